From an optimization exercise on the open Yosys and OpenROAD flow, aimed at small area and a short achievable clock period; shortcuts taken in it are not production practice. The RTL was checked by simulation tests, not by an equivalence proof against the original design. The runs stand in the order in which they began. Some may have run side by side, so a run need not build on the results above it, and the first need not be the original design. Not every run is shown, and edits may drop behaviour that the tests do not exercise. Power is estimated from default activity; no workload was simulated.

## flow/design.v

```verilog
module ddr_constraint #(
    parameter CW = 32
) (
    input  wire [CW-1:0] cycle,
    input  wire [2:0]  bank_state,
    input  wire [CW-1:0] bank_end_cycle,
    input  wire [CW-1:0] bank_last_write_end,
    input  wire        bank_ap,
    input  wire        any_writing,
    input  wire [CW-1:0] last_active_start,
    input  wire [CW-1:0] last_read_end,
    input  wire [CW-1:0] last_write_end,
    input  wire [7:0]  t_rrd,
    input  wire [7:0]  t_wtr,
    input  wire [7:0]  t_rtw,
    input  wire [7:0]  t_wr,
    input  wire [7:0]  t_rp,
    input  wire [7:0]  t_cas,
    input  wire [7:0]  t_wl,
    output reg  [4:0]  code_act,
    output reg  [4:0]  code_rd,
    output reg  [4:0]  code_wr,
    output reg  [4:0]  code_pre
);
    wire [CW-1:0] t_cas_x = {{(CW-8){1'b0}}, t_cas};
    wire [CW-1:0] t_rp_x = {{(CW-8){1'b0}}, t_rp};
    wire [CW-1:0] t_rrd_x = {{(CW-8){1'b0}}, t_rrd};
    wire [CW-1:0] t_rtw_x = {{(CW-8){1'b0}}, t_rtw};
    wire [CW-1:0] t_wl_x = {{(CW-8){1'b0}}, t_wl};
    wire [CW-1:0] t_wr_x = {{(CW-8){1'b0}}, t_wr};
    wire [CW-1:0] t_wtr_x = {{(CW-8){1'b0}}, t_wtr};
    localparam [2:0] S_IDLE = 3'd0, S_ACTIVATING = 3'd1, S_READING = 3'd3,
                     S_PRECHARGING = 3'd5;
    localparam [4:0] C_NONE = 5'd0, C_ACT_TO_ACT = 5'd1, C_ACT_TO_READ = 5'd2,
                     C_ACT_TO_WRITE = 5'd3, C_ACT_TO_PRE = 5'd4, C_READ_TO_WRITE = 5'd5,
                     C_READ_TO_PRE = 5'd6, C_WRITE_TO_READ = 5'd7, C_WRITE_TO_PRE = 5'd8,
                     C_PRE_TO_ACT = 5'd9, C_DATA_BUS = 5'd10, C_NO_ACT_READ = 5'd11,
                     C_NO_ACT_WRITE = 5'd12, C_ACT_OPEN_ROW = 5'd13, C_AP_READ = 5'd14,
                     C_AP_WRITE = 5'd15;
    wire [CW-1:0] c_plus_cas = cycle + t_cas_x;
    wire [CW-1:0] c_plus_wl  = cycle + t_wl_x;
    wire [CW-1:0] c_plus_rp  = cycle + t_rp_x;
    wire bank_closed = (bank_state == S_IDLE) || (bank_state == S_PRECHARGING);
    always @(*) begin
        if (bank_state == S_PRECHARGING)
            code_act = C_PRE_TO_ACT;
        else if (last_active_start + t_rrd_x > cycle)
            code_act = C_ACT_TO_ACT;
        else if (bank_state != S_IDLE)
            code_act = C_ACT_OPEN_ROW;
        else
            code_act = C_NONE;
        if (last_read_end > c_plus_cas || any_writing)
            code_rd = C_DATA_BUS;
        else if (bank_state == S_ACTIVATING)
            code_rd = C_ACT_TO_READ;
        else if (bank_closed)
            code_rd = C_NO_ACT_READ;
        else if (bank_ap)
            code_rd = C_AP_READ;
        else if (last_write_end + t_wtr_x > cycle)
            code_rd = C_WRITE_TO_READ;
        else
            code_rd = C_NONE;
        if (last_write_end > c_plus_wl || c_plus_wl < last_read_end)
            code_wr = C_DATA_BUS;
        else if (c_plus_wl < last_read_end + t_rtw_x)
            code_wr = C_READ_TO_WRITE;
        else if (bank_state == S_ACTIVATING)
            code_wr = C_ACT_TO_WRITE;
        else if (bank_closed)
            code_wr = C_NO_ACT_WRITE;
        else if (bank_ap)
            code_wr = C_AP_WRITE;
        else
            code_wr = C_NONE;
        if (bank_last_write_end + t_wr_x > cycle)
            code_pre = C_WRITE_TO_PRE;
        else if (bank_state == S_ACTIVATING)
            code_pre = C_ACT_TO_PRE;
        else if (bank_state == S_READING && bank_end_cycle > c_plus_rp)
            code_pre = C_READ_TO_PRE;
        else
            code_pre = C_NONE;
    end
endmodule
module ddr_bank_fsm #(
    parameter CW = 32
) (
    input  wire        clk,
    input  wire        rst,
    input  wire        hold,            
    input  wire [CW-1:0] cycle,
    input  wire        commit_act,
    input  wire        commit_rd,
    input  wire        commit_wr,
    input  wire        commit_pre,
    input  wire        commit_ap,
    input  wire [7:0]  t_rcd,
    input  wire [7:0]  t_wr,
    input  wire [7:0]  t_rp,
    input  wire [7:0]  t_cas,
    input  wire [7:0]  t_wl,
    input  wire [7:0]  t_btt,
    output reg  [2:0]  state,
    output reg  [CW-1:0] end_cycle,
    output reg  [CW-1:0] last_write_end,
    output reg         ap
);
    wire [CW-1:0] t_btt_x = {{(CW-8){1'b0}}, t_btt};
    wire [CW-1:0] t_cas_x = {{(CW-8){1'b0}}, t_cas};
    wire [CW-1:0] t_rcd_x = {{(CW-8){1'b0}}, t_rcd};
    wire [CW-1:0] t_rp_x = {{(CW-8){1'b0}}, t_rp};
    wire [CW-1:0] t_wl_x = {{(CW-8){1'b0}}, t_wl};
    wire [CW-1:0] t_wr_x = {{(CW-8){1'b0}}, t_wr};
    localparam [CW-1:0] ONE = 1;
    localparam [2:0] S_IDLE = 3'd0, S_ACTIVATING = 3'd1, S_ACTIVE = 3'd2,
                     S_READING = 3'd3, S_WRITING = 3'd4, S_PRECHARGING = 3'd5;
    wire [CW-1:0] next_cycle = cycle + ONE;
    reg [2:0]  c_state;
    reg [CW-1:0] c_end;
    reg [CW-1:0] c_lwe;
    reg        c_ap;
    reg [2:0]  p_state;
    reg [CW-1:0] p_end;
    reg        p_ap;
    always @(*) begin
        c_state = state;
        c_end   = end_cycle;
        c_lwe   = last_write_end;
        c_ap    = ap;
        if (commit_act) begin
            c_state = S_ACTIVATING;
            c_end   = cycle + t_rcd_x;
            c_ap    = 1'b0;
        end else if (commit_rd) begin
            c_state = S_READING;
            c_end   = cycle + t_cas_x + t_btt_x;
            c_ap    = commit_ap;
        end else if (commit_wr) begin
            c_state = S_WRITING;
            c_end   = cycle + t_wl_x + t_btt_x;
            c_lwe   = cycle + t_wl_x + t_btt_x;
            c_ap    = commit_ap;
        end else if (commit_pre) begin
            if (state == S_ACTIVE || state == S_READING) begin
                c_state = S_PRECHARGING;
                c_end   = cycle + t_rp_x;
                c_ap    = 1'b0;
            end
        end
        p_state = c_state;
        p_end   = c_end;
        p_ap    = c_ap;
        if (next_cycle >= c_end) begin
            case (c_state)
                S_ACTIVATING: p_state = S_ACTIVE;
                S_READING: begin
                    if (c_ap) begin
                        p_ap = 1'b0;
                        if ({1'b0, t_rp} + 9'd1 <= {1'b0, t_cas} + {1'b0, t_btt}) begin
                            p_state = S_IDLE;
                        end else begin
                            p_state = S_PRECHARGING;
                            p_end   = c_end + t_rp_x + ONE
                                      - t_cas_x - t_btt_x;
                        end
                    end else begin
                        p_state = S_ACTIVE;
                    end
                end
                S_WRITING: begin
                    if (c_ap) begin
                        p_ap = 1'b0;
                        if (t_wr == 8'd0 && t_rp == 8'd0) begin
                            p_state = S_IDLE;
                        end else begin
                            p_state = S_PRECHARGING;
                            p_end   = c_end + t_wr_x + t_rp_x;
                        end
                    end else begin
                        p_state = S_ACTIVE;
                    end
                end
                S_PRECHARGING: p_state = S_IDLE;
                default: ;
            endcase
        end
    end
    always @(posedge clk) begin
        if (rst) begin
            state          <= S_IDLE;
            end_cycle      <= {CW{1'b0}};
            last_write_end <= {CW{1'b0}};
            ap             <= 1'b0;
        end else if (!hold) begin
            state          <= p_state;
            end_cycle      <= p_end;
            last_write_end <= c_lwe;
            ap             <= p_ap;
        end
    end
endmodule
module ddr_timing_engine #(
    parameter NB = 8,
    parameter BW = 3,          
    parameter CW = 32          
) (
    input  wire             clk,
    input  wire             rst,
    input  wire [7:0]       cfg_trrd,
    input  wire [7:0]       cfg_trcd,
    input  wire [7:0]       cfg_twtr,
    input  wire [7:0]       cfg_trtw,
    input  wire [7:0]       cfg_twr,
    input  wire [7:0]       cfg_trp,
    input  wire [7:0]       cfg_cas,
    input  wire [7:0]       cfg_wl,
    input  wire [7:0]       cfg_btt,
    input  wire             cmd_valid,
    input  wire [2:0]       cmd_kind,
    input  wire             cmd_ap,
    input  wire             cmd_all,
    input  wire [BW-1:0]    cmd_bank,
    input  wire [2:0]       qry_kind,
    input  wire [BW-1:0]    qry_bank,
    output wire [4:0]       qry_code,
    output wire [4*NB-1:0]  can_issue,
    output wire [3*NB-1:0]  bank_state,
    output reg              fatal,
    output reg  [3:0]       fatal_inv,
    output reg  [4:0]       fatal_detail
);
    wire [CW-1:0] cfg_btt_x = {{(CW-8){1'b0}}, cfg_btt};
    wire [CW-1:0] cfg_cas_x = {{(CW-8){1'b0}}, cfg_cas};
    wire [CW-1:0] cfg_wl_x = {{(CW-8){1'b0}}, cfg_wl};
    localparam [CW-1:0] ONE = 1;
    localparam [2:0] S_WRITING = 3'd4;
    localparam [2:0] K_ACT = 3'd0, K_RD = 3'd1, K_WR = 3'd2, K_PRE = 3'd3, K_DUMMY = 3'd4;
    localparam [3:0] INV_CONSTRAINT = 4'd1, INV_PRE_ALL = 4'd7, INV_UNKNOWN_CMD = 4'd9;
    reg  [CW-1:0] cycle;
    reg  [CW-1:0] last_active_start;
    reg  [CW-1:0] last_read_end;
    reg  [CW-1:0] last_write_end;
    wire [2:0]  st   [0:NB-1];
    wire [CW-1:0] endc [0:NB-1];
    wire [CW-1:0] lwe  [0:NB-1];
    wire        apf  [0:NB-1];
    wire [4:0]  code [0:4*NB-1];    
    wire [NB-1:0] writing;
    wire any_writing = |writing;
    wire [4:0] cmd_code = (cmd_kind <= K_PRE) ? code[{cmd_bank, cmd_kind[1:0]}] : 5'd0;
    reg       do_commit;
    reg       raise;
    reg [3:0] raise_inv;
    reg [4:0] raise_detail;
    always @(*) begin
        do_commit    = 1'b0;
        raise        = 1'b0;
        raise_inv    = 4'd0;
        raise_detail = 5'd0;
        if (cmd_valid && !fatal) begin
            if (cmd_kind == K_PRE && cmd_all) begin
                raise     = 1'b1;
                raise_inv = INV_PRE_ALL;
            end else if (cmd_kind > K_DUMMY) begin
                raise        = 1'b1;
                raise_inv    = INV_UNKNOWN_CMD;
                raise_detail = {2'b00, cmd_kind};
            end else if (cmd_kind != K_DUMMY) begin
                if (cmd_code != 5'd0) begin
                    raise        = 1'b1;
                    raise_inv    = INV_CONSTRAINT;
                    raise_detail = cmd_code;
                end else begin
                    do_commit = 1'b1;
                end
            end
        end
    end
    wire hold = fatal || raise;
    genvar b, k;
    generate
        for (b = 0; b < NB; b = b + 1) begin : g_bank
            wire sel = do_commit && (cmd_bank == b);
            ddr_bank_fsm #(.CW(CW)) u_fsm (
                .clk(clk), .rst(rst), .hold(hold), .cycle(cycle),
                .commit_act(sel && cmd_kind == K_ACT),
                .commit_rd (sel && cmd_kind == K_RD),
                .commit_wr (sel && cmd_kind == K_WR),
                .commit_pre(sel && cmd_kind == K_PRE),
                .commit_ap (cmd_ap),
                .t_rcd(cfg_trcd), .t_wr(cfg_twr), .t_rp(cfg_trp),
                .t_cas(cfg_cas), .t_wl(cfg_wl), .t_btt(cfg_btt),
                .state(st[b]), .end_cycle(endc[b]), .last_write_end(lwe[b]), .ap(apf[b])
            );
            assign writing[b] = (st[b] == S_WRITING);
            assign bank_state[3*b +: 3] = st[b];
            ddr_constraint #(.CW(CW)) u_chk (
                .cycle(cycle),
                .bank_state(st[b]), .bank_end_cycle(endc[b]),
                .bank_last_write_end(lwe[b]), .bank_ap(apf[b]),
                .any_writing(any_writing),
                .last_active_start(last_active_start),
                .last_read_end(last_read_end), .last_write_end(last_write_end),
                .t_rrd(cfg_trrd), .t_wtr(cfg_twtr), .t_rtw(cfg_trtw), .t_wr(cfg_twr),
                .t_rp(cfg_trp), .t_cas(cfg_cas), .t_wl(cfg_wl),
                .code_act(code[4*b+0]), .code_rd(code[4*b+1]),
                .code_wr(code[4*b+2]), .code_pre(code[4*b+3])
            );
            for (k = 0; k < 4; k = k + 1) begin : g_kind
                assign can_issue[4*b+k] = (code[4*b+k] == 5'd0);
            end
        end
    endgenerate
    assign qry_code = (qry_kind <= K_PRE)   ? code[{qry_bank, qry_kind[1:0]}] :
                      (qry_kind == K_DUMMY) ? 5'd0 : 5'd16;
    always @(posedge clk) begin
        if (rst) begin
            cycle             <= {CW{1'b0}};
            last_active_start <= {CW{1'b0}};
            last_read_end     <= {CW{1'b0}};
            last_write_end    <= {CW{1'b0}};
            fatal             <= 1'b0;
            fatal_inv         <= 4'd0;
            fatal_detail      <= 5'd0;
        end else if (!fatal) begin
            if (raise) begin
                fatal        <= 1'b1;
                fatal_inv    <= raise_inv;
                fatal_detail <= raise_detail;
            end else begin
                cycle <= cycle + ONE;
                if (do_commit && cmd_kind == K_ACT)
                    last_active_start <= cycle;
                if (do_commit && cmd_kind == K_RD)
                    last_read_end <= cycle + cfg_cas_x + cfg_btt_x;
                if (do_commit && cmd_kind == K_WR)
                    last_write_end <= cycle + cfg_wl_x + cfg_btt_x;
            end
        end
    end
endmodule
```

## flow/config.mk

```make
export PLATFORM = sky130hd
export DESIGN_NAME = ddr_timing_engine
export DESIGN_NICKNAME = ddr_timing_engine
export VERILOG_FILES = /design/flow/design.v
export SDC_FILE = /design/flow/constraint.sdc
export NUM_CORES = 4
export LEC_CHECK = 0
export CAP_MARGIN = 20
export CORE_MARGIN = 2
export CORE_UTILIZATION = 25
export SLEW_MARGIN = 20
```

## flow/constraint.sdc

```tcl
create_clock -name core_clock -period 20.0 [get_ports {clk}]
set_input_delay 4.0000 -clock core_clock [delete_from_list [all_inputs] [get_ports {clk}]]
set_output_delay 4.0000 -clock core_clock [all_outputs]
set_load 0.01 [all_outputs]
```

## flow/run.sh

```bash
#!/bin/bash
# synth_recipe.tcl (not shown) runs the flow's synth.tcl, then flattens the netlist and writes it again
# the make line also repeats each setting of config.mk as NAME=value (left out here)
make -C /OpenROAD-flow-scripts/flow DESIGN_CONFIG=/design/flow/config.mk WORK_HOME=/design/flow/orfs CLKGATE_MAP_FILE= SYNTH_SCRIPT=/design/flow/synth_recipe.tcl finish
```

==> results.py, run 1 <==
metrics = {
    "status": {
        "outcome": "complete, no violations",
    },
    "floorplanning": {
        "initial_utilization_pct": 25.11,
        "core_region_area_mm2": 0.3922,
        "placement_rows": 230,
        "die-height_um": 631.7,
        "num_io_pins": 160,
        "design.die.area_mm2": 0.3990,
        "chipWidth_um": 631.7,
    },
    "place": {
        "gp_congestion": 1.098,
        "dpl.hpwl_um": 536000,
        "dpl.cell_count": 19420,
        "dp_slack_ps": 1308,
        "portBuffers": 158,
    },
    "pwr": {
        "peakVddDrop_mv": 0.08212,
        "cellPowerDensity_mw_per_mm2": 74.17,
        "static-leakage-power_nw": 51.35,
        "post-layout-total-power_mw": 8.720,
    },
    "cells_and_area": {
        "mostFrequentLayoutCells": "sky130_fd_sc_hd__ha_1 (1608), sky130_fd_sc_hd__nand2_1 (1491), sky130_fd_sc_hd__a21oi_1 (1417)",
        "nets": 16160,
        "syn2layout_area_growth_pct": 19.36,
        "layout.cells.most_common": "sky130_fd_sc_hd__ha_1",
        "non_filler_instance_count_after_layout": 19660,
        "final_layout_size_suffix_gt1_share_pct": 10.98,
    },
    "grt": {
        "grt_first_pass_wirelength_um": 894100,
        "globalRouteOverflowTotal": 0,
        "grt_util_all_layers_pct": 32.12,
        "number_of_antenna_violations_at_the_first_check_in_global_routing": 97,
        "pin_count_of_the_biggest_net_entering_global_routing": 91,
        "first_global_vias": 107600,
    },
    "critical_path": {
        "cpLargestDelayFamily": "compound AO/OA/AOI/OAI gates",
        "worst-endpoint-arrival_ps": 18900,
        "required_ps": 20730,
        "critical_path.n_buffers_inverters": 7,
        "timing.critical_path.from_type": "input port",
        "critical_path_fanout_max": 15,
        "cp_slowest_stage_delay_ps": 1000,
        "critical_path_class": "in2reg",
        "timing.critical_path.slowest_stage_cell": "sky130_fd_sc_hd__o311ai_0",
        "worstSetupEndpointType": "flip-flop",
    },
    "synth": {
        "synthesis.nets": 15470,
        "post_synth.cell_area_avg_um2": 7.238,
        "synth-edff-count": 0,
        "postSynth.asyncResetShare_pct": 0,
        "synth_top_flop_cell": "sky130_fd_sc_hd__dfxtp_1",
        "synth.distinct_cells": 130,
        "ys_warn_count": 3,
        "synth_cells": 13610,
        "seq_area_frac_synth_pct": 13.82,
        "synth.ff_latch_count": 680,
        "netlist_area_mm2": 0.09850,
    },
    "sta": {
        "timing_worst_slew_pin_value_ps": 1268,
        "clock-skew-final_ps": 56.95,
        "worst_slew_margin_relative_to_its_limit_pct": 15.21,
        "finalCriticalPeriod_ps": 18170,
        "aggregate_negative_setup_slack_ps": 0,
        "finalCritPeriodShare_pct": 90.87,
        "rsz_0062_raised_after_global_routing": "no",
        "timing.final.ws_setup_ps": 1825,
        "hold_viol": 0,
        "maxClockFrequency_mhz": 55.02,
        "drv_slew": 0,
        "timing.final.setup_violations": 0,
    },
    "cts": {
        "postCtsSetupRepairBufs": 0,
        "cts-buffers-inserted": 98,
        "tritoncts_num_sinks": 680,
        "cts.reportedPaths.clkPinSlew_ps": 60,
        "insertion_delay_ps": 810,
        "ctsHtreeMaxLevel": 3,
        "cts-resized-gates": 0,
        "postCtsHoldBufs": 0,
        "clock_path_buffers": 3,
        "cts_tree": "built",
        "clock_tree.root_cell": "sky130_fd_sc_hd__clkbuf_16",
    },
    "routing": {
        "routed_wire_length_per_instance_um": 33.96,
        "drtPass1Iterations": 6,
        "post-route-drc-count": 0,
        "vias": 115300,
        "route.antenna.remaining_nets": 0,
        "viasPerCell": 5.866,
        "drt-initial-drc-count": 14640,
        "routed_wl_um": 667700,
    },
    "job": {
        "cap_viol_max_count": 0,
    },
    "min_path": {
        "hp-class": "reg2reg",
    },
}
[worst reg2reg max path, delay by kind of cell (launching register included)]
family                   cells  cell delay, ps
flip-flops                   1             920
XOR/XNOR                     1             220
adder cells (fa/ha/maj)      4            1690
buffers and inverters        8            1470
AO/OA/AOI/OAI               30            7460
multiplexers                 1             220
AND/OR/NAND/NOR             13            2990
[logic make-up (layout without fill, tap and decap cells)]
| logic type | count (synthesis) | after routing | synth area share [%] |
|---|---|---|---|
| XOR/XNOR | 845 | 845 | 7.549 |
| multiplexers | 38 | 38 | 0.4331 |
| other | 1 | 52 | 0.003807 |
| buffers and inverters | 1441 | 2220 | 5.597 |
| AND/OR/NAND/NOR | 4653 | 4653 | 21.77 |
| adder cells (fa/ha/maj) | 1770 | 1770 | 23.72 |
| flip-flops | 680 | 680 | 13.82 |
| AO/OA/AOI/OAI | 4181 | 4181 | 27.11 |
[cell usage after synthesis, types with 27 or more instances]
cell type,count,area (um2)
sky130_fd_sc_hd__nor2_1,1369,5139
sky130_fd_sc_hd__nor3_1,327,1637
sky130_fd_sc_hd__nand4_1,227,1420
sky130_fd_sc_hd__and2_1,63,394.1
sky130_fd_sc_hd__or3_1,57,356.6
sky130_fd_sc_hd__or4_1,27,202.7
sky130_fd_sc_hd__nor4_1,63,394.1
sky130_fd_sc_hd__a31oi_1,97,606.8
sky130_fd_sc_hd__nand2b_1,126,788.3
sky130_fd_sc_hd__a221oi_1,97,849.6
sky130_fd_sc_hd__mux2i_1,28,280.3
sky130_fd_sc_hd__o221ai_1,137,1200
sky130_fd_sc_hd__buf_2,28,140.1
sky130_fd_sc_hd__fa_1,162,3243
sky130_fd_sc_hd__o21a_1,72,540.5
sky130_fd_sc_hd__o21bai_1,130,975.9
sky130_fd_sc_hd__o21ai_0,752,3764
sky130_fd_sc_hd__a21o_1,370,2778
sky130_fd_sc_hd__inv_1,825,3097
sky130_fd_sc_hd__nand3_1,386,1932
sky130_fd_sc_hd__a311oi_1,33,289.0
sky130_fd_sc_hd__dfxtp_1,680,13610
sky130_fd_sc_hd__o21ai_1,67,335.3
sky130_fd_sc_hd__a21oi_1,1422,7117
sky130_fd_sc_hd__a211o_1,38,332.8
sky130_fd_sc_hd__and4_1,35,306.5
sky130_fd_sc_hd__and3_1,162,1013
sky130_fd_sc_hd__xor2_1,217,1901
sky130_fd_sc_hd__xnor2_1,625,5474
sky130_fd_sc_hd__o31ai_1,35,262.8
sky130_fd_sc_hd__o211ai_1,159,1194
sky130_fd_sc_hd__ha_1,1608,20120
sky130_fd_sc_hd__a211oi_1,199,1494
sky130_fd_sc_hd__buf_1,50,187.7
sky130_fd_sc_hd__a22oi_1,105,788.3
sky130_fd_sc_hd__or2_2,30,187.7
sky130_fd_sc_hd__nor2b_1,160,1001
sky130_fd_sc_hd__o22ai_1,130,813.3
sky130_fd_sc_hd__clkbuf_1,508,1907
sky130_fd_sc_hd__nand2_1,1504,5645
[final timing paths]
path                                      start                            end  slack (ps)  depth (start not counted)
worst max-delay path                 cfg_trp[1]  g_bank[7].u_fsm.end_cycle[31]        1830                         57
worst min register to register  fatal_detail[3]                fatal_detail[3]         450                          2
worst min-delay path            fatal_detail[3]                fatal_detail[3]         450                          2
worst max register to register         cycle[1]  g_bank[7].u_fsm.end_cycle[31]        4970                         57
[registers in the layout (all words and copies together) (netlist names)]
signal                       count
g_bank.u_fsm.last_write_end    256
last_write_end                  32
fatal_detail                     4
g_bank.u_fsm.ap                  8
cycle                           32
fatal                            1
last_active_start               32
g_bank.u_fsm.state              24
last_read_end                   32
g_bank.u_fsm.end_cycle         256
fatal_inv                        3
[stage by stage]
stage / util, % / hold slack (ps) / instance area (um2)
floorplan: - / 435.6 / 98500
global placement: 28.96 / 442.0 / 113600
detailed placement: 28.98 / 448.1 / 113700
CTS: 29.92 / 459.7 / 117400
global route: 29.95 / 475.2 / 117500
finish: 29.97 / 454.2 / 117600
[per-layer routing]
layer / share of wire [%] / vias to the layer above / global-route usage (%)
met2: 41 / 6980 / 47.70
met5: 0.065 / - / 0.4589
met4: 9.5 / 34 / 25.27
met1: 39 / 55810 / 39.28
met3: 11 / 1825 / 8.320
li1: - / 50670 / -
[where the power goes]
part / total (mW) / internal (mW) / leakage [nW] / switching (mW)
sequential: 1.56 / 1.43 / 5.52 / 0.124
clock: 2.09 / 1.23 / 1.77 / 0.866
combinational: 5.07 / 1.92 / 44.1 / 3.15
total: 8.72 / 4.58 / 51.3 / 4.14
[final cells by class]
type                            instances  area (um2)
Fill cell                           42780      274700
Multi-Input combinational cell      11490       80840
Sequential cell                       680       13620
Timing Repair Buffer                 1194        9598
Tap cell                             5220        6531
Inverter                              842        3161
Clock buffer                          124        2711
Clock inverter                         60       987.2
Antenna cell                           51       127.6
==> run 2: changes to the inputs <==
==> flow/design.v (replaced) <==
module ddr_constraint (
    input  wire [2:0] state,
    input  wire       ap,
    input  wire       wr_busy,       
    input  wire       rd_busy,       
    input  wire       any_writing,
    input  wire       f_rrd,         
    input  wire       f_rdbus,       
    input  wire       f_wtr,         
    input  wire       f_wrbus,       
    input  wire       f_rtw,         
    output reg  [4:0] code_act,
    output reg  [4:0] code_rd,
    output reg  [4:0] code_wr,
    output reg  [4:0] code_pre
);
    localparam [2:0] S_IDLE = 3'd0, S_ACTIVATING = 3'd1, S_PRECHARGING = 3'd5;
    wire closed = (state == S_IDLE) || (state == S_PRECHARGING);
    always @(*) begin
        if (state == S_PRECHARGING)      code_act = 5'd9;
        else if (f_rrd)                  code_act = 5'd1;
        else if (state != S_IDLE)        code_act = 5'd13;
        else                             code_act = 5'd0;
        if (f_rdbus || any_writing)      code_rd = 5'd10;
        else if (state == S_ACTIVATING)  code_rd = 5'd2;
        else if (closed)                 code_rd = 5'd11;
        else if (ap)                     code_rd = 5'd14;
        else if (f_wtr)                  code_rd = 5'd7;
        else                             code_rd = 5'd0;
        if (f_wrbus)                     code_wr = 5'd10;
        else if (f_rtw)                  code_wr = 5'd5;
        else if (state == S_ACTIVATING)  code_wr = 5'd3;
        else if (closed)                 code_wr = 5'd12;
        else if (ap)                     code_wr = 5'd15;
        else                             code_wr = 5'd0;
        if (wr_busy)                     code_pre = 5'd8;
        else if (state == S_ACTIVATING)  code_pre = 5'd4;
        else if (rd_busy)                code_pre = 5'd6;
        else                             code_pre = 5'd0;
    end
endmodule
module ddr_bank_fsm (
    input  wire       clk,
    input  wire       rst,
    input  wire       hold,        
    input  wire       sel,         
    input  wire [1:0] kind,
    input  wire [2:0] l_state,
    input  wire [8:0] l_e,
    input  wire       l_ap,
    input  wire       l_p,
    input  wire [7:0] t_wr,
    input  wire [8:0] rp_p1,
    input  wire       idle_r,
    input  wire [8:0] rel_r,
    input  wire       idle_w,
    input  wire [8:0] rel_w,
    output reg  [2:0] state,
    output reg        ap,
    output wire       wr_busy,
    output reg        rd_busy
);
    localparam [2:0] S_IDLE = 3'd0, S_ACTIVATING = 3'd1, S_ACTIVE = 3'd2,
                     S_READING = 3'd3, S_WRITING = 3'd4, S_PRECHARGING = 3'd5;
    reg [8:0] e_cnt;
    reg [7:0] rc_cnt;
    assign wr_busy = (state == S_WRITING) || (rc_cnt != 8'd0);
    wire closed = (state == S_IDLE) || (state == S_PRECHARGING);
    wire load   = sel && !(kind == 2'd3 && closed);
    wire ends   = (e_cnt[8:1] == 8'd0);
    reg [2:0] p_state;
    reg [8:0] p_e;
    reg       p_ap;
    reg       p_rc;     
    always @(*) begin
        p_state = state;
        p_e     = e_cnt - 9'd1;
        p_ap    = ap;
        p_rc    = 1'b0;
        if (ends) begin
            case (state)
                S_ACTIVATING: p_state = S_ACTIVE;
                S_READING: begin
                    p_ap = 1'b0;
                    if (!ap)
                        p_state = S_ACTIVE;
                    else begin
                        p_state = idle_r ? S_IDLE : S_PRECHARGING;
                        p_e     = rel_r;
                    end
                end
                S_WRITING: begin
                    p_ap = 1'b0;
                    p_rc = 1'b1;
                    if (!ap)
                        p_state = S_ACTIVE;
                    else begin
                        p_state = idle_w ? S_IDLE : S_PRECHARGING;
                        p_e     = rel_w;
                    end
                end
                S_PRECHARGING: p_state = S_IDLE;
                default: ;
            endcase
        end
    end
    always @(posedge clk) begin
        if (rst) begin
            state   <= S_IDLE;
            ap      <= 1'b0;
            rc_cnt  <= t_wr;
            rd_busy <= 1'b0;
        end else if (!hold) begin
            if (load) begin
                state   <= l_state;
                e_cnt   <= l_e;
                ap      <= l_ap;
                rd_busy <= (kind == 2'd1) && l_p;
            end else begin
                state   <= p_state;
                e_cnt   <= p_e;
                ap      <= p_ap;
                rd_busy <= rd_busy && (e_cnt != rp_p1);
            end
            if ((load && kind == 2'd2) || (!load && p_rc))
                rc_cnt <= t_wr;
            else if (rc_cnt != 8'd0)
                rc_cnt <= rc_cnt - 8'd1;
        end
    end
endmodule
module ddr_timing_engine (
    input  wire        clk,
    input  wire        rst,
    input  wire [7:0]  cfg_trrd,
    input  wire [7:0]  cfg_trcd,
    input  wire [7:0]  cfg_twtr,
    input  wire [7:0]  cfg_trtw,
    input  wire [7:0]  cfg_twr,
    input  wire [7:0]  cfg_trp,
    input  wire [7:0]  cfg_cas,
    input  wire [7:0]  cfg_wl,
    input  wire [7:0]  cfg_btt,
    input  wire        cmd_valid,
    input  wire [2:0]  cmd_kind,
    input  wire        cmd_ap,
    input  wire        cmd_all,
    input  wire [2:0]  cmd_bank,
    input  wire [2:0]  qry_kind,
    input  wire [2:0]  qry_bank,
    output wire [4:0]  qry_code,
    output wire [31:0] can_issue,
    output wire [23:0] bank_state,
    output wire        fatal,
    output wire [3:0]  fatal_inv,
    output wire [4:0]  fatal_detail
);
    localparam [2:0] S_IDLE = 3'd0, S_ACTIVATING = 3'd1, S_ACTIVE = 3'd2,
                     S_READING = 3'd3, S_WRITING = 3'd4, S_PRECHARGING = 3'd5;
    wire [8:0] cb = {1'b0, cfg_cas} + {1'b0, cfg_btt};      
    wire [8:0] wb = {1'b0, cfg_wl} + {1'b0, cfg_btt};       
    wire [8:0] cb_m1 = cb - 9'd1;
    wire [8:0] wb_m1 = wb - 9'd1;
    wire [8:0] rp_p1 = {1'b0, cfg_trp} + 9'd1;
    wire       idle_r = (rp_p1 <= cb);
    wire [8:0] rel_r  = rp_p1 - cb;
    wire [8:0] rel_w  = {1'b0, cfg_twr} + {1'b0, cfg_trp};
    wire       idle_w = (rel_w == 9'd0);
    reg  [1:0] fenc;           
    reg  [3:0] fdet;
    assign fatal        = |fenc;
    assign fatal_inv    = {fenc[1] & fenc[0], fenc[1] & ~fenc[0], fenc[1] & ~fenc[0], |fenc};
    assign fatal_detail = {1'b0, fdet};
    wire [4:0]  code [0:31];
    wire [7:0]  writing;
    wire        any_writing = |writing;
    wire pre_all  = (cmd_kind == 3'd3) && cmd_all;
    wire reserved = cmd_kind[2] && (cmd_kind[1:0] != 2'b00);
    wire bank_cmd = !cmd_kind[2] && !pre_all;
    wire legal    = can_issue[{cmd_bank, cmd_kind[1:0]}];
    wire [4:0] cmd_code = code[{cmd_bank, cmd_kind[1:0]}];
    wire go     = cmd_valid && !fatal;
    wire raise  = go && (pre_all || reserved || (bank_cmd && !legal));
    wire commit = go && bank_cmd && legal;
    wire hold   = fatal || raise;
    wire [1:0] raise_enc = pre_all ? 2'd2 : reserved ? 2'd3 : 2'd1;
    wire [3:0] raise_det = pre_all ? 4'd0 : reserved ? {1'b0, cmd_kind} : cmd_code[3:0];
    always @(posedge clk) begin
        if (rst) begin
            fenc <= 2'd0;
            fdet <= 4'd0;
        end else begin
            fenc <= fenc | ({2{raise}} & raise_enc);
            fdet <= fdet | ({4{raise}} & raise_det);
        end
    end
    wire c_act = commit && (cmd_kind[1:0] == 2'd0);
    wire c_rd  = commit && (cmd_kind[1:0] == 2'd1);
    wire c_wr  = commit && (cmd_kind[1:0] == 2'd2);
    wire c_pre = commit && (cmd_kind[1:0] == 2'd3);
    reg  [2:0] l_state;
    reg  [8:0] l_e;
    reg        l_ap;
    always @(*) begin
        l_ap = 1'b0;
        l_e  = 9'd0;
        case (cmd_kind[1:0])
            2'd0: begin
                l_state = (cfg_trcd <= 8'd1) ? S_ACTIVE : S_ACTIVATING;
                l_e     = {1'b0, cfg_trcd} - 9'd1;
            end
            2'd1: begin
                if (cb != 9'd1) begin
                    l_state = S_READING;
                    l_e     = cb_m1;
                    l_ap    = cmd_ap;
                end else if (!cmd_ap) begin
                    l_state = S_ACTIVE;
                end else begin
                    l_state = idle_r ? S_IDLE : S_PRECHARGING;
                    l_e     = rel_r;
                end
            end
            2'd2: begin
                if (wb != 9'd1) begin
                    l_state = S_WRITING;
                    l_e     = wb_m1;
                    l_ap    = cmd_ap;
                end else if (!cmd_ap) begin
                    l_state = S_ACTIVE;
                end else begin
                    l_state = idle_w ? S_IDLE : S_PRECHARGING;
                    l_e     = rel_w;
                end
            end
            default: begin
                l_state = (cfg_trp <= 8'd1) ? S_IDLE : S_PRECHARGING;
                l_e     = {1'b0, cfg_trp} - 9'd1;
            end
        endcase
    end
    wire l_p = (cb_m1 > {1'b0, cfg_trp});      
    reg  [7:0] act_cnt;
    reg  signed [9:0] rd_rel, wr_rel;
    reg  f_rdbus, f_rdw, f_rtw, f_wrw, f_wtr;
    wire [7:0] act_src = c_act ? cfg_trrd : act_cnt;
    wire [7:0] act_nxt = (act_src == 8'd0) ? 8'd0 : act_src - 8'd1;
    wire signed [9:0] cb_s   = {1'b0, cb_m1};
    wire signed [9:0] wb_s   = {1'b0, wb_m1};
    wire signed [9:0] rd_nxt = c_rd ? cb_s :
                               (f_rdbus | f_rdw | f_rtw) ? rd_rel - 10'sd1 : rd_rel;
    wire signed [9:0] wr_nxt = c_wr ? wb_s :
                               (f_wrw | f_wtr) ? wr_rel - 10'sd1 : wr_rel;
    wire signed [9:0] cas_s  = {2'b00, cfg_cas};
    wire signed [9:0] wl_s   = {2'b00, cfg_wl};
    wire signed [9:0] rtw_s  = {2'b00, cfg_trtw};
    wire signed [9:0] wtr_s  = {2'b00, cfg_twtr};
    always @(posedge clk) begin
        if (rst) begin
            act_cnt <= cfg_trrd;
            rd_rel  <= 10'sd0;
            wr_rel  <= 10'sd0;
            f_rdbus <= 1'b0;
            f_rdw   <= 1'b0;
            f_rtw   <= (cfg_trtw > cfg_wl);
            f_wrw   <= 1'b0;
            f_wtr   <= (cfg_twtr != 8'd0);
        end else if (!hold) begin
            act_cnt <= act_nxt;
            rd_rel  <= rd_nxt;
            wr_rel  <= wr_nxt;
            f_rdbus <= (rd_nxt > cas_s);
            f_rdw   <= (rd_nxt > wl_s);
            f_rtw   <= (rd_nxt > wl_s - rtw_s);
            f_wrw   <= (wr_nxt > wl_s);
            f_wtr   <= (wr_nxt > 10'sd0 - wtr_s);
        end
    end
    wire f_rrd = (act_cnt != 8'd0);
    genvar b, k;
    generate
        for (b = 0; b < 8; b = b + 1) begin : g_bank
            wire [2:0] st;
            wire       apf, wrf, rpf;
            wire       sel = commit && (cmd_bank == b);
            ddr_bank_fsm u_fsm (
                .clk(clk), .rst(rst), .hold(hold),
                .sel(sel), .kind(cmd_kind[1:0]),
                .l_state(l_state), .l_e(l_e), .l_ap(l_ap), .l_p(l_p),
                .t_wr(cfg_twr), .rp_p1(rp_p1),
                .idle_r(idle_r), .rel_r(rel_r), .idle_w(idle_w), .rel_w(rel_w),
                .state(st), .ap(apf), .wr_busy(wrf), .rd_busy(rpf)
            );
            assign writing[b] = (st == S_WRITING);
            assign bank_state[3*b +: 3] = st;
            ddr_constraint u_chk (
                .state(st), .ap(apf), .wr_busy(wrf), .rd_busy(rpf),
                .any_writing(any_writing), .f_rrd(f_rrd),
                .f_rdbus(f_rdbus), .f_wtr(f_wtr),
                .f_wrbus(f_wrw | f_rdw), .f_rtw(f_rtw),
                .code_act(code[4*b+0]), .code_rd(code[4*b+1]),
                .code_wr(code[4*b+2]), .code_pre(code[4*b+3])
            );
            for (k = 0; k < 4; k = k + 1) begin : g_kind
                assign can_issue[4*b+k] = (code[4*b+k] == 5'd0);
            end
        end
    endgenerate
    assign qry_code = !qry_kind[2] ? code[{qry_bank, qry_kind[1:0]}] :
                      (qry_kind[1:0] == 2'b00) ? 5'd0 : 5'd16;
endmodule
==> run 2 against run 1 <==
- sequential power down 58%
- combinational power shrank about 80%
- highest routed layer unchanged
- first-iteration DRC count fell by 77%
- non-clock buffer count is 951 lower
- synthesized area down 76%
- via count is 78% lower
- global-route usage fell by 10 points
- clock power decreased by 76%
- clock skew decreased by 26 ps
- largest cell class unchanged
- synthesized cell count down 78%
==> results.py, run 2 <==
metrics = {
    "critical_path": {
        "cp_slowest_stage_delay_ps": 660,
        "setup_slack_reg_to_reg_ps": 13540,
        "critical_path_fanout_max": 28,
        "cell_repeated_most_along_the_worst_path": "sky130_fd_sc_hd__clkdlybuf4s50_1",
        "worst-endpoint-arrival_ps": 7500,
        "timing.critical_path.slowest_stage_cell": "sky130_fd_sc_hd__mux4_2",
        "worstSetupEndpointType": "primary output",
        "regToRegEndpoint": "f_wrw",
        "critical_path.n_buffers_inverters": 4,
        "cpLargestDelayFamily": "buffers and inverters",
        "worstPathCellList": "clkdlybuf4s50_1 > buf_4 > clkinv_1 > mux4_2 > o22ai_1 > nand2_1 > o311ai_0 > a21oi_1 > a311oi_1 > clkdlybuf4s50_1",
        "worst_r2r_startpoint": "g_bank[6].u_fsm.state[0]",
        "timing.reg2reg.worst_path_depth": 18,
        "timing.critical_path.from_type": "input port",
        "required_ps": 16000,
        "critical_path_class": "in2out",
    },
    "sta": {
        "worst_slew_margin_relative_to_its_limit_pct": 16.20,
        "rsz_0062_raised_after_global_routing": "no",
        "hold_viol": 0,
        "finalCriticalPeriod_ps": 11500,
        "drv_slew": 0,
        "maxClockFrequency_mhz": 86.97,
        "timing_worst_slew_pin_value_ps": 1252,
        "aggregate_negative_setup_slack_ps": 0,
        "clock-skew-final_ps": 31.09,
        "timing.final.setup_violations": 0,
        "finalCritPeriodShare_pct": 57.49,
    },
    "floorplanning": {
        "die-height_um": 309.8,
        "design.die.area_mm2": 0.09599,
        "core_region_area_mm2": 0.09305,
        "placement_rows": 112,
        "chipWidth_um": 309.8,
        "initial_utilization_pct": 25.13,
        "num_io_pins": 160,
    },
    "cells_and_area": {
        "register_containing_the_most_flip_flops_in_the_final_layout": "g_bank.u_fsm.e_cnt",
        "final_layout_size_suffix_gt1_share_pct": 7.519,
        "antenna-diode-count": 0,
        "layout.cells.most_common": "sky130_fd_sc_hd__nor2_1",
        "non_filler_instance_count_after_layout": 4353,
        "top_regs": "g_bank.u_fsm.e_cnt: 72 flops, g_bank.u_fsm.rc_cnt: 64 flops, g_bank.u_fsm.state: 24 flops",
        "post-route-util_pct": 29.50,
        "nets": 3300,
        "syn2layout_area_growth_pct": 17.41,
        "largest_register_ffs": 72,
        "mostFrequentLayoutCells": "sky130_fd_sc_hd__nor2_1 (289), sky130_fd_sc_hd__a21oi_1 (242), sky130_fd_sc_hd__nand2_1 (231)",
    },
    "routing": {
        "routed_wl_um": 108100,
        "post-route-drc-count": 0,
        "drt-initial-drc-count": 3379,
        "detail_route.wirelength.met1_um": 43690,
        "route.antenna.remaining_nets": 0,
        "vias": 25160,
        "viasPerCell": 5.780,
        "route.met3.wl_um": 11760,
        "top_signal_layer_used": "met5",
        "routed_wire_length_per_instance_um": 24.82,
        "drtPass1Iterations": 6,
        "met2WireLength_um": 46390,
    },
    "pwr": {
        "peakVddDrop_mv": 0.06032,
        "cellPowerDensity_mw_per_mm2": 79.43,
        "post-layout-total-power_mw": 2.180,
        "static-leakage-power_nw": 9.830,
    },
    "min_path": {
        "min_from": "rd_rel[9]",
        "hp-class": "reg2reg",
        "min_to": "rd_rel[9]",
        "min_path_cells": 2,
    },
    "place": {
        "dpl.hpwl_um": 81390,
        "portBuffers": 158,
        "gp_congestion": 1.047,
        "dpl.cell_count": 4302,
    },
    "synth": {
        "synth-edff-count": 146,
        "synth.most_common_cell": "sky130_fd_sc_hd__nor2_1",
        "postSynth.asyncResetShare_pct": 0,
        "seq_area_frac_synth_pct": 24.66,
        "synth_cells": 2975,
        "ys_warn_count": 3,
        "synth.ff_latch_count": 215,
        "netlist_top_cells_area": "sky130_fd_sc_hd__edfxtp_1 (19%), sky130_fd_sc_hd__ha_1 (6.8%), sky130_fd_sc_hd__dfxtp_1 (5.9%), sky130_fd_sc_hd__xor2_1 (5.4%), sky130_fd_sc_hd__a21oi_1 (5.2%)",
        "most_frequent_cells_after_synthesis": "sky130_fd_sc_hd__nor2_1 (291), sky130_fd_sc_hd__a21oi_1 (242), sky130_fd_sc_hd__nand2_1 (231)",
        "post_synth.cell_area_avg_um2": 7.859,
        "post-synth-top-area-cell": "sky130_fd_sc_hd__edfxtp_1",
        "synthesis.nets": 3197,
        "netlist_area_mm2": 0.02338,
        "post-synth-top-area-fraction_pct": 18.75,
        "synth_top_flop_cell": "sky130_fd_sc_hd__edfxtp_1",
        "synth.distinct_cells": 92,
    },
    "grt": {
        "grt_util_all_layers_pct": 21.67,
        "first_global_vias": 23350,
        "number_of_antenna_violations_at_the_first_check_in_global_routing": 6,
        "grt_first_pass_wirelength_um": 156100,
        "pin_count_of_the_biggest_net_entering_global_routing": 73,
        "globalRouteOverflowTotal": 0,
    },
    "cts": {
        "cts_tree": "built",
        "insertion_delay_ps": 600,
        "postCtsSetupRepairBufs": 0,
        "postCtsHoldBufs": 0,
        "cts-resized-gates": 0,
        "clock_path_buffers": 3,
        "ctsHtreeMaxLevel": 1,
        "clock_tree.root_cell": "sky130_fd_sc_hd__clkbuf_16",
        "cts.reportedPaths.clkPinSlew_ps": 60,
        "cts-buffers-inserted": 27,
        "tritoncts_num_sinks": 215,
    },
    "job": {
        "cap_viol_max_count": 0,
    },
    "status": {
        "outcome": "complete, no violations",
    },
}
==> run 2: area by class of cell <==
cell class                 instances  area [um2]
multi-input combinational       2423       16400
sequential                       215        5766
clock inverter                    14       162.7
tap                             1254        1569
fill                           10080       65600
timing repair buffer             243        2216
clock buffer                      36       709.4
inverter                         168       630.6
==> run 2: worst max-delay path by stage <==
stage / cells after the start / slack (ps) / to / startpoint
final: 10 / 8500 / qry_code[2] / qry_bank[0]
after global routing: 10 / 8310 / qry_code[2] / qry_bank[0]
after CTS: 10 / 8530 / qry_code[2] / qry_bank[0]
after detailed placement: 10 / 8530 / qry_code[2] / qry_bank[0]
after global placement: 10 / 8520 / qry_code[2] / qry_bank[0]
after floorplan: 8 / 10080 / qry_code[2] / qry_bank[0]
==> run 2: power breakdown <==
part / leakage, nW / internal [mW] / switching, mW
Sequential: 1.99 / 0.569 / 0.0814
Clock: 0.426 / 0.289 / 0.219
Combinational: 7.41 / 0.391 / 0.630
==> run 2: kinds of logic (layout without fill, tap and decap cells) <==
kind of cell / count (synthesis) / in the layout / share of synthesized area (%)
XOR/XNOR: 264 / 264 / 9.889
AO/OA/AOI/OAI: 898 / 898 / 25.70
buffers and inverters: 337 / 461 / 5.592
AND/OR/NAND/NOR: 1033 / 1033 / 22.02
flip-flops: 215 / 215 / 24.66
adder cells (fa/ha/maj): 136 / 136 / 7.406
multiplexers: 91 / 91 / 4.725
other: 1 / 1 / 0.01604
==> run 2: worst min-delay path: cells and delay by family (launching register included) <==
| family | cells | cell delay (ps) |
|---|---|---|
| compound gates | 1 | 50 |
| flops | 1 | 320 |
| simple gates | 1 | 60 |
==> run 2: per-stage QoR <==
step / setup slack (ps) / hold slack (ps) / instance area, um2
6_report: 8502 / 474.6 / 27450
5_1_grt: 8314 / 484.5 / 27450
4_1_cts: 8527 / 474.0 / 27430
3_5_place_dp: 8535 / 465.5 / 26560
3_3_place_gp: 8517 / 452.3 / 26550
2_1_floorplan: 10080 / 448.8 / 23380
==> run 2: metal layers <==
metal	vias to the layer above	global-route usage [%]
met5	-	0
met3	332	5.164
met4	8	10.66
met2	1428	33.43
met1	12090	28.25
li1	11310	-
==> run 3: changes to the inputs <==
==> flow/design.v (replaced) <==
module ddr_constraint (
    input  wire [2:0] state,
    input  wire       ap,
    input  wire       wr_busy,       
    input  wire       rd_busy,       
    input  wire       any_writing,
    input  wire       f_rrd,         
    input  wire       f_rdbus,       
    input  wire       f_wtr,         
    input  wire       f_wrbus,       
    input  wire       f_rtw,         
    output reg  [3:0] code_act,
    output reg  [3:0] code_rd,
    output reg  [3:0] code_wr,
    output reg  [3:0] code_pre
);
    localparam [2:0] S_IDLE = 3'd0, S_ACTIVATING = 3'd1, S_PRECHARGING = 3'd5;
    wire closed = (state == S_IDLE) || (state == S_PRECHARGING);
    always @(*) begin
        if (state == S_PRECHARGING)      code_act = 4'd9;
        else if (f_rrd)                  code_act = 4'd1;
        else if (state != S_IDLE)        code_act = 4'd13;
        else                             code_act = 4'd0;
        if (f_rdbus || any_writing)      code_rd = 4'd10;
        else if (state == S_ACTIVATING)  code_rd = 4'd2;
        else if (closed)                 code_rd = 4'd11;
        else if (ap)                     code_rd = 4'd14;
        else if (f_wtr)                  code_rd = 4'd7;
        else                             code_rd = 4'd0;
        if (f_wrbus)                     code_wr = 4'd10;
        else if (f_rtw)                  code_wr = 4'd5;
        else if (state == S_ACTIVATING)  code_wr = 4'd3;
        else if (closed)                 code_wr = 4'd12;
        else if (ap)                     code_wr = 4'd15;
        else                             code_wr = 4'd0;
        if (wr_busy)                     code_pre = 4'd8;
        else if (state == S_ACTIVATING)  code_pre = 4'd4;
        else if (rd_busy)                code_pre = 4'd6;
        else                             code_pre = 4'd0;
    end
endmodule
module ddr_bank_fsm (
    input  wire       clk,
    input  wire       rst,
    input  wire       run,         
    input  wire       sel,         
    input  wire [1:0] kind,
    input  wire [2:0] l_state,
    input  wire [8:0] l_e,
    input  wire       l_ap,
    input  wire       l_p,
    input  wire [7:0] t_wr,
    input  wire [7:0] t_rp,
    input  wire       idle_r,
    input  wire [8:0] rel_r,
    input  wire       idle_w,
    input  wire [8:0] rel_w,
    output reg  [2:0] state,
    output reg        ap,
    output wire       wr_busy,
    output reg        rd_busy
);
    localparam [2:0] S_IDLE = 3'd0, S_ACTIVATING = 3'd1, S_ACTIVE = 3'd2,
                     S_READING = 3'd3, S_WRITING = 3'd4, S_PRECHARGING = 3'd5;
    reg [8:0] e_cnt;
    reg [7:0] rc_cnt;
    wire       rc_nz = (rc_cnt != 8'd0);
    wire [8:0] e_bw;
    wire [7:0] rc_bw;
    genvar g;
    generate
        for (g = 0; g < 9; g = g + 1) begin : g_ebw
            if (g == 0) begin : g0
                assign e_bw[g] = run;
            end else begin : gn
                assign e_bw[g] = run && (e_cnt[g-1:0] == {g{1'b0}});
            end
        end
        for (g = 0; g < 8; g = g + 1) begin : g_rbw
            if (g == 0) begin : g0
                assign rc_bw[g] = run && rc_nz;
            end else begin : gn
                assign rc_bw[g] = run && rc_nz && (rc_cnt[g-1:0] == {g{1'b0}});
            end
        end
    endgenerate
    wire [8:0] e_dec  = e_cnt ^ e_bw;
    wire [7:0] rc_dec = rc_cnt ^ rc_bw;
    assign wr_busy = (state == S_WRITING) || rc_nz;
    wire closed = (state == S_IDLE) || (state == S_PRECHARGING);
    wire load   = sel && !(kind == 2'd3 && closed);
    wire ends   = (e_cnt[8:1] == 8'd0);
    wire step   = run && ends;           
    wire is_w   = (state == S_WRITING);
    reg [2:0] p_state;
    always @(*) begin
        case (state)
            S_ACTIVATING:  p_state = S_ACTIVE;
            S_READING:     p_state = !ap ? S_ACTIVE : idle_r ? S_IDLE : S_PRECHARGING;
            S_WRITING:     p_state = !ap ? S_ACTIVE : idle_w ? S_IDLE : S_PRECHARGING;
            S_PRECHARGING: p_state = S_IDLE;
            default:       p_state = state;
        endcase
    end
    always @(posedge clk) begin
        if (rst)
            state <= S_IDLE;
        else if (load)
            state <= l_state;
        else if (step)
            state <= p_state;
        if (rst)
            ap <= 1'b0;
        else if (load)
            ap <= l_ap;
        else if (step)
            ap <= 1'b0;
        if (load)
            e_cnt <= l_e;
        else if (step)
            e_cnt <= is_w ? rel_w : rel_r;
        else
            e_cnt <= e_dec;
        if (rst || (sel && kind == 2'd2) || (step && is_w))
            rc_cnt <= t_wr;
        else
            rc_cnt <= rc_dec;
        if (rst)
            rd_busy <= 1'b0;
        else if (load)
            rd_busy <= (kind == 2'd1) && l_p;
        else if (run && e_dec == {1'b0, t_rp})
            rd_busy <= 1'b0;
    end
endmodule
module ddr_timing_engine (
    input  wire        clk,
    input  wire        rst,
    input  wire [7:0]  cfg_trrd,
    input  wire [7:0]  cfg_trcd,
    input  wire [7:0]  cfg_twtr,
    input  wire [7:0]  cfg_trtw,
    input  wire [7:0]  cfg_twr,
    input  wire [7:0]  cfg_trp,
    input  wire [7:0]  cfg_cas,
    input  wire [7:0]  cfg_wl,
    input  wire [7:0]  cfg_btt,
    input  wire        cmd_valid,
    input  wire [2:0]  cmd_kind,
    input  wire        cmd_ap,
    input  wire        cmd_all,
    input  wire [2:0]  cmd_bank,
    input  wire [2:0]  qry_kind,
    input  wire [2:0]  qry_bank,
    output wire [4:0]  qry_code,
    output wire [31:0] can_issue,
    output wire [23:0] bank_state,
    output wire        fatal,
    output wire [3:0]  fatal_inv,
    output wire [4:0]  fatal_detail
);
    localparam [2:0] S_IDLE = 3'd0, S_ACTIVATING = 3'd1, S_ACTIVE = 3'd2,
                     S_READING = 3'd3, S_WRITING = 3'd4, S_PRECHARGING = 3'd5;
    function [9:0] add10(input [9:0] a, input [9:0] b, input cin);
        integer i;
        reg c;
        begin
            c = cin;
            for (i = 0; i < 10; i = i + 1) begin
                add10[i] = a[i] ^ b[i] ^ c;
                c = (a[i] & b[i]) | (c & (a[i] ^ b[i]));
            end
        end
    endfunction
    function [9:0] dec10(input [9:0] a, input en);
        integer i;
        reg bw;
        begin
            bw = en;
            for (i = 0; i < 10; i = i + 1) begin
                dec10[i] = a[i] ^ bw;
                bw = bw & ~a[i];
            end
        end
    endfunction
    function gt10(input [9:0] a, input [9:0] b);
        integer i;
        reg g;
        begin
            g = 1'b0;
            for (i = 0; i < 10; i = i + 1)
                g = (a[i] & ~b[i]) | (g & ~(a[i] ^ b[i]));
            gt10 = g;
        end
    endfunction
    wire [9:0] btt_m1 = dec10({2'b00, cfg_btt}, 1'b1);                  
    wire [8:0] cb_m1  = add10({2'b00, cfg_cas}, btt_m1, 1'b0);          
    wire [8:0] wb_m1  = add10({2'b00, cfg_wl},  btt_m1, 1'b0);          
    wire [8:0] trcd_m1 = dec10({2'b00, cfg_trcd}, 1'b1);
    wire [8:0] trp_m1  = dec10({2'b00, cfg_trp}, 1'b1);
    wire [9:0] rel_r_w = add10({2'b00, cfg_trp}, ~{1'b0, cb_m1}, 1'b1);  
    wire       idle_r  = rel_r_w[9] || (rel_r_w == 10'd0);
    wire [8:0] rel_r   = rel_r_w[8:0];
    wire [8:0] rel_w   = add10({2'b00, cfg_twr}, {2'b00, cfg_trp}, 1'b0);
    wire       idle_w  = (cfg_twr == 8'd0) && (cfg_trp == 8'd0);
    wire       l_p     = gt10({1'b0, cb_m1}, {2'b00, cfg_trp});          
    reg  [1:0] fenc;           
    reg  [3:0] fdet;
    assign fatal        = |fenc;
    assign fatal_inv    = {fenc[1] & fenc[0], fenc[1] & ~fenc[0], fenc[1] & ~fenc[0], |fenc};
    assign fatal_detail = {1'b0, fdet};
    wire [2:0]  st   [0:7];
    wire [7:0]  apf, wrf, rpf;
    wire [3:0]  code [0:31];     
    wire [7:0]  writing;
    wire        any_writing = |writing;
    wire        f_rrd, f_wrbus;
    reg         f_rdbus, f_rdw, f_rtw, f_wrw, f_wtr;
    wire [3:0] cc_act, cc_rd, cc_wr, cc_pre;
    ddr_constraint u_cmd_chk (
        .state(st[cmd_bank]), .ap(apf[cmd_bank]),
        .wr_busy(wrf[cmd_bank]), .rd_busy(rpf[cmd_bank]),
        .any_writing(any_writing), .f_rrd(f_rrd),
        .f_rdbus(f_rdbus), .f_wtr(f_wtr), .f_wrbus(f_wrbus), .f_rtw(f_rtw),
        .code_act(cc_act), .code_rd(cc_rd), .code_wr(cc_wr), .code_pre(cc_pre)
    );
    wire [3:0] cmd_code = (cmd_kind[1:0] == 2'd0) ? cc_act :
                          (cmd_kind[1:0] == 2'd1) ? cc_rd  :
                          (cmd_kind[1:0] == 2'd2) ? cc_wr  : cc_pre;
    wire pre_all  = (cmd_kind == 3'd3) && cmd_all;
    wire reserved = cmd_kind[2] && (cmd_kind[1:0] != 2'b00);
    wire bank_cmd = !cmd_kind[2] && !pre_all;
    wire legal    = (cmd_code == 4'd0);
    wire go     = cmd_valid && !fatal;
    wire raise  = go && (pre_all || reserved || (bank_cmd && !legal));
    wire commit = go && bank_cmd && legal;
    wire run    = !(fatal || raise);
    wire [1:0] raise_enc = pre_all ? 2'd2 : reserved ? 2'd3 : 2'd1;
    wire [3:0] raise_det = pre_all ? 4'd0 : reserved ? {1'b0, cmd_kind} : cmd_code;
    always @(posedge clk) begin
        if (rst) begin
            fenc <= 2'd0;
            fdet <= 4'd0;
        end else begin
            fenc <= fenc | ({2{raise}} & raise_enc);
            fdet <= fdet | ({4{raise}} & raise_det);
        end
    end
    wire c_act = commit && (cmd_kind[1:0] == 2'd0);
    wire c_rd  = commit && (cmd_kind[1:0] == 2'd1);
    wire c_wr  = commit && (cmd_kind[1:0] == 2'd2);
    reg  [2:0] l_state;
    reg  [8:0] l_e;
    reg        l_ap;
    always @(*) begin
        l_ap = 1'b0;
        l_e  = 9'd0;
        case (cmd_kind[1:0])
            2'd0: begin
                l_state = (cfg_trcd[7:1] == 7'd0) ? S_ACTIVE : S_ACTIVATING;
                l_e     = trcd_m1;
            end
            2'd1: begin
                if (cb_m1 != 9'd0) begin
                    l_state = S_READING;
                    l_e     = cb_m1;
                    l_ap    = cmd_ap;
                end else if (!cmd_ap) begin
                    l_state = S_ACTIVE;
                end else begin
                    l_state = idle_r ? S_IDLE : S_PRECHARGING;
                    l_e     = rel_r;
                end
            end
            2'd2: begin
                if (wb_m1 != 9'd0) begin
                    l_state = S_WRITING;
                    l_e     = wb_m1;
                    l_ap    = cmd_ap;
                end else if (!cmd_ap) begin
                    l_state = S_ACTIVE;
                end else begin
                    l_state = idle_w ? S_IDLE : S_PRECHARGING;
                    l_e     = rel_w;
                end
            end
            default: begin
                l_state = (cfg_trp[7:1] == 7'd0) ? S_IDLE : S_PRECHARGING;
                l_e     = trp_m1;
            end
        endcase
    end
    reg  [7:0] act_cnt;
    reg  [9:0] rd_off, wr_off;
    assign f_rrd   = (act_cnt != 8'd0);
    assign f_wrbus = f_wrw | f_rdw;
    wire [7:0] act_src = (rst || c_act) ? cfg_trrd : act_cnt;
    wire [7:0] act_nxt = dec10({2'b00, act_src}, !rst && run && (act_src != 8'd0));
    wire [9:0] cb_off = {cb_m1[8], ~cb_m1[8], cb_m1[7:0]};              
    wire [9:0] wb_off = {wb_m1[8], ~wb_m1[8], wb_m1[7:0]};
    wire [9:0] rd_nxt = rst ? 10'd256 : c_rd ? cb_off :
                        dec10(rd_off, run && (f_rdbus | f_rdw | f_rtw));
    wire [9:0] wr_nxt = rst ? 10'd256 : c_wr ? wb_off :
                        dec10(wr_off, run && (f_wrw | f_wtr));
    wire [9:0] cas_off   = {2'b01, cfg_cas};
    wire [9:0] wl_off    = {2'b01, cfg_wl};
    wire [9:0] wlrtw_off = add10({2'b00, cfg_wl}, {2'b00, ~cfg_trtw}, 1'b1);   
    wire [9:0] wtr_off   = add10({2'b00, ~cfg_twtr}, 10'd0, 1'b1);            
    always @(posedge clk) begin
        act_cnt <= act_nxt;
        rd_off  <= rd_nxt;
        wr_off  <= wr_nxt;
        f_rdbus <= gt10(rd_nxt, cas_off);
        f_rdw   <= gt10(rd_nxt, wl_off);
        f_rtw   <= gt10(rd_nxt, wlrtw_off);
        f_wrw   <= gt10(wr_nxt, wl_off);
        f_wtr   <= gt10(wr_nxt, wtr_off);
    end
    genvar b, k;
    generate
        for (b = 0; b < 8; b = b + 1) begin : g_bank
            wire sel = commit && (cmd_bank == b);
            ddr_bank_fsm u_fsm (
                .clk(clk), .rst(rst), .run(run),
                .sel(sel), .kind(cmd_kind[1:0]),
                .l_state(l_state), .l_e(l_e), .l_ap(l_ap), .l_p(l_p),
                .t_wr(cfg_twr), .t_rp(cfg_trp),
                .idle_r(idle_r), .rel_r(rel_r), .idle_w(idle_w), .rel_w(rel_w),
                .state(st[b]), .ap(apf[b]), .wr_busy(wrf[b]), .rd_busy(rpf[b])
            );
            assign writing[b] = (st[b] == S_WRITING);
            assign bank_state[3*b +: 3] = st[b];
            ddr_constraint u_chk (
                .state(st[b]), .ap(apf[b]), .wr_busy(wrf[b]), .rd_busy(rpf[b]),
                .any_writing(any_writing), .f_rrd(f_rrd),
                .f_rdbus(f_rdbus), .f_wtr(f_wtr), .f_wrbus(f_wrbus), .f_rtw(f_rtw),
                .code_act(code[4*b+0]), .code_rd(code[4*b+1]),
                .code_wr(code[4*b+2]), .code_pre(code[4*b+3])
            );
            for (k = 0; k < 4; k = k + 1) begin : g_kind
                assign can_issue[4*b+k] = (code[4*b+k] == 4'd0);
            end
        end
    endgenerate
    wire [3:0] qc_act, qc_rd, qc_wr, qc_pre;
    ddr_constraint u_qry_chk (
        .state(st[qry_bank]), .ap(apf[qry_bank]),
        .wr_busy(wrf[qry_bank]), .rd_busy(rpf[qry_bank]),
        .any_writing(any_writing), .f_rrd(f_rrd),
        .f_rdbus(f_rdbus), .f_wtr(f_wtr), .f_wrbus(f_wrbus), .f_rtw(f_rtw),
        .code_act(qc_act), .code_rd(qc_rd), .code_wr(qc_wr), .code_pre(qc_pre)
    );
    wire [3:0] q_code = (qry_kind[1:0] == 2'd0) ? qc_act :
                        (qry_kind[1:0] == 2'd1) ? qc_rd  :
                        (qry_kind[1:0] == 2'd2) ? qc_wr  : qc_pre;
    assign qry_code = !qry_kind[2] ? {1'b0, q_code} :
                      (qry_kind[1:0] == 2'b00) ? 5'd0 : 5'd16;
endmodule
==> flow/flow/run.sh (new file) <==
#!/bin/bash
# The standard layout (standard.sh, unchanged synthesis) with two
# changes to how the layout is built:
#  - port buffers are the small sky130_fd_sc_hd__buf_1 instead of the
#    resizer's default pick (every input and output still gets a buffer);
#  - clock tree synthesis without dummy loads.
# The full output of the ORFS run goes to standard.log in this folder; ORFS's
# own per-step logs stay under orfs/logs/.
set -euo pipefail
export BUFFER_PORTS_ARGS="-buffer_cell sky130_fd_sc_hd__buf_1"
export CTS_ARGS="-sink_clustering_enable -repair_clock_nets -dont_use_dummy_load"
bash standard.sh > standard.log 2>&1
==> flow/standard.sh (new file) <==
#!/bin/bash
# synth_recipe.tcl (not shown) runs the flow's synth.tcl, then flattens the netlist and writes it again
# the make line also repeats each setting of config.mk as NAME=value (left out here)
make -C /OpenROAD-flow-scripts/flow DESIGN_CONFIG=/design/flow/config.mk WORK_HOME=/design/flow/orfs CLKGATE_MAP_FILE= SYNTH_SCRIPT=/design/flow/synth_recipe.tcl "${@:-finish}"
--- a/flow/config.mk
+++ b/flow/config.mk
@@ -5,7 +5,8 @@
 export SDC_FILE = /design/flow/constraint.sdc
 export NUM_CORES = 4
 export LEC_CHECK = 0
+export ABC_AREA = 1
 export CAP_MARGIN = 20
 export CORE_MARGIN = 2
-export CORE_UTILIZATION = 25
+export CORE_UTILIZATION = 55
 export SLEW_MARGIN = 20
removed: flow/run.sh
==> run 3 against run 2 <==
- still clean on timing, DRC and antenna
- first-iteration DRC count fell by 37%
- critical path depth rose by 10
- via count down 21%
- non-clock buffer count is 60 lower
- design area down 28%
- clock skew fell by 3.3 ps
- worst hold slack worse by 16 ps
- clock-buffer cell count decreased by 9
- combinational power is 13% lower
- sequential power shrank 3%
==> results.py, run 3 <==
metrics = {
    "synth": {
        "post-synth-top-area-cell": "sky130_fd_sc_hd__dfxtp_1",
        "most_frequent_cells_after_synthesis": "sky130_fd_sc_hd__nand2_1 (577), sky130_fd_sc_hd__inv_1 (411), sky130_fd_sc_hd__nor2_1 (314)",
        "post-synth-top-area-fraction_pct": 23.62,
        "synth_cells": 2789,
        "postSynth.asyncResetShare_pct": 0,
        "synth.ff_latch_count": 215,
        "synth.most_common_cell": "sky130_fd_sc_hd__nand2_1",
        "seq_area_frac_synth_pct": 23.62,
        "netlist_area_mm2": 0.01822,
        "synth-edff-count": 0,
        "synth.distinct_cells": 69,
        "synth_top_flop_cell": "sky130_fd_sc_hd__dfxtp_1",
        "netlist_top_cells_area": "sky130_fd_sc_hd__dfxtp_1 (24%), sky130_fd_sc_hd__nand2_1 (12%), sky130_fd_sc_hd__ha_1 (8.8%), sky130_fd_sc_hd__inv_1 (8.5%), sky130_fd_sc_hd__nor2_1 (6.5%)",
        "ys_warn_count": 3,
        "synthesis.nets": 3042,
        "post_synth.cell_area_avg_um2": 6.535,
    },
    "critical_path": {
        "worst_setup_path_endpoint": "qry_code[1]",
        "setup_slack_reg_to_reg_ps": 13190,
        "required_ps": 16000,
        "critical_path_class": "in2out",
        "worst-endpoint-arrival_ps": 6620,
        "timing.critical_path.from_type": "input port",
        "worstSetupEndpointType": "primary output",
        "critical_path_fanout_max": 6,
        "timing.reg2reg.worst_path_depth": 27,
        "timing.critical_path.from": "qry_bank[1]",
        "worst_r2r_startpoint": "g_bank[2].u_fsm.state[1]",
        "regToRegEndpoint": "act_cnt[7]",
    },
    "sta": {
        "rsz_0062_raised_after_global_routing": "no",
        "hold_viol": 0,
        "timing.final.ws_setup_ps": 9377,
        "maxClockFrequency_mhz": 94.14,
        "worst_slew_margin_relative_to_its_limit_pct": 15.68,
        "timing_worst_slew_pin_value_ps": 1256,
        "finalCritPeriodShare_pct": 53.11,
        "finalCriticalPeriod_ps": 10620,
        "aggregate_negative_setup_slack_ps": 0,
        "timing.final.setup_violations": 0,
        "clock-skew-final_ps": 27.82,
        "drv_slew": 0,
    },
    "grt": {
        "pin_count_of_the_biggest_net_entering_global_routing": 57,
        "grt_util_all_layers_pct": 38.87,
        "number_of_antenna_violations_at_the_first_check_in_global_routing": 0,
        "grt_first_pass_wirelength_um": 102600,
        "globalRouteOverflowTotal": 0,
        "first_global_vias": 18750,
    },
    "cts": {
        "postCtsSetupRepairBufs": 0,
        "cts-buffers-inserted": 27,
        "cts.reportedPaths.clkPinSlew_ps": 60,
        "ctsHtreeMaxLevel": 1,
        "cts_tree": "built",
        "clock_path_buffers": 3,
        "tritoncts_num_sinks": 215,
        "insertion_delay_ps": 550,
        "postCtsHoldBufs": 0,
        "cts-resized-gates": 0,
        "clock_tree.root_cell": "sky130_fd_sc_hd__clkbuf_16",
    },
    "floorplanning": {
        "core_region_area_mm2": 0.03262,
        "initial_utilization_pct": 55.87,
        "placement_rows": 66,
        "num_io_pins": 160,
        "design.die.area_mm2": 0.03461,
        "die-height_um": 186.0,
        "chipWidth_um": 186.0,
    },
    "cells_and_area": {
        "syn2layout_area_growth_pct": 8.451,
        "final-seq-area_mm2": 0.004304,
        "num-fill-cells": 3178,
        "largest_register_ffs": 72,
        "non_filler_instance_count_after_layout": 3342,
        "post-route-cell-area_mm2": 0.01977,
        "final_layout_size_suffix_gt1_share_pct": 5.071,
        "mostFrequentLayoutCells": "sky130_fd_sc_hd__nand2_1 (577), sky130_fd_sc_hd__inv_1 (411), sky130_fd_sc_hd__nor2_1 (314)",
        "nets": 3154,
        "register_containing_the_most_flip_flops_in_the_final_layout": "g_bank.u_fsm.e_cnt",
        "multiInputGateArea_mm2": 0.01178,
        "top_regs": "g_bank.u_fsm.e_cnt: 72 flops, g_bank.u_fsm.rc_cnt: 64 flops, g_bank.u_fsm.state: 24 flops",
        "layout.cells.most_common": "sky130_fd_sc_hd__nand2_1",
    },
    "job": {
        "cap_viol_max_count": 0,
    },
    "routing": {
        "vias": 19840,
        "routed_wl_um": 67710,
        "drt-initial-drc-count": 2123,
        "drtPass1Iterations": 6,
        "routed_wire_length_per_instance_um": 20.26,
        "post-route-drc-count": 0,
        "route.antenna.remaining_nets": 0,
        "viasPerCell": 5.936,
    },
    "min_path": {
        "min_path_cells": 2,
        "hp-class": "reg2reg",
    },
    "place": {
        "gp_congestion": 1.010,
        "dpl.cell_count": 3314,
        "placedInstanceArea_mm2": 0.01909,
        "portBuffers": 158,
        "dpl.hpwl_um": 50550,
        "dp_slack_ps": 9395,
    },
    "pwr": {
        "static-leakage-power_nw": 9.317,
        "cellPowerDensity_mw_per_mm2": 98.04,
        "peakVddDrop_mv": 0.06174,
    },
    "status": {
        "outcome": "complete, no violations",
    },
}
[run 3: changes by cell type in the layout (fill, tap and decap cells not counted), sizes merged, moves of 107 or more]
cell and delta:
a21oi -107, clkdlybuf4s50 -156, dfxtp +146, edfxtp -146
inv +270, nand2 +361
[run 3: cells by family (layout without fill, tap and decap cells)]
group / count (synthesis) / in the layout / synth area share [%]
AND/OR/NAND/NOR: 1184 / 1184 / 28.13
AO/OA/AOI/OAI: 601 / 601 / 19.85
buffers and inverters: 545 / 655 / 11.79
flip-flops: 215 / 215 / 23.62
adder cells (fa/ha/maj): 164 / 164 / 12.74
XOR/XNOR: 72 / 72 / 3.460
multiplexers: 7 / 7 / 0.3913
other: 1 / 2 / 0.02058
[run 3: worst min path at each step]
stage	slack, ps	from	endpoint
2_1_floorplan	440	g_bank[1].u_fsm.rc_cnt[7]	g_bank[1].u_fsm.rc_cnt[7]
5_1_grt	490	fdet[1]	fdet[1]
3_5_place_dp	450	g_bank[3].u_fsm.rc_cnt[7]	g_bank[3].u_fsm.rc_cnt[7]
3_3_place_gp	450	g_bank[3].u_fsm.rc_cnt[7]	g_bank[3].u_fsm.rc_cnt[7]
6_report	460	g_bank[3].u_fsm.rc_cnt[7]	g_bank[3].u_fsm.rc_cnt[7]
4_1_cts	460	g_bank[3].u_fsm.rc_cnt[7]	g_bank[3].u_fsm.rc_cnt[7]
[run 3: area by class of cell]
class | count | area share (%)
Clock buffer | 27 | 3.418
Tap cell | 442 | 2.798
Antenna cell | 1 | 0.01266
Sequential cell | 215 | 21.78
Inverter | 445 | 8.451
Timing Repair Buffer | 183 | 3.950
Multi-Input combinational cell | 2029 | 59.59
[run 3: metal layers]
layer	share of wire, %	vias to the layer above	global-route usage (%)
li1	-	9387	-
met2	44	1120	63.43
met5	0	-	0
met1	39	9055	48.07
met4	6.1	0	21.70
met3	10	275	7.513
[run 3: critical path, cell delays in order]
cell,delay (ps)
sky130_fd_sc_hd__buf_1,140
sky130_fd_sc_hd__inv_1,50
sky130_fd_sc_hd__nor2_1,220
sky130_fd_sc_hd__inv_1,170
sky130_fd_sc_hd__nor2_1,170
sky130_fd_sc_hd__inv_1,70
sky130_fd_sc_hd__o22ai_1,160
sky130_fd_sc_hd__a2111oi_0,100
sky130_fd_sc_hd__a21oi_1,160
sky130_fd_sc_hd__inv_1,60
sky130_fd_sc_hd__nor2_1,120
sky130_fd_sc_hd__inv_1,50
sky130_fd_sc_hd__nor2_1,240
sky130_fd_sc_hd__inv_1,120
sky130_fd_sc_hd__nand2_1,100
sky130_fd_sc_hd__nand2_1,50
sky130_fd_sc_hd__a21oi_1,130
sky130_fd_sc_hd__nor3_1,70
sky130_fd_sc_hd__a311oi_1,230
sky130_fd_sc_hd__buf_1,180
[run 3: per-stage QoR]
stage / hold WS [ps] / power [mW] / util (%)
4_1_cts: 460.5 / 1.917 / 60.59
5_1_grt: 490.4 / 2.081 / 60.59
6_report: 458.7 / 1.938 / 60.59
2_1_floorplan: 435.0 / 1.267 / -
3_5_place_dp: 450.4 / 1.504 / 58.52
3_3_place_gp: 446.2 / 1.480 / 58.52
[run 3: where the power goes]
group          internal, mW  switching, mW  leakage (nW)
Sequential            0.552         0.0821          1.79
Clock                 0.234          0.181         0.333
Combinational         0.328          0.561          7.19
==> run 4: changes to the inputs <==
--- a/flow/design.v
+++ b/flow/design.v
@@ -50,7 +50,7 @@
     input  wire       l_ap,
     input  wire       l_p,
     input  wire [7:0] t_wr,
-    input  wire [7:0] t_rp,
+    input  wire [8:0] t_rp_p1,     
     input  wire       idle_r,
     input  wire [8:0] rel_r,
     input  wire       idle_w,
@@ -129,7 +129,7 @@
             rd_busy <= 1'b0;
         else if (load)
             rd_busy <= (kind == 2'd1) && l_p;
-        else if (run && e_dec == {1'b0, t_rp})
+        else if (run && e_cnt == t_rp_p1)
             rd_busy <= 1'b0;
     end
 endmodule
@@ -198,6 +198,7 @@
     wire [8:0] wb_m1  = add10({2'b00, cfg_wl},  btt_m1, 1'b0);          
     wire [8:0] trcd_m1 = dec10({2'b00, cfg_trcd}, 1'b1);
     wire [8:0] trp_m1  = dec10({2'b00, cfg_trp}, 1'b1);
+    wire [8:0] trp_p1  = add10({2'b00, cfg_trp}, 10'd0, 1'b1);
     wire [9:0] rel_r_w = add10({2'b00, cfg_trp}, ~{1'b0, cb_m1}, 1'b1);  
     wire       idle_r  = rel_r_w[9] || (rel_r_w == 10'd0);
     wire [8:0] rel_r   = rel_r_w[8:0];
@@ -324,7 +325,7 @@
                 .clk(clk), .rst(rst), .run(run),
                 .sel(sel), .kind(cmd_kind[1:0]),
                 .l_state(l_state), .l_e(l_e), .l_ap(l_ap), .l_p(l_p),
-                .t_wr(cfg_twr), .t_rp(cfg_trp),
+                .t_wr(cfg_twr), .t_rp_p1(trp_p1),
                 .idle_r(idle_r), .rel_r(rel_r), .idle_w(idle_w), .rel_w(rel_w),
                 .state(st[b]), .ap(apf[b]), .wr_busy(wrf[b]), .rd_busy(rpf[b])
             );
==> flow/flow/run.sh (replaced) <==
#!/bin/bash
# The standard layout (standard.sh, unchanged synthesis) with three
# changes to how the layout is built:
#  - port buffers are the small sky130_fd_sc_hd__buf_1 instead of the
#    resizer's default pick (every input and output still gets a buffer);
#  - clock tree synthesis without dummy loads;
set -euo pipefail
export BUFFER_PORTS_ARGS="-buffer_cell sky130_fd_sc_hd__buf_1"
export CTS_ARGS="-sink_clustering_enable -repair_clock_nets -dont_use_dummy_load"
export SETUP_SLACK_MARGIN=10.5
bash standard.sh > standard.log 2>&1
--- a/flow/config.mk
+++ b/flow/config.mk
@@ -8,5 +8,5 @@
 export ABC_AREA = 1
 export CAP_MARGIN = 20
 export CORE_MARGIN = 2
-export CORE_UTILIZATION = 55
+export CORE_UTILIZATION = 45
 export SLEW_MARGIN = 20
==> run 4 against run 3 <==
- sequential share of layout area fell by 0.34 points
- still clean
- design area rose by 1.6%
- critical path type unchanged
- clock power rose by 4%
- largest cell class unchanged
- clock-buffer cell count rose by 1
==> results.py, run 4 <==
metrics = {
    "status": {
        "outcome": "complete, no violations",
    },
    "critical_path": {
        "timing.critical_path.from_type": "input port",
        "critical_path_fanout_max": 4,
        "timing.reg2reg.worst_path_depth": 36,
        "critical_path_class": "in2out",
        "worst-endpoint-arrival_ps": 6000,
        "worstSetupEndpointType": "primary output",
        "required_ps": 16000,
    },
    "place": {
        "placedInstanceArea_mm2": 0.01898,
        "portBuffers": 158,
        "dpl.cell_count": 3312,
        "dpl.hpwl_um": 53790,
        "gp_congestion": 1.023,
    },
    "synth": {
        "synthesized_area_fraction_occupied_by_adder_cells_pct": 13.46,
        "postSynth.asyncResetShare_pct": 0,
        "dominant_combinational_cell_family_by_area_after_synthesis": "simple AND/OR/NAND/NOR gates",
        "synth_top_flop_cell": "sky130_fd_sc_hd__dfxtp_1",
        "most_frequent_cells_after_synthesis": "sky130_fd_sc_hd__nand2_1 (489), sky130_fd_sc_hd__inv_1 (421), sky130_fd_sc_hd__nor2_1 (290)",
        "netlist_area_mm2": 0.01790,
        "post_synth.cell_area_avg_um2": 6.619,
        "post-synth-top-area-cell": "sky130_fd_sc_hd__dfxtp_1",
        "ys_warn_count": 3,
        "synthesis.nets": 2965,
        "synth-compound-area-share_pct": 20.64,
        "synth.ff_latch_count": 215,
        "seq_area_frac_synth_pct": 24.04,
        "synth_cells": 2705,
        "post_synth_mux_area_share_pct": 0.4473,
        "post-synth-top-area-fraction_pct": 24.04,
        "synth-simple-area-share_pct": 25.93,
        "netlist_top_cells_area": "sky130_fd_sc_hd__dfxtp_1 (24%), sky130_fd_sc_hd__nand2_1 (10%), sky130_fd_sc_hd__ha_1 (9.4%), sky130_fd_sc_hd__inv_1 (8.8%), sky130_fd_sc_hd__o21ai_0 (6.6%)",
        "yosys.area_share.xor_xnor_pct": 3.620,
        "synth-edff-count": 0,
        "synth.most_common_cell": "sky130_fd_sc_hd__nand2_1",
        "synth.distinct_cells": 65,
    },
    "floorplanning": {
        "die-height_um": 203.5,
        "initial_utilization_pct": 45.37,
        "num_io_pins": 160,
        "core_region_area_mm2": 0.03946,
        "placement_rows": 73,
        "design.die.area_mm2": 0.04140,
        "chipWidth_um": 203.5,
    },
    "routing": {
        "routed_wl_um": 71740,
        "vias": 19510,
        "post-route-drc-count": 0,
        "viasPerCell": 5.796,
        "drtPass1Iterations": 6,
        "route.antenna.remaining_nets": 0,
        "routed_wire_length_per_instance_um": 21.31,
        "drt-initial-drc-count": 2180,
    },
    "sta": {
        "hold_viol": 0,
        "final_hold_slack_ps": 459.2,
        "clock-skew-final_ps": 30.31,
        "worst_slew_margin_relative_to_its_limit_pct": 25.65,
        "maxClockFrequency_mhz": 99.98,
        "rsz_0062_raised_after_global_routing": "yes",
        "timing.final.setup_violations": 0,
        "timing_worst_slew_pin_value_ps": 1115,
        "finalCritPeriodShare_pct": 50.01,
        "aggregate_negative_setup_slack_ps": 0,
        "finalCriticalPeriod_ps": 10000,
        "drv_slew": 0,
    },
    "cells_and_area": {
        "largest_register_ffs": 72,
        "antenna-diode-count": 0,
        "post-route-cell-area_mm2": 0.02008,
        "num-fill-cells": 4082,
        "non_filler_instance_count_after_layout": 3366,
        "nets": 3103,
        "final_layout_size_suffix_gt1_share_pct": 7.462,
        "register_containing_the_most_flip_flops_in_the_final_layout": "g_bank.u_fsm.e_cnt",
        "syn2layout_area_growth_pct": 12.15,
        "mostFrequentLayoutCells": "sky130_fd_sc_hd__nand2_1 (483), sky130_fd_sc_hd__inv_1 (411), sky130_fd_sc_hd__nor2_1 (286)",
        "layout.cells.most_common": "sky130_fd_sc_hd__nand2_1",
        "top_regs": "g_bank.u_fsm.e_cnt: 72 flops, g_bank.u_fsm.rc_cnt: 64 flops, g_bank.u_fsm.state: 24 flops",
    },
    "grt": {
        "globalRouteOverflowTotal": 0,
        "grt_first_pass_wirelength_um": 106800,
        "pin_count_of_the_biggest_net_entering_global_routing": 61,
        "number_of_antenna_violations_at_the_first_check_in_global_routing": 0,
        "first_global_vias": 18160,
        "grt_util_all_layers_pct": 33.84,
    },
    "min_path": {
        "min_path_cells": 2,
        "hp-class": "reg2reg",
    },
    "cts": {
        "insertion_delay_ps": 570,
        "cts-buffers-inserted": 28,
        "cts.reportedPaths.clkPinSlew_ps": 50,
        "clock_path_buffers": 3,
        "ctsHtreeMaxLevel": 1,
        "cts_tree": "built",
        "clock_tree.root_cell": "sky130_fd_sc_hd__clkbuf_16",
        "postCtsHoldBufs": 0,
        "tritoncts_num_sinks": 215,
    },
    "job": {
        "cap_viol_max_count": 0,
    },
    "pwr": {
        "peakVddDrop_mv": 0.06083,
        "post-layout-total-power_mw": 1.993,
        "cellPowerDensity_mw_per_mm2": 99.26,
        "static-leakage-power_nw": 9.364,
    },
}
## run 4: cell types whose count changed after synthesis, sizes merged, moves of 16 or more
cell / delta
nand2: -96
o211ai: -37
o21ai: +26
nor2: -24
nand3: +22
buf: -18
a211oi: +17
or2: -16
## run 4: critical path: stages
cell and delay [ps]:
sky130_fd_sc_hd__buf_12 110, sky130_fd_sc_hd__clkinv_8 60, sky130_fd_sc_hd__nand2_8 70, sky130_fd_sc_hd__inv_4 30
sky130_fd_sc_hd__nand3_2 40, sky130_fd_sc_hd__o211ai_1 140, sky130_fd_sc_hd__a2111o_1 420, sky130_fd_sc_hd__nor2_1 120
sky130_fd_sc_hd__nand2_1 100, sky130_fd_sc_hd__nand2_2 110, sky130_fd_sc_hd__o21ai_2 80, sky130_fd_sc_hd__o21ai_2 170
sky130_fd_sc_hd__a21oi_1 100, sky130_fd_sc_hd__a2111oi_2 250, sky130_fd_sc_hd__buf_2 200
## run 4: stage by stage
step | util [%] | setup WS [ps]
final | 50.88 | 9998
after global routing | 50.88 | 9855
after CTS | 50.53 | 10110
after detailed placement | 48.09 | 9547
after global placement | 48.05 | 9637
after floorplan | - | 10280
## run 4: logic make-up (layout without fill, tap and decap cells)
group	count (synthesis)	after routing
compound gates	623	623
xor+xnor	74	74
fa+ha+maj	171	171
buf+inv	546	681
flops	215	215
mux	8	8
other cells	1	1
simple gates	1067	1068
## run 4: worst paths after layout
check | end | startpoint | slack (ps)
max | qry_code[3] | qry_bank[0] | 10000
min | fdet[1] | fdet[1] | 460
max reg2reg | f_rtw | g_bank[4].u_fsm.state[1] | 13770
min reg2reg | fdet[1] | fdet[1] | 460
## run 4: layer usage
metal  GRT usage, %  share of wire, %  wire length, um
met5              0                 0                0
met1          42.64                40            28620
met2          55.05                45            32100
met4          19.55               6.5             4651
met3          5.193               8.9             6361
## run 4: power by group
part | internal (mW) | switching [mW] | total [mW] | leakage [nW]
Sequential | 0.555 | 0.118 | 0.673 | 1.79
Combinational | 0.340 | 0.551 | 0.891 | 7.23
Clock | 0.243 | 0.187 | 0.430 | 0.345
## run 4: layout make-up
cell class | count | area (um2) | area share, %
Sequential cell | 215 | 4304 | 21.44
Clock buffer | 28 | 700.7 | 3.490
Timing Repair Buffer | 203 | 978.4 | 4.873
Inverter | 450 | 1712 | 8.525
Multi-Input combinational cell | 1945 | 11730 | 58.40
Tap cell | 525 | 656.9 | 3.272
## run 4: what timing repair did
item	4_1_cts	5_1_grt
gates resized for setup	36	31
setup buffers	17	8
pin swaps	20	11
cloned	1	0
endpoints found under the setup margin	25	42
endpoints found under the hold margin	0	0
==> run 5: changes to the inputs <==
--- a/flow/design.v
+++ b/flow/design.v
@@ -50,7 +50,8 @@
     input  wire       l_ap,
     input  wire       l_p,
     input  wire [7:0] t_wr,
-    input  wire [8:0] t_rp_p1,     
+    input  wire [7:0] t_rp,
+    input  wire       rp_nz,       
     input  wire       idle_r,
     input  wire [8:0] rel_r,
     input  wire       idle_w,
@@ -90,7 +91,9 @@
     wire closed = (state == S_IDLE) || (state == S_PRECHARGING);
     wire load   = sel && !(kind == 2'd3 && closed);
     wire ends   = (e_cnt[8:1] == 8'd0);
-    wire step   = run && ends;           
+    wire step   = run && ends;
+    wire phase  = rd_busy && rp_nz;      
+    wire pass   = step && !phase;        
     wire is_w   = (state == S_WRITING);
     reg [2:0] p_state;
     always @(*) begin
@@ -107,21 +110,21 @@
             state <= S_IDLE;
         else if (load)
             state <= l_state;
-        else if (step)
+        else if (pass)
             state <= p_state;
         if (rst)
             ap <= 1'b0;
         else if (load)
             ap <= l_ap;
-        else if (step)
+        else if (pass)
             ap <= 1'b0;
         if (load)
             e_cnt <= l_e;
         else if (step)
-            e_cnt <= is_w ? rel_w : rel_r;
+            e_cnt <= phase ? {1'b0, t_rp} : is_w ? rel_w : rel_r;
         else
             e_cnt <= e_dec;
-        if (rst || (sel && kind == 2'd2) || (step && is_w))
+        if (rst || (sel && kind == 2'd2) || (pass && is_w))
             rc_cnt <= t_wr;
         else
             rc_cnt <= rc_dec;
@@ -129,7 +132,7 @@
             rd_busy <= 1'b0;
         else if (load)
             rd_busy <= (kind == 2'd1) && l_p;
-        else if (run && e_cnt == t_rp_p1)
+        else if (step)
             rd_busy <= 1'b0;
     end
 endmodule
@@ -193,18 +196,25 @@
             gt10 = g;
         end
     endfunction
-    wire [9:0] btt_m1 = dec10({2'b00, cfg_btt}, 1'b1);                  
-    wire [8:0] cb_m1  = add10({2'b00, cfg_cas}, btt_m1, 1'b0);          
-    wire [8:0] wb_m1  = add10({2'b00, cfg_wl},  btt_m1, 1'b0);          
+    wire [9:0] cas_x = {2'b00, cfg_cas};
+    wire [9:0] wl_x  = {2'b00, cfg_wl};
+    wire [9:0] btt_x = {2'b00, cfg_btt};
+    wire [9:0] rpn_x = {2'b00, ~cfg_trp};                               
+    wire [8:0] cb_m1  = add10(~(cas_x ^ btt_x), {cas_x[8:0] | btt_x[8:0], 1'b0}, 1'b0);
+    wire [8:0] wb_m1  = add10(~(wl_x ^ btt_x),  {wl_x[8:0] | btt_x[8:0], 1'b0}, 1'b0);
+    wire       rd_imm = (cfg_cas == 8'd0) && (cfg_btt == 8'd1);           
+    wire       wr_imm = (cfg_wl == 8'd0) && (cfg_btt == 8'd1);            
     wire [8:0] trcd_m1 = dec10({2'b00, cfg_trcd}, 1'b1);
     wire [8:0] trp_m1  = dec10({2'b00, cfg_trp}, 1'b1);
-    wire [8:0] trp_p1  = add10({2'b00, cfg_trp}, 10'd0, 1'b1);
-    wire [9:0] rel_r_w = add10({2'b00, cfg_trp}, ~{1'b0, cb_m1}, 1'b1);  
-    wire       idle_r  = rel_r_w[9] || (rel_r_w == 10'd0);
-    wire [8:0] rel_r   = rel_r_w[8:0];
+    wire [9:0] tt_s = cas_x ^ btt_x ^ rpn_x;
+    wire [9:0] tt_c = (cas_x & btt_x) | (cas_x & rpn_x) | (btt_x & rpn_x);
+    wire [9:0] tt   = add10(tt_s, {tt_c[8:0], 1'b0}, 1'b0);
+    wire       idle_r  = tt[9] | tt[8];                                  
+    wire [8:0] rel_r   = add10({2'b00, ~tt[7:0]}, 10'd0, 1'b1);          
     wire [8:0] rel_w   = add10({2'b00, cfg_twr}, {2'b00, cfg_trp}, 1'b0);
     wire       idle_w  = (cfg_twr == 8'd0) && (cfg_trp == 8'd0);
-    wire       l_p     = gt10({1'b0, cb_m1}, {2'b00, cfg_trp});          
+    wire       l_p     = tt[9] | (tt[8] & (tt[7:0] != 8'd0));            
+    wire [8:0] cb_rp   = {tt[9], tt[7:0]};                               
     reg  [1:0] fenc;           
     reg  [3:0] fdet;
     assign fatal        = |fenc;
@@ -262,9 +272,9 @@
                 l_e     = trcd_m1;
             end
             2'd1: begin
-                if (cb_m1 != 9'd0) begin
+                if (!rd_imm) begin
                     l_state = S_READING;
-                    l_e     = cb_m1;
+                    l_e     = l_p ? cb_rp[8:0] : cb_m1;
                     l_ap    = cmd_ap;
                 end else if (!cmd_ap) begin
                     l_state = S_ACTIVE;
@@ -274,7 +284,7 @@
                 end
             end
             2'd2: begin
-                if (wb_m1 != 9'd0) begin
+                if (!wr_imm) begin
                     l_state = S_WRITING;
                     l_e     = wb_m1;
                     l_ap    = cmd_ap;
@@ -325,7 +335,7 @@
                 .clk(clk), .rst(rst), .run(run),
                 .sel(sel), .kind(cmd_kind[1:0]),
                 .l_state(l_state), .l_e(l_e), .l_ap(l_ap), .l_p(l_p),
-                .t_wr(cfg_twr), .t_rp_p1(trp_p1),
+                .t_wr(cfg_twr), .t_rp(cfg_trp), .rp_nz(cfg_trp != 8'd0),
                 .idle_r(idle_r), .rel_r(rel_r), .idle_w(idle_w), .rel_w(rel_w),
                 .state(st[b]), .ap(apf[b]), .wr_busy(wrf[b]), .rd_busy(rpf[b])
             );
@@ -343,17 +353,35 @@
             end
         end
     endgenerate
-    wire [3:0] qc_act, qc_rd, qc_wr, qc_pre;
-    ddr_constraint u_qry_chk (
-        .state(st[qry_bank]), .ap(apf[qry_bank]),
-        .wr_busy(wrf[qry_bank]), .rd_busy(rpf[qry_bank]),
-        .any_writing(any_writing), .f_rrd(f_rrd),
-        .f_rdbus(f_rdbus), .f_wtr(f_wtr), .f_wrbus(f_wrbus), .f_rtw(f_rtw),
-        .code_act(qc_act), .code_rd(qc_rd), .code_wr(qc_wr), .code_pre(qc_pre)
-    );
-    wire [3:0] q_code = (qry_kind[1:0] == 2'd0) ? qc_act :
-                        (qry_kind[1:0] == 2'd1) ? qc_rd  :
-                        (qry_kind[1:0] == 2'd2) ? qc_wr  : qc_pre;
-    assign qry_code = !qry_kind[2] ? {1'b0, q_code} :
-                      (qry_kind[1:0] == 2'b00) ? 5'd0 : 5'd16;
+    wire [7:0] b_pre, b_idle, b_actg, b_ap, b_wrb, b_rdb, qsel;
+    genvar q;
+    generate
+        for (q = 0; q < 8; q = q + 1) begin : g_q
+            assign b_pre[q]  = (st[q] == S_PRECHARGING);
+            assign b_idle[q] = (st[q] == S_IDLE);
+            assign b_actg[q] = (st[q] == S_ACTIVATING);
+            assign b_ap[q]   = apf[q];
+            assign b_wrb[q]  = wrf[q];
+            assign b_rdb[q]  = rpf[q];
+            assign qsel[q]   = (qry_bank == q);
+        end
+    endgenerate
+    wire q_pre  = |(qsel & b_pre);
+    wire q_idle = |(qsel & b_idle);
+    wire q_actg = |(qsel & b_actg);
+    wire q_ap   = |(qsel & b_ap);
+    wire q_wrb  = |(qsel & b_wrb);
+    wire q_rdb  = |(qsel & b_rdb);
+    wire q_open = !(q_pre | q_idle | q_actg);
+    wire rd_bus = f_rdbus | any_writing;
+    reg [3:0] qa, qr, qw, qp;
+    always @(*) begin
+        qa = q_pre ? 4'd9 : f_rrd ? 4'd1 : !q_idle ? 4'd13 : 4'd0;
+        qr = rd_bus ? 4'd10 : q_actg ? 4'd2 : !q_open ? 4'd11 : q_ap ? 4'd14 : f_wtr ? 4'd7 : 4'd0;
+        qw = f_wrbus ? 4'd10 : f_rtw ? 4'd5 : q_actg ? 4'd3 : !q_open ? 4'd12 : q_ap ? 4'd15 : 4'd0;
+        qp = q_wrb ? 4'd8 : q_actg ? 4'd4 : q_rdb ? 4'd6 : 4'd0;
+    end
+    wire [3:0] kd = {qry_kind == 3'd3, qry_kind == 3'd2, qry_kind == 3'd1, qry_kind == 3'd0};
+    assign qry_code = {qry_kind[2] & (qry_kind[1:0] != 2'b00),
+                       ({4{kd[0]}} & qa) | ({4{kd[1]}} & qr) | ({4{kd[2]}} & qw) | ({4{kd[3]}} & qp)};
 endmodule
--- a/flow/flow/run.sh
+++ b/flow/flow/run.sh
@@ -7,5 +7,5 @@
 set -euo pipefail
 export BUFFER_PORTS_ARGS="-buffer_cell sky130_fd_sc_hd__buf_1"
 export CTS_ARGS="-sink_clustering_enable -repair_clock_nets -dont_use_dummy_load"
-export SETUP_SLACK_MARGIN=10.5
+export SETUP_SLACK_MARGIN=11
 bash standard.sh > standard.log 2>&1
==> run 5 against run 4 <==
- clock power is 3% lower
- largest power group unchanged
- worst setup slack better by 240 ps
- combinational power down 8.1%
- sequential power shrank 8.0%
- cell count is 0.62% higher
- critical path depth down 3
- design area hardly changed
==> results.py, run 5 <==
metrics = {
    "cells_and_area": {
        "syn2layout_area_growth_pct": 12.57,
        "num-fill-cells": 4152,
        "nets": 3133,
        "register_containing_the_most_flip_flops_in_the_final_layout": "g_bank.u_fsm.e_cnt",
        "final_layout_size_suffix_gt1_share_pct": 6.448,
        "top_regs": "g_bank.u_fsm.e_cnt: 72 flops, g_bank.u_fsm.rc_cnt: 64 flops, g_bank.u_fsm.state: 24 flops",
        "largest_register_ffs": 72,
        "mostFrequentLayoutCells": "sky130_fd_sc_hd__nand2_1 (533), sky130_fd_sc_hd__inv_1 (445), sky130_fd_sc_hd__nor2_1 (270)",
        "post-route-util_pct": 51.58,
        "antenna-diode-count": 0,
        "layout.cells.most_common": "sky130_fd_sc_hd__nand2_1",
    },
    "routing": {
        "routed_wl_um": 70620,
        "vias": 19270,
        "viasPerCell": 5.688,
        "detail_route.wirelength.met1_um": 28630,
        "drt-initial-drc-count": 1732,
        "met2WireLength_um": 32840,
        "route.antenna.remaining_nets": 0,
        "routed_wire_length_per_instance_um": 20.85,
        "top_signal_layer_used": "met4",
        "post-route-drc-count": 0,
        "drtPass1Iterations": 6,
        "route.met3.wl_um": 5366,
    },
    "critical_path": {
        "timing.reg2reg.worst_path_depth": 33,
        "required_ps": 16000,
        "worst_r2r_startpoint": "g_bank[6].u_fsm.state[1]",
        "setup_slack_reg_to_reg_ps": 14170,
        "timing.critical_path.from_type": "input port",
        "worst-endpoint-arrival_ps": 5760,
        "worstSetupEndpointType": "primary output",
        "regToRegEndpoint": "act_cnt[7]",
        "critical_path_fanout_max": 4,
        "timing.critical_path.from": "qry_bank[0]",
        "worst_setup_path_endpoint": "qry_code[3]",
        "critical_path_class": "in2out",
    },
    "synth": {
        "netlist_top_cells_area": "sky130_fd_sc_hd__dfxtp_1 (24%), sky130_fd_sc_hd__nand2_1 (11%), sky130_fd_sc_hd__inv_1 (9.7%), sky130_fd_sc_hd__ha_1 (9.3%), sky130_fd_sc_hd__o21ai_0 (7.5%)",
        "netlist_area_mm2": 0.01783,
        "most_frequent_cells_after_synthesis": "sky130_fd_sc_hd__nand2_1 (537), sky130_fd_sc_hd__inv_1 (459), sky130_fd_sc_hd__nor2_1 (275)",
        "post-synth-top-area-cell": "sky130_fd_sc_hd__dfxtp_1",
        "post_synth.cell_area_avg_um2": 6.530,
        "synthesis.nets": 2993,
        "synth_top_flop_cell": "sky130_fd_sc_hd__dfxtp_1",
        "post-synth-top-area-fraction_pct": 24.14,
        "synth.distinct_cells": 58,
        "synth-edff-count": 0,
        "ys_warn_count": 3,
        "synth.ff_latch_count": 215,
        "synth_cells": 2731,
        "synth.most_common_cell": "sky130_fd_sc_hd__nand2_1",
        "seq_area_frac_synth_pct": 24.14,
        "postSynth.asyncResetShare_pct": 0,
    },
    "sta": {
        "aggregate_negative_setup_slack_ps": 0,
        "finalCriticalPeriod_ps": 9764,
        "rsz_0062_raised_after_global_routing": "yes",
        "final_hold_slack_ps": 467.6,
        "timing.final.setup_violations": 0,
        "finalCritPeriodShare_pct": 48.82,
        "timing.final.ws_setup_ps": 10240,
        "hold_viol": 0,
        "maxClockFrequency_mhz": 102.4,
        "drv_slew": 0,
        "timing_worst_slew_pin_value_ps": 1187,
        "worst_slew_margin_relative_to_its_limit_pct": 20.47,
        "clock-skew-final_ps": 50.96,
    },
    "grt": {
        "pin_count_of_the_biggest_net_entering_global_routing": 60,
        "grt_util_all_layers_pct": 33.58,
        "globalRouteOverflowTotal": 0,
        "first_global_vias": 18280,
        "grt_first_pass_wirelength_um": 106400,
        "number_of_antenna_violations_at_the_first_check_in_global_routing": 0,
    },
    "place": {
        "dpl.hpwl_um": 54380,
        "portBuffers": 158,
        "gp_congestion": 0.9632,
        "dp_slack_ps": 9511,
    },
    "status": {
        "outcome": "complete, no violations",
    },
    "cts": {
        "tritoncts_num_sinks": 215,
        "clock_tree.root_cell": "sky130_fd_sc_hd__clkbuf_16",
        "clock_path_buffers": 3,
        "insertion_delay_ps": 570,
        "cts_tree": "built",
        "cts-buffers-inserted": 27,
        "postCtsHoldBufs": 0,
        "cts.reportedPaths.clkPinSlew_ps": 50,
        "ctsHtreeMaxLevel": 1,
    },
    "floorplanning": {
        "die-height_um": 203.1,
        "num_io_pins": 160,
        "initial_utilization_pct": 45.82,
        "core_region_area_mm2": 0.03892,
        "chipWidth_um": 203.1,
        "placement_rows": 72,
        "design.die.area_mm2": 0.04124,
    },
    "job": {
        "cap_viol_max_count": 0,
    },
    "pwr": {
        "cellPowerDensity_mw_per_mm2": 92.53,
        "static-leakage-power_nw": 9.451,
        "peakVddDrop_mv": 0.06512,
    },
    "min_path": {
        "hp-class": "reg2reg",
    },
}
[run 5: cell type report]
type                            instances  area (um2)  area share [%]
Clock buffer                           27       675.6           3.366
Inverter                              472        1828           9.106
Multi-Input combinational cell       1953       11630           57.92
Sequential cell                       215        4304           21.44
Tap cell                              518       648.1           3.229
Timing Repair Buffer                  201       982.2           4.893
Timing Repair inverter                  1       8.758         0.04363
[run 5: where the power goes]
| part | leakage, nW | internal (mW) | total (mW) | switching (mW) |
|---|---|---|---|---|
| clock network | 0.333 | 0.235 | 0.419 | 0.184 |
| registers | 1.79 | 0.545 | 0.619 | 0.0742 |
| logic | 7.33 | 0.306 | 0.819 | 0.513 |
[run 5: worst min path at each step]
stage | slack, ps | to | cells after the start | start
floorplan | 450 | g_bank[2].u_fsm.e_cnt[8] | 2 | g_bank[2].u_fsm.e_cnt[8]
global placement | 460 | fdet[3] | 1 | fdet[3]
detailed placement | 460 | fdet[3] | 1 | fdet[3]
CTS | 470 | fdet[3] | 1 | fdet[3]
global route | 490 | g_bank[7].u_fsm.rc_cnt[3] | 2 | g_bank[7].u_fsm.rc_cnt[3]
finish | 470 | fdet[3] | 1 | fdet[3]
[run 5: critical path, stage by stage]
cell and delay, ps:
sky130_fd_sc_hd__buf_12 130, sky130_fd_sc_hd__nor3_4 310, sky130_fd_sc_hd__inv_1 120, sky130_fd_sc_hd__o22ai_2 200
sky130_fd_sc_hd__nor4_4 80, sky130_fd_sc_hd__buf_4 160, sky130_fd_sc_hd__buf_4 130, sky130_fd_sc_hd__nand2_2 90
sky130_fd_sc_hd__a21oi_2 70, sky130_fd_sc_hd__a211oi_2 220, sky130_fd_sc_hd__o41ai_2 100, sky130_fd_sc_hd__buf_2 150
[run 5: timing repair]
item / 4_1_cts / 5_1_grt
endpoints found under the hold margin: 0 / 0
setup buffers: 12 / 7
endpoints found under the setup margin: 58 / 64
pin swaps: 12 / 23
resized for setup: 50 / 54
cloned: 0 / 2
[run 5: logic make-up after synthesis]
logic type,count (synthesis),synth area share [%]
compound gates,630,20.59
fa+ha+maj,173,13.82
mux,8,0.4491
buf+inv,564,12.41
other cells,1,0.02103
flops,215,24.14
simple gates,1101,26.66
xor+xnor,39,1.916
[run 5: routing by layer]
metal / up-vias / GRT usage [%]
met2: 814 / 56.81
met3: 193 / 6.164
li1: 9317 / -
met4: 0 / 15.46
met5: - / 0
met1: 8941 / 41.40
[run 5: metrics by stage]
stage	power (mW)	instances	area, um2
after floorplan	1.178	2731	17900
after global placement	1.389	3338	18880
after detailed placement	1.406	3338	18880
after CTS	1.832	3377	19800
after global routing	2.000	3387	20070
final	1.858	3387	20070
==> run 6: changes to the inputs <==
==> flow/flow/run.sh (replaced) <==
#!/bin/bash
# The standard layout (standard.sh, unchanged synthesis) with these
# changes to how the layout is built:
#  - port buffers are the small sky130_fd_sc_hd__buf_1 instead of the
#    resizer's default pick (every input and output still gets a buffer);
#  - clock tree synthesis with clkbuf_4/clkbuf_8 and without dummy loads;
set -euo pipefail
export BUFFER_PORTS_ARGS="-buffer_cell sky130_fd_sc_hd__buf_1"
export CTS_ARGS="-sink_clustering_enable -repair_clock_nets -dont_use_dummy_load -buf_list {sky130_fd_sc_hd__clkbuf_4 sky130_fd_sc_hd__clkbuf_8} -root_buf sky130_fd_sc_hd__clkbuf_8"
export SETUP_SLACK_MARGIN=11
bash standard.sh > standard.log 2>&1
--- a/flow/config.mk
+++ b/flow/config.mk
@@ -8,5 +8,5 @@
 export ABC_AREA = 1
 export CAP_MARGIN = 20
 export CORE_MARGIN = 2
-export CORE_UTILIZATION = 45
+export CORE_UTILIZATION = 50
 export SLEW_MARGIN = 20
==> run 6 against run 5 <==
- largest power group unchanged
- clock skew fell by 18 ps
- largest cell class unchanged
- cell count fell by 0.94%
- sequential power barely moved
- still clean
- critical path depth did not move
- fmax barely moved
- critical path type unchanged
==> results.py, run 6 <==
metrics = {
    "critical_path": {
        "critical_path_fanout_max": 4,
        "worst-endpoint-arrival_ps": 5760,
        "setup_slack_reg_to_reg_ps": 13780,
        "timing.critical_path.from_type": "input port",
        "timing.reg2reg.worst_path_depth": 36,
        "regToRegEndpoint": "f_wtr",
        "worstSetupEndpointType": "primary output",
        "worst_r2r_startpoint": "g_bank[6].u_fsm.state[1]",
        "required_ps": 16000,
        "critical_path_class": "in2out",
    },
    "floorplanning": {
        "initial_utilization_pct": 50.50,
        "placement_rows": 69,
        "core_region_area_mm2": 0.03531,
        "chipWidth_um": 192.9,
        "num_io_pins": 160,
        "die-height_um": 192.9,
        "design.die.area_mm2": 0.03719,
    },
    "synth": {
        "netlist_area_mm2": 0.01783,
        "most_frequent_cells_after_synthesis": "sky130_fd_sc_hd__nand2_1 (537), sky130_fd_sc_hd__inv_1 (459), sky130_fd_sc_hd__nor2_1 (275)",
        "synth_top_flop_cell": "sky130_fd_sc_hd__dfxtp_1",
        "synth.most_common_cell": "sky130_fd_sc_hd__nand2_1",
        "ys_warn_count": 3,
        "synth-edff-count": 0,
        "synth_cells": 2731,
        "synth.ff_latch_count": 215,
        "post_synth.cell_area_avg_um2": 6.530,
        "postSynth.asyncResetShare_pct": 0,
        "post-synth-top-area-fraction_pct": 24.14,
        "netlist_top_cells_area": "sky130_fd_sc_hd__dfxtp_1 (24%), sky130_fd_sc_hd__nand2_1 (11%), sky130_fd_sc_hd__inv_1 (9.7%), sky130_fd_sc_hd__ha_1 (9.3%), sky130_fd_sc_hd__o21ai_0 (7.5%)",
        "seq_area_frac_synth_pct": 24.14,
        "post-synth-top-area-cell": "sky130_fd_sc_hd__dfxtp_1",
        "synthesis.nets": 2993,
        "synth.distinct_cells": 58,
    },
    "grt": {
        "globalRouteOverflowTotal": 0,
        "first_global_vias": 18120,
        "grt_first_pass_wirelength_um": 102800,
        "number_of_antenna_violations_at_the_first_check_in_global_routing": 1,
        "grt-busiest-layer": "met2",
        "grt_util_met1_pct": 45.05,
        "pin_count_of_the_biggest_net_entering_global_routing": 61,
        "met3_usage_pct": 7.438,
        "global_route_track_usage_on_met2_pct": 59.59,
        "grt_util_all_layers_pct": 36.66,
    },
    "cts": {
        "cts.reportedPaths.clkPinSlew_ps": 60,
        "tritoncts_num_sinks": 215,
        "clock_path_buffers": 3,
        "clock_tree.root_cell": "sky130_fd_sc_hd__clkbuf_8",
        "postCtsHoldBufs": 0,
        "ctsHtreeMaxLevel": 2,
        "insertion_delay_ps": 600,
        "cts-buffers-inserted": 41,
        "cts_tree": "built",
    },
    "sta": {
        "timing.final.setup_violations": 0,
        "rsz_0062_raised_after_global_routing": "yes",
        "timing_worst_slew_pin_value_ps": 1171,
        "maxClockFrequency_mhz": 102.4,
        "drv_slew": 0,
        "finalCriticalPeriod_ps": 9763,
        "worst_slew_margin_relative_to_its_limit_pct": 21.65,
        "hold_viol": 0,
        "clock-skew-final_ps": 33.37,
        "aggregate_negative_setup_slack_ps": 0,
        "finalCritPeriodShare_pct": 48.82,
    },
    "routing": {
        "routed_wire_length_per_instance_um": 20.68,
        "drtPass1Iterations": 6,
        "route.antenna.remaining_nets": 0,
        "post-route-drc-count": 0,
        "vias": 19630,
        "viasPerCell": 5.852,
        "drt-initial-drc-count": 1979,
        "routed_wl_um": 69380,
    },
    "pwr": {
        "peakVddDrop_mv": 0.08106,
        "post-layout-total-power_mw": 1.812,
        "cellPowerDensity_mw_per_mm2": 90.36,
        "static-leakage-power_nw": 9.464,
    },
    "min_path": {
        "hp-class": "reg2reg",
        "min_to": "fdet[2]",
        "min_path_cells": 2,
        "min_from": "fdet[2]",
    },
    "job": {
        "cap_viol_max_count": 0,
    },
    "place": {
        "dpl.hpwl_um": 52410,
        "portBuffers": 158,
        "gp_congestion": 1.009,
    },
    "cells_and_area": {
        "register_containing_the_most_flip_flops_in_the_final_layout": "g_bank.u_fsm.e_cnt",
        "largest_register_ffs": 72,
        "post-route-util_pct": 56.78,
        "mostFrequentLayoutCells": "sky130_fd_sc_hd__nand2_1 (532), sky130_fd_sc_hd__inv_1 (443), sky130_fd_sc_hd__nor2_1 (267)",
        "top_regs": "g_bank.u_fsm.e_cnt: 72 flops, g_bank.u_fsm.rc_cnt: 64 flops, g_bank.u_fsm.state: 24 flops",
        "num-fill-cells": 3580,
        "final_layout_size_suffix_gt1_share_pct": 7.639,
        "nets": 3157,
        "syn2layout_area_growth_pct": 12.44,
        "layout.cells.most_common": "sky130_fd_sc_hd__nand2_1",
    },
    "status": {
        "outcome": "complete, no violations",
    },
}
-- run 6: cell counts after synthesis --
No cell type changed its count.
-- run 6: how the worst max path moves through the flow --
stage | cells past startpoint | end | slack (ps) | from
3_3_place_gp | 11 | qry_code[3] | 9640 | qry_bank[0]
2_1_floorplan | 10 | qry_code[3] | 10640 | qry_bank[0]
6_report | 12 | qry_code[3] | 10240 | qry_bank[0]
5_1_grt | 12 | qry_code[3] | 10100 | qry_bank[1]
4_1_cts | 12 | qry_code[3] | 10190 | qry_bank[0]
3_5_place_dp | 11 | qry_code[3] | 9580 | qry_bank[0]
-- run 6: repair_timing --
action | CTS | global route
endpoints found under the setup margin | 91 | 51
gates cloned | 0 | 2
gates resized for setup | 49 | 61
setup buffers | 16 | 16
pin swaps | 18 | 13
-- run 6: where the power goes --
part	switching, mW	internal [mW]	leakage [nW]
clock	0.181	0.180	0.295
combinational	0.519	0.311	7.38
sequential	0.0755	0.546	1.79
-- run 6: cells by family (layout without fill, tap and decap cells) --
family,Yosys count,in the layout,share of synthesized area [%]
other,1,2,0.02103
buffers and inverters,564,725,12.41
AND/OR/NAND/NOR,1101,1102,26.66
AO/OA/AOI/OAI,630,630,20.59
multiplexers,8,8,0.4491
flip-flops,215,215,24.14
adder cells (fa/ha/maj),173,173,13.82
XOR/XNOR,39,39,1.916
-- run 6: routing by layer --
metal,share of wire (%),vias up,wire (um)
met1,39,8956,27380
met2,45,1043,31380
met5,0.025,-,17
met3,9.5,264,6605
met4,5.8,2,4001
li1,-,9369,-
-- run 6: final cells by class --
type	instances	area [um2]	area share [%]
Antenna cell	1	2.502	0.01248
Clock buffer	41	564.3	2.814
Inverter	472	1828	9.117
Multi-Input combinational cell	1953	11670	58.22
Sequential cell	215	4304	21.47
Tap cell	461	576.8	2.877
Timing Repair Buffer	211	1092	5.448
Timing Repair inverter	1	8.758	0.04368
-- run 6: per-stage QoR --
step / area [um2] / cells / hold slack, ps / setup WS [ps]
after CTS: 19650 / 3336 / 470.5 / 10190
after global placement: 18790 / 3279 / 453.3 / 9635
after global routing: 20050 / 3354 / 499.5 / 10100
final: 20050 / 3355 / 464.6 / 10240
after floorplan: 17900 / 2731 / 445.1 / 10640
after detailed placement: 18800 / 3279 / 457.6 / 9575
-- run 6: worst max-delay path, cell delays in order --
cell                       delay [ps]
sky130_fd_sc_hd__buf_12           130
sky130_fd_sc_hd__nor3_4           350
sky130_fd_sc_hd__inv_2            110
sky130_fd_sc_hd__o22ai_4          210
sky130_fd_sc_hd__nor4_4            70
sky130_fd_sc_hd__buf_4            160
sky130_fd_sc_hd__buf_6            120
sky130_fd_sc_hd__nand2_2           70
sky130_fd_sc_hd__o21ai_1           80
sky130_fd_sc_hd__a211oi_2         230
sky130_fd_sc_hd__o41ai_1          100
sky130_fd_sc_hd__buf_2            140
==> run 7: changes to the inputs <==
--- a/flow/design.v
+++ b/flow/design.v
@@ -177,13 +177,9 @@
     endfunction
     function [9:0] dec10(input [9:0] a, input en);
         integer i;
-        reg bw;
         begin
-            bw = en;
-            for (i = 0; i < 10; i = i + 1) begin
-                dec10[i] = a[i] ^ bw;
-                bw = bw & ~a[i];
-            end
+            for (i = 0; i < 10; i = i + 1)
+                dec10[i] = a[i] ^ (en & ((a & ((10'd1 << i) - 10'd1)) == 10'd0));
         end
     endfunction
     function gt10(input [9:0] a, input [9:0] b);
@@ -192,7 +188,7 @@
         begin
             g = 1'b0;
             for (i = 0; i < 10; i = i + 1)
-                g = (a[i] & ~b[i]) | (g & ~(a[i] ^ b[i]));
+                g = (a[i] & ~b[i]) | (a[i] & g) | (~b[i] & g);
             gt10 = g;
         end
     endfunction
==> flow/flow/run.sh (replaced) <==
#!/bin/bash
# The standard layout (standard.sh, unchanged synthesis) with these
# changes to how the layout is built:
#  - port buffers are the small sky130_fd_sc_hd__buf_1 instead of the
#    resizer's default pick (every input and output still gets a buffer);
#  - clock tree synthesis with clkbuf_8 (12-sink clusters) and without dummy loads;
set -euo pipefail
export BUFFER_PORTS_ARGS="-buffer_cell sky130_fd_sc_hd__buf_1"
export CTS_ARGS="-sink_clustering_enable -repair_clock_nets -dont_use_dummy_load -buf_list {sky130_fd_sc_hd__clkbuf_8} -root_buf sky130_fd_sc_hd__clkbuf_8 -sink_clustering_size 12 -sink_clustering_max_diameter 60"
export SETUP_SLACK_MARGIN=11
bash standard.sh > standard.log 2>&1
==> run 7 against run 6 <==
- die area shrank 0.63%
- worst setup slack lost 210 ps
- non-clock buffer count shrank 8
- first-iteration DRC count grew 10%
- critical endpoint unchanged
- largest power group unchanged
==> results.py, run 7 <==
metrics = {
    "sta": {
        "timing.final.ws_setup_ps": 10020,
        "finalCriticalPeriod_ps": 9977,
        "drv_slew": 0,
        "maxClockFrequency_mhz": 100.2,
        "rsz_0062_raised_after_global_routing": "yes",
        "timing.final.setup_violations": 0,
        "final_hold_slack_ps": 465.5,
        "finalCritPeriodShare_pct": 49.88,
        "clock-skew-final_ps": 95.90,
        "aggregate_negative_setup_slack_ps": 0,
        "worst_slew_margin_relative_to_its_limit_pct": 28.40,
        "hold_viol": 0,
        "timing_worst_slew_pin_value_ps": 1069,
    },
    "synth": {
        "seq_area_frac_synth_pct": 24.29,
        "synth_top_flop_cell": "sky130_fd_sc_hd__dfxtp_1",
        "most_frequent_cells_after_synthesis": "sky130_fd_sc_hd__nand2_1 (601), sky130_fd_sc_hd__inv_1 (449), sky130_fd_sc_hd__nor2_1 (331)",
        "post-synth-top-area-fraction_pct": 24.29,
        "synth.most_common_cell": "sky130_fd_sc_hd__nand2_1",
        "ys_warn_count": 3,
        "synth_cells": 2844,
        "synth-edff-count": 0,
        "post-synth-top-area-cell": "sky130_fd_sc_hd__dfxtp_1",
        "synth.distinct_cells": 61,
        "post_synth.cell_area_avg_um2": 6.230,
        "netlist_area_mm2": 0.01772,
        "postSynth.asyncResetShare_pct": 0,
        "netlist_top_cells_area": "sky130_fd_sc_hd__dfxtp_1 (24%), sky130_fd_sc_hd__nand2_1 (13%), sky130_fd_sc_hd__inv_1 (9.5%), sky130_fd_sc_hd__o21ai_0 (8.2%), sky130_fd_sc_hd__nor2_1 (7.0%)",
        "synth.ff_latch_count": 215,
        "synthesis.nets": 3039,
    },
    "floorplanning": {
        "design.die.area_mm2": 0.03696,
        "die-height_um": 192.2,
        "initial_utilization_pct": 51.04,
        "num_io_pins": 160,
        "core_region_area_mm2": 0.03471,
        "chipWidth_um": 192.2,
        "placement_rows": 68,
    },
    "place": {
        "placedInstanceArea_mm2": 0.01868,
        "dpl.cell_count": 3382,
        "dpl.hpwl_um": 54450,
        "dp_slack_ps": 9611,
        "portBuffers": 158,
        "gp_congestion": 1.021,
    },
    "status": {
        "outcome": "complete, no violations",
    },
    "cells_and_area": {
        "mostFrequentLayoutCells": "sky130_fd_sc_hd__nand2_1 (598), sky130_fd_sc_hd__inv_1 (440), sky130_fd_sc_hd__nor2_1 (323)",
        "post-route-util_pct": 56.23,
        "final_layout_size_suffix_gt1_share_pct": 6.212,
        "non_filler_instance_count_after_layout": 3434,
        "nets": 3175,
        "register_containing_the_most_flip_flops_in_the_final_layout": "g_bank.u_fsm.e_cnt",
        "largest_register_ffs": 72,
        "post-route-cell-area_mm2": 0.01952,
        "syn2layout_area_growth_pct": 10.18,
        "num-fill-cells": 3527,
        "top_regs": "g_bank.u_fsm.e_cnt: 72 flops, g_bank.u_fsm.rc_cnt: 64 flops, g_bank.u_fsm.state: 24 flops",
        "layout.cells.most_common": "sky130_fd_sc_hd__nand2_1",
    },
    "cts": {
        "clock_path_buffers": 3,
        "insertion_delay_ps": 670,
        "cts.reportedPaths.clkPinSlew_ps": 70,
        "clock_tree.root_cell": "sky130_fd_sc_hd__clkbuf_8",
        "postCtsHoldBufs": 0,
        "tritoncts_num_sinks": 215,
        "cts-buffers-inserted": 28,
        "ctsHtreeMaxLevel": 1,
        "cts_tree": "built",
    },
    "pwr": {
        "post-layout-total-power_mw": 1.793,
        "power_report.internal_total_mw": 0.9867,
        "cellPowerDensity_mw_per_mm2": 91.88,
        "power.combinational.fraction_pct": 48.3,
        "pwr-share-seq_pct": 35.2,
        "sw_frac_of_total_pct": 44.98,
        "static-leakage-power_nw": 9.248,
        "share_clk_of_total_power_pct": 16.5,
        "power_spent_charging_and_discharging_nets_mw": 0.8068,
        "peakVddDrop_mv": 0.06018,
    },
    "critical_path": {
        "worst-endpoint-arrival_ps": 5980,
        "critical_path_fanout_max": 5,
        "critical_path_class": "in2out",
        "critical_path_cell_count": 15,
        "worstPathCellList": "buf_8 > inv_8 > nor3_4 > inv_2 > buf_4 > o22ai_2 > nor4_4 > inv_1 > nor3_2 > nand2_1 > nand2_2 > o21ai_2 > a221oi_2 > o41ai_2 > buf_2",
        "critical_path.n_buffers_inverters": 6,
        "cp_slowest_stage_delay_ps": 290,
        "timing.critical_path.from_type": "input port",
        "required_ps": 16000,
        "cpLargestDelayFamily": "simple AND/OR/NAND/NOR gates",
        "timing.critical_path.slowest_stage_cell": "sky130_fd_sc_hd__nor4_4",
        "timing.reg2reg.worst_path_depth": 23,
        "worstSetupEndpointType": "primary output",
    },
    "routing": {
        "drt-initial-drc-count": 2177,
        "post-route-drc-count": 0,
        "routed_wire_length_per_instance_um": 20.54,
        "drtPass1Iterations": 8,
        "vias": 20150,
        "route.antenna.remaining_nets": 0,
        "viasPerCell": 5.869,
        "routed_wl_um": 70540,
    },
    "grt": {
        "number_of_antenna_violations_at_the_first_check_in_global_routing": 4,
        "grt_first_pass_wirelength_um": 104500,
        "globalRouteOverflowTotal": 0,
        "first_global_vias": 18320,
        "grt_util_all_layers_pct": 37.26,
        "pin_count_of_the_biggest_net_entering_global_routing": 36,
    },
    "min_path": {
        "min_path_cells": 2,
        "hp-class": "reg2reg",
    },
    "job": {
        "cap_viol_max_count": 0,
    },
}
## run 7: cell count changes after synthesis, sizes merged, moves of 7 or more
cell / before / now
nor2: 291 / 338
xor2: 32 / 43
nand2: 541 / 615
a21oi: 123 / 138
o211ai: 92 / 82
nand3: 128 / 173
o21ai: 284 / 297
mux2i: 8 / 1
inv: 464 / 457
ha: 133 / 66
## run 7: final timing paths
check | startpoint | to | slack, ps
max | qry_bank[2] | qry_code[3] | 10020
min | g_bank[5].u_fsm.ap | g_bank[5].u_fsm.ap | 470
max reg2reg | g_bank[1].u_fsm.state[1] | g_bank[7].u_fsm.e_cnt[8] | 14090
min reg2reg | g_bank[5].u_fsm.ap | g_bank[5].u_fsm.ap | 470
## run 7: per-layer routing
layer | wire length (um) | global-route usage, % | up-vias
met5 | 35 | 0 | -
met4 | 3209 | 14.18 | 6
met3 | 7248 | 7.747 | 235
met2 | 31840 | 61.83 | 1027
met1 | 28220 | 47.41 | 9272
li1 | - | - | 9613
## run 7: cell type report
| cell class | count | area, um2 | area share [%] |
|---|---|---|---|
| Timing Repair Buffer | 203 | 996.0 | 5.102 |
| Clock buffer | 28 | 385.4 | 1.974 |
| Tap cell | 455 | 569.3 | 2.916 |
| Antenna cell | 1 | 2.502 | 0.01282 |
| Multi-Input combinational cell | 2069 | 11490 | 58.86 |
| Inverter | 463 | 1774 | 9.089 |
| Sequential cell | 215 | 4304 | 22.05 |
## run 7: cells by family after synthesis
logic type      after synthesis  synth area share [%]
simple gates               1266                 30.68
other cells                   1               0.02117
buf+inv                     560                 12.32
compound gates              642                 20.81
mux                           2                0.1201
xor+xnor                     52                 2.571
fa+ha+maj                   106                 9.181
flops                       215                 24.29
## run 7: worst min-delay path, cell delays in order (launching register included)
cell and delay [ps]:
sky130_fd_sc_hd__dfxtp_1 310, sky130_fd_sc_hd__nand2_1 60, sky130_fd_sc_hd__a21oi_1 50
## run 7: repair_timing
item | 4_1_cts | 5_1_grt
setup buffers | 10 | 13
setup endpoints to repair | 14 | 52
pin swaps | 11 | 12
gates cloned | 0 | 0
resized for setup | 28 | 52
## run 7: power by group through the flow
stage | Sequential [mW] | Clock [mW] | Combinational, mW
2_1_floorplan | 0.617 | 0 | 0.620
3_3_place_gp | 0.633 | 0 | 0.818
3_5_place_dp | 0.636 | 0 | 0.834
4_1_cts | 0.628 | 0.297 | 0.844
5_1_grt | 0.644 | 0.312 | 0.974
6_report | 0.631 | 0.295 | 0.867
==> run 8: changes to the inputs <==
--- a/flow/flow/run.sh
+++ b/flow/flow/run.sh
@@ -7,5 +7,5 @@
 set -euo pipefail
 export BUFFER_PORTS_ARGS="-buffer_cell sky130_fd_sc_hd__buf_1"
 export CTS_ARGS="-sink_clustering_enable -repair_clock_nets -dont_use_dummy_load -buf_list {sky130_fd_sc_hd__clkbuf_8} -root_buf sky130_fd_sc_hd__clkbuf_8 -sink_clustering_size 12 -sink_clustering_max_diameter 60"
-export SETUP_SLACK_MARGIN=11
+export SETUP_SLACK_MARGIN=12
 bash standard.sh > standard.log 2>&1
==> run 8 against run 7 <==
- still clean
- routed wire length rose by 0.24%
- clock power decreased by 2%
- worst hold slack better by 7.7 ps
- fmax increased by 0.90%
- largest cell class unchanged
- largest power group unchanged
==> results.py, run 8 <==
metrics = {
    "sta": {
        "timing.final.setup_violations": 0,
        "clock-skew-final_ps": 56.91,
        "aggregate_negative_setup_slack_ps": 0,
        "finalCritPeriodShare_pct": 49.44,
        "maxClockFrequency_mhz": 101.1,
        "hold_viol": 0,
        "finalCriticalPeriod_ps": 9888,
        "drv_slew": 0,
        "timing_worst_slew_pin_value_ps": 1043,
        "worst_slew_margin_relative_to_its_limit_pct": 30.16,
        "rsz_0062_raised_after_global_routing": "yes",
    },
    "routing": {
        "routed_wl_um": 70710,
        "route.antenna.remaining_nets": 0,
        "viasPerCell": 5.888,
        "post-route-drc-count": 0,
        "routed_wire_length_per_instance_um": 20.57,
        "drt-initial-drc-count": 1905,
        "vias": 20240,
        "drtPass1Iterations": 7,
    },
    "place": {
        "dpl.cell_count": 3380,
        "gp_congestion": 1.025,
        "dpl.hpwl_um": 54250,
        "portBuffers": 158,
    },
    "pwr": {
        "static-leakage-power_nw": 9.290,
        "sw_frac_of_total_pct": 45.11,
        "cellPowerDensity_mw_per_mm2": 91.75,
        "pwr-share-seq_pct": 34.6,
        "peakVddDrop_mv": 0.06225,
        "share_clk_of_total_power_pct": 15.9,
        "power.combinational.fraction_pct": 49.5,
        "power_spent_charging_and_discharging_nets_mw": 0.8224,
        "power_report.internal_total_mw": 1.001,
    },
    "cells_and_area": {
        "final_layout_size_suffix_gt1_share_pct": 8.591,
        "layout.cells.most_common": "sky130_fd_sc_hd__nand2_1",
        "mostFrequentLayoutCells": "sky130_fd_sc_hd__nand2_1 (592), sky130_fd_sc_hd__inv_1 (423), sky130_fd_sc_hd__nor2_1 (323)",
        "syn2layout_area_growth_pct": 12.16,
        "largest_register_ffs": 72,
        "nets": 3177,
        "non_filler_instance_count_after_layout": 3438,
        "top_regs": "g_bank.u_fsm.e_cnt: 72 flops, g_bank.u_fsm.rc_cnt: 64 flops, g_bank.u_fsm.state: 24 flops",
        "register_containing_the_most_flip_flops_in_the_final_layout": "g_bank.u_fsm.e_cnt",
    },
    "grt": {
        "pin_count_of_the_biggest_net_entering_global_routing": 46,
        "first_global_vias": 18470,
        "grt_util_all_layers_pct": 37.37,
        "number_of_antenna_violations_at_the_first_check_in_global_routing": 3,
        "grt_first_pass_wirelength_um": 104900,
        "globalRouteOverflowTotal": 0,
    },
    "cts": {
        "clock_path_buffers": 3,
        "insertion_delay_ps": 620,
        "clock_tree.root_cell": "sky130_fd_sc_hd__clkbuf_8",
        "ctsHtreeMaxLevel": 1,
        "cts_tree": "built",
        "cts-buffers-inserted": 27,
        "tritoncts_num_sinks": 215,
        "cts.reportedPaths.clkPinSlew_ps": 60,
        "postCtsHoldBufs": 0,
    },
    "synth": {
        "synth.ff_latch_count": 215,
        "most_frequent_cells_after_synthesis": "sky130_fd_sc_hd__nand2_1 (601), sky130_fd_sc_hd__inv_1 (449), sky130_fd_sc_hd__nor2_1 (331)",
        "post-synth-top-area-fraction_pct": 24.29,
        "ys_warn_count": 3,
        "post_synth.cell_area_avg_um2": 6.230,
        "netlist_area_mm2": 0.01772,
        "netlist_top_cells_area": "sky130_fd_sc_hd__dfxtp_1 (24%), sky130_fd_sc_hd__nand2_1 (13%), sky130_fd_sc_hd__inv_1 (9.5%), sky130_fd_sc_hd__o21ai_0 (8.2%), sky130_fd_sc_hd__nor2_1 (7.0%)",
        "seq_area_frac_synth_pct": 24.29,
        "synth.most_common_cell": "sky130_fd_sc_hd__nand2_1",
        "synth_cells": 2844,
        "postSynth.asyncResetShare_pct": 0,
        "synthesis.nets": 3039,
        "post-synth-top-area-cell": "sky130_fd_sc_hd__dfxtp_1",
        "synth_top_flop_cell": "sky130_fd_sc_hd__dfxtp_1",
        "synth.distinct_cells": 61,
        "synth-edff-count": 0,
    },
    "floorplanning": {
        "initial_utilization_pct": 51.04,
        "core_region_area_mm2": 0.03471,
        "num_io_pins": 160,
        "die-height_um": 192.2,
        "placement_rows": 68,
        "design.die.area_mm2": 0.03696,
        "chipWidth_um": 192.2,
    },
    "status": {
        "outcome": "complete, no violations",
    },
    "critical_path": {
        "timing.reg2reg.worst_path_depth": 26,
        "worstSetupEndpointType": "primary output",
        "critical_path_fanout_max": 4,
        "critical_path_class": "in2out",
        "worst-endpoint-arrival_ps": 5890,
        "required_ps": 16000,
        "timing.critical_path.from_type": "input port",
    },
    "min_path": {
        "min_path_cells": 2,
        "hp-class": "reg2reg",
    },
    "job": {
        "cap_viol_max_count": 0,
    },
}
==> run 8: cell counts after synthesis <==
No cell type changed its count.
==> run 8: final cells by class <==
cell class	count	area, um2
antenna	3	7.507
tap	455	569.3
timing repair inverter	1	5.005
sequential	215	4304
inverter	463	1805
timing repair buffer	205	1109
fill	3530	14840
clock buffer	27	371.6
multi-input combinational	2069	11700
==> run 8: what timing repair did <==
item                       in CTS  in global routing
setup buffers                  22                  5
setup endpoints to repair     154                123
gates resized for setup       110                 57
cloned                          1                  0
pin swaps                      34                 25
==> run 8: power groups by stage <==
stage | clock, mW | sequential [mW] | combinational, mW
4_1_cts | 0.294 | 0.628 | 0.874
6_report | 0.290 | 0.630 | 0.902
5_1_grt | 0.310 | 0.644 | 1.01
3_3_place_gp | 0 | 0.634 | 0.827
3_5_place_dp | 0 | 0.636 | 0.842
2_1_floorplan | 0 | 0.617 | 0.627
==> run 8: kinds of logic after synthesis <==
kind of cell	share of synthesized area (%)
mux	0.1201
simple gates	30.68
xor+xnor	2.571
fa+ha+maj	9.181
buf+inv	12.32
compound gates	20.81
flops	24.29
other cells	0.02117
==> run 8: critical path, stage by stage <==
cell                        delay, ps
sky130_fd_sc_hd__buf_12           120
sky130_fd_sc_hd__clkinv_8          60
sky130_fd_sc_hd__nor3_4            50
sky130_fd_sc_hd__inv_2             80
sky130_fd_sc_hd__nor2_2            50
sky130_fd_sc_hd__a2111oi_4        330
sky130_fd_sc_hd__and2_4           210
sky130_fd_sc_hd__inv_2             40
sky130_fd_sc_hd__nor3_4           190
sky130_fd_sc_hd__nand2_2          100
sky130_fd_sc_hd__nand2_4          100
sky130_fd_sc_hd__o21ai_2           60
sky130_fd_sc_hd__a221oi_2         230
sky130_fd_sc_hd__o41ai_1          100
sky130_fd_sc_hd__buf_2            150
==> run 8: per-layer routing <==
layer | up-vias | track usage [%] | wire (um) | share of wire [%]
met3 | 208 | 8.368 | 7721 | 11
met4 | 4 | 12.51 | 2783 | 3.9
li1 | 9595 | - | - | -
met2 | 1084 | 61.47 | 31680 | 45
met1 | 9352 | 48.30 | 28500 | 40
met5 | - | 0 | 23 | 0.033
==> run 8: final timing paths <==
path                            start            endpoint  slack, ps
min                g_bank[5].u_fsm.ap  g_bank[5].u_fsm.ap        470
max                       qry_bank[0]         qry_code[3]      10110
min reg2reg        g_bank[5].u_fsm.ap  g_bank[5].u_fsm.ap        470
max reg2reg  g_bank[1].u_fsm.state[0]             f_rdbus      14650
==> run 8: per-stage QoR <==
stage | instance area, um2 | power, mW | util, % | setup slack [ps] | hold WS (ps)
after floorplan | 17890 | 1.244 | - | 10500 | 439.2
after global placement | 18730 | 1.461 | 53.96 | 9613 | 451.2
after detailed placement | 18740 | 1.478 | 53.98 | 9559 | 461.9
after CTS | 19640 | 1.796 | 56.59 | 9983 | 469.5
after global routing | 19860 | 1.963 | 57.22 | 9991 | 485.1
final | 19870 | 1.823 | 57.24 | 10110 | 473.2
==> run 9: changes to the inputs <==
--- a/flow/design.v
+++ b/flow/design.v
@@ -349,34 +349,41 @@
             end
         end
     endgenerate
-    wire [7:0] b_pre, b_idle, b_actg, b_ap, b_wrb, b_rdb, qsel;
+    wire [7:0] b_pre, b_idle, b_actg, b_cl, b_ca, b_oa, b_wrb, b_rdb, qsel;
     genvar q;
     generate
         for (q = 0; q < 8; q = q + 1) begin : g_q
             assign b_pre[q]  = (st[q] == S_PRECHARGING);
             assign b_idle[q] = (st[q] == S_IDLE);
             assign b_actg[q] = (st[q] == S_ACTIVATING);
-            assign b_ap[q]   = apf[q];
+            assign b_cl[q]   = b_pre[q] | b_idle[q];
+            assign b_ca[q]   = b_cl[q] | apf[q];
+            assign b_oa[q]   = !b_cl[q] & apf[q];
             assign b_wrb[q]  = wrf[q];
             assign b_rdb[q]  = rpf[q];
             assign qsel[q]   = (qry_bank == q);
         end
     endgenerate
-    wire q_pre  = |(qsel & b_pre);
-    wire q_idle = |(qsel & b_idle);
-    wire q_actg = |(qsel & b_actg);
-    wire q_ap   = |(qsel & b_ap);
-    wire q_wrb  = |(qsel & b_wrb);
-    wire q_rdb  = |(qsel & b_rdb);
-    wire q_open = !(q_pre | q_idle | q_actg);
-    wire rd_bus = f_rdbus | any_writing;
-    reg [3:0] qa, qr, qw, qp;
-    always @(*) begin
-        qa = q_pre ? 4'd9 : f_rrd ? 4'd1 : !q_idle ? 4'd13 : 4'd0;
-        qr = rd_bus ? 4'd10 : q_actg ? 4'd2 : !q_open ? 4'd11 : q_ap ? 4'd14 : f_wtr ? 4'd7 : 4'd0;
-        qw = f_wrbus ? 4'd10 : f_rtw ? 4'd5 : q_actg ? 4'd3 : !q_open ? 4'd12 : q_ap ? 4'd15 : 4'd0;
-        qp = q_wrb ? 4'd8 : q_actg ? 4'd4 : q_rdb ? 4'd6 : 4'd0;
-    end
+    wire P  = |(qsel & b_pre);
+    wire I  = |(qsel & b_idle);
+    wire G  = |(qsel & b_actg);
+    wire C  = |(qsel & b_cl);
+    wire CA = |(qsel & b_ca);
+    wire OA = |(qsel & b_oa);
+    wire W  = |(qsel & b_wrb);
+    wire R  = |(qsel & b_rdb);
+    wire rbus = f_rdbus | any_writing;
+    wire wx   = !f_wrbus & !f_rtw;
+    wire [3:0] qa = {P | (!f_rrd & !I), !P & !f_rrd & !I, 1'b0, !I | f_rrd};
+    wire [3:0] qr = {rbus | (!G & CA),
+                     !rbus & !G & !C & (CA | f_wtr),
+                     rbus | G | CA | f_wtr,
+                     !rbus & !G & (C | (!CA & f_wtr))};
+    wire [3:0] qw = {f_wrbus | (wx & !G & CA),
+                     !f_wrbus & (f_rtw | (!G & CA)),
+                     f_wrbus | (wx & G) | (wx & !G & OA),
+                     !f_wrbus & (f_rtw | G | OA)};
+    wire [3:0] qp = {W, !W & (G | R), !W & !G & R, 1'b0};
     wire [3:0] kd = {qry_kind == 3'd3, qry_kind == 3'd2, qry_kind == 3'd1, qry_kind == 3'd0};
     assign qry_code = {qry_kind[2] & (qry_kind[1:0] != 2'b00),
                        ({4{kd[0]}} & qa) | ({4{kd[1]}} & qr) | ({4{kd[2]}} & qw) | ({4{kd[3]}} & qp)};
--- a/flow/flow/run.sh
+++ b/flow/flow/run.sh
@@ -7,5 +7,5 @@
 set -euo pipefail
 export BUFFER_PORTS_ARGS="-buffer_cell sky130_fd_sc_hd__buf_1"
 export CTS_ARGS="-sink_clustering_enable -repair_clock_nets -dont_use_dummy_load -buf_list {sky130_fd_sc_hd__clkbuf_8} -root_buf sky130_fd_sc_hd__clkbuf_8 -sink_clustering_size 12 -sink_clustering_max_diameter 60"
-export SETUP_SLACK_MARGIN=12
+export SETUP_SLACK_MARGIN=11
 bash standard.sh > standard.log 2>&1
==> run 9 against run 8 <==
- still clean on timing, DRC and antenna
- non-clock buffer count is 18 lower
- worst hold slack better by 5.0 ps
- die area is 0.50% lower
- sequential cell count stayed put
- clock skew is 8.7 ps higher
- fmax is 2.3% higher
- critical endpoint is now qry_code[2]
==> results.py, run 9 <==
metrics = {
    "floorplanning": {
        "initial_utilization_pct": 50.90,
        "chipWidth_um": 191.8,
        "design.die.area_mm2": 0.03677,
        "die-height_um": 191.8,
        "placement_rows": 68,
        "core_region_area_mm2": 0.03463,
        "num_io_pins": 160,
    },
    "min_path": {
        "min_to": "fdet[3]",
        "hp-class": "reg2reg",
        "min_path_cells": 1,
        "min_from": "fdet[3]",
    },
    "cts": {
        "insertion_delay_ps": 650,
        "cts.reportedPaths.clkPinSlew_ps": 70,
        "ctsHtreeMaxLevel": 1,
        "postCtsHoldBufs": 0,
        "cts_tree": "built",
        "clock_tree.root_cell": "sky130_fd_sc_hd__clkbuf_8",
        "tritoncts_num_sinks": 215,
        "clock_path_buffers": 3,
        "cts-buffers-inserted": 28,
    },
    "grt": {
        "met3_usage_pct": 5.756,
        "global_route_track_usage_on_met2_pct": 61.86,
        "grt_util_all_layers_pct": 37.25,
        "pin_count_of_the_biggest_net_entering_global_routing": 68,
        "number_of_antenna_violations_at_the_first_check_in_global_routing": 1,
        "grt_util_met1_pct": 46.95,
        "globalRouteOverflowTotal": 0,
        "grt-busiest-layer": "met2",
        "grt_first_pass_wirelength_um": 104900,
        "first_global_vias": 18850,
    },
    "cells_and_area": {
        "antenna-diode-count": 0,
        "largest_register_ffs": 72,
        "nets": 3148,
        "post-route-cell-area_mm2": 0.01929,
        "mostFrequentLayoutCells": "sky130_fd_sc_hd__nand2_1 (610), sky130_fd_sc_hd__inv_1 (424), sky130_fd_sc_hd__o21ai_0 (297)",
        "register_containing_the_most_flip_flops_in_the_final_layout": "g_bank.u_fsm.e_cnt",
        "post-route-util_pct": 55.70,
        "syn2layout_area_growth_pct": 9.419,
        "non_filler_instance_count_after_layout": 3406,
        "final_layout_size_suffix_gt1_share_pct": 5.693,
        "layout.cells.most_common": "sky130_fd_sc_hd__nand2_1",
        "top_regs": "g_bank.u_fsm.e_cnt: 72 flops, g_bank.u_fsm.rc_cnt: 64 flops, g_bank.u_fsm.state: 24 flops",
    },
    "critical_path": {
        "critical_path_fanout_max": 4,
        "timing.critical_path.from_type": "input port",
        "regToRegEndpoint": "g_bank[2].u_fsm.rc_cnt[2]",
        "setup_slack_reg_to_reg_ps": 14550,
        "cp_slowest_stage_delay_ps": 250,
        "worst_r2r_startpoint": "g_bank[3].u_fsm.state[1]",
        "critical_path_class": "in2out",
        "timing.critical_path.slowest_stage_cell": "sky130_fd_sc_hd__nor4_4",
        "required_ps": 16000,
        "cell_repeated_most_along_the_worst_path": "sky130_fd_sc_hd__nor2_4",
        "worstSetupEndpointType": "primary output",
        "worst-endpoint-arrival_ps": 5670,
        "worstPathCellList": "buf_12 > nor2_4 > nand2_4 > inv_4 > a22oi_2 > nand3_2 > nor4_4 > inv_2 > buf_4 > nor2_4 > nand2_1 > nor2_1 > o21ai_0 > o211ai_1 > buf_2",
        "timing.reg2reg.worst_path_depth": 24,
    },
    "routing": {
        "routed_wl_um": 69320,
        "drtPass1Iterations": 8,
        "route.antenna.remaining_nets": 0,
        "post-route-drc-count": 0,
        "drt-initial-drc-count": 1934,
        "viasPerCell": 5.915,
        "routed_wire_length_per_instance_um": 20.35,
        "vias": 20150,
    },
    "sta": {
        "timing.final.setup_violations": 0,
        "maxClockFrequency_mhz": 103.5,
        "finalCritPeriodShare_pct": 48.33,
        "finalCriticalPeriod_ps": 9667,
        "timing_worst_slew_pin_value_ps": 1123,
        "hold_viol": 0,
        "drv_slew": 0,
        "aggregate_negative_setup_slack_ps": 0,
        "rsz_0062_raised_after_global_routing": "yes",
        "worst_slew_margin_relative_to_its_limit_pct": 25.16,
        "clock-skew-final_ps": 65.60,
    },
    "synth": {
        "synth.ff_latch_count": 215,
        "post_synth.cell_area_avg_um2": 6.251,
        "post-synth-top-area-fraction_pct": 24.42,
        "synth_cells": 2820,
        "most_frequent_cells_after_synthesis": "sky130_fd_sc_hd__nand2_1 (612), sky130_fd_sc_hd__inv_1 (434), sky130_fd_sc_hd__o21ai_0 (298)",
        "synthesis.nets": 3015,
        "synth-edff-count": 0,
        "postSynth.asyncResetShare_pct": 0,
        "seq_area_frac_synth_pct": 24.42,
        "netlist_area_mm2": 0.01763,
        "synth.most_common_cell": "sky130_fd_sc_hd__nand2_1",
        "ys_warn_count": 3,
        "synth.distinct_cells": 58,
        "post-synth-top-area-cell": "sky130_fd_sc_hd__dfxtp_1",
        "synth_top_flop_cell": "sky130_fd_sc_hd__dfxtp_1",
        "netlist_top_cells_area": "sky130_fd_sc_hd__dfxtp_1 (24%), sky130_fd_sc_hd__nand2_1 (13%), sky130_fd_sc_hd__inv_1 (9.2%), sky130_fd_sc_hd__o21ai_0 (8.5%), sky130_fd_sc_hd__nor2_1 (6.1%)",
    },
    "place": {
        "dpl.cell_count": 3366,
        "gp_congestion": 0.9902,
        "portBuffers": 158,
        "placedInstanceArea_mm2": 0.01859,
        "dpl.hpwl_um": 54040,
    },
    "pwr": {
        "peakVddDrop_mv": 0.06243,
        "cellPowerDensity_mw_per_mm2": 92.84,
        "post-layout-total-power_mw": 1.791,
        "static-leakage-power_nw": 8.964,
    },
    "status": {
        "outcome": "complete, no violations",
    },
    "job": {
        "cap_viol_max_count": 0,
    },
}
[run 9: cell count changes in the layout (fill, tap and decap cells not counted), moves of 12 or more]
cell,previous run,this run
sky130_fd_sc_hd__a21oi_1,128,113
sky130_fd_sc_hd__buf_4,42,29
sky130_fd_sc_hd__fa_1,28,40
sky130_fd_sc_hd__fa_2,12,0
sky130_fd_sc_hd__nand2_1,592,610
sky130_fd_sc_hd__nor2_1,323,282
sky130_fd_sc_hd__nor3_1,43,64
sky130_fd_sc_hd__o21ai_0,273,297
sky130_fd_sc_hd__o21ai_1,18,30
[run 9: area by class of cell]
cell class	count	area, um2
clock buffer	28	385.4
fill	3562	15340
inverter	456	1733
multi-input combinational	2064	11420
sequential	215	4304
tap	455	569.3
timing repair buffer	187	869.6
timing repair inverter	1	7.507
[run 9: through the flow]
stage / setup WS, ps / hold slack, ps
floorplan: 10710 / 446.8
global placement: 9881 / 457.3
detailed placement: 9897 / 461.9
CTS: 10210 / 474.1
global route: 10230 / 499.5
finish: 10330 / 478.2
[run 9: repair_timing]
action | CTS | global route
pin swaps | 7 | 3
setup buffers | 5 | 6
hold endpoints to repair | 0 | 0
gates cloned | 0 | 1
gates resized for setup | 36 | 25
setup endpoints to repair | 12 | 68
[run 9: worst max-delay path by stage]
stage,slack [ps],cells past startpoint,start,end
floorplan,10710,12,qry_bank[0],qry_code[1]
global placement,9880,14,qry_bank[2],qry_code[1]
detailed placement,9900,14,qry_bank[2],qry_code[1]
CTS,10210,14,qry_bank[0],qry_code[1]
global route,10230,14,qry_bank[0],qry_code[1]
finish,10330,15,qry_bank[0],qry_code[2]
[run 9: critical path, delay by kind of cell]
kind | cells | cell delay (ps)
compound gates | 3 | 360
simple gates | 7 | 750
buf+inv | 5 | 540
[run 9: metal layers]
layer,wire (um),vias to the layer above
li1,-,9605
met1,27610,9274
met2,31530,1041
met3,6245,227
met4,3928,0
met5,0,-
[run 9: cell families after synthesis]
group                    share of synthesized area [%]
adder cells (fa/ha/maj)                          9.228
other                                          0.02127
buffers and inverters                            11.88
AND/OR/NAND/NOR                                  30.54
AO/OA/AOI/OAI                                    21.61
multiplexers                                    0.1136
XOR/XNOR                                         2.186
flip-flops                                       24.42
[run 9: power by group]
part	internal (mW)	switching [mW]	total, mW	leakage (nW)
clock network	0.123	0.168	0.290	0.201
registers	0.550	0.0805	0.631	1.79
logic	0.316	0.554	0.870	6.98
total	0.988	0.802	1.79	8.96
==> run 10: changes to the inputs <==
--- a/flow/flow/run.sh
+++ b/flow/flow/run.sh
@@ -7,5 +7,5 @@
 set -euo pipefail
 export BUFFER_PORTS_ARGS="-buffer_cell sky130_fd_sc_hd__buf_1"
 export CTS_ARGS="-sink_clustering_enable -repair_clock_nets -dont_use_dummy_load -buf_list {sky130_fd_sc_hd__clkbuf_8} -root_buf sky130_fd_sc_hd__clkbuf_8 -sink_clustering_size 12 -sink_clustering_max_diameter 60"
-export SETUP_SLACK_MARGIN=11
+export SETUP_SLACK_MARGIN=10.5
 bash standard.sh > standard.log 2>&1
==> run 10 against run 9 <==
- critical path depth is 2 lower
- die area unchanged
- clock skew rose by 17 ps
- sequential cell count stayed put
- critical endpoint is now qry_code[0]
- clock power down 4%
- register-to-register slack better by 120 ps
- largest cell class unchanged
- non-clock buffer count is 2 higher
- synthesized cell count is the same
- sequential power about the same
==> results.py, run 10 <==
metrics = {
    "synth": {
        "netlist_top_cells_area": "sky130_fd_sc_hd__dfxtp_1 (24%), sky130_fd_sc_hd__nand2_1 (13%), sky130_fd_sc_hd__inv_1 (9.2%), sky130_fd_sc_hd__o21ai_0 (8.5%), sky130_fd_sc_hd__nor2_1 (6.1%)",
        "ys_warn_count": 3,
        "netlist_area_mm2": 0.01763,
        "most_frequent_cells_after_synthesis": "sky130_fd_sc_hd__nand2_1 (612), sky130_fd_sc_hd__inv_1 (434), sky130_fd_sc_hd__o21ai_0 (298)",
        "synth.distinct_cells": 58,
        "postSynth.asyncResetShare_pct": 0,
        "post_synth.cell_area_avg_um2": 6.251,
        "synth.most_common_cell": "sky130_fd_sc_hd__nand2_1",
        "synthesis.nets": 3015,
        "post-synth-top-area-fraction_pct": 24.42,
        "post-synth-top-area-cell": "sky130_fd_sc_hd__dfxtp_1",
        "seq_area_frac_synth_pct": 24.42,
        "synth-edff-count": 0,
        "synth_cells": 2820,
        "synth_top_flop_cell": "sky130_fd_sc_hd__dfxtp_1",
        "synth.ff_latch_count": 215,
    },
    "floorplanning": {
        "num_io_pins": 160,
        "design.die.area_mm2": 0.03677,
        "die-height_um": 191.8,
        "initial_utilization_pct": 50.90,
        "chipWidth_um": 191.8,
        "placement_rows": 68,
        "core_region_area_mm2": 0.03463,
    },
    "critical_path": {
        "setup_slack_reg_to_reg_ps": 14670,
        "timing.reg2reg.worst_path_depth": 26,
        "critical_path_fanout_max": 4,
        "worstSetupEndpointType": "primary output",
        "timing.critical_path.slowest_stage_cell": "sky130_fd_sc_hd__nor4_4",
        "critical_path.n_buffers_inverters": 5,
        "worst-endpoint-arrival_ps": 5680,
        "regToRegEndpoint": "g_bank[1].u_fsm.rc_cnt[2]",
        "critical_path_class": "in2out",
        "required_ps": 16000,
        "cp_slowest_stage_delay_ps": 310,
        "worstPathCellList": "buf_12 > inv_6 > nor3_2 > a22o_1 > nor4_4 > inv_2 > nor4_2 > o311a_1 > buf_4 > nand2_2 > nand2_1 > nand3_1 > buf_2",
        "cpLargestDelayFamily": "simple AND/OR/NAND/NOR gates",
        "worst_r2r_startpoint": "g_bank[1].u_fsm.state[1]",
        "timing.critical_path.from_type": "input port",
    },
    "cts": {
        "ctsHtreeMaxLevel": 1,
        "tritoncts_num_sinks": 215,
        "clock_tree.root_cell": "sky130_fd_sc_hd__clkbuf_8",
        "insertion_delay_ps": 620,
        "cts.reportedPaths.clkPinSlew_ps": 80,
        "cts-buffers-inserted": 26,
        "clock_path_buffers": 3,
        "postCtsHoldBufs": 0,
        "cts_tree": "built",
    },
    "min_path": {
        "min_path_cells": 2,
        "min_to": "g_bank[5].u_fsm.rc_cnt[3]",
        "min_from": "g_bank[5].u_fsm.rc_cnt[3]",
        "hp-class": "reg2reg",
    },
    "cells_and_area": {
        "layout.cells.most_common": "sky130_fd_sc_hd__nand2_1",
        "nets": 3147,
        "final_layout_size_suffix_gt1_share_pct": 5.186,
        "largest_register_ffs": 72,
        "top_regs": "g_bank.u_fsm.e_cnt: 72 flops, g_bank.u_fsm.rc_cnt: 64 flops, g_bank.u_fsm.state: 24 flops",
        "syn2layout_area_growth_pct": 9.065,
        "mostFrequentLayoutCells": "sky130_fd_sc_hd__nand2_1 (609), sky130_fd_sc_hd__inv_1 (425), sky130_fd_sc_hd__o21ai_0 (296)",
        "register_containing_the_most_flip_flops_in_the_final_layout": "g_bank.u_fsm.e_cnt",
        "non_filler_instance_count_after_layout": 3406,
    },
    "sta": {
        "finalCritPeriodShare_pct": 48.40,
        "rsz_0062_raised_after_global_routing": "yes",
        "hold_viol": 0,
        "aggregate_negative_setup_slack_ps": 0,
        "finalCriticalPeriod_ps": 9679,
        "drv_slew": 0,
        "timing.final.setup_violations": 0,
        "timing.final.ws_setup_ps": 10320,
        "clock-skew-final_ps": 82.22,
        "maxClockFrequency_mhz": 103.3,
        "timing_worst_slew_pin_value_ps": 1101,
        "worst_slew_margin_relative_to_its_limit_pct": 26.60,
    },
    "routing": {
        "post-route-drc-count": 0,
        "route.antenna.remaining_nets": 0,
        "routed_wire_length_per_instance_um": 20.62,
        "drtPass1Iterations": 8,
        "drt-initial-drc-count": 2297,
        "vias": 20220,
        "viasPerCell": 5.937,
        "routed_wl_um": 70250,
    },
    "place": {
        "portBuffers": 158,
        "dpl.hpwl_um": 54920,
        "gp_congestion": 1.045,
        "dpl.cell_count": 3369,
        "dp_slack_ps": 9683,
    },
    "grt": {
        "pin_count_of_the_biggest_net_entering_global_routing": 67,
        "globalRouteOverflowTotal": 0,
        "grt_util_all_layers_pct": 37.51,
        "number_of_antenna_violations_at_the_first_check_in_global_routing": 1,
        "first_global_vias": 18470,
        "grt_first_pass_wirelength_um": 105500,
    },
    "status": {
        "outcome": "complete, no violations",
    },
    "job": {
        "cap_viol_max_count": 0,
    },
    "pwr": {
        "peakVddDrop_mv": 0.06852,
        "static-leakage-power_nw": 8.930,
        "cellPowerDensity_mw_per_mm2": 92.73,
    },
}
## run 10: cell types whose count changed in the layout (fill, tap and decap cells not counted), sizes merged
cell	change
clkinvlp	-2
clkinv	+1
diode	+1
buf	+5
clkbuf	-5
## run 10: cells by family after synthesis
logic type,synth area share [%]
AOI/OAI and AO/OA,21.61
xor gates and xnor gates,2.186
adders and majority gates,9.228
buffers and inverters,11.88
DFF,24.42
muxes,0.1136
other,0.02127
and+or+nand+nor,30.54
## run 10: timing repair
item,CTS,global route
setup buffers,6,3
endpoints found under the setup margin,4,12
pin swaps,9,10
resized for setup,41,21
## run 10: metal layers
metal  global-route usage (%)  vias to the layer above  share of wire [%]
li1                         -                     9601                  -
met1                    47.65                     9326                 40
met2                    61.52                     1049                 45
met3                    6.468                      244                9.6
met4                    18.22                        0                5.7
met5                        0                        -                  0
## run 10: tightest hold or removal path: cells and delay by family, from the launching register on
family             cells  cell delay (ps)
AOI/OAI and AO/OA      1               60
DFF                    1              320
and+or+nand+nor        1               60
## run 10: per-stage QoR
step,power (mW),cell area (um2),hold WS (ps),util (%)
2_1_floorplan,1.231,17630,446.8,-
3_5_place_dp,1.474,18570,461.1,53.61
3_3_place_gp,1.451,18570,460.1,53.61
4_1_cts,1.759,19080,482.1,55.11
5_1_grt,1.916,19220,504.0,55.51
6_report,1.783,19220,479.7,55.52
## run 10: how the worst max path moves through the flow
stage | startpoint | end | slack (ps) | cells after the start
floorplan | qry_bank[0] | qry_code[1] | 10520 | 12
global placement | qry_bank[0] | qry_code[1] | 9660 | 14
detailed placement | qry_bank[0] | qry_code[1] | 9680 | 14
CTS | qry_bank[1] | qry_code[0] | 10160 | 15
global route | qry_bank[1] | qry_code[0] | 10220 | 13
finish | qry_bank[1] | qry_code[0] | 10320 | 13
## run 10: layout make-up
cell class              instances  area [um2]
multi-input cells            2064       11390
repair buffers                189       869.6
well taps                     455       569.3
fillers                      3534       15400
inverters                     456        1727
diodes                          1       2.502
clock buffers                  26       357.8
flip-flops and latches        215        4304
## run 10: report_power, final
group	internal, mW	switching, mW	total [mW]
combinational	0.314	0.560	0.873
sequential	0.550	0.0807	0.631
clock	0.115	0.164	0.279
==> run 11: changes to the inputs <==
--- a/flow/design.v
+++ b/flow/design.v
@@ -88,8 +88,7 @@
     wire [8:0] e_dec  = e_cnt ^ e_bw;
     wire [7:0] rc_dec = rc_cnt ^ rc_bw;
     assign wr_busy = (state == S_WRITING) || rc_nz;
-    wire closed = (state == S_IDLE) || (state == S_PRECHARGING);
-    wire load   = sel && !(kind == 2'd3 && closed);
+    wire load   = sel;
     wire ends   = (e_cnt[8:1] == 8'd0);
     wire step   = run && ends;
     wire phase  = rd_busy && rp_nz;      
@@ -253,6 +252,8 @@
             fdet <= fdet | ({4{raise}} & raise_det);
         end
     end
+    wire cmd_closed = (st[cmd_bank] == S_IDLE) || (st[cmd_bank] == S_PRECHARGING);
+    wire commit_ld  = commit && !(cmd_kind[1:0] == 2'd3 && cmd_closed);
     wire c_act = commit && (cmd_kind[1:0] == 2'd0);
     wire c_rd  = commit && (cmd_kind[1:0] == 2'd1);
     wire c_wr  = commit && (cmd_kind[1:0] == 2'd2);
@@ -326,7 +327,7 @@
     genvar b, k;
     generate
         for (b = 0; b < 8; b = b + 1) begin : g_bank
-            wire sel = commit && (cmd_bank == b);
+            wire sel = commit_ld && (cmd_bank == b);
             ddr_bank_fsm u_fsm (
                 .clk(clk), .rst(rst), .run(run),
                 .sel(sel), .kind(cmd_kind[1:0]),
==> run 11 against run 10 <==
- cell count is 0.88% lower
- design area is 0.37% higher
- critical path type unchanged
- register-to-register slack got worse by 670 ps
- largest cell class unchanged
- die area shrank 0.29%
- non-clock buffer count is 3 lower
- still clean
- clock skew decreased by 10 ps
==> results.py, run 11 <==
metrics = {
    "critical_path": {
        "regToRegEndpoint": "g_bank[1].u_fsm.state[1]",
        "timing.critical_path.slowest_stage_cell": "sky130_fd_sc_hd__nor4_4",
        "worstSetupEndpointType": "primary output",
        "critical_path_fanout_max": 5,
        "timing.reg2reg.worst_path_depth": 28,
        "cp_slowest_stage_delay_ps": 370,
        "timing.critical_path.from_type": "input port",
        "critical_path_class": "in2out",
        "required_ps": 16000,
        "worst_r2r_startpoint": "g_bank[6].u_fsm.state[1]",
        "worstPathCellList": "buf_12 > inv_8 > nor3_4 > inv_2 > nor3_4 > nor4_4 > buf_4 > inv_6 > nor4_4 > o21ai_1 > nand2_1 > o311ai_2 > buf_2",
        "setup_slack_reg_to_reg_ps": 14000,
        "worst-endpoint-arrival_ps": 5690,
    },
    "routing": {
        "drtPass1Iterations": 5,
        "post-route-drc-count": 0,
        "viasPerCell": 5.925,
        "routed_wl_um": 69370,
        "routed_wire_length_per_instance_um": 20.55,
        "vias": 20000,
        "drt-initial-drc-count": 1893,
        "route.antenna.remaining_nets": 0,
    },
    "cells_and_area": {
        "nets": 3119,
        "layout.cells.most_common": "sky130_fd_sc_hd__nand2_1",
        "register_containing_the_most_flip_flops_in_the_final_layout": "g_bank.u_fsm.e_cnt",
        "antenna-diode-count": 0,
        "top_regs": "g_bank.u_fsm.e_cnt: 72 flops, g_bank.u_fsm.rc_cnt: 64 flops, g_bank.u_fsm.state: 24 flops",
        "largest_register_ffs": 72,
        "mostFrequentLayoutCells": "sky130_fd_sc_hd__nand2_1 (608), sky130_fd_sc_hd__inv_1 (409), sky130_fd_sc_hd__nor2_1 (282)",
        "final_layout_size_suffix_gt1_share_pct": 5.580,
        "syn2layout_area_growth_pct": 9.796,
    },
    "cts": {
        "insertion_delay_ps": 610,
        "cts-buffers-inserted": 26,
        "cts_tree": "built",
        "cts.reportedPaths.clkPinSlew_ps": 70,
        "tritoncts_num_sinks": 215,
        "ctsHtreeMaxLevel": 1,
        "clock_path_buffers": 3,
        "clock_tree.root_cell": "sky130_fd_sc_hd__clkbuf_8",
        "postCtsHoldBufs": 0,
    },
    "synth": {
        "synth.most_common_cell": "sky130_fd_sc_hd__nand2_1",
        "postSynth.asyncResetShare_pct": 0,
        "post-synth-top-area-fraction_pct": 24.49,
        "netlist_area_mm2": 0.01757,
        "synth_top_flop_cell": "sky130_fd_sc_hd__dfxtp_1",
        "netlist_top_cells_area": "sky130_fd_sc_hd__dfxtp_1 (24%), sky130_fd_sc_hd__nand2_1 (13%), sky130_fd_sc_hd__inv_1 (8.9%), sky130_fd_sc_hd__o21ai_0 (7.8%), sky130_fd_sc_hd__nor2_1 (6.1%)",
        "synth-edff-count": 0,
        "seq_area_frac_synth_pct": 24.49,
        "synth_cells": 2792,
        "post-synth-top-area-cell": "sky130_fd_sc_hd__dfxtp_1",
        "ys_warn_count": 3,
        "post_synth.cell_area_avg_um2": 6.295,
        "synth.distinct_cells": 60,
        "synthesis.nets": 2988,
        "most_frequent_cells_after_synthesis": "sky130_fd_sc_hd__nand2_1 (611), sky130_fd_sc_hd__inv_1 (418), sky130_fd_sc_hd__nor2_1 (284)",
        "synth.ff_latch_count": 215,
    },
    "pwr": {
        "cellPowerDensity_mw_per_mm2": 91.03,
        "static-leakage-power_nw": 8.941,
        "peakVddDrop_mv": 0.06655,
    },
    "grt": {
        "pin_count_of_the_biggest_net_entering_global_routing": 52,
        "number_of_antenna_violations_at_the_first_check_in_global_routing": 0,
        "grt_util_all_layers_pct": 37.17,
        "first_global_vias": 18400,
        "globalRouteOverflowTotal": 0,
        "grt_first_pass_wirelength_um": 104500,
    },
    "floorplanning": {
        "num_io_pins": 160,
        "design.die.area_mm2": 0.03666,
        "die-height_um": 191.5,
        "core_region_area_mm2": 0.03454,
        "chipWidth_um": 191.5,
        "initial_utilization_pct": 50.88,
        "placement_rows": 68,
    },
    "job": {
        "cap_viol_max_count": 0,
    },
    "sta": {
        "timing.final.setup_violations": 0,
        "clock-skew-final_ps": 71.90,
        "timing_worst_slew_pin_value_ps": 1139,
        "finalCritPeriodShare_pct": 48.44,
        "final_hold_slack_ps": 476.8,
        "hold_viol": 0,
        "drv_slew": 0,
        "maxClockFrequency_mhz": 103.2,
        "rsz_0062_raised_after_global_routing": "yes",
        "aggregate_negative_setup_slack_ps": 0,
        "finalCriticalPeriod_ps": 9687,
        "worst_slew_margin_relative_to_its_limit_pct": 24.08,
    },
    "place": {
        "gp_congestion": 1.054,
        "dpl.hpwl_um": 53020,
        "portBuffers": 158,
    },
    "min_path": {
        "min_path_cells": 2,
        "min_to": "g_bank[4].u_fsm.e_cnt[8]",
        "min_from": "g_bank[4].u_fsm.e_cnt[8]",
        "hp-class": "reg2reg",
    },
    "status": {
        "outcome": "complete, no violations",
    },
}
==> run 11: changes by cell type after synthesis, moves of 9 or more <==
cell,previous run,this run
sky130_fd_sc_hd__o211ai_1,87,100
sky130_fd_sc_hd__clkinv_1,7,20
sky130_fd_sc_hd__o21ai_1,32,12
sky130_fd_sc_hd__o21ai_0,298,273
sky130_fd_sc_hd__inv_1,434,418
sky130_fd_sc_hd__nand4_1,38,51
sky130_fd_sc_hd__nand3b_1,21,12
==> run 11: logic make-up after synthesis <==
group,Yosys count,share of synthesized area (%)
and+or+nand+nor,1257,30.70
adders and majority gates,107,9.326
buffers and inverters,532,11.73
AOI/OAI and AO/OA,630,21.21
xor gates and xnor gates,47,2.342
DFF,215,24.49
other,1,0.02134
muxes,3,0.1780
==> run 11: worst max path at each step <==
| stage | from | to | depth (start not counted) |
|---|---|---|---|
| 2_1_floorplan | qry_bank[0] | qry_code[1] | 7 |
| 3_3_place_gp | qry_bank[2] | qry_code[1] | 12 |
| 3_5_place_dp | qry_bank[2] | qry_code[3] | 11 |
| 4_1_cts | qry_bank[0] | qry_code[1] | 13 |
| 5_1_grt | qry_bank[1] | qry_code[2] | 12 |
| 6_report | qry_bank[0] | qry_code[1] | 13 |
==> run 11: report_power, final <==
| part | internal [mW] | total, mW | switching (mW) |
|---|---|---|---|
| Clock | 0.115 | 0.280 | 0.166 |
| Combinational | 0.302 | 0.846 | 0.543 |
| Sequential | 0.552 | 0.630 | 0.0783 |
| Total | 0.969 | 1.76 | 0.787 |
==> run 11: what timing repair did <==
action,4_1_cts,5_1_grt
pin swaps,8,19
hold endpoints to repair,0,0
setup endpoints to repair,4,7
resized for setup,53,39
setup buffers,5,6
==> run 11: cell type report <==
cell class	instances	area (um2)
clock buffers	26	357.8
fillers	3539	15250
inverters	449	1723
multi-input cells	2045	11490
flip-flops and latches	215	4304
well taps	455	569.3
repair buffers	186	852.1
==> run 11: per-layer routing <==
| metal | up-vias | wire length, um | GRT usage, % |
|---|---|---|---|
| met5 | - | 0 | 0 |
| met4 | 0 | 3575 | 16.95 |
| met3 | 232 | 6465 | 6.921 |
| met2 | 1074 | 31800 | 61.94 |
| met1 | 9163 | 27530 | 46.47 |
| li1 | 9534 | - | - |
==> run 11: worst max-delay path: cells and delay by family <==
family / cells / cell delay (ps)
buffers and inverters: 6 / 730
AND/OR/NAND/NOR: 5 / 740
AO/OA/AOI/OAI: 2 / 220
==> run 11: metrics by stage <==
step                      setup slack, ps  power [mW]  cells  instance area, um2  utilization, %
after floorplan                     10570       1.219   2792               17570               -
final                               10310       1.756   3376               19300           55.86
after detailed placement             9807       1.450   3338               18490           53.52
after global placement               9809       1.433   3338               18490           53.52
after CTS                           10310       1.735   3369               19090           55.26
after global routing                10210       1.897   3376               19300           55.86
==> run 12: changes to the inputs <==
--- a/flow/design.v
+++ b/flow/design.v
@@ -88,7 +88,8 @@
     wire [8:0] e_dec  = e_cnt ^ e_bw;
     wire [7:0] rc_dec = rc_cnt ^ rc_bw;
     assign wr_busy = (state == S_WRITING) || rc_nz;
-    wire load   = sel;
+    wire closed = (state == S_IDLE) || (state == S_PRECHARGING);
+    wire load   = sel && !(kind == 2'd3 && closed);
     wire ends   = (e_cnt[8:1] == 8'd0);
     wire step   = run && ends;
     wire phase  = rd_busy && rp_nz;      
@@ -252,8 +253,6 @@
             fdet <= fdet | ({4{raise}} & raise_det);
         end
     end
-    wire cmd_closed = (st[cmd_bank] == S_IDLE) || (st[cmd_bank] == S_PRECHARGING);
-    wire commit_ld  = commit && !(cmd_kind[1:0] == 2'd3 && cmd_closed);
     wire c_act = commit && (cmd_kind[1:0] == 2'd0);
     wire c_rd  = commit && (cmd_kind[1:0] == 2'd1);
     wire c_wr  = commit && (cmd_kind[1:0] == 2'd2);
@@ -327,7 +326,7 @@
     genvar b, k;
     generate
         for (b = 0; b < 8; b = b + 1) begin : g_bank
-            wire sel = commit_ld && (cmd_bank == b);
+            wire sel = commit && (cmd_bank == b);
             ddr_bank_fsm u_fsm (
                 .clk(clk), .rst(rst), .run(run),
                 .sel(sel), .kind(cmd_kind[1:0]),
--- a/flow/config.mk
+++ b/flow/config.mk
@@ -8,5 +8,5 @@
 export ABC_AREA = 1
 export CAP_MARGIN = 20
 export CORE_MARGIN = 2
-export CORE_UTILIZATION = 50
+export CORE_UTILIZATION = 60
 export SLEW_MARGIN = 20
==> run 12 against run 11 <==
- still clean
- clock skew is 25 ps higher
- total power is 0.46% higher
- synthesized area is 0.30% higher
- worst hold slack worse by 1.4 ps
- first-iteration DRC count is 31% higher
- largest cell class unchanged
- largest power group unchanged
- highest routed layer unchanged
==> results.py, run 12 <==
metrics = {
    "routing": {
        "drt-initial-drc-count": 2472,
        "routed_wire_length_per_instance_um": 20.03,
        "viasPerCell": 6.234,
        "vias": 20740,
        "routed_wl_um": 66630,
        "post-route-drc-count": 0,
        "route.antenna.remaining_nets": 0,
        "drtPass1Iterations": 9,
    },
    "synth": {
        "ys_warn_count": 3,
        "yosys.area_share.xor_xnor_pct": 2.186,
        "synth.most_common_cell": "sky130_fd_sc_hd__nand2_1",
        "postSynth.asyncResetShare_pct": 0,
        "seq_area_frac_synth_pct": 24.42,
        "synthesis.nets": 3015,
        "netlist_top_cells_area": "sky130_fd_sc_hd__dfxtp_1 (24%), sky130_fd_sc_hd__nand2_1 (13%), sky130_fd_sc_hd__inv_1 (9.2%), sky130_fd_sc_hd__o21ai_0 (8.5%), sky130_fd_sc_hd__nor2_1 (6.1%)",
        "synth.ff_latch_count": 215,
        "dominant_combinational_cell_family_by_area_after_synthesis": "simple AND/OR/NAND/NOR gates",
        "synth-compound-area-share_pct": 21.61,
        "synth_cells": 2820,
        "post-synth-top-area-fraction_pct": 24.42,
        "synth.distinct_cells": 58,
        "netlist_area_mm2": 0.01763,
        "most_frequent_cells_after_synthesis": "sky130_fd_sc_hd__nand2_1 (612), sky130_fd_sc_hd__inv_1 (434), sky130_fd_sc_hd__o21ai_0 (298)",
        "synth_top_flop_cell": "sky130_fd_sc_hd__dfxtp_1",
        "synth-edff-count": 0,
        "synthesized_area_fraction_occupied_by_adder_cells_pct": 9.228,
        "post_synth.cell_area_avg_um2": 6.251,
        "post-synth-top-area-cell": "sky130_fd_sc_hd__dfxtp_1",
        "synth-simple-area-share_pct": 30.54,
        "post_synth_mux_area_share_pct": 0.1136,
    },
    "sta": {
        "finalCritPeriodShare_pct": 49.26,
        "timing.final.setup_violations": 0,
        "finalCriticalPeriod_ps": 9853,
        "maxClockFrequency_mhz": 101.5,
        "clock-skew-final_ps": 96.59,
        "rsz_0062_raised_after_global_routing": "yes",
        "worst_slew_margin_relative_to_its_limit_pct": 29.66,
        "timing.final.ws_setup_ps": 10150,
        "hold_viol": 0,
        "drv_slew": 0,
        "aggregate_negative_setup_slack_ps": 0,
        "timing_worst_slew_pin_value_ps": 1055,
    },
    "floorplanning": {
        "placement_rows": 62,
        "num_io_pins": 160,
        "chipWidth_um": 175.4,
        "design.die.area_mm2": 0.03077,
        "die-height_um": 175.4,
        "initial_utilization_pct": 61.25,
        "core_region_area_mm2": 0.02878,
    },
    "cells_and_area": {
        "multiInputGateArea_mm2": 0.01140,
        "register_containing_the_most_flip_flops_in_the_final_layout": "g_bank.u_fsm.e_cnt",
        "nets": 3139,
        "final-seq-area_mm2": 0.004304,
        "post-route-util_pct": 66.29,
        "num-fill-cells": 2688,
        "layout.cells.most_common": "sky130_fd_sc_hd__nand2_1",
        "top_regs": "g_bank.u_fsm.e_cnt: 72 flops, g_bank.u_fsm.rc_cnt: 64 flops, g_bank.u_fsm.state: 24 flops",
        "syn2layout_area_growth_pct": 8.227,
        "mostFrequentLayoutCells": "sky130_fd_sc_hd__nand2_1 (610), sky130_fd_sc_hd__inv_1 (427), sky130_fd_sc_hd__o21ai_0 (297)",
        "final_layout_size_suffix_gt1_share_pct": 4.963,
        "largest_register_ffs": 72,
    },
    "critical_path": {
        "critical_path_class": "in2out",
        "cell_repeated_most_along_the_worst_path": "sky130_fd_sc_hd__nor3_2",
        "timing.critical_path.from_type": "input port",
        "required_ps": 16000,
        "timing.reg2reg.worst_path_depth": 22,
        "critical_path_fanout_max": 4,
        "worstSetupEndpointType": "primary output",
        "worst_r2r_startpoint": "g_bank[3].u_fsm.state[1]",
        "setup_slack_reg_to_reg_ps": 14510,
        "timing.critical_path.from": "qry_bank[1]",
        "worst-endpoint-arrival_ps": 5850,
        "timing.critical_path.slowest_stage_cell": "sky130_fd_sc_hd__nor3_2",
        "worstPathCellList": "buf_8 > clkinvlp_4 > nor3_2 > inv_1 > nor3_2 > nor4_4 > inv_2 > buf_4 > nor2_4 > nand2_1 > nor2_1 > o21ai_0 > o211ai_1 > buf_2",
        "worst_setup_path_endpoint": "qry_code[2]",
        "cp_slowest_stage_delay_ps": 320,
        "regToRegEndpoint": "g_bank[1].u_fsm.state[1]",
    },
    "job": {
        "cap_viol_max_count": 0,
    },
    "cts": {
        "clock_path_buffers": 3,
        "cts-buffers-inserted": 25,
        "tritoncts_num_sinks": 215,
        "insertion_delay_ps": 610,
        "postCtsHoldBufs": 0,
        "cts.reportedPaths.clkPinSlew_ps": 80,
        "cts_tree": "built",
        "clock_tree.root_cell": "sky130_fd_sc_hd__clkbuf_8",
        "ctsHtreeMaxLevel": 1,
    },
    "place": {
        "portBuffers": 158,
        "gp_congestion": 1.083,
        "dpl.hpwl_um": 51570,
        "dp_slack_ps": 9694,
    },
    "grt": {
        "pin_count_of_the_biggest_net_entering_global_routing": 68,
        "globalRouteOverflowTotal": 0,
        "first_global_vias": 19300,
        "grt_first_pass_wirelength_um": 102000,
        "number_of_antenna_violations_at_the_first_check_in_global_routing": 1,
        "grt_util_all_layers_pct": 41.99,
    },
    "pwr": {
        "cellPowerDensity_mw_per_mm2": 92.50,
        "peakVddDrop_mv": 0.07386,
        "static-leakage-power_nw": 8.894,
    },
    "status": {
        "outcome": "complete, no violations",
    },
    "min_path": {
        "hp-class": "reg2reg",
    },
}
## run 12: cell count changes after synthesis, sizes merged, moves of 5 or more
cell	before	now
inv	429	449
o211ai	100	87
clkinv	20	7
a21oi	110	117
nand3b	12	21
nand4	51	40
o21ai	287	331
a211oi	8	2
clkbuf	59	64
## run 12: cell type report
class                   count  area share, %
well taps                 384          2.519
diodes                      1        0.01312
repair buffers            182          4.329
flip-flops and latches    215          22.56
multi-input cells        2064          59.78
clock buffers              25          1.804
inverters                 456          8.992
## run 12: cells by family (layout without fill, tap and decap cells)
logic type,count (synthesis),in the layout
simple gates,1250,1250
compound gates,661,661
buf+inv,541,663
flops,215,215
fa+ha+maj,106,106
xor+xnor,44,44
mux,2,2
other cells,1,2
## run 12: through the flow
step	power, mW	instances	hold slack, ps	instance area, um2
floorplan	1.231	2820	446.8	17630
CTS	1.730	3325	482.2	18990
finish	1.765	3327	475.3	19080
global route	1.888	3327	505.5	19080
detailed placement	1.458	3293	461.7	18440
global placement	1.422	3293	456.7	18440
## run 12: critical path: cells and delay by family
family | cells | cell delay (ps)
compound gates | 2 | 350
buf+inv | 6 | 750
simple gates | 6 | 730
## run 12: power breakdown
part	switching (mW)	internal, mW
combinational	0.546	0.312
sequential	0.0848	0.550
clock	0.162	0.110
total	0.792	0.972
## run 12: how the worst min path moves through the flow
stage	from	to	slack, ps	cells after the start
CTS	g_bank[0].u_fsm.rc_cnt[3]	g_bank[0].u_fsm.rc_cnt[3]	480	2
finish	fdet[3]	fdet[3]	480	1
floorplan	g_bank[0].u_fsm.rc_cnt[3]	g_bank[0].u_fsm.rc_cnt[3]	450	2
detailed placement	fdet[3]	fdet[3]	460	1
global route	fdet[3]	fdet[3]	510	1
global placement	g_bank[0].u_fsm.rc_cnt[3]	g_bank[0].u_fsm.rc_cnt[3]	460	2
## run 12: timing repair
item,CTS,global route
hold endpoints to repair,0,0
setup endpoints to repair,4,12
pin swaps,9,5
setup buffers,7,1
gates resized for setup,41,14
## run 12: per-layer routing
layer | global-route usage (%) | wire [um]
met1 | 51.11 | 24540
met2 | 69.62 | 30160
met3 | 7.359 | 7287
met4 | 24.86 | 4638
met5 | 0 | 0

## static timing again, ports no longer ideal
No port has a modelled driver above. Below, the same layouts with a new extraction and two added sets of constraints. Step 1 assumes that a clkbuf_16 drives the clock port and a buf_2 every other input. Step 2, shift: input delay + t, output delay - t, t = (earliest + latest rising clock arrival at the registers) / 2. This alone moves slack from input paths to output paths. a / b / c = ideal / step 1 / step 2; a / b = the first two.
run | t, ns | slack for setup (ns) | hold slack, ns | worst register clock-pin slew, ns
run 1 | 0.875 | 1.825 / 1.890 / 1.015 | 0.454 / 0.454 / 0.454 | 0.08 / 0.08
run 2 | 0.655 | 8.502 / 8.469 / 8.469 | 0.475 / 0.475 / 0.475 | 0.07 / 0.07
run 3 | 0.595 | 9.377 / 9.354 / 9.218 | 0.459 / 0.459 / 0.459 | 0.06 / 0.06
run 4 | 0.613 | 9.998 / 9.938 / 9.938 | 0.459 / 0.459 / 0.459 | 0.06 / 0.06
run 5 | 0.605 | 10.236 / 10.185 / 10.185 | 0.468 / 0.468 / 0.468 | 0.06 / 0.06
run 6 | 0.632 | 10.237 / 10.188 / 10.188 | 0.465 / 0.465 / 0.465 | 0.06 / 0.06
run 7 | 0.675 | 10.023 / 9.964 / 9.964 | 0.465 / 0.465 / 0.465 | 0.09 / 0.09
run 8 | 0.645 | 10.113 / 10.029 / 10.029 | 0.473 / 0.473 / 0.473 | 0.09 / 0.09
run 9 | 0.668 | 10.334 / 10.241 / 10.241 | 0.478 / 0.478 / 0.478 | 0.09 / 0.09
run 10 | 0.631 | 10.321 / 10.269 / 10.146 | 0.480 / 0.480 / 0.480 | 0.09 / 0.09
run 11 | 0.631 | 10.313 / 10.249 / 10.249 | 0.477 / 0.477 / 0.477 | 0.09 / 0.09
run 12 | 0.611 | 10.148 / 10.090 / 10.090 | 0.475 / 0.475 / 0.475 | 0.10 / 0.10
After both steps setup and hold are still met in every run listed. For run 1, which loses most, drivers alone change the setup slack by +0.065 ns; drivers and shift together by -0.810 ns.
